This is an optimization exercise on Yosys and OpenROAD, whose aim is a short achievable clock period and few clock cycles, not a production implementation.
Only simulation tests tie the RTL to the original design; equivalence was not proved.
Runs are listed by start time; runs that overlapped did not see each other's results, and the first one shown may already differ from the original design.
The series may have gaps, and a smaller design here may also do less where the tests do not look.
Power and IR drop assume default switching activity.

==> design/flow/design.v <==
module solar16_core (
    input  wire        clk,
    input  wire        rst,           
    input  wire [16:0] prog_len,      
    output wire        imem_req,
    output wire [15:0] imem_addr,
    input  wire        imem_ack,
    input  wire [31:0] imem_rdata,
    output wire        dmem_req,
    output wire        dmem_we,
    output wire [15:0] dmem_addr,
    output wire [7:0]  dmem_wdata,
    input  wire        dmem_ack,
    input  wire [7:0]  dmem_rdata,
    output wire        in_req,
    input  wire        in_ack,
    input  wire        in_eof,
    input  wire [20:0] in_char,
    output reg         out_valid,
    output reg  [7:0]  out_data,
    output wire [1:0]  run_state,     
    output reg  [2:0]  fault_cause,
    output reg  [16:0] fault_pc,
    output reg  [7:0]  fault_opcode,
    output reg  [7:0]  fault_operand,
    output wire [16:0] pc_out,
    output wire        z_out,
    input  wire [3:0]  dbg_sel,
    output wire [15:0] dbg_reg
);
    localparam OP_ADD  = 8'h00, OP_SUB  = 8'h01, OP_MUL  = 8'h02;
    localparam OP_RADD = 8'h03, OP_RSUB = 8'h04, OP_RMUL = 8'h05;
    localparam OP_MOV  = 8'h10, OP_LD   = 8'h11, OP_ST   = 8'h12, OP_CLR = 8'h13;
    localparam OP_JMP  = 8'h20, OP_JZ   = 8'h21, OP_JNZ  = 8'h22, OP_HALT = 8'h23;
    localparam OP_CMP  = 8'h30;
    localparam OP_AND  = 8'h40, OP_NOT  = 8'h41, OP_OR   = 8'h42, OP_XOR = 8'h43;
    localparam OP_SHL  = 8'h44, OP_SHR  = 8'h45;
    localparam OP_CLZ  = 8'hF0, OP_NOP  = 8'hFF;
    localparam F_ILLEGAL  = 3'd1, F_MISALIGN = 3'd2, F_OUTOFPROG = 3'd3, F_BADREG = 3'd4;
    localparam S_FETCH  = 4'd0,   
               S_FWAIT  = 4'd1,   
               S_EXEC   = 4'd2,   
               S_MREQ0  = 4'd3,   
               S_MWAIT0 = 4'd4,
               S_MREQ1  = 4'd5,   
               S_MWAIT1 = 4'd6,
               S_INREQ  = 4'd7,   
               S_INWAIT = 4'd8,
               S_HALTED = 4'd9,
               S_FAULTED = 4'd10;
    reg [3:0]  state;
    reg [16:0] pc;
    reg        zf;
    reg [31:0] ir;
    reg [7:0]  lo_byte;           
    reg [15:0] regs [0:15];
    wire [7:0]  op   = ir[7:0];
    wire [7:0]  op1  = ir[15:8];
    wire [7:0]  op2  = ir[23:16];
    wire [15:0] imm  = ir[31:16];
    wire [3:0]  amt  = ir[19:16];
    wire [3:0]  rd   = op1[3:0];
    wire [3:0]  rs   = op2[3:0];
    wire [15:0] a_val = regs[rd];
    wire [15:0] b_reg = regs[rs];
    wire [17:0] pc_end = {1'b0, pc} + 18'd4;
    wire [16:0] pc_next = pc + 17'd4;
    reg legal, uses_op1, uses_op2;
    always @(*) begin
        legal = 1'b1; uses_op1 = 1'b0; uses_op2 = 1'b0;
        case (op)
            OP_ADD, OP_SUB, OP_MUL, OP_LD, OP_ST, OP_CLR, OP_NOT, OP_SHL, OP_SHR:
                uses_op1 = 1'b1;
            OP_RADD, OP_RSUB, OP_RMUL, OP_MOV, OP_CMP, OP_AND, OP_OR, OP_XOR: begin
                uses_op1 = 1'b1; uses_op2 = 1'b1;
            end
            OP_JMP, OP_JZ, OP_JNZ, OP_HALT, OP_CLZ, OP_NOP: ;
            default: legal = 1'b0;
        endcase
    end
    wire bad_op1 = uses_op1 && (op1[7:4] != 4'd0);
    wire bad_op2 = uses_op2 && (op2[7:4] != 4'd0);
    reg [15:0] alu;
    always @(*) begin
        case (op)
            OP_ADD:  alu = a_val + imm;
            OP_SUB:  alu = a_val - imm;
            OP_MUL:  alu = a_val * imm;
            OP_RADD: alu = a_val + b_reg;
            OP_RSUB: alu = a_val - b_reg;
            OP_RMUL: alu = a_val * b_reg;
            OP_MOV:  alu = b_reg;
            OP_AND:  alu = a_val & b_reg;
            OP_OR:   alu = a_val | b_reg;
            OP_XOR:  alu = a_val ^ b_reg;
            OP_NOT:  alu = ~a_val;
            OP_SHL:  alu = a_val << amt;
            OP_SHR:  alu = a_val >> amt;
            default: alu = 16'd0;
        endcase
    end
    wire alu_sets_z = (op == OP_ADD) || (op == OP_SUB) || (op == OP_MUL) ||
                      (op == OP_RADD) || (op == OP_RSUB) || (op == OP_RMUL) ||
                      (op == OP_AND) || (op == OP_OR) || (op == OP_XOR) ||
                      (op == OP_NOT) || (op == OP_SHL) || (op == OP_SHR);
    wire [15:0] in_value = (in_eof || in_char == 21'd10) ? 16'd0 : in_char[15:0];
    assign imem_req   = (state == S_FETCH) && (pc[1:0] == 2'b00) && (pc_end <= {1'b0, prog_len});
    assign imem_addr  = pc[15:0];
    assign dmem_req   = (state == S_MREQ0) || (state == S_MREQ1);
    assign dmem_we    = (op == OP_ST);
    assign dmem_addr  = (state == S_MREQ1) ? imm + 16'd1 : imm;
    assign dmem_wdata = (state == S_MREQ1) ? a_val[15:8] : a_val[7:0];
    assign in_req     = (state == S_INREQ);
    assign run_state = (state == S_HALTED)  ? 2'd1 :
                       (state == S_FAULTED) ? 2'd2 : 2'd0;
    assign pc_out  = pc;
    assign z_out   = zf;
    assign dbg_reg = regs[dbg_sel];
    integer i;
    always @(posedge clk) begin
        out_valid <= 1'b0;
        if (rst) begin
            state         <= S_FETCH;
            pc            <= 17'd0;
            zf            <= 1'b0;
            ir            <= 32'd0;
            lo_byte       <= 8'd0;
            out_data      <= 8'd0;
            fault_cause   <= 3'd0;
            fault_pc      <= 17'd0;
            fault_opcode  <= 8'd0;
            fault_operand <= 8'd0;
            for (i = 0; i < 16; i = i + 1)
                regs[i] <= 16'd0;
        end else begin
            case (state)
                S_FETCH: begin
                    if (pc[1:0] != 2'b00) begin
                        state       <= S_FAULTED;
                        fault_cause <= F_MISALIGN;
                        fault_pc    <= pc;
                    end else if (pc_end > {1'b0, prog_len}) begin
                        state       <= S_FAULTED;
                        fault_cause <= F_OUTOFPROG;
                        fault_pc    <= pc;
                    end else begin
                        state <= S_FWAIT;
                    end
                end
                S_FWAIT: begin
                    if (imem_ack) begin
                        ir    <= imem_rdata;
                        state <= S_EXEC;
                    end
                end
                S_EXEC: begin
                    if (!legal) begin
                        state        <= S_FAULTED;
                        fault_cause  <= F_ILLEGAL;
                        fault_pc     <= pc;
                        fault_opcode <= op;
                    end else if (bad_op1 || bad_op2) begin
                        state         <= S_FAULTED;
                        fault_cause   <= F_BADREG;
                        fault_pc      <= pc;
                        fault_opcode  <= op;
                        fault_operand <= bad_op1 ? op1 : op2;
                    end else begin
                        pc    <= pc_next;
                        state <= S_FETCH;
                        if (alu_sets_z) begin
                            regs[rd] <= alu;
                            zf       <= (alu == 16'd0);
                        end
                        case (op)
                            OP_MOV: regs[rd] <= alu;
                            OP_CLR: begin regs[rd] <= 16'd0; zf <= 1'b1; end
                            OP_CMP: zf <= (a_val == b_reg);
                            OP_CLZ: zf <= 1'b0;
                            OP_JMP: pc <= {1'b0, imm};
                            OP_JZ:  if (zf)  pc <= {1'b0, imm};
                            OP_JNZ: if (!zf) pc <= {1'b0, imm};
                            OP_HALT: begin pc <= pc; state <= S_HALTED; end
                            OP_LD: begin
                                pc    <= pc;
                                state <= (imm == 16'hFF10) ? S_INREQ : S_MREQ0;
                            end
                            OP_ST: begin
                                pc    <= pc;
                                state <= S_MREQ0;
                            end
                            default: ;
                        endcase
                    end
                end
                S_MREQ0: state <= S_MWAIT0;
                S_MWAIT0: begin
                    if (dmem_ack) begin
                        lo_byte <= dmem_rdata;
                        state   <= S_MREQ1;
                    end
                end
                S_MREQ1: state <= S_MWAIT1;
                S_MWAIT1: begin
                    if (dmem_ack) begin
                        if (op == OP_LD) begin
                            regs[rd] <= {dmem_rdata, lo_byte};
                        end else if (imm == 16'hFF00) begin
                            out_valid <= 1'b1;
                            out_data  <= a_val[7:0];
                        end
                        pc    <= pc_next;
                        state <= S_FETCH;
                    end
                end
                S_INREQ: state <= S_INWAIT;
                S_INWAIT: begin
                    if (in_ack) begin
                        regs[rd] <= in_value;
                        pc       <= pc_next;
                        state    <= S_FETCH;
                    end
                end
                default: ;   
            endcase
        end
    end
endmodule
==> design/flow/run.sh <==
#!/bin/bash
# synth_recipe.tcl (not shown) runs the flow's synth.tcl, then flattens the netlist and writes it again
# the make line also repeats each setting of config.mk as NAME=value (left out here)
make -C /OpenROAD-flow-scripts/flow DESIGN_CONFIG=/design/flow/config.mk WORK_HOME=/design/flow/orfs CLKGATE_MAP_FILE= SYNTH_SCRIPT=/design/flow/synth_recipe.tcl finish
==> design/flow/config.mk <==
export PLATFORM = sky130hd
export DESIGN_NAME = solar16_core
export DESIGN_NICKNAME = solar16_core
export VERILOG_FILES = /design/flow/design.v
export SDC_FILE = /design/flow/constraint.sdc
export NUM_CORES = 4
export LEC_CHECK = 0
export CAP_MARGIN = 20
export CORE_MARGIN = 2
export CORE_UTILIZATION = 40
export PLACE_DENSITY = 0.6
export SLEW_MARGIN = 20
==> design/flow/constraint.sdc <==
create_clock -name core_clock -period 10.0 [get_ports {clk}]
set_input_delay 2.0000 -clock core_clock [delete_from_list [all_inputs] [get_ports {clk}]]
set_output_delay 2.0000 -clock core_clock [all_outputs]
set_load 0.01 [all_outputs]
==> impl_results.md, run 1 <==
- Synth top area share: 22.6%
- Vias in the first global route: 28800
- First-pass GRT wire length: 199 mm
- Vias post-DR: 29400
- I/O pins: 213
- Crit-path max cell delay: 690 ps
- Status: timing/DRC/antenna clean
- Fraction of layout cells with a size suffix above 1: 14.7%
- WL final: 138 mm
- Setup violators final: 0
- Seq pwr share: 17.4%
- Drt via density: 6.20
- Post-synthesis sequential area ratio: 29.4%
- Die area: 87300 um^2
- # rows: 106
- Slew Viols, Final: 0
- MaxCap Viol Count: 0
- Slew HR: 25.3%
- Gr ovfl total: 0
- Critical Path AT: 9280 ps
- Critical path buffer and inverter count: 7
- Largest net degree at the start of global routing: 77
- Ys flop type: edfxtp_1
- Max rail drop VDD: 349 uV
- Worst slew pin tran: 1110 ps
- CP max-delay cell: a2bb2oi_2
- Number of nets in the layout: 4015
- Final Skew: 22.5 ps
- H-tree Lvls: 2
- Number of synthesized flops with an enable pin: 256
- FF-to-FF setup slack: 990 ps
- Sw Ratio: 50.8%
- Unrepaired setup endpoints after global routing: no
- Leading area contributor after synthesis: edfxtp_1
- Tot GR Track Use: 31.3%
- Synth cell count leaders: nor2_1 (488), nand2_1 (386), inv_1 (279), edfxtp_1 (256), mux4_2 (215)
- Synth Warn #: 1
- WS Path Type: register to register
- Final Hold Fails: 0
- CTS Hold Bufs: 0
- Post-Synthesis Cells: 3456
- Crit. End Element: register
- Period minus WS final: 9010 ps
- CTS tree: done
- Core area: 83800 um^2
- Yosys cell types: 103
- Hold_sp: fault_operand[3]$_SDFFE_PP0P_
- Pwr dens: 281 nW/um^2
- Placer Congestion: 1.07
- CTS root buffer: clkbuf_16
- Post-place instance area: 37400 um^2
- Fillcell total: 8007
- I/O Buffers: 212
- Non-filler cells, final: 4751
- Worst-path clk slew: 60 ps
- Combinational fraction of design power: 69.1%
- FF-to-FF End: regs[12][11]$_SDFFCE_PN0P_
- Placed cell count: 4679
- Clock network fraction of design power: 13.5%
- DR pass1 iterations: 7
- Highest Clock Rate: 111 MHz
- Setup Fix Bufs, Post-CTS: 0
- Seq cells post-synth: 371
- Initial Utilization: 40.5%
- Worst Hold Class: register to register
- Initial antenna violation count: 4
- Clock buffer depth: 3
- Post-synth ARST share: 0%
- Clock sinks: 371
- Syn-to-layout area delta: 13.8%
- Cell leakage power: 14.8 nW
- ANT nets after route: 0
- Period utilization: 90.1%
- Switching pwr: 0.00552 W
- # DRC: 0
- Detailed Place HPWL: 102 mm
- Layout Utilization: 46.1%
- Fin area: 38600 um^2
- Drt first-iter violations: 3707
- Chip height: 295 um
- Die W: 295 um
- Drt wl/cell: 29.0 um
- Setup TNS: 0 ps
- Post-synthesis average cell area: 9.83 um^2
- Clk Latency, worst-skew pair: 560 ps
- Critical path fanouts, max: 31
- Worst Hold Endpoint: fault_operand[3]$_SDFFE_PP0P_
- Cells resized by post-CTS repair: 0
- Hold path cells: 2
- Cells on worst reg2reg path: 27
- CTS Buf Count: 38
- Critical path required time: 10280 ps
- CP top delay family: adder cells
- Count leader, synth: nor2_1
- Synthesized area: 34000 um^2
- Synth Net Count: 3886
- P_int: 0.00534 W
- CP Launch Type: register
- Synth area leaders: edfxtp_1 (23%), mux4_2 (14%), fa_1 (9.5%)
cell families after synthesis:
kind of cell	count (synthesis)	synth area share (%)
AOI/OAI and AO/OA	520	10.4
and+or+nand+nor	1213	15.9
muxes	329	17.7
adders and majority gates	342	16.2
buffers and inverters	556	6.96
xor gates and xnor gates	125	3.38
DFF	371	29.4
power by group through the flow:
stage | Combinational, W | Clock [W] | Sequential, W
floorplan | 0.00500 | 0 | 0.00181
global placement | 0.00727 | 0 | 0.00191
finish | 0.00750 | 0.00147 | 0.00188
global route | 0.00810 | 0.00153 | 0.00190
detailed placement | 0.00731 | 0 | 0.00191
CTS | 0.00736 | 0.00147 | 0.00188
placed cells by master, fill, tap and decap left out, types with 27 or more instances in the layout:
| cell type | synthesis | final |
|---|---|---|
| a21oi_1 | 150 | 149 |
| and2_1 | 56 | 56 |
| buf_4 | 25 | 137 |
| clkbuf_16 | 0 | 39 |
| clkdlybuf4s50_1 | 0 | 209 |
| dfxtp_1 | 115 | 107 |
| edfxtp_1 | 256 | 256 |
| fa_1 | 162 | 162 |
| ha_1 | 180 | 180 |
| inv_1 | 279 | 279 |
| mux2i_1 | 96 | 93 |
| mux4_2 | 215 | 215 |
| nand2_1 | 386 | 386 |
| nand2b_1 | 29 | 29 |
| nand3_1 | 45 | 45 |
| nand4_1 | 27 | 27 |
| nor2_1 | 488 | 487 |
| nor3_1 | 44 | 39 |
| o21ai_0 | 84 | 83 |
| xnor2_1 | 80 | 80 |
| xor2_1 | 41 | 41 |
worst reg2reg max path, delay by kind of cell, from the launching register on:
family / cells / cell delay, ps
AOI/OAI and AO/OA: 7 / 2530
and+or+nand+nor: 3 / 560
buffers and inverters: 7 / 1060
adders and majority gates: 8 / 3210
DFF: 1 / 620
xor gates and xnor gates: 1 / 160
muxes: 1 / 600
layer usage:
layer  routed length, um  up-vias  track usage, %
li1                    -    12500               -
met1               53000    14600            41.4
met2               61800     1962            48.6
met3               15100      405            6.64
met4                8070        4            15.9
met5                  26        -               0
flip-flops by register name, indices dropped and copies added (netlist names), 4 cells and up, named ones only:
| name | flops |
|---|---|
| fault_opcode | 8 |
| fault_operand | 8 |
| fault_pc | 17 |
| ir | 32 |
| lo_byte | 8 |
| out_data | 8 |
| pc | 17 |
| regs | 256 |
| state | 4 |
layout make-up:
type                            count  area (um^2)  share of cell area [%]
Clock inverter                     25          240                   0.622
Inverter                          297         1120                    2.89
Sequential cell                   371        10000                    25.9
Antenna cell                        2         5.00                  0.0130
Tap cell                         1134         1420                    3.67
Clock buffer                       45         1020                    2.64
Multi-Input combinational cell   2529        21700                    56.1
Timing Repair Buffer              348         3150                    8.14
per-stage QoR:
| step | power, W | hold WS [ps] | worst slack (ps) |
|---|---|---|---|
| after floorplan | 0.00681 | 442 | 2270 |
| after global routing | 0.0115 | 471 | 823 |
| final | 0.0109 | 451 | 992 |
| after CTS | 0.0107 | 452 | 1150 |
| after detailed placement | 0.00922 | 443 | 1210 |
| after global placement | 0.00918 | 440 | 1200 |
worst max path at each step:
stage / start / to / slack [ps] / cells past startpoint
floorplan: register / regs[0][12]$_SDFFCE_PN0P_ / 2270 / 31
global placement: register / regs[3][15]$_SDFFCE_PN0P_ / 1200 / 25
detailed placement: register / regs[5][15]$_SDFFCE_PN0P_ / 1210 / 25
CTS: register / regs[0][15]$_SDFFCE_PN0P_ / 1150 / 25
global route: register / regs[12][11]$_SDFFCE_PN0P_ / 820 / 27
finish: register / regs[12][11]$_SDFFCE_PN0P_ / 990 / 27
Testbench counts, summed over its fixed seeds: cycles 102,738.
==> run 2: changes to the inputs <==
==> design/flow/design.v (replaced) <==
module solar16_core (
    input  wire        clk,
    input  wire        rst,           
    input  wire [16:0] prog_len,      
    output wire        imem_req,
    output wire [15:0] imem_addr,
    input  wire        imem_ack,
    input  wire [31:0] imem_rdata,
    output wire        dmem_req,
    output wire        dmem_we,
    output wire [15:0] dmem_addr,
    output wire [7:0]  dmem_wdata,
    input  wire        dmem_ack,
    input  wire [7:0]  dmem_rdata,
    output wire        in_req,
    input  wire        in_ack,
    input  wire        in_eof,
    input  wire [20:0] in_char,
    output reg         out_valid,
    output reg  [7:0]  out_data,
    output wire [1:0]  run_state,     
    output reg  [2:0]  fault_cause,
    output reg  [16:0] fault_pc,
    output reg  [7:0]  fault_opcode,
    output reg  [7:0]  fault_operand,
    output wire [16:0] pc_out,
    output wire        z_out,
    input  wire [3:0]  dbg_sel,
    output wire [15:0] dbg_reg
);
    localparam OP_ADD  = 8'h00, OP_SUB  = 8'h01, OP_MUL  = 8'h02;
    localparam OP_RADD = 8'h03, OP_RSUB = 8'h04, OP_RMUL = 8'h05;
    localparam OP_MOV  = 8'h10, OP_LD   = 8'h11, OP_ST   = 8'h12, OP_CLR = 8'h13;
    localparam OP_JMP  = 8'h20, OP_JZ   = 8'h21, OP_JNZ  = 8'h22, OP_HALT = 8'h23;
    localparam OP_CMP  = 8'h30;
    localparam OP_AND  = 8'h40, OP_NOT  = 8'h41, OP_OR   = 8'h42, OP_XOR = 8'h43;
    localparam OP_SHL  = 8'h44, OP_SHR  = 8'h45;
    localparam OP_CLZ  = 8'hF0, OP_NOP  = 8'hFF;
    localparam F_ILLEGAL  = 3'd1, F_MISALIGN = 3'd2, F_OUTOFPROG = 3'd3, F_BADREG = 3'd4;
    localparam ST_RUN = 2'd0, ST_HALT = 2'd1, ST_FAULT = 2'd2;
    localparam D_FAULT = 0,    
               D_U1    = 1,    
               D_U2    = 2,    
               D_ADD   = 3,    
               D_SUB   = 4,    
               D_MUL   = 5,    
               D_AND   = 6,
               D_OR    = 7,
               D_XOR   = 8,
               D_NOT   = 9,
               D_SHL   = 10,
               D_SHR   = 11,
               D_MOV   = 12,
               D_CLR   = 13,
               D_CMP   = 14,
               D_CLZ   = 15,
               D_JMP   = 16,
               D_JZ    = 17,
               D_JNZ   = 18,
               D_HALT  = 19,
               D_LD    = 20,   
               D_LDIN  = 21,   
               D_ST    = 22,
               D_OUT   = 23,   
               D_WR    = 24,   
               D_RES   = 25,   
               D_BIMM  = 26,   
               D_TBAD  = 27,   
               D_FOPND = 28,   
               D_ILL   = 29,   
               DW      = 30;
    reg [16:0] plen;
    function [DW-1:0] predecode(input [31:0] w, input [16:0] len);
        reg [7:0] o, b1, b2;
        reg [15:0] im;
        reg legal, u1, u2, bad1, bad2;
        begin
            o = w[7:0]; b1 = w[15:8]; b2 = w[23:16]; im = w[31:16];
            predecode = {DW{1'b0}};
            legal = 1'b1; u1 = 1'b0; u2 = 1'b0;
            case (o)
                OP_ADD, OP_SUB, OP_MUL, OP_LD, OP_ST, OP_CLR, OP_NOT, OP_SHL, OP_SHR:
                    u1 = 1'b1;
                OP_RADD, OP_RSUB, OP_RMUL, OP_MOV, OP_CMP, OP_AND, OP_OR, OP_XOR: begin
                    u1 = 1'b1; u2 = 1'b1;
                end
                OP_JMP, OP_JZ, OP_JNZ, OP_HALT, OP_CLZ, OP_NOP: ;
                default: legal = 1'b0;
            endcase
            bad1 = u1 && (b1[7:4] != 4'd0);
            bad2 = u2 && (b2[7:4] != 4'd0);
            predecode[D_FAULT] = !legal || bad1 || bad2;
            predecode[D_ILL]   = !legal;
            predecode[D_FOPND] = !bad1;
            predecode[D_U1]    = u1;
            predecode[D_U2]    = u2;
            predecode[D_ADD]   = (o == OP_ADD) || (o == OP_RADD);
            predecode[D_SUB]   = (o == OP_SUB) || (o == OP_RSUB);
            predecode[D_MUL]   = (o == OP_MUL) || (o == OP_RMUL);
            predecode[D_AND]   = (o == OP_AND);
            predecode[D_OR]    = (o == OP_OR);
            predecode[D_XOR]   = (o == OP_XOR);
            predecode[D_NOT]   = (o == OP_NOT);
            predecode[D_SHL]   = (o == OP_SHL);
            predecode[D_SHR]   = (o == OP_SHR);
            predecode[D_MOV]   = (o == OP_MOV);
            predecode[D_CLR]   = (o == OP_CLR);
            predecode[D_CMP]   = (o == OP_CMP);
            predecode[D_CLZ]   = (o == OP_CLZ);
            predecode[D_JMP]   = (o == OP_JMP);
            predecode[D_JZ]    = (o == OP_JZ);
            predecode[D_JNZ]   = (o == OP_JNZ);
            predecode[D_HALT]  = (o == OP_HALT);
            predecode[D_LD]    = (o == OP_LD) && (im != 16'hFF10);
            predecode[D_LDIN]  = (o == OP_LD) && (im == 16'hFF10);
            predecode[D_ST]    = (o == OP_ST);
            predecode[D_OUT]   = (o == OP_ST) && (im == 16'hFF00);
            predecode[D_WR]    = (o == OP_ADD) || (o == OP_SUB) || (o == OP_MUL) ||
                                 (o == OP_RADD) || (o == OP_RSUB) || (o == OP_RMUL) ||
                                 (o == OP_AND) || (o == OP_OR) || (o == OP_XOR) ||
                                 (o == OP_NOT) || (o == OP_SHL) || (o == OP_SHR) ||
                                 (o == OP_MOV) || (o == OP_CLR);
            predecode[D_RES]   = (o == OP_ADD) || (o == OP_SUB) || (o == OP_MUL) ||
                                 (o == OP_RADD) || (o == OP_RSUB) || (o == OP_RMUL) ||
                                 (o == OP_AND) || (o == OP_OR) || (o == OP_XOR) ||
                                 (o == OP_NOT) || (o == OP_SHL) || (o == OP_SHR);
            predecode[D_BIMM]  = (o == OP_ADD) || (o == OP_SUB) || (o == OP_MUL) ||
                                 (o == OP_SHL) || (o == OP_SHR);
            predecode[D_TBAD]  = (im[1:0] != 2'b00) || ({1'b0, im} + 17'd4 > len);
        end
    endfunction
    function fetch_bad(input [16:0] a, input [16:0] len);
        fetch_bad = (a[1:0] != 2'b00) || ({1'b0, a} + 18'd4 > {1'b0, len});
    endfunction
    reg [1:0]  st;
    reg [16:0] pc;                
    reg        zf;
    reg [15:0] regs [0:15];
    reg [16:0] fpc;               
    reg        fbad;              
    reg        f_pend;            
    reg        f_kill;            
    reg [31:0] fb0, fb1;          
    reg [1:0]  fq;                
    reg        ir_v;
    reg [31:0] ir;
    reg [DW-1:0] id;
    reg [15:0] opa, opb;          
    reg [1:0]  ls_ph;             
    reg        ls_we;
    reg [15:0] ls_a1;             
    reg [7:0]  ls_hi;             
    reg [7:0]  ls_lo;             
    reg        lp;
    reg        lp_in;
    reg [3:0]  lp_rd;
    wire [7:0]  ir_op1 = ir[15:8];
    wire [7:0]  ir_op2 = ir[23:16];
    wire [15:0] ir_imm = ir[31:16];
    wire [3:0]  ir_rd  = ir[11:8];
    wire [3:0]  ir_rs  = ir[19:16];
    wire [15:0] in_value = (in_eof || in_char == 21'd10) ? 16'd0 : in_char[15:0];
    wire        l_wr  = lp && (lp_in ? in_ack : (ls_ph == 2'd2 && dmem_ack));
    wire [15:0] l_val = lp_in ? in_value : {dmem_rdata, ls_lo};
    wire e_act   = ir_v && (st == ST_RUN);
    wire quiet   = !lp && (ls_ph != 2'd1);
    wire dep     = lp && ((id[D_U1] && ir_rd == lp_rd) || (id[D_U2] && ir_rs == lp_rd));
    wire port_ok = (ls_ph == 2'd0) || (ls_ph == 2'd2 && dmem_ack);
    wire lp_ok   = !lp || l_wr;
    wire stall   = (id[D_FAULT] || id[D_HALT]) ? !quiet :
                   (dep ||
                    (id[D_LD]   && !(port_ok && lp_ok)) ||
                    (id[D_LDIN] && !lp_ok) ||
                    (id[D_ST]   && !port_ok));
    wire e_go    = e_act && !stall;
    wire e_ok    = e_go && !id[D_FAULT];           
    wire br_tk   = e_act && (id[D_JMP] || (id[D_JZ] && zf) || (id[D_JNZ] && !zf));
    wire e_wr    = e_ok && id[D_WR];
    wire e_mem   = e_ok && (id[D_LD] || id[D_ST]);
    wire e_in    = e_ok && id[D_LDIN];
    wire [15:0] sum  = opa + opb;
    wire [15:0] dif  = opa - opb;
    wire [15:0] prod = opa * opb;
    wire [15:0] shl  = opa << opb[3:0];
    wire [15:0] shr  = opa >> opb[3:0];
    wire [15:0] res  = ({16{id[D_ADD]}} & sum) |
                       ({16{id[D_SUB]}} & dif) |
                       ({16{id[D_MUL]}} & prod) |
                       ({16{id[D_AND]}} & (opa & opb)) |
                       ({16{id[D_OR]}}  & (opa | opb)) |
                       ({16{id[D_XOR]}} & (opa ^ opb)) |
                       ({16{id[D_NOT]}} & ~opa) |
                       ({16{id[D_SHL]}} & shl) |
                       ({16{id[D_SHR]}} & shr) |
                       ({16{id[D_MOV]}} & opb);
    wire live    = f_pend && !f_kill;
    wire new_in  = imem_ack && live && !br_tk;
    wire [2:0] occ = {2'b0, ir_v} + {1'b0, fq} + {2'b0, live};
    wire f_can   = !f_pend || imem_ack;
    wire want    = (st == ST_RUN) && !fbad && (occ <= 3'd2);
    wire f_issue = br_tk ? (!id[D_TBAD] && f_can) : (want && f_can);
    wire drained = !ir_v && (fq == 2'd0) && !live && fbad;
    assign imem_req  = f_issue;
    assign imem_addr = br_tk ? ir_imm : fpc[15:0];
    wire [16:0] fpc_n = br_tk ? ({1'b0, ir_imm} + {14'd0, f_issue, 2'b00}) :
                                (fpc + {14'd0, f_issue, 2'b00});
    wire adv     = !ir_v || e_go;
    wire take_fb = adv && !br_tk && (fq != 2'd0);
    wire take_in = adv && new_in && (fq == 2'd0);
    wire [31:0] nxw = take_fb ? fb0 : take_in ? imem_rdata : ir;
    wire [3:0]  nrd = nxw[11:8];
    wire [3:0]  nrs = nxw[19:16];
    wire [DW-1:0] nid = predecode(nxw, plen);
    function [15:0] rdreg(input [3:0] i);
        begin
            if (e_wr && ir_rd == i)      rdreg = res;
            else if (l_wr && lp_rd == i) rdreg = l_val;
            else                         rdreg = regs[i];
        end
    endfunction
    assign dmem_req   = (ls_ph == 2'd1 && dmem_ack) || e_mem;
    assign dmem_we    = (ls_ph == 2'd1) ? ls_we : id[D_ST];
    assign dmem_addr  = (ls_ph == 2'd1) ? ls_a1 : ir_imm;
    assign dmem_wdata = (ls_ph == 2'd1) ? ls_hi : opa[7:0];
    assign in_req     = e_in;
    assign run_state = st;
    assign pc_out    = pc;
    assign z_out     = zf;
    assign dbg_reg   = regs[dbg_sel];
    always @(posedge clk) plen <= prog_len;
    integer i;
    always @(posedge clk) begin
        out_valid <= 1'b0;
        if (rst) begin
            st            <= ST_RUN;
            pc            <= 17'd0;
            zf            <= 1'b0;
            fault_cause   <= 3'd0;
            fault_pc      <= 17'd0;
            fault_opcode  <= 8'd0;
            fault_operand <= 8'd0;
            out_data      <= 8'd0;
            for (i = 0; i < 16; i = i + 1)
                regs[i] <= 16'd0;
            fpc    <= 17'd0;
            fbad   <= fetch_bad(17'd0, prog_len);
            f_pend <= 1'b0;
            f_kill <= 1'b0;
            fq     <= 2'd0;
            fb0    <= 32'd0;
            fb1    <= 32'd0;
            ir_v   <= 1'b0;
            ir     <= 32'd0;
            id     <= {DW{1'b0}};
            opa    <= 16'd0;
            opb    <= 16'd0;
            ls_ph  <= 2'd0;
            ls_we  <= 1'b0;
            ls_a1  <= 16'd0;
            ls_hi  <= 8'd0;
            ls_lo  <= 8'd0;
            lp     <= 1'b0;
            lp_in  <= 1'b0;
            lp_rd  <= 4'd0;
        end else begin
            if (f_issue) begin
                f_pend <= 1'b1;
                f_kill <= 1'b0;
            end else if (imem_ack) begin
                f_pend <= 1'b0;
                f_kill <= 1'b0;
            end else if (br_tk) begin
                f_kill <= f_pend;
            end
            if (br_tk || f_issue) begin
                fpc  <= fpc_n;
                fbad <= fetch_bad(fpc_n, plen);
            end
            if (br_tk) begin
                fq   <= 2'd0;
                ir_v <= 1'b0;
            end else begin
                if (adv) begin
                    ir_v <= take_fb || take_in;
                    ir   <= nxw;
                    id   <= nid;
                    if (fq == 2'd2) begin
                        fb0 <= fb1;
                        if (new_in) fb1 <= imem_rdata;
                        fq <= new_in ? 2'd2 : 2'd1;
                    end else if (fq == 2'd1) begin
                        if (new_in) fb0 <= imem_rdata;
                        fq <= new_in ? 2'd1 : 2'd0;
                    end
                end else if (new_in) begin
                    if (fq == 2'd0) fb0 <= imem_rdata;
                    else            fb1 <= imem_rdata;
                    fq <= fq + 2'd1;
                end
            end
            opa <= rdreg(nrd);
            opb <= nid[D_BIMM] ? nxw[31:16] : rdreg(nrs);
            if (e_go) begin
                if (id[D_FAULT]) begin
                    st            <= ST_FAULT;
                    fault_cause   <= id[D_ILL] ? F_ILLEGAL : F_BADREG;
                    fault_pc      <= pc;
                    fault_opcode  <= ir[7:0];
                    fault_operand <= id[D_ILL] ? 8'd0 : (id[D_FOPND] ? ir_op2 : ir_op1);
                end else if (id[D_HALT]) begin
                    st <= ST_HALT;
                end else begin
                    pc <= br_tk ? {1'b0, ir_imm} : pc + 17'd4;
                    if (id[D_RES]) zf <= (res == 16'd0);
                    if (id[D_CLR]) zf <= 1'b1;
                    if (id[D_CMP]) zf <= (opa == opb);
                    if (id[D_CLZ]) zf <= 1'b0;
                    if (id[D_OUT]) begin
                        out_valid <= 1'b1;
                        out_data  <= opa[7:0];
                    end
                end
            end else if (drained && quiet && st == ST_RUN) begin
                st          <= ST_FAULT;
                fault_cause <= (fpc[1:0] != 2'b00) ? F_MISALIGN : F_OUTOFPROG;
                fault_pc    <= fpc;
            end
            if (e_wr) regs[ir_rd] <= id[D_CLR] ? 16'd0 : res;
            if (l_wr) regs[lp_rd] <= l_val;
            if (e_mem) begin
                ls_ph <= 2'd1;
                ls_we <= id[D_ST];
                ls_a1 <= ir_imm + 16'd1;
                ls_hi <= opa[15:8];
            end else if (ls_ph == 2'd1 && dmem_ack) begin
                ls_ph <= 2'd2;
                ls_lo <= dmem_rdata;
            end else if (ls_ph == 2'd2 && dmem_ack) begin
                ls_ph <= 2'd0;
            end
            if ((e_ok && id[D_LD]) || e_in) begin
                lp    <= 1'b1;
                lp_in <= id[D_LDIN];
                lp_rd <= ir_rd;
            end else if (l_wr) begin
                lp <= 1'b0;
            end
        end
    end
endmodule
==> run 2 against run 1 <==
Hold slack better by 1.6 ps. Die area increased by 17%. Clock skew up 22 ps. Count of clock-buffer cells in the layout up 55. Critical path type unchanged. Combinational power grew 18%.
==> impl_results.md, run 2 <==
- CTS root buffer: clkbuf_16
- Simple-Gate Fraction of Synth Area: 20.5%
- Post-synthesis average cell area: 8.55 um^2
- Detailed Place HPWL: 115 mm
- Die W: 320 um
- Crit. End Element: register
- Syn-to-layout area delta: 13.6%
- Synthesized area: 39900 um^2
- Post-place instance area: 43000 um^2
- Final Skew: 44.5 ps
- CTS Buf Count: 69
- Placer Congestion: 1.01
- Main combinational cell family by area after synthesis: simple AND/OR/NAND/NOR gates
- Drt wl/cell: 28.9 um
- Adder-cell area share of the yosys netlist: 8.75%
- Most common cell after layout, fill and taps aside: nand2_1
- Slew Viols, Final: 0
- Gr ovfl total: 0
- Placed cell count: 5878
- CTS Hold Bufs: 0
- Seq cells post-synth: 559
- Worst-path clk slew: 60 ps
- Period minus WS final: 8080 ps
- # rows: 115
- Synth top area share: 19.4%
- Unrepaired setup endpoints after global routing: no
- Synth Net Count: 4980
- First-pass GRT wire length: 251 mm
- Worst Hold Endpoint: fb1[21]$_SDFFE_PP0P_
- Number of diodes: 0
- DR pass1 iterations: 6
- Worst slew pin tran: 1190 ps
- XOR/XNOR share of the synthesized area: 2.90%
- Synth cell count leaders: nand2_1 (825), nor2_1 (331), clkbuf_1 (307), dfxtp_1 (302), nand3_1 (288)
- Max rail drop VDD: 630 uV
- Power Total: 0.0145 W
- Hold path cells: 2
- Critical path fanouts, max: 16
- Hold_sp: fb1[21]$_SDFFE_PP0P_
- # DRC: 0
- WL final: 174 mm
- Cells resized by post-CTS repair: 0
- Post-synth ARST share: 0%
- Complex-gate fraction of the synthesized area: 18.0%
- Initial antenna violation count: 6
- Critical path required time: 10350 ps
- Fin area: 45300 um^2
- Yosys cell types: 100
- Post-synthesis sequential area ratio: 34.5%
- FF-to-FF setup slack: 1920 ps
- Post-Synthesis Cells: 4663
- Mux contribution to synthesized area: 9.05%
- Layout Utilization: 46.0%
- Synth Warn #: 1
- Core area: 98600 um^2
- Reg with most FFs: regs
- Synth area leaders: edfxtp_1 (19%), dfxtp_1 (15%), nand2_1 (7.8%)
- Clock sinks: 559
- Number of synthesized flops with an enable pin: 257
- Pwr dens: 319 nW/um^2
- Setup Fix Bufs, Post-CTS: 0
- Die area: 102000 um^2
- H-tree Lvls: 3
- I/O Buffers: 212
- Highest Clock Rate: 124 MHz
- Flip-flop count of the largest register after layout: 256
- Fraction of layout cells with a size suffix above 1: 9.28%
- Setup violators final: 0
- Count leader, synth: nand2_1
- Vias post-DR: 39300
- Slew HR: 20.5%
- MaxCap Viol Count: 0
- Drt first-iter violations: 5730
- Chip height: 320 um
- Leading area contributor after synthesis: edfxtp_1
- Non-filler cells, final: 6005
- ANT nets after route: 0
- Vias in the first global route: 36900
- Drt via density: 6.55
- Tot GR Track Use: 32.9%
- Reg2reg start: opa[2]$_SDFF_PP0_
- FF-to-FF End: regs[0][13]$_DFFE_PP_
- Final Hold Fails: 0
- CTS tree: done
- Clk Latency, worst-skew pair: 660 ps
- Worst Hold Class: register to register
- Number of nets in the layout: 4981
- WS Path Type: register to register
- Initial Utilization: 40.4%
- Cells on worst reg2reg path: 20
- Period utilization: 80.8%
- Cell leakage power: 16.5 nW
- Status: timing/DRC/antenna clean
- Largest net degree at the start of global routing: 131
- Most frequent cells in the layout: nand2_1 (824), nor2_1 (330), dfxtp_1 (301)
- I/O pins: 213
- Setup TNS: 0 ps
- Critical Path AT: 8430 ps
- CP Launch Type: register
- Ys flop type: dfxtp_1
- Clock buffer depth: 3
-- run 2: routing by layer --
metal  up-vias  global-route usage [%]  wire length [um]
li1      17000                       -                 -
met1     18900                    43.0             66400
met2      2826                    49.0             73900
met3       636                    9.23             22200
met4         8                    18.2             11000
met5         -                       0                45
-- run 2: area by class of cell --
class	instances	area, um^2
Fill cell	9557	53300
Multi-Input combinational cell	3475	23800
Sequential cell	559	13800
Timing Repair Buffer	345	3160
Clock buffer	100	1990
Tap cell	1287	1610
Inverter	214	805
Clock inverter	25	199
-- run 2: kinds of logic (layout without fill, tap and decap cells) --
kind of cell	after synthesis	after routing
buffers and inverters	629	684
and+or+nand+nor	1807	1807
adders and majority gates	229	229
xor gates and xnor gates	132	132
DFF	559	559
AOI/OAI and AO/OA	1063	1063
muxes	244	244
-- run 2: how the worst max path moves through the flow --
stage	slack, ps	start	to
final	1920	opa[2]$_SDFF_PP0_	regs[0][13]$_DFFE_PP_
after CTS	2240	opa[2]$_SDFF_PP0_	regs[0][13]$_DFFE_PP_
after detailed placement	1730	dmem_ack	id[27]$_SDFFE_PP0P_
after floorplan	3050	opb[1]$_SDFF_PP0_	regs[11][14]$_DFFE_PP_
after global placement	1750	dmem_ack	id[27]$_SDFFE_PP0P_
after global routing	1800	opa[2]$_SDFF_PP0_	regs[10][13]$_DFFE_PP_
-- run 2: per-stage QoR --
step	hold slack, ps	setup slack (ps)
2_1_floorplan	428	3050
3_3_place_gp	439	1750
3_5_place_dp	444	1730
4_1_cts	453	2240
5_1_grt	471	1800
6_report	453	1920
-- run 2: power breakdown --
group / leakage, nW / total (W) / internal (W) / switching (W)
registers: 5.11 / 0.00313 / 0.00269 / 0.000449
clock network: 1.07 / 0.00246 / 0.00139 / 0.00106
logic: 10.3 / 0.00886 / 0.00287 / 0.00599
total: 16.5 / 0.0145 / 0.00695 / 0.00750
-- run 2: worst max-delay path, cell delays in order (launching register included) --
cell and delay (ps):
dfxtp_1 1060, clkinv_1 810, nor2_1 330, fa_1 450, inv_1 80, fa_1 400, inv_1 60, ha_1 150
fa_1 440, fa_1 540, inv_1 50, fa_1 470, inv_1 40, ha_1 320, a21o_1 170, o21ai_0 450
o221ai_1 300, xnor2_1 410, o211ai_1 340, nand2b_1 660, o22ai_1 210
Testbench counts for the RTL of run 2, summed over its fixed seeds: cycles 35,963.
==> run 3: changes to the inputs <==
--- a/design/flow/design.v
+++ b/design/flow/design.v
@@ -143,4 +143,10 @@
     reg [31:0] fb0, fb1;          
     reg [1:0]  fq;                
+    reg        f_pt, fb0_pt, fb1_pt, ir_pt;   
+    localparam NB = 4;
+    reg [NB-1:0] bv;
+    reg [15:0] bpc [0:NB-1];
+    reg [15:0] btg [0:NB-1];
+    reg [1:0]  bptr;
     reg        ir_v;
     reg [31:0] ir;
@@ -175,5 +181,23 @@
     wire e_go    = e_act && !stall;
     wire e_ok    = e_go && !id[D_FAULT];           
-    wire br_tk   = e_act && (id[D_JMP] || (id[D_JZ] && zf) || (id[D_JNZ] && !zf));
+    wire is_br   = id[D_JMP] || id[D_JZ] || id[D_JNZ];
+    wire tk      = id[D_JMP] || (id[D_JZ] && zf) || (id[D_JNZ] && !zf);
+    wire br_tk   = e_act && tk;                    
+    wire redir   = e_act && is_br && (tk != ir_pt);   
+    wire [16:0] pc4  = pc + 17'd4;
+    wire [16:0] rtgt = tk ? {1'b0, ir_imm} : pc4;
+    wire        rbad = tk ? id[D_TBAD] : fetch_bad(pc4, plen);
+    reg        bhit;
+    reg [15:0] bt;
+    integer k;
+    always @(*) begin
+        bhit = 1'b0;
+        bt   = 16'd0;
+        for (k = 0; k < NB; k = k + 1)
+            if (bv[k] && bpc[k] == fpc[15:0]) begin
+                bhit = 1'b1;
+                bt   = btg[k];
+            end
+    end
     wire e_wr    = e_ok && id[D_WR];
     wire e_mem   = e_ok && (id[D_LD] || id[D_ST]);
@@ -195,18 +219,19 @@
                        ({16{id[D_MOV]}} & opb);
     wire live    = f_pend && !f_kill;
-    wire new_in  = imem_ack && live && !br_tk;
+    wire new_in  = imem_ack && live && !redir;
     wire [2:0] occ = {2'b0, ir_v} + {1'b0, fq} + {2'b0, live};
     wire f_can   = !f_pend || imem_ack;
     wire want    = (st == ST_RUN) && !fbad && (occ <= 3'd2);
-    wire f_issue = br_tk ? (!id[D_TBAD] && f_can) : (want && f_can);
+    wire f_issue = redir ? (!rbad && f_can) : (want && f_can);
     wire drained = !ir_v && (fq == 2'd0) && !live && fbad;
     assign imem_req  = f_issue;
-    assign imem_addr = br_tk ? ir_imm : fpc[15:0];
-    wire [16:0] fpc_n = br_tk ? ({1'b0, ir_imm} + {14'd0, f_issue, 2'b00}) :
-                                (fpc + {14'd0, f_issue, 2'b00});
+    assign imem_addr = redir ? rtgt[15:0] : fpc[15:0];
+    wire [16:0] fpc_n = redir   ? (rtgt + {14'd0, f_issue, 2'b00}) :
+                        f_issue ? (bhit ? {1'b0, bt} : fpc + 17'd4) : fpc;
     wire adv     = !ir_v || e_go;
-    wire take_fb = adv && !br_tk && (fq != 2'd0);
+    wire take_fb = adv && !redir && (fq != 2'd0);
     wire take_in = adv && new_in && (fq == 2'd0);
     wire [31:0] nxw = take_fb ? fb0 : take_in ? imem_rdata : ir;
+    wire        npt = take_fb ? fb0_pt : take_in ? f_pt : ir_pt;
     wire [3:0]  nrd = nxw[11:8];
     wire [3:0]  nrs = nxw[19:16];
@@ -248,4 +273,14 @@
             f_kill <= 1'b0;
             fq     <= 2'd0;
+            f_pt   <= 1'b0;
+            fb0_pt <= 1'b0;
+            fb1_pt <= 1'b0;
+            ir_pt  <= 1'b0;
+            bv     <= {NB{1'b0}};
+            bptr   <= 2'd0;
+            for (i = 0; i < NB; i = i + 1) begin
+                bpc[i] <= 16'd0;
+                btg[i] <= 16'd0;
+            end
             fb0    <= 32'd0;
             fb1    <= 32'd0;
@@ -267,15 +302,16 @@
                 f_pend <= 1'b1;
                 f_kill <= 1'b0;
+                f_pt   <= !redir && bhit;
             end else if (imem_ack) begin
                 f_pend <= 1'b0;
                 f_kill <= 1'b0;
-            end else if (br_tk) begin
+            end else if (redir) begin
                 f_kill <= f_pend;
             end
-            if (br_tk || f_issue) begin
+            if (redir || f_issue) begin
                 fpc  <= fpc_n;
                 fbad <= fetch_bad(fpc_n, plen);
             end
-            if (br_tk) begin
+            if (redir) begin
                 fq   <= 2'd0;
                 ir_v <= 1'b0;
@@ -285,15 +321,17 @@
                     ir   <= nxw;
                     id   <= nid;
+                    ir_pt <= npt;
                     if (fq == 2'd2) begin
                         fb0 <= fb1;
-                        if (new_in) fb1 <= imem_rdata;
+                        fb0_pt <= fb1_pt;
+                        if (new_in) begin fb1 <= imem_rdata; fb1_pt <= f_pt; end
                         fq <= new_in ? 2'd2 : 2'd1;
                     end else if (fq == 2'd1) begin
-                        if (new_in) fb0 <= imem_rdata;
+                        if (new_in) begin fb0 <= imem_rdata; fb0_pt <= f_pt; end
                         fq <= new_in ? 2'd1 : 2'd0;
                     end
                 end else if (new_in) begin
-                    if (fq == 2'd0) fb0 <= imem_rdata;
-                    else            fb1 <= imem_rdata;
+                    if (fq == 2'd0) begin fb0 <= imem_rdata; fb0_pt <= f_pt; end
+                    else            begin fb1 <= imem_rdata; fb1_pt <= f_pt; end
                     fq <= fq + 2'd1;
                 end
@@ -311,5 +349,5 @@
                     st <= ST_HALT;
                 end else begin
-                    pc <= br_tk ? {1'b0, ir_imm} : pc + 17'd4;
+                    pc <= br_tk ? {1'b0, ir_imm} : pc4;
                     if (id[D_RES]) zf <= (res == 16'd0);
                     if (id[D_CLR]) zf <= 1'b1;
@@ -328,4 +366,15 @@
             if (e_wr) regs[ir_rd] <= id[D_CLR] ? 16'd0 : res;
             if (l_wr) regs[lp_rd] <= l_val;
+            if (e_act && is_br) begin
+                if (tk && !ir_pt) begin
+                    bv[bptr]  <= 1'b1;
+                    bpc[bptr] <= pc[15:0];
+                    btg[bptr] <= ir_imm;
+                    bptr      <= bptr + 2'd1;
+                end else if (!tk && ir_pt) begin
+                    for (i = 0; i < NB; i = i + 1)
+                        if (bpc[i] == pc[15:0]) bv[i] <= 1'b0;
+                end
+            end
             if (e_mem) begin
                 ls_ph <= 2'd1;
--- a/design/flow/config.mk
+++ b/design/flow/config.mk
@@ -6,7 +6,9 @@
 export NUM_CORES = 4
 export LEC_CHECK = 0
+export ABC_CLOCK_PERIOD_IN_PS = 5000
 export CAP_MARGIN = 20
 export CORE_MARGIN = 2
 export CORE_UTILIZATION = 40
 export PLACE_DENSITY = 0.6
+export SETUP_SLACK_MARGIN = 4.5
 export SLEW_MARGIN = 20
==> run 3 against run 2 <==
Hold slack better by 1.3 ps. Cell area is 37% higher. Wire length is 31% higher. Total power is 28% higher. First-iteration DRC count is 32% higher. Largest cell class unchanged. Synthesized area is 23% higher. Synthesized cell count is 18% higher. Sequential power is about 20% higher. Via count is 25% higher.
==> impl_results.md, run 3 <==
- Met1 Track Usage GR: 45.1%
- Max rail drop VDD: 222 uV
- Seq pwr share: 20.2%
- Register Area: 17900 um^2
- CP top delay family: compound AO/OA/AOI/OAI gates
- Clock buffer depth: 3
- Critical path required time: 10450 ps
- Setup TNS: 0 ps
- Period utilization: 73.4%
- # rows: 128
- Synth top area share: 23.6%
- Reg with most FFs: regs
- CP max-delay cell: or4_4
- CP Launch Type: register
- ANT nets after route: 0
- Clock sinks: 697
- Combinational fraction of design power: 62.6%
- Clock network fraction of design power: 17.2%
- Critical path buffer and inverter count: 3
- Highest Clock Rate: 136 MHz
- Cell mode on critical path: a21o_1
- Slew Viols, Final: 0
- Flip-flop count of the largest register after layout: 256
- Die W: 354 um
- Met3 Track Usage GR: 9.00%
- I/O pins: 213
- Post-Synthesis Cells: 5510
- Worst slew pin tran: 1380 ps
- Number of nets in the layout: 6142
- Biggest regs: regs: 256 flops, bpc: 64 flops, btg: 64 flops
- Number of synthesized flops with an enable pin: 385
- Synth Warn #: 1
- Vias in the first global route: 45400
- Die area: 125000 um^2
- WL final: 228 mm
- I/O Buffers: 212
- Fraction of layout cells with a size suffix above 1: 21.4%
- Multi-input logic area: 31000 um^2
- Synth area leaders: edfxtp_1 (24%), dfxtp_1 (13%), nand2_1 (6.3%)
- Largest net degree at the start of global routing: 96
- Status: timing/DRC/antenna clean
- H-tree Lvls: 3
- Synthesized area: 48900 um^2
- Cell leakage power: 22.9 nW
- Worst Hold Endpoint: fb1[2]$_SDFFE_PP0P_
- MaxCap Viol Count: 0
- Final Hold Fails: 0
- Post-synthesis sequential area ratio: 36.4%
- Placed cell count: 7019
- Synth Net Count: 5851
- # DRC: 0
- Count leader, synth: nand2_1
- DR pass1 iterations: 9
- CTS Buf Count: 82
- Worst Hold Class: register to register
- Core area: 122000 um^2
- Most common cell after layout, fill and taps aside: nand2_1
- Non-filler cells, final: 7498
- Synth cell count leaders: nand2_1 (818), nor2_1 (408), edfxtp_1 (385), clkbuf_1 (354), dfxtp_1 (312)
- CTS tree: done
- Period minus WS final: 7340 ps
- P_int: 0.00955 W
- Most frequent cells in the layout: nand2_1 (796), nor2_1 (385), edfxtp_1 (385)
- Drt wl/cell: 30.4 um
- Drt first-iter violations: 7580
- Cells on worst reg2reg path: 36
- Clk Latency, worst-skew pair: 720 ps
- Final Skew: 50.6 ps
- Yosys cell types: 109
- Placer Congestion: 0.998
- Sw Ratio: 48.5%
- Unrepaired setup endpoints after global routing: yes
- Seq cells post-synth: 697
- WS Path Type: register to register
- Critical path fanouts, max: 8
- Slew HR: 8.07%
- Crit-path max cell delay: 530 ps
- Initial Utilization: 40.3%
- Chip height: 354 um
- Fillcell total: 11100
- Setup violators final: 0
- Tot GR Track Use: 34.5%
- Fin area: 61900 um^2
- Met2 usage: 52.2%
- Post-synthesis average cell area: 8.88 um^2
- Switching pwr: 0.00900 W
- Initial antenna violation count: 10
- Hold path cells: 2
- Post-synth ARST share: 0%
- Post-place instance area: 53000 um^2
- Gr ovfl total: 0
- Hold_sp: fb1[2]$_SDFFE_PP0P_
- Ys flop type: edfxtp_1
- Critical Path AT: 7790 ps
- CTS root buffer: clkbuf_16
- Crit. End Element: register
- Detailed Place HPWL: 145 mm
- Reg2reg start: pc[2]$_SDFFE_PP0P_
- FF-to-FF End: fbad$_DFFE_PP_
- Pwr dens: 300 nW/um^2
- Drt via density: 6.57
- Worst-path clk slew: 70 ps
- Syn-to-layout area delta: 26.4%
- FF-to-FF setup slack: 2660 ps
- Leading area contributor after synthesis: edfxtp_1
- Layer with the highest usage: met2
- Vias post-DR: 49300
- First-pass GRT wire length: 321 mm
- Power Total: 0.0186 W
-- run 3: layer usage --
| metal | vias to the layer above | part of all wire, % | wire length, um |
|---|---|---|---|
| li1 | 20700 | - | - |
| met1 | 23800 | 37 | 84700 |
| met2 | 3803 | 43 | 97700 |
| met3 | 916 | 13 | 29400 |
| met4 | 4 | 6.9 | 15800 |
| met5 | - | 0.010 | 23 |
-- run 3: logic make-up (layout without fill, tap and decap cells) --
group                    count (synthesis)  count (layout)  share of synthesized area [%]
AO/OA/AOI/OAI                         1231            1234                           17.1
XOR/XNOR                               285             285                           5.10
adder cells (fa/ha/maj)                253             253                           7.74
buffers and inverters                  720            1066                           5.82
flip-flops                             697             697                           36.4
multiplexers                           239             239                           7.99
other                                    0               2                              0
AND/OR/NAND/NOR                       2085            2097                           19.8
-- run 3: power by group through the flow --
stage	logic, W	registers (W)	clock network, W
detailed placement	0.00888	0.00378	0
global route	0.0120	0.00377	0.00331
global placement	0.00884	0.00378	0
finish	0.0116	0.00375	0.00320
CTS	0.0102	0.00372	0.00321
floorplan	0.00604	0.00358	0
-- run 3: worst max path at each step --
stage | startpoint | endpoint | slack, ps | cells past startpoint
after floorplan | pc[5]$_SDFFE_PP0P_ | fbad$_DFFE_PP_ | 3180 | 37
after global placement | pc[2]$_SDFFE_PP0P_ | fbad$_DFFE_PP_ | 1720 | 38
after detailed placement | pc[7]$_SDFFE_PP0P_ | fbad$_DFFE_PP_ | 1700 | 35
after CTS | pc[2]$_SDFFE_PP0P_ | fbad$_DFFE_PP_ | 2820 | 38
after global routing | pc[2]$_SDFFE_PP0P_ | fbad$_DFFE_PP_ | 2330 | 37
final | pc[2]$_SDFFE_PP0P_ | fbad$_DFFE_PP_ | 2660 | 36
-- run 3: worst register-to-register path, delay by kind of cell, from the launching register on --
family | cells | cell delay [ps]
AOI/OAI and AO/OA | 17 | 2670
and+or+nand+nor | 9 | 2400
adders and majority gates | 3 | 750
xor gates and xnor gates | 3 | 450
DFF | 1 | 430
buffers and inverters | 3 | 330
muxes | 1 | 90
-- run 3: final cells by class --
cell class              instances  share of cell area [%]
repair inverters                1                  0.0142
clock buffers                 116                    3.70
multi-input cells            4108                    50.0
diodes                          2                 0.00809
inverters                     234                    1.64
clock inverters                38                   0.846
well taps                    1625                    3.29
flip-flops and latches        697                    28.9
repair buffers                677                    11.5
-- run 3: timing repair --
| action | 4_1_cts | 5_1_grt |
|---|---|---|
| cloned | 26 | 8 |
| pin swaps | 105 | 107 |
| setup buffers | 204 | 84 |
| hold buffers | 0 | 0 |
| setup endpoints to repair | 390 | 245 |
| resized for setup | 528 | 249 |
-- run 3: metrics by stage --
| step | util (%) | hold slack, ps | setup WS, ps |
|---|---|---|---|
| after floorplan | - | 437 | 3180 |
| after global placement | 43.6 | 442 | 1720 |
| after detailed placement | 43.6 | 447 | 1700 |
| after CTS | 49.2 | 455 | 2820 |
| after global routing | 50.9 | 471 | 2330 |
| final | 50.9 | 454 | 2660 |
Testbench counts for the RTL of run 3, summed over its fixed seeds: cycles 31,409.
==> run 4: changes to the inputs <==
--- a/design/flow/design.v
+++ b/design/flow/design.v
@@ -64,15 +64,18 @@
                D_OUT   = 23,   
                D_WR    = 24,   
-               D_RES   = 25,   
+               D_ZRES  = 25,   
                D_BIMM  = 26,   
                D_TBAD  = 27,   
-               D_FOPND = 28,   
-               D_ILL   = 29,   
-               DW      = 30;
-    reg [16:0] plen;
-    function [DW-1:0] predecode(input [31:0] w, input [16:0] len);
+               D_TBAD4 = 28,   
+               D_FOPND = 29,   
+               D_ILL   = 30,   
+               D_ZW    = 31,   
+               DW      = 32;
+    reg        plt4;              
+    reg [14:0] limw;              
+    function [DW-1:0] predecode(input [31:0] w, input lt4, input [14:0] lim);
         reg [7:0] o, b1, b2;
         reg [15:0] im;
-        reg legal, u1, u2, bad1, bad2;
+        reg legal, u1, u2, bad1, bad2, mis;
         begin
             o = w[7:0]; b1 = w[15:8]; b2 = w[23:16]; im = w[31:16];
@@ -90,4 +93,5 @@
             bad1 = u1 && (b1[7:4] != 4'd0);
             bad2 = u2 && (b2[7:4] != 4'd0);
+            mis  = (im[1:0] != 2'b00) || lt4;
             predecode[D_FAULT] = !legal || bad1 || bad2;
             predecode[D_ILL]   = !legal;
@@ -116,21 +120,24 @@
             predecode[D_ST]    = (o == OP_ST);
             predecode[D_OUT]   = (o == OP_ST) && (im == 16'hFF00);
-            predecode[D_WR]    = (o == OP_ADD) || (o == OP_SUB) || (o == OP_MUL) ||
-                                 (o == OP_RADD) || (o == OP_RSUB) || (o == OP_RMUL) ||
+            predecode[D_WR]    = (o == OP_ADD) || (o == OP_SUB) ||
+                                 (o == OP_RADD) || (o == OP_RSUB) ||
                                  (o == OP_AND) || (o == OP_OR) || (o == OP_XOR) ||
                                  (o == OP_NOT) || (o == OP_SHL) || (o == OP_SHR) ||
                                  (o == OP_MOV) || (o == OP_CLR);
-            predecode[D_RES]   = (o == OP_ADD) || (o == OP_SUB) || (o == OP_MUL) ||
-                                 (o == OP_RADD) || (o == OP_RSUB) || (o == OP_RMUL) ||
+            predecode[D_ZRES]  = (o == OP_ADD) || (o == OP_SUB) ||
+                                 (o == OP_RADD) || (o == OP_RSUB) ||
                                  (o == OP_AND) || (o == OP_OR) || (o == OP_XOR) ||
                                  (o == OP_NOT) || (o == OP_SHL) || (o == OP_SHR);
+            predecode[D_ZW]    = (o == OP_ADD) || (o == OP_SUB) ||
+                                 (o == OP_RADD) || (o == OP_RSUB) ||
+                                 (o == OP_AND) || (o == OP_OR) || (o == OP_XOR) ||
+                                 (o == OP_NOT) || (o == OP_SHL) || (o == OP_SHR) ||
+                                 (o == OP_CLR) || (o == OP_CMP) || (o == OP_CLZ);
             predecode[D_BIMM]  = (o == OP_ADD) || (o == OP_SUB) || (o == OP_MUL) ||
                                  (o == OP_SHL) || (o == OP_SHR);
-            predecode[D_TBAD]  = (im[1:0] != 2'b00) || ({1'b0, im} + 17'd4 > len);
+            predecode[D_TBAD]  = mis || ({1'b0, im[15:2]} > lim);
+            predecode[D_TBAD4] = mis || ({1'b0, im[15:2]} >= lim);
         end
     endfunction
-    function fetch_bad(input [16:0] a, input [16:0] len);
-        fetch_bad = (a[1:0] != 2'b00) || ({1'b0, a} + 18'd4 > {1'b0, len});
-    endfunction
     reg [1:0]  st;
     reg [16:0] pc;                
@@ -146,4 +153,5 @@
     localparam NB = 4;
     reg [NB-1:0] bv;
+    reg [NB-1:0] bbad;            
     reg [15:0] bpc [0:NB-1];
     reg [15:0] btg [0:NB-1];
@@ -153,8 +161,15 @@
     reg [DW-1:0] id;
     reg [15:0] opa, opb;          
-    reg [1:0]  ls_ph;             
-    reg        ls_we;
-    reg [15:0] ls_a1;             
-    reg [7:0]  ls_hi;             
+    reg        mp;
+    reg [3:0]  mp_rd;
+    reg [15:0] ms, mc;            
+    reg        cv, cur_we;
+    reg [15:0] cur_a1;
+    reg [7:0]  cur_hi;
+    reg        nv, nxt_we;
+    reg [15:0] nxt_a;
+    reg [7:0]  nxt_lo, nxt_hi;
+    reg        d_pend;            
+    reg        d_ld0, d_ld1;      
     reg [7:0]  ls_lo;             
     reg        lp;
@@ -167,48 +182,39 @@
     wire [3:0]  ir_rs  = ir[19:16];
     wire [15:0] in_value = (in_eof || in_char == 21'd10) ? 16'd0 : in_char[15:0];
-    wire        l_wr  = lp && (lp_in ? in_ack : (ls_ph == 2'd2 && dmem_ack));
+    wire        l_wr  = lp && (lp_in ? in_ack : (d_pend && d_ld1 && dmem_ack));
     wire [15:0] l_val = lp_in ? in_value : {dmem_rdata, ls_lo};
+    wire [15:0] mprod = ms + mc;
     wire e_act   = ir_v && (st == ST_RUN);
-    wire quiet   = !lp && (ls_ph != 2'd1);
-    wire dep     = lp && ((id[D_U1] && ir_rd == lp_rd) || (id[D_U2] && ir_rs == lp_rd));
-    wire port_ok = (ls_ph == 2'd0) || (ls_ph == 2'd2 && dmem_ack);
-    wire lp_ok   = !lp || l_wr;
+    wire quiet   = !lp && !cv && !nv;
+    wire dep     = (lp && ((id[D_U1] && ir_rd == lp_rd) || (id[D_U2] && ir_rs == lp_rd))) ||
+                   (mp && ((id[D_U1] && ir_rd == mp_rd) || (id[D_U2] && ir_rs == mp_rd) ||
+                           id[D_JZ] || id[D_JNZ]));
     wire stall   = (id[D_FAULT] || id[D_HALT]) ? !quiet :
                    (dep ||
-                    (id[D_LD]   && !(port_ok && lp_ok)) ||
-                    (id[D_LDIN] && !lp_ok) ||
-                    (id[D_ST]   && !port_ok));
+                    (id[D_LD]   && (lp || nv)) ||
+                    (id[D_LDIN] && lp) ||
+                    (id[D_ST]   && nv));
     wire e_go    = e_act && !stall;
     wire e_ok    = e_go && !id[D_FAULT];           
+    wire e_wr    = e_ok && id[D_WR];
+    wire e_mul   = e_ok && id[D_MUL];
+    wire e_mem   = e_ok && (id[D_LD] || id[D_ST]);
+    wire e_in    = e_ok && id[D_LDIN];
     wire is_br   = id[D_JMP] || id[D_JZ] || id[D_JNZ];
     wire tk      = id[D_JMP] || (id[D_JZ] && zf) || (id[D_JNZ] && !zf);
-    wire br_tk   = e_act && tk;                    
-    wire redir   = e_act && is_br && (tk != ir_pt);   
+    wire br_tk   = e_go && tk;                         
+    wire redir   = e_go && is_br && (tk != ir_pt);     
     wire [16:0] pc4  = pc + 17'd4;
+    wire [16:0] pc8  = pc + 17'd8;
+    wire        pcb4 = plt4 || (pc[16:2] >= {1'b0, limw});         
+    wire        pcb8 = plt4 || (pc[16:2] + 15'd1 >= {1'b0, limw});  
     wire [16:0] rtgt = tk ? {1'b0, ir_imm} : pc4;
-    wire        rbad = tk ? id[D_TBAD] : fetch_bad(pc4, plen);
-    reg        bhit;
-    reg [15:0] bt;
-    integer k;
-    always @(*) begin
-        bhit = 1'b0;
-        bt   = 16'd0;
-        for (k = 0; k < NB; k = k + 1)
-            if (bv[k] && bpc[k] == fpc[15:0]) begin
-                bhit = 1'b1;
-                bt   = btg[k];
-            end
-    end
-    wire e_wr    = e_ok && id[D_WR];
-    wire e_mem   = e_ok && (id[D_LD] || id[D_ST]);
-    wire e_in    = e_ok && id[D_LDIN];
+    wire        rbad = tk ? id[D_TBAD] : pcb4;
     wire [15:0] sum  = opa + opb;
     wire [15:0] dif  = opa - opb;
-    wire [15:0] prod = opa * opb;
     wire [15:0] shl  = opa << opb[3:0];
     wire [15:0] shr  = opa >> opb[3:0];
     wire [15:0] res  = ({16{id[D_ADD]}} & sum) |
                        ({16{id[D_SUB]}} & dif) |
-                       ({16{id[D_MUL]}} & prod) |
                        ({16{id[D_AND]}} & (opa & opb)) |
                        ({16{id[D_OR]}}  & (opa | opb)) |
@@ -218,34 +224,55 @@
                        ({16{id[D_SHR]}} & shr) |
                        ({16{id[D_MOV]}} & opb);
+    wire [15:0] ts, tc;
+    solar16_mul_tree u_mul (.a(opa), .b(opb), .s(ts), .c(tc));
+    reg        bhit, bhbad;
+    reg [15:0] bt;
+    integer k;
+    always @(*) begin
+        bhit  = 1'b0;
+        bhbad = 1'b0;
+        bt    = 16'd0;
+        for (k = 0; k < NB; k = k + 1)
+            if (bv[k] && bpc[k] == fpc[15:0]) begin
+                bhit  = 1'b1;
+                bhbad = bbad[k];
+                bt    = btg[k];
+            end
+    end
     wire live    = f_pend && !f_kill;
     wire new_in  = imem_ack && live && !redir;
     wire [2:0] occ = {2'b0, ir_v} + {1'b0, fq} + {2'b0, live};
-    wire f_can   = !f_pend || imem_ack;
     wire want    = (st == ST_RUN) && !fbad && (occ <= 3'd2);
-    wire f_issue = redir ? (!rbad && f_can) : (want && f_can);
+    wire f_try   = redir ? !rbad : want;           
+    wire f_issue = f_try && (!f_pend || imem_ack);
+    wire fb4     = plt4 || (fpc[16:2] >= {1'b0, limw});            
     wire drained = !ir_v && (fq == 2'd0) && !live && fbad;
     assign imem_req  = f_issue;
     assign imem_addr = redir ? rtgt[15:0] : fpc[15:0];
-    wire [16:0] fpc_n = redir   ? (rtgt + {14'd0, f_issue, 2'b00}) :
-                        f_issue ? (bhit ? {1'b0, bt} : fpc + 17'd4) : fpc;
+    wire [16:0] fpc_i = redir ? (tk ? {1'b0, ir_imm} + 17'd4 : pc8) :
+                                (bhit ? {1'b0, bt} : fpc + 17'd4);
+    wire        fbad_i = redir ? (tk ? id[D_TBAD4] : pcb8) : (bhit ? bhbad : fb4);
     wire adv     = !ir_v || e_go;
-    wire take_fb = adv && !redir && (fq != 2'd0);
-    wire take_in = adv && new_in && (fq == 2'd0);
-    wire [31:0] nxw = take_fb ? fb0 : take_in ? imem_rdata : ir;
-    wire        npt = take_fb ? fb0_pt : take_in ? f_pt : ir_pt;
-    wire [3:0]  nrd = nxw[11:8];
-    wire [3:0]  nrs = nxw[19:16];
-    wire [DW-1:0] nid = predecode(nxw, plen);
+    wire [31:0] nxw = (fq != 2'd0) ? fb0 : imem_rdata;
+    wire        npt = (fq != 2'd0) ? fb0_pt : f_pt;
+    wire [31:0] sel_w = adv ? nxw : ir;
+    wire [3:0]  nrd = sel_w[11:8];
+    wire [3:0]  nrs = sel_w[19:16];
+    wire [DW-1:0] nid = predecode(nxw, plt4, limw);
+    wire        nbimm = adv ? nid[D_BIMM] : id[D_BIMM];
     function [15:0] rdreg(input [3:0] i);
         begin
             if (e_wr && ir_rd == i)      rdreg = res;
+            else if (mp && mp_rd == i)   rdreg = mprod;
             else if (l_wr && lp_rd == i) rdreg = l_val;
             else                         rdreg = regs[i];
         end
     endfunction
-    assign dmem_req   = (ls_ph == 2'd1 && dmem_ack) || e_mem;
-    assign dmem_we    = (ls_ph == 2'd1) ? ls_we : id[D_ST];
-    assign dmem_addr  = (ls_ph == 2'd1) ? ls_a1 : ir_imm;
-    assign dmem_wdata = (ls_ph == 2'd1) ? ls_hi : opa[7:0];
+    wire d_try = cv || nv || e_mem;
+    wire d_issue = d_try && (!d_pend || dmem_ack);
+    assign dmem_req   = d_issue;
+    assign dmem_we    = cv ? cur_we : nv ? nxt_we : id[D_ST];
+    assign dmem_addr  = cv ? cur_a1 : nv ? nxt_a  : ir_imm;
+    assign dmem_wdata = cv ? cur_hi : nv ? nxt_lo : opa[7:0];
     assign in_req     = e_in;
     assign run_state = st;
@@ -253,5 +280,8 @@
     assign z_out     = zf;
     assign dbg_reg   = regs[dbg_sel];
-    always @(posedge clk) plen <= prog_len;
+    always @(posedge clk) begin
+        plt4 <= (prog_len < 17'd4);
+        limw <= prog_len[16:2] - 15'd1;
+    end
     integer i;
     always @(posedge clk) begin
@@ -269,5 +299,5 @@
                 regs[i] <= 16'd0;
             fpc    <= 17'd0;
-            fbad   <= fetch_bad(17'd0, prog_len);
+            fbad   <= (prog_len < 17'd4);
             f_pend <= 1'b0;
             f_kill <= 1'b0;
@@ -278,4 +308,5 @@
             ir_pt  <= 1'b0;
             bv     <= {NB{1'b0}};
+            bbad   <= {NB{1'b0}};
             bptr   <= 2'd0;
             for (i = 0; i < NB; i = i + 1) begin
@@ -290,8 +321,20 @@
             opa    <= 16'd0;
             opb    <= 16'd0;
-            ls_ph  <= 2'd0;
-            ls_we  <= 1'b0;
-            ls_a1  <= 16'd0;
-            ls_hi  <= 8'd0;
+            mp     <= 1'b0;
+            mp_rd  <= 4'd0;
+            ms     <= 16'd0;
+            mc     <= 16'd0;
+            cv     <= 1'b0;
+            cur_we <= 1'b0;
+            cur_a1 <= 16'd0;
+            cur_hi <= 8'd0;
+            nv     <= 1'b0;
+            nxt_we <= 1'b0;
+            nxt_a  <= 16'd0;
+            nxt_lo <= 8'd0;
+            nxt_hi <= 8'd0;
+            d_pend <= 1'b0;
+            d_ld0  <= 1'b0;
+            d_ld1  <= 1'b0;
             ls_lo  <= 8'd0;
             lp     <= 1'b0;
@@ -303,13 +346,17 @@
                 f_kill <= 1'b0;
                 f_pt   <= !redir && bhit;
-            end else if (imem_ack) begin
-                f_pend <= 1'b0;
-                f_kill <= 1'b0;
-            end else if (redir) begin
-                f_kill <= f_pend;
-            end
-            if (redir || f_issue) begin
-                fpc  <= fpc_n;
-                fbad <= fetch_bad(fpc_n, plen);
+                fpc    <= fpc_i;
+                fbad   <= fbad_i;
+            end else begin
+                if (imem_ack) begin
+                    f_pend <= 1'b0;
+                    f_kill <= 1'b0;
+                end else if (redir) begin
+                    f_kill <= f_pend;
+                end
+                if (redir) begin
+                    fpc  <= rtgt;
+                    fbad <= rbad;
+                end
             end
             if (redir) begin
@@ -318,10 +365,10 @@
             end else begin
                 if (adv) begin
-                    ir_v <= take_fb || take_in;
-                    ir   <= nxw;
-                    id   <= nid;
+                    ir_v  <= (fq != 2'd0) || new_in;
+                    ir    <= nxw;
+                    id    <= nid;
                     ir_pt <= npt;
                     if (fq == 2'd2) begin
-                        fb0 <= fb1;
+                        fb0    <= fb1;
                         fb0_pt <= fb1_pt;
                         if (new_in) begin fb1 <= imem_rdata; fb1_pt <= f_pt; end
@@ -338,5 +385,5 @@
             end
             opa <= rdreg(nrd);
-            opb <= nid[D_BIMM] ? nxw[31:16] : rdreg(nrs);
+            opb <= nbimm ? sel_w[31:16] : rdreg(nrs);
             if (e_go) begin
                 if (id[D_FAULT]) begin
@@ -350,8 +397,4 @@
                 end else begin
                     pc <= br_tk ? {1'b0, ir_imm} : pc4;
-                    if (id[D_RES]) zf <= (res == 16'd0);
-                    if (id[D_CLR]) zf <= 1'b1;
-                    if (id[D_CMP]) zf <= (opa == opb);
-                    if (id[D_CLZ]) zf <= 1'b0;
                     if (id[D_OUT]) begin
                         out_valid <= 1'b1;
@@ -364,12 +407,26 @@
                 fault_pc    <= fpc;
             end
-            if (e_wr) regs[ir_rd] <= id[D_CLR] ? 16'd0 : res;
-            if (l_wr) regs[lp_rd] <= l_val;
-            if (e_act && is_br) begin
+            if (e_ok && id[D_ZW])
+                zf <= id[D_CLR] || (id[D_CMP] && opa == opb) ||
+                      (id[D_ZRES] && res == 16'd0);
+            else if (mp)
+                zf <= (mprod == 16'd0);
+            for (i = 0; i < 16; i = i + 1)
+                if (e_wr && ir_rd == i)      regs[i] <= res;
+                else if (mp && mp_rd == i)   regs[i] <= mprod;
+                else if (l_wr && lp_rd == i) regs[i] <= l_val;
+            mp <= e_mul;
+            if (e_mul) begin
+                mp_rd <= ir_rd;
+                ms    <= ts;
+                mc    <= tc;
+            end
+            if (e_go && is_br) begin
                 if (tk && !ir_pt) begin
-                    bv[bptr]  <= 1'b1;
-                    bpc[bptr] <= pc[15:0];
-                    btg[bptr] <= ir_imm;
-                    bptr      <= bptr + 2'd1;
+                    bv[bptr]   <= 1'b1;
+                    bbad[bptr] <= id[D_TBAD];
+                    bpc[bptr]  <= pc[15:0];
+                    btg[bptr]  <= ir_imm;
+                    bptr       <= bptr + 2'd1;
                 end else if (!tk && ir_pt) begin
                     for (i = 0; i < NB; i = i + 1)
@@ -377,15 +434,38 @@
                 end
             end
-            if (e_mem) begin
-                ls_ph <= 2'd1;
-                ls_we <= id[D_ST];
-                ls_a1 <= ir_imm + 16'd1;
-                ls_hi <= opa[15:8];
-            end else if (ls_ph == 2'd1 && dmem_ack) begin
-                ls_ph <= 2'd2;
-                ls_lo <= dmem_rdata;
-            end else if (ls_ph == 2'd2 && dmem_ack) begin
-                ls_ph <= 2'd0;
+            if (d_issue) begin
+                d_pend <= 1'b1;
+                if (cv) begin
+                    cv    <= 1'b0;
+                    d_ld0 <= 1'b0;
+                    d_ld1 <= !cur_we;
+                end else if (nv) begin
+                    cv     <= 1'b1;
+                    cur_we <= nxt_we;
+                    cur_a1 <= nxt_a + 16'd1;
+                    cur_hi <= nxt_hi;
+                    nv     <= 1'b0;
+                    d_ld0  <= !nxt_we;
+                    d_ld1  <= 1'b0;
+                end else begin
+                    cv     <= 1'b1;
+                    cur_we <= id[D_ST];
+                    cur_a1 <= ir_imm + 16'd1;
+                    cur_hi <= opa[15:8];
+                    d_ld0  <= id[D_LD];
+                    d_ld1  <= 1'b0;
+                end
+            end else if (dmem_ack) begin
+                d_pend <= 1'b0;
+            end
+            if (e_mem && (cv || nv || !d_issue)) begin
+                nv     <= 1'b1;
+                nxt_we <= id[D_ST];
+                nxt_a  <= ir_imm;
+                nxt_lo <= opa[7:0];
+                nxt_hi <= opa[15:8];
             end
+            if (d_pend && dmem_ack && d_ld0)
+                ls_lo <= dmem_rdata;
             if ((e_ok && id[D_LD]) || e_in) begin
                 lp    <= 1'b1;
@@ -398,2 +478,215 @@
     end
 endmodule
+module solar16_mul_tree (input wire [15:0] a, input wire [15:0] b, output wire [15:0] s, output wire [15:0] c);
+    wire [16:0] bb = {b, 1'b0};
+    wire one0 = bb[0] ^ bb[1];
+    wire two0 = (bb[2] & ~bb[1] & ~bb[0]) | (~bb[2] & bb[1] & bb[0]);
+    wire neg0 = bb[2] & ~(bb[1] & bb[0]);
+    wire pp0_0 = (((one0 & a[0]) | (two0 & 1'b0)) ^ neg0);
+    wire pp0_1 = (((one0 & a[1]) | (two0 & a[0])) ^ neg0);
+    wire pp0_2 = (((one0 & a[2]) | (two0 & a[1])) ^ neg0);
+    wire pp0_3 = (((one0 & a[3]) | (two0 & a[2])) ^ neg0);
+    wire pp0_4 = (((one0 & a[4]) | (two0 & a[3])) ^ neg0);
+    wire pp0_5 = (((one0 & a[5]) | (two0 & a[4])) ^ neg0);
+    wire pp0_6 = (((one0 & a[6]) | (two0 & a[5])) ^ neg0);
+    wire pp0_7 = (((one0 & a[7]) | (two0 & a[6])) ^ neg0);
+    wire pp0_8 = (((one0 & a[8]) | (two0 & a[7])) ^ neg0);
+    wire pp0_9 = (((one0 & a[9]) | (two0 & a[8])) ^ neg0);
+    wire pp0_10 = (((one0 & a[10]) | (two0 & a[9])) ^ neg0);
+    wire pp0_11 = (((one0 & a[11]) | (two0 & a[10])) ^ neg0);
+    wire pp0_12 = (((one0 & a[12]) | (two0 & a[11])) ^ neg0);
+    wire pp0_13 = (((one0 & a[13]) | (two0 & a[12])) ^ neg0);
+    wire pp0_14 = (((one0 & a[14]) | (two0 & a[13])) ^ neg0);
+    wire pp0_15 = (((one0 & a[15]) | (two0 & a[14])) ^ neg0);
+    wire one1 = bb[2] ^ bb[3];
+    wire two1 = (bb[4] & ~bb[3] & ~bb[2]) | (~bb[4] & bb[3] & bb[2]);
+    wire neg1 = bb[4] & ~(bb[3] & bb[2]);
+    wire pp1_0 = (((one1 & a[0]) | (two1 & 1'b0)) ^ neg1);
+    wire pp1_1 = (((one1 & a[1]) | (two1 & a[0])) ^ neg1);
+    wire pp1_2 = (((one1 & a[2]) | (two1 & a[1])) ^ neg1);
+    wire pp1_3 = (((one1 & a[3]) | (two1 & a[2])) ^ neg1);
+    wire pp1_4 = (((one1 & a[4]) | (two1 & a[3])) ^ neg1);
+    wire pp1_5 = (((one1 & a[5]) | (two1 & a[4])) ^ neg1);
+    wire pp1_6 = (((one1 & a[6]) | (two1 & a[5])) ^ neg1);
+    wire pp1_7 = (((one1 & a[7]) | (two1 & a[6])) ^ neg1);
+    wire pp1_8 = (((one1 & a[8]) | (two1 & a[7])) ^ neg1);
+    wire pp1_9 = (((one1 & a[9]) | (two1 & a[8])) ^ neg1);
+    wire pp1_10 = (((one1 & a[10]) | (two1 & a[9])) ^ neg1);
+    wire pp1_11 = (((one1 & a[11]) | (two1 & a[10])) ^ neg1);
+    wire pp1_12 = (((one1 & a[12]) | (two1 & a[11])) ^ neg1);
+    wire pp1_13 = (((one1 & a[13]) | (two1 & a[12])) ^ neg1);
+    wire one2 = bb[4] ^ bb[5];
+    wire two2 = (bb[6] & ~bb[5] & ~bb[4]) | (~bb[6] & bb[5] & bb[4]);
+    wire neg2 = bb[6] & ~(bb[5] & bb[4]);
+    wire pp2_0 = (((one2 & a[0]) | (two2 & 1'b0)) ^ neg2);
+    wire pp2_1 = (((one2 & a[1]) | (two2 & a[0])) ^ neg2);
+    wire pp2_2 = (((one2 & a[2]) | (two2 & a[1])) ^ neg2);
+    wire pp2_3 = (((one2 & a[3]) | (two2 & a[2])) ^ neg2);
+    wire pp2_4 = (((one2 & a[4]) | (two2 & a[3])) ^ neg2);
+    wire pp2_5 = (((one2 & a[5]) | (two2 & a[4])) ^ neg2);
+    wire pp2_6 = (((one2 & a[6]) | (two2 & a[5])) ^ neg2);
+    wire pp2_7 = (((one2 & a[7]) | (two2 & a[6])) ^ neg2);
+    wire pp2_8 = (((one2 & a[8]) | (two2 & a[7])) ^ neg2);
+    wire pp2_9 = (((one2 & a[9]) | (two2 & a[8])) ^ neg2);
+    wire pp2_10 = (((one2 & a[10]) | (two2 & a[9])) ^ neg2);
+    wire pp2_11 = (((one2 & a[11]) | (two2 & a[10])) ^ neg2);
+    wire one3 = bb[6] ^ bb[7];
+    wire two3 = (bb[8] & ~bb[7] & ~bb[6]) | (~bb[8] & bb[7] & bb[6]);
+    wire neg3 = bb[8] & ~(bb[7] & bb[6]);
+    wire pp3_0 = (((one3 & a[0]) | (two3 & 1'b0)) ^ neg3);
+    wire pp3_1 = (((one3 & a[1]) | (two3 & a[0])) ^ neg3);
+    wire pp3_2 = (((one3 & a[2]) | (two3 & a[1])) ^ neg3);
+    wire pp3_3 = (((one3 & a[3]) | (two3 & a[2])) ^ neg3);
+    wire pp3_4 = (((one3 & a[4]) | (two3 & a[3])) ^ neg3);
+    wire pp3_5 = (((one3 & a[5]) | (two3 & a[4])) ^ neg3);
+    wire pp3_6 = (((one3 & a[6]) | (two3 & a[5])) ^ neg3);
+    wire pp3_7 = (((one3 & a[7]) | (two3 & a[6])) ^ neg3);
+    wire pp3_8 = (((one3 & a[8]) | (two3 & a[7])) ^ neg3);
+    wire pp3_9 = (((one3 & a[9]) | (two3 & a[8])) ^ neg3);
+    wire one4 = bb[8] ^ bb[9];
+    wire two4 = (bb[10] & ~bb[9] & ~bb[8]) | (~bb[10] & bb[9] & bb[8]);
+    wire neg4 = bb[10] & ~(bb[9] & bb[8]);
+    wire pp4_0 = (((one4 & a[0]) | (two4 & 1'b0)) ^ neg4);
+    wire pp4_1 = (((one4 & a[1]) | (two4 & a[0])) ^ neg4);
+    wire pp4_2 = (((one4 & a[2]) | (two4 & a[1])) ^ neg4);
+    wire pp4_3 = (((one4 & a[3]) | (two4 & a[2])) ^ neg4);
+    wire pp4_4 = (((one4 & a[4]) | (two4 & a[3])) ^ neg4);
+    wire pp4_5 = (((one4 & a[5]) | (two4 & a[4])) ^ neg4);
+    wire pp4_6 = (((one4 & a[6]) | (two4 & a[5])) ^ neg4);
+    wire pp4_7 = (((one4 & a[7]) | (two4 & a[6])) ^ neg4);
+    wire one5 = bb[10] ^ bb[11];
+    wire two5 = (bb[12] & ~bb[11] & ~bb[10]) | (~bb[12] & bb[11] & bb[10]);
+    wire neg5 = bb[12] & ~(bb[11] & bb[10]);
+    wire pp5_0 = (((one5 & a[0]) | (two5 & 1'b0)) ^ neg5);
+    wire pp5_1 = (((one5 & a[1]) | (two5 & a[0])) ^ neg5);
+    wire pp5_2 = (((one5 & a[2]) | (two5 & a[1])) ^ neg5);
+    wire pp5_3 = (((one5 & a[3]) | (two5 & a[2])) ^ neg5);
+    wire pp5_4 = (((one5 & a[4]) | (two5 & a[3])) ^ neg5);
+    wire pp5_5 = (((one5 & a[5]) | (two5 & a[4])) ^ neg5);
+    wire one6 = bb[12] ^ bb[13];
+    wire two6 = (bb[14] & ~bb[13] & ~bb[12]) | (~bb[14] & bb[13] & bb[12]);
+    wire neg6 = bb[14] & ~(bb[13] & bb[12]);
+    wire pp6_0 = (((one6 & a[0]) | (two6 & 1'b0)) ^ neg6);
+    wire pp6_1 = (((one6 & a[1]) | (two6 & a[0])) ^ neg6);
+    wire pp6_2 = (((one6 & a[2]) | (two6 & a[1])) ^ neg6);
+    wire pp6_3 = (((one6 & a[3]) | (two6 & a[2])) ^ neg6);
+    wire one7 = bb[14] ^ bb[15];
+    wire two7 = (bb[16] & ~bb[15] & ~bb[14]) | (~bb[16] & bb[15] & bb[14]);
+    wire neg7 = bb[16] & ~(bb[15] & bb[14]);
+    wire pp7_0 = (((one7 & a[0]) | (two7 & 1'b0)) ^ neg7);
+    wire pp7_1 = (((one7 & a[1]) | (two7 & a[0])) ^ neg7);
+    wire s1 = pp0_10 ^ pp1_8;
+    wire c2 = pp0_10 & pp1_8;
+    wire s3 = pp0_11 ^ pp1_9;
+    wire c4 = pp0_11 & pp1_9;
+    wire s5 = pp0_12 ^ pp1_10 ^ pp2_8;
+    wire c6 = (pp0_12 & pp1_10) | (pp0_12 & pp2_8) | (pp1_10 & pp2_8);
+    wire s7 = pp3_6 ^ pp4_4;
+    wire c8 = pp3_6 & pp4_4;
+    wire s9 = pp0_13 ^ pp1_11 ^ pp2_9;
+    wire c10 = (pp0_13 & pp1_11) | (pp0_13 & pp2_9) | (pp1_11 & pp2_9);
+    wire s11 = pp3_7 ^ pp4_5;
+    wire c12 = pp3_7 & pp4_5;
+    wire s13 = pp0_14 ^ pp1_12 ^ pp2_10;
+    wire c14 = (pp0_14 & pp1_12) | (pp0_14 & pp2_10) | (pp1_12 & pp2_10);
+    wire s15 = pp3_8 ^ pp4_6 ^ pp5_4;
+    wire c16 = (pp3_8 & pp4_6) | (pp3_8 & pp5_4) | (pp4_6 & pp5_4);
+    wire s17 = pp6_2 ^ pp7_0;
+    wire c18 = pp6_2 & pp7_0;
+    wire s19 = pp0_15 ^ pp1_13 ^ pp2_11;
+    wire c20 = (pp0_15 & pp1_13) | (pp0_15 & pp2_11) | (pp1_13 & pp2_11);
+    wire s21 = pp3_9 ^ pp4_7 ^ pp5_5;
+    wire c22 = (pp3_9 & pp4_7) | (pp3_9 & pp5_5) | (pp4_7 & pp5_5);
+    wire s23 = pp6_3 ^ pp7_1;
+    wire c24 = pp6_3 & pp7_1;
+    wire s25 = pp0_6 ^ pp1_4;
+    wire c26 = pp0_6 & pp1_4;
+    wire s27 = pp0_7 ^ pp1_5;
+    wire c28 = pp0_7 & pp1_5;
+    wire s29 = pp0_8 ^ pp1_6 ^ pp2_4;
+    wire c30 = (pp0_8 & pp1_6) | (pp0_8 & pp2_4) | (pp1_6 & pp2_4);
+    wire s31 = pp3_2 ^ pp4_0;
+    wire c32 = pp3_2 & pp4_0;
+    wire s33 = pp0_9 ^ pp1_7 ^ pp2_5;
+    wire c34 = (pp0_9 & pp1_7) | (pp0_9 & pp2_5) | (pp1_7 & pp2_5);
+    wire s35 = pp3_3 ^ pp4_1;
+    wire c36 = pp3_3 & pp4_1;
+    wire s37 = pp2_6 ^ pp3_4 ^ pp4_2;
+    wire c38 = (pp2_6 & pp3_4) | (pp2_6 & pp4_2) | (pp3_4 & pp4_2);
+    wire s39 = pp5_0 ^ neg5 ^ s1;
+    wire c40 = (pp5_0 & neg5) | (pp5_0 & s1) | (neg5 & s1);
+    wire s41 = pp2_7 ^ pp3_5 ^ pp4_3;
+    wire c42 = (pp2_7 & pp3_5) | (pp2_7 & pp4_3) | (pp3_5 & pp4_3);
+    wire s43 = pp5_1 ^ s3 ^ c2;
+    wire c44 = (pp5_1 & s3) | (pp5_1 & c2) | (s3 & c2);
+    wire s45 = pp5_2 ^ pp6_0 ^ neg6;
+    wire c46 = (pp5_2 & pp6_0) | (pp5_2 & neg6) | (pp6_0 & neg6);
+    wire s47 = s5 ^ s7 ^ c4;
+    wire c48 = (s5 & s7) | (s5 & c4) | (s7 & c4);
+    wire s49 = pp5_3 ^ pp6_1 ^ s9;
+    wire c50 = (pp5_3 & pp6_1) | (pp5_3 & s9) | (pp6_1 & s9);
+    wire s51 = s11 ^ c6 ^ c8;
+    wire c52 = (s11 & c6) | (s11 & c8) | (c6 & c8);
+    wire s53 = neg7 ^ s13 ^ s15;
+    wire c54 = (neg7 & s13) | (neg7 & s15) | (s13 & s15);
+    wire s55 = s17 ^ c10 ^ c12;
+    wire c56 = (s17 & c10) | (s17 & c12) | (c10 & c12);
+    wire s57 = s19 ^ s21 ^ s23;
+    wire c58 = (s19 & s21) | (s19 & s23) | (s21 & s23);
+    wire s59 = c14 ^ c16 ^ c18;
+    wire c60 = (c14 & c16) | (c14 & c18) | (c16 & c18);
+    wire s61 = pp0_4 ^ pp1_2;
+    wire c62 = pp0_4 & pp1_2;
+    wire s63 = pp0_5 ^ pp1_3;
+    wire c64 = pp0_5 & pp1_3;
+    wire s65 = pp2_2 ^ pp3_0 ^ neg3;
+    wire c66 = (pp2_2 & pp3_0) | (pp2_2 & neg3) | (pp3_0 & neg3);
+    wire s67 = pp2_3 ^ pp3_1 ^ s27;
+    wire c68 = (pp2_3 & pp3_1) | (pp2_3 & s27) | (pp3_1 & s27);
+    wire s69 = neg4 ^ s29 ^ s31;
+    wire c70 = (neg4 & s29) | (neg4 & s31) | (s29 & s31);
+    wire s71 = s33 ^ s35 ^ c30;
+    wire c72 = (s33 & s35) | (s33 & c30) | (s35 & c30);
+    wire s73 = s37 ^ s39 ^ c34;
+    wire c74 = (s37 & s39) | (s37 & c34) | (s39 & c34);
+    wire s75 = s41 ^ s43 ^ c38;
+    wire c76 = (s41 & s43) | (s41 & c38) | (s43 & c38);
+    wire s77 = s45 ^ s47 ^ c42;
+    wire c78 = (s45 & s47) | (s45 & c42) | (s47 & c42);
+    wire s79 = s49 ^ s51 ^ c46;
+    wire c80 = (s49 & s51) | (s49 & c46) | (s51 & c46);
+    wire s81 = s53 ^ s55 ^ c50;
+    wire c82 = (s53 & s55) | (s53 & c50) | (s55 & c50);
+    wire s83 = s57 ^ s59 ^ c54;
+    wire c84 = (s57 & s59) | (s57 & c54) | (s59 & c54);
+    wire s85 = pp0_2 ^ pp1_0;
+    wire c86 = pp0_2 & pp1_0;
+    wire s87 = pp0_3 ^ pp1_1;
+    wire c88 = pp0_3 & pp1_1;
+    wire s89 = pp2_0 ^ neg2 ^ s61;
+    wire c90 = (pp2_0 & neg2) | (pp2_0 & s61) | (neg2 & s61);
+    wire s91 = pp2_1 ^ s63 ^ c62;
+    wire c92 = (pp2_1 & s63) | (pp2_1 & c62) | (s63 & c62);
+    wire s93 = s25 ^ s65 ^ c64;
+    wire c94 = (s25 & s65) | (s25 & c64) | (s65 & c64);
+    wire s95 = c26 ^ s67 ^ c66;
+    wire c96 = (c26 & s67) | (c26 & c66) | (s67 & c66);
+    wire s97 = c28 ^ s69 ^ c68;
+    wire c98 = (c28 & s69) | (c28 & c68) | (s69 & c68);
+    wire s99 = c32 ^ s71 ^ c70;
+    wire c100 = (c32 & s71) | (c32 & c70) | (s71 & c70);
+    wire s101 = c36 ^ s73 ^ c72;
+    wire c102 = (c36 & s73) | (c36 & c72) | (s73 & c72);
+    wire s103 = c40 ^ s75 ^ c74;
+    wire c104 = (c40 & s75) | (c40 & c74) | (s75 & c74);
+    wire s105 = c44 ^ s77 ^ c76;
+    wire c106 = (c44 & s77) | (c44 & c76) | (s77 & c76);
+    wire s107 = c48 ^ s79 ^ c78;
+    wire c108 = (c48 & s79) | (c48 & c78) | (s79 & c78);
+    wire s109 = c52 ^ s81 ^ c80;
+    wire c110 = (c52 & s81) | (c52 & c80) | (s81 & c80);
+    wire s111 = c56 ^ s83 ^ c82;
+    wire c112 = (c56 & s83) | (c56 & c82) | (s83 & c82);
+    assign s = {s111, s109, s107, s105, s103, s101, s99, s97, s95, s93, s91, s89, s87, neg1, pp0_1, pp0_0};
+    assign c = {c110, c108, c106, c104, c102, c100, c98, c96, c94, c92, c90, c88, c86, s85, 1'b0, neg0};
+endmodule
--- a/design/flow/config.mk
+++ b/design/flow/config.mk
@@ -6,9 +6,9 @@
 export NUM_CORES = 4
 export LEC_CHECK = 0
-export ABC_CLOCK_PERIOD_IN_PS = 5000
+export ABC_CLOCK_PERIOD_IN_PS = 4500
 export CAP_MARGIN = 20
 export CORE_MARGIN = 2
 export CORE_UTILIZATION = 40
 export PLACE_DENSITY = 0.6
-export SETUP_SLACK_MARGIN = 4.5
+export SETUP_SLACK_MARGIN = 4.8
 export SLEW_MARGIN = 20
==> run 4 against run 3 <==
Still clean. Utilization is 2.7 points lower. Count of clock-buffer cells in the layout is 14 higher. Die area rose by 11%. Via count up 23%. Clock skew grew 11 ps. Flip-flop and latch count up 77. Maximum frequency increased by 32%.
==> impl_results.md, run 4 <==
- Hold slack: 448 ps
- ANT nets after route: 0
- DP Worst Slack: 2560 ps
- Setup slack after layout: 4420 ps
- Core area: 135000 um^2
- # DRC: 0
- I/O pins: 213
- Die W: 373 um
- Unrepaired setup endpoints after global routing: yes
- FF-to-FF setup slack: 4780 ps
- Gr ovfl total: 0
- CTS Hold Bufs: 0
- Seq cells post-synth: 774
- Max rail drop VDD: 175 uV
- Setup TNS: 0 ps
- Ys flop type: dfxtp_1
- Initial Utilization: 40.2%
- Flip-flop count of the largest register after layout: 256
- Synth top area share: 23.7%
- DR pass1 iterations: 10
- Worst-path clk slew: 60 ps
- Period minus WS final: 5580 ps
- Cell mode on critical path: buf_12
- Pwr dens: 217 nW/um^2
- Drt first-iter violations: 8900
- Most frequent cells in the layout: nand2_1 (928), nor2_1 (792), dfxtp_1 (623)
- Slew Viols, Final: 0
- Critical Path AT: 3580 ps
- Reg with most FFs: regs
- Leading area contributor after synthesis: dfxtp_1
- Drt wl/cell: 34.8 um
- CP top delay family: buffers and inverters
- Number of nets in the layout: 7452
- Post-Synthesis Cells: 7103
- Synth Warn #: 2
- Slew HR: 15.0%
- Largest net degree at the start of global routing: 92
- Highest Clock Rate: 179 MHz
- Placer Congestion: 1.03
- Number of synthesized flops with an enable pin: 129
- CTS tree: done
- Crit-path max cell delay: 260 ps
- # rows: 135
- Clk Latency, worst-skew pair: 780 ps
- CP Launch Type: input pin
- Clock sinks: 774
- Critical path required time: 8000 ps
- Yosys cell types: 96
- Synth area leaders: dfxtp_1 (24%), edfxtp_1 (7.1%), nand2_1 (6.6%)
- Cell leakage power: 24.9 nW
- First-pass GRT wire length: 435 mm
- Post-synth ARST share: 0%
- WL final: 315 mm
- Post-synthesis sequential area ratio: 30.9%
- Detailed Place HPWL: 210 mm
- Final Hold Fails: 0
- Cell Chain, Critical Path: buf_12 -> buf_4 -> buf_12 -> nor4_4 -> buf_4 -> buf_12 -> a21oi_1 -> nand4_1 -> o22a_2 -> buf_6
- Tot GR Track Use: 43.4%
- Die area: 139000 um^2
- Final Skew: 61.7 ps
- Register Area: 16800 um^2
- Fraction of layout cells with a size suffix above 1: 13.3%
- Chip height: 373 um
- Count leader, synth: nand2_1
- Synth cell count leaders: nand2_1 (956), nor2_1 (821), dfxtp_1 (645), clkbuf_1 (544), a21oi_1 (475)
- Worst slew pin tran: 1280 ps
- I/O Buffers: 210
- Vias in the first global route: 55600
- Fillcell total: 13200
- CP max-delay cell: o22a_2
- Vias post-DR: 60600
- WS Path Type: input pin to primary output
- Period utilization: 55.8%
- Status: timing/DRC/antenna clean
- MaxCap Viol Count: 0
- Post-synthesis average cell area: 7.66 um^2
- Crit. End Element: primary output
- H-tree Lvls: 3
- Synthesized area: 54400 um^2
- Setup violators final: 0
- Initial antenna violation count: 19
- CTS root buffer: clkbuf_16
- Clock buffer depth: 3
- CTS Buf Count: 95
- Worst Hold Class: register to register
- Most common cell after layout, fill and taps aside: nand2_1
- Multi-input logic area: 35900 um^2
- Synth Net Count: 7387
- Critical path buffer and inverter count: 6
- Drt via density: 6.70
- Syn-to-layout area delta: 19.7%
- Critical path fanouts, max: 8
- Biggest regs: regs: 256 flops, bpc: 64 flops, btg: 64 flops
-- run 4: cell types whose count changed after synthesis, sizes merged, moves of 157 or more --
cell    previous run  this run
a211oi            65       329
a21oi            257       476
a22oi             33       219
clkbuf           355       545
dfxtp            312       645
edfxtp           385       129
nor2             412       824
o21ai            143       339
o22ai            289       132
-- run 4: kinds of logic after synthesis --
| kind of cell | count (synthesis) | synth area share (%) |
|---|---|---|
| simple gates | 2575 | 21.0 |
| compound gates | 2093 | 26.0 |
| buf+inv | 827 | 5.90 |
| flops | 774 | 30.9 |
| xor+xnor | 339 | 5.46 |
| mux | 299 | 5.84 |
| fa+ha+maj | 196 | 4.99 |
-- run 4: path summary, 6_finish.rpt --
kind                                 from                 endpoint  depth (start not counted)
hold / removal    cur_a1[12]$_SDFFE_PP0P_  cur_a1[12]$_SDFFE_PP0P_                          2
hold reg to reg   cur_a1[12]$_SDFFE_PP0P_  cur_a1[12]$_SDFFE_PP0P_                          2
setup / recovery               dbg_sel[1]              dbg_reg[12]                         10
setup reg to reg          cv$_SDFFE_PP0P_        opa[4]$_SDFF_PP0_                         15
-- run 4: repair_timing --
item	in CTS	in global routing
setup buffers	105	39
endpoints found under the setup margin	258	96
resized for setup	419	63
pin swaps	72	50
gates cloned	9	2
-- run 4: metrics by stage --
stage | cells | cell area, um^2 | util, % | total power (W)
after floorplan | 7103 | 54600 | - | 0.00721
after global placement | 8693 | 58900 | 43.6 | 0.00983
after detailed placement | 8695 | 58900 | 43.6 | 0.00984
after CTS | 8986 | 64400 | 47.6 | 0.0138
after global routing | 9032 | 65100 | 48.2 | 0.0146
final | 9039 | 65100 | 48.2 | 0.0141
-- run 4: worst reg2reg max path, cell delays in order (launching register included) --
cell      delay, ps
dfxtp_4         360
or3_4           420
a211oi_4        250
nand2_2         110
buf_4           170
o21ai_4         230
buf_12          350
buf_12          360
mux2i_4         290
buf_4           590
nor2_2          240
buf_4           300
a311o_1         370
a211oi_2        530
o21ai_0         250
a31o_2          290
-- run 4: layer usage --
metal  global-route usage (%)  routed length [um]  vias to the layer above
met2                     64.3              132000                     4110
li1                         -                   -                    25900
met4                     29.8               26400                       18
met5                        0                 122                        -
met3                     12.3               35400                     1204
met1                     54.5              121000                    29300
-- run 4: cell type report --
class                      count  area share [%]
sequential                   774            25.9
clock buffer                 130            4.19
multi-input combinational   5506            55.2
clock inverter                47           0.996
inverter                     169           0.988
antenna                       10          0.0384
timing repair buffer         622            9.30
tap                         1781            3.42
-- run 4: where the power goes --
group / switching, W / internal, W
sequential: 0.000386 / 0.00341
combinational: 0.00442 / 0.00215
clock: 0.00162 / 0.00214
total: 0.00643 / 0.00770
Testbench counts for the RTL of run 4, summed over its fixed seeds: cycles 31,819.
==> run 5: changes to the inputs <==
--- a/design/flow/design.v
+++ b/design/flow/design.v
@@ -74,4 +74,6 @@
     reg        plt4;              
     reg [14:0] limw;              
+    reg        plt8;              
+    reg [14:0] limw1;             
     function [DW-1:0] predecode(input [31:0] w, input lt4, input [14:0] lim);
         reg [7:0] o, b1, b2;
@@ -142,4 +144,6 @@
     reg [1:0]  st;
     reg [16:0] pc;                
+    reg [16:0] pc4r;              
+    reg        pcb4r, pcb8r;      
     reg        zf;
     reg [15:0] regs [0:15];
@@ -161,4 +165,5 @@
     reg [DW-1:0] id;
     reg [15:0] opa, opb;          
+    reg        ra_z, ra_nz, ti_z, ti_nz;
     reg        mp;
     reg [3:0]  mp_rd;
@@ -202,13 +207,15 @@
     wire e_in    = e_ok && id[D_LDIN];
     wire is_br   = id[D_JMP] || id[D_JZ] || id[D_JNZ];
-    wire tk      = id[D_JMP] || (id[D_JZ] && zf) || (id[D_JNZ] && !zf);
+    wire tk      = zf ? ti_z : ti_nz;
     wire br_tk   = e_go && tk;                         
-    wire redir   = e_go && is_br && (tk != ir_pt);     
-    wire [16:0] pc4  = pc + 17'd4;
-    wire [16:0] pc8  = pc + 17'd8;
-    wire        pcb4 = plt4 || (pc[16:2] >= {1'b0, limw});         
-    wire        pcb8 = plt4 || (pc[16:2] + 15'd1 >= {1'b0, limw});  
+    wire redir   = ir_v && (st == ST_RUN) && !(mp && (id[D_JZ] || id[D_JNZ])) &&
+                   (zf ? ra_z : ra_nz);                
+    wire [16:0] pc4  = pc4r;
+    wire [16:0] pc8  = pc4r + 17'd4;
+    wire        pcb4 = pcb4r;
+    wire        pcb8 = pcb8r;
     wire [16:0] rtgt = tk ? {1'b0, ir_imm} : pc4;
     wire        rbad = tk ? id[D_TBAD] : pcb4;
+    wire [16:0] npc  = br_tk ? {1'b0, ir_imm} : pc4;
     wire [15:0] sum  = opa + opb;
     wire [15:0] dif  = opa - opb;
@@ -283,4 +290,6 @@
         plt4 <= (prog_len < 17'd4);
         limw <= prog_len[16:2] - 15'd1;
+        plt8 <= (prog_len < 17'd8);
+        limw1 <= prog_len[16:2] - 15'd2;
     end
     integer i;
@@ -290,4 +299,11 @@
             st            <= ST_RUN;
             pc            <= 17'd0;
+            pc4r          <= 17'd4;
+            pcb4r         <= (prog_len < 17'd8);
+            pcb8r         <= (prog_len < 17'd12);
+            ra_z          <= 1'b0;
+            ra_nz         <= 1'b0;
+            ti_z          <= 1'b0;
+            ti_nz         <= 1'b0;
             zf            <= 1'b0;
             fault_cause   <= 3'd0;
@@ -361,6 +377,8 @@
             end
             if (redir) begin
-                fq   <= 2'd0;
-                ir_v <= 1'b0;
+                fq    <= 2'd0;
+                ir_v  <= 1'b0;
+                ra_z  <= 1'b0;
+                ra_nz <= 1'b0;
             end else begin
                 if (adv) begin
@@ -369,4 +387,8 @@
                     id    <= nid;
                     ir_pt <= npt;
+                    ra_z  <= nid[D_JMP] ? !npt : nid[D_JZ] ? !npt : nid[D_JNZ] ? npt : 1'b0;
+                    ra_nz <= nid[D_JMP] ? !npt : nid[D_JZ] ? npt : nid[D_JNZ] ? !npt : 1'b0;
+                    ti_z  <= nid[D_JMP] || nid[D_JZ];
+                    ti_nz <= nid[D_JMP] || nid[D_JNZ];
                     if (fq == 2'd2) begin
                         fb0    <= fb1;
@@ -396,5 +418,8 @@
                     st <= ST_HALT;
                 end else begin
-                    pc <= br_tk ? {1'b0, ir_imm} : pc4;
+                    pc    <= npc;
+                    pc4r  <= npc + 17'd4;
+                    pcb4r <= plt4 || (npc[16:2] >= {1'b0, limw});
+                    pcb8r <= plt8 || (npc[16:2] >= {1'b0, limw1});
                     if (id[D_OUT]) begin
                         out_valid <= 1'b1;
--- a/design/flow/config.mk
+++ b/design/flow/config.mk
@@ -6,9 +6,8 @@
 export NUM_CORES = 4
 export LEC_CHECK = 0
-export ABC_CLOCK_PERIOD_IN_PS = 4500
 export CAP_MARGIN = 20
 export CORE_MARGIN = 2
 export CORE_UTILIZATION = 40
 export PLACE_DENSITY = 0.6
-export SETUP_SLACK_MARGIN = 4.8
+export SETUP_SLACK_MARGIN = 4.9
 export SLEW_MARGIN = 20
==> run 5 against run 4 <==
Highest routed layer unchanged. Critical path type unchanged. Still clean. Largest cell class unchanged. Non-clock buffer count fell by 51. Clock power barely moved. Final cell count rose by 1.9%. Clock skew barely moved. Critical path depth did not move.
==> impl_results.md, run 5 <==
- Status: timing/DRC/antenna clean
- Synth top area share: 24.3%
- Ys flop type: dfxtp_1
- CTS root buffer: clkbuf_16
- I/O Buffers: 210
- Final Skew: 61.5 ps
- Biggest regs: regs: 256 flops, bpc: 64 flops, btg: 64 flops
- Vias in the first global route: 55000
- Crit-path max cell delay: 270 ps
- H-tree Lvls: 3
- Slew HR: 14.3%
- Post-synthesis sequential area ratio: 31.3%
- Die W: 378 um
- Worst Hold Class: register to register
- ANT nets after route: 0
- Highest Clock Rate: 178 MHz
- Crit. End Element: primary output
- Die area: 143000 um^2
- Synthesized area: 56000 um^2
- Hold path cells: 2
- Cell mode on critical path: buf_12
- Initial antenna violation count: 14
- Placer Congestion: 1.05
- Count leader, synth: nand2_1
- Synth Net Count: 7515
- Hold slack: 450 ps
- Unrepaired setup endpoints after global routing: yes
- Setup violators final: 0
- Tot GR Track Use: 40.5%
- Critical path fanouts, max: 7
- Yosys cell types: 96
- Pwr dens: 238 nW/um^2
- Most common cell after layout, fill and taps aside: nand2_1
- Period minus WS final: 5620 ps
- Cells on worst reg2reg path: 16
- CTS Buf Count: 98
- Drt wl/cell: 32.7 um
- Reg with most FFs: regs
- MaxCap Viol Count: 0
- Worst-path clk slew: 60 ps
- # DRC: 0
- DR pass1 iterations: 8
- Initial Utilization: 40.2%
- CP Launch Type: input pin
- # rows: 137
- Drt first-iter violations: 9327
- CP max-delay cell: nor2_4
- Cell Chain, Critical Path: buf_12 -> nand2b_4 -> nor2_4 -> buf_8 -> buf_6 -> buf_12 -> a21oi_2 -> nand4_1 -> o22a_1 -> buf_2
- Synth area leaders: dfxtp_1 (24%), edfxtp_1 (7.0%), nand2_1 (7.0%)
- Max rail drop VDD: 170 uV
- Seq cells post-synth: 811
- Synth cell count leaders: nand2_1 (1037), nor2_1 (767), dfxtp_1 (680), clkbuf_1 (526), a21oi_1 (493)
- Clk Latency, worst-skew pair: 770 ps
- WS Path Type: input pin to primary output
- Detailed Place HPWL: 202 mm
- Clock sinks: 811
- Fraction of layout cells with a size suffix above 1: 12.2%
- Final Hold Fails: 0
- Chip height: 378 um
- Syn-to-layout area delta: 17.5%
- Critical path required time: 8000 ps
- Synth Warn #: 2
- Most frequent cells in the layout: nand2_1 (1019), nor2_1 (739), dfxtp_1 (661)
- Core area: 139000 um^2
- Period utilization: 56.2%
- Setup TNS: 0 ps
- Cell leakage power: 24.1 nW
- Post-Synthesis Cells: 7229
- Slew Viols, Final: 0
- CTS Hold Bufs: 0
- Flip-flop count of the largest register after layout: 256
- CTS tree: done
- Worst slew pin tran: 1280 ps
- First-pass GRT wire length: 418 mm
- Gr ovfl total: 0
- Number of synthesized flops with an enable pin: 131
- Drt via density: 6.63
- Post-synth ARST share: 0%
- Clock buffer depth: 3
- Post-synthesis average cell area: 7.75 um^2
- Leading area contributor after synthesis: dfxtp_1
- Largest net degree at the start of global routing: 172
- I/O pins: 213
- Number of nets in the layout: 7534
- Critical Path AT: 3620 ps
- Vias post-DR: 61100
- WL final: 301 mm
[run 5: cell families (layout without fill, tap and decap cells)]
logic type	count (synthesis)	count (layout)	synth area share (%)
other	0	7	0
xor gates and xnor gates	340	340	5.32
buffers and inverters	858	955	6.05
DFF	811	811	31.3
adders and majority gates	198	198	4.89
AOI/OAI and AO/OA	2051	2053	25.2
and+or+nand+nor	2635	2635	20.9
muxes	336	336	6.35
[run 5: path summary, 6_finish.rpt]
check,start,to,slack [ps]
max,dbg_sel[2],dbg_reg[14],4380
min,cur_a1[8]$_SDFFE_PP0P_,cur_a1[8]$_SDFFE_PP0P_,450
max reg2reg,ir[11]$_SDFFE_PP0N_,opb[0]$_SDFF_PP0_,4850
min reg2reg,cur_a1[8]$_SDFFE_PP0P_,cur_a1[8]$_SDFFE_PP0P_,450
[run 5: stage by stage]
step	util (%)	std cells	power, W	cell area, um^2	worst slack [ps]
2_1_floorplan	-	7229	0.00823	56300	4800
3_3_place_gp	43.4	8916	0.0111	60500	2450
3_5_place_dp	43.5	8918	0.0112	60500	2410
5_1_grt	47.3	9204	0.0160	65800	4370
4_1_cts	46.8	9174	0.0151	65200	4430
6_report	47.3	9211	0.0156	65800	4380
[run 5: repair_timing]
action / 4_1_cts / 5_1_grt
endpoints found under the setup margin: 149 / 73
gates resized for setup: 264 / 85
setup buffers: 70 / 23
cloned: 6 / 6
pin swaps: 48 / 39
[run 5: final cells by class]
| cell class | count | area, um^2 |
|---|---|---|
| tap | 1876 | 2350 |
| sequential | 811 | 17600 |
| inverter | 201 | 776 |
| clock inverter | 41 | 558 |
| timing repair buffer | 571 | 5400 |
| clock buffer | 139 | 2780 |
| multi-input combinational | 5562 | 36300 |
| fill | 13600 | 73400 |
| timing repair inverter | 3 | 15.0 |
| antenna | 7 | 17.5 |
[run 5: worst max-delay path, delay by kind of cell]
kind            cells  cell delay (ps)
buf+inv             5              760
simple gates        3              560
compound gates      2              290
[run 5: routing by layer]
layer,routed length (um),vias to the layer above,GRT usage (%)
met5,87,-,0
met4,21200,14,23.0
met3,38300,1085,12.1
met2,121000,4273,57.4
met1,121000,29500,54.3
li1,-,26200,-
[run 5: report_power, final]
part           internal [W]  switching (W)  total [W]
Combinational       0.00247        0.00532    0.00779
Clock               0.00216        0.00162    0.00377
Sequential          0.00362       0.000461    0.00408
Total               0.00825        0.00740     0.0156
Testbench counts for the RTL of run 5, summed over its fixed seeds: cycles 31,819.
==> run 6: changes to the inputs <==
--- a/design/flow/design.v
+++ b/design/flow/design.v
@@ -148,4 +148,6 @@
     reg        zf;
     reg [15:0] regs [0:15];
+    reg [15:0] dregs [0:15];
+    reg [1:0]  st_d;
     reg [16:0] fpc;               
     reg        fbad;              
@@ -233,4 +235,5 @@
     wire [15:0] ts, tc;
     solar16_mul_tree u_mul (.a(opa), .b(opb), .s(ts), .c(tc));
+    integer i;
     reg        bhit, bhbad;
     reg [15:0] bt;
@@ -283,8 +286,13 @@
     assign dmem_wdata = cv ? cur_hi : nv ? nxt_lo : opa[7:0];
     assign in_req     = e_in;
-    assign run_state = st;
+    assign run_state = st_d;
     assign pc_out    = pc;
     assign z_out     = zf;
-    assign dbg_reg   = regs[dbg_sel];
+    assign dbg_reg   = dregs[dbg_sel];
+    always @(posedge clk) begin
+        for (i = 0; i < 16; i = i + 1)
+            dregs[i] <= regs[i];
+        st_d <= rst ? ST_RUN : st;
+    end
     always @(posedge clk) begin
         plt4 <= (prog_len < 17'd4);
@@ -293,5 +301,4 @@
         limw1 <= prog_len[16:2] - 15'd2;
     end
-    integer i;
     always @(posedge clk) begin
         out_valid <= 1'b0;
--- a/design/flow/config.mk
+++ b/design/flow/config.mk
@@ -8,6 +8,6 @@
 export CAP_MARGIN = 20
 export CORE_MARGIN = 2
-export CORE_UTILIZATION = 40
-export PLACE_DENSITY = 0.6
+export CORE_UTILIZATION = 45
+export PLACE_DENSITY = 0.65
 export SETUP_SLACK_MARGIN = 4.9
 export SLEW_MARGIN = 20
==> run 6 against run 5 <==
Cell area grew 9.4%. Sequential power grew 25%. Synthesized area grew 9.4%. Synthesized cell count grew 1.8%. First-iteration DRC count grew 16%. Hold slack lost 81 ps. Register-to-register slack is essentially flat. Via count grew 4.7%. Utilization grew 6.0 points. Largest cell class unchanged.
==> impl_results.md, run 6 <==
- WS Path Type: input pin to primary output
- Worst-path clk slew: 70 ps
- Period utilization: 55.8%
- Tot GR Track Use: 42.2%
- Clk Latency, worst-skew pair: 810 ps
- Slew Viols, Final: 0
- Synth top area share: 30.6%
- Slew HR: 12.4%
- Fillcell total: 12300
- Detailed Place HPWL: 204 mm
- Fraction of layout cells with a size suffix above 1: 12.4%
- CTS root buffer: clkbuf_16
- Critical path fanouts, max: 8
- Pwr dens: 227 nW/um^2
- Largest net degree at the start of global routing: 97
- First-pass GRT wire length: 430 mm
- Number of nets in the layout: 7699
- Critical Path AT: 3580 ps
- Synth Net Count: 7646
- Post-synthesis sequential area ratio: 37.1%
- Most common cell after layout, fill and taps aside: nand2_1
- Max rail drop VDD: 173 uV
- Fin area: 72000 um^2
- CTS tree: done
- ANT nets after route: 0
- CTS Buf Count: 117
- Synth Warn #: 3
- # DRC: 0
- Die area: 139000 um^2
- DR pass1 iterations: 13
- # rows: 135
- Vias post-DR: 64000
- Clock sinks: 1069
- Initial Utilization: 45.3%
- Initial antenna violation count: 32
- I/O pins: 213
- Drt wl/cell: 33.1 um
- Synthesized area: 61300 um^2
- Final Hold Fails: 0
- Setup violators final: 0
- Critical path required time: 8000 ps
- Vias in the first global route: 57800
- Leading area contributor after synthesis: dfxtp_1
- Post-Synthesis Cells: 7360
- Number of synthesized flops with an enable pin: 131
- Cell leakage power: 26.8 nW
- Placer Congestion: 1.07
- Drt first-iter violations: 10800
- Ys flop type: dfxtp_1
- Post-synthesis average cell area: 8.33 um^2
- Core area: 135000 um^2
- WL final: 308 mm
- Seq cells post-synth: 1069
- CP startpoint: dbg_sel[1]
- Crit path to: dbg_reg[15]
- FF-to-FF End: opa[11]$_SDFF_PP0_
- Chip height: 373 um
- Post-synth ARST share: 0%
- CP Launch Type: input pin
- Drt via density: 6.87
- FF-to-FF setup slack: 4840 ps
- Count leader, synth: nand2_1
- Worst Hold Class: register to register
- Biggest regs: dregs: 256 flops, regs: 256 flops
- Setup TNS: 0 ps
- Synth cell count leaders: nand2_1 (953), dfxtp_1 (938), nor2_1 (743), clkbuf_1 (529), a21oi_1 (433)
- Cells on worst reg2reg path: 13
- Post-place instance area: 65500 um^2
- I/O Buffers: 210
- Most frequent cells in the layout: nand2_1 (945), dfxtp_1 (923), nor2_1 (720)
- Syn-to-layout area delta: 17.6%
- Period minus WS final: 5580 ps
- Gr ovfl total: 0
- Synth area leaders: dfxtp_1 (31%), edfxtp_1 (6.4%), nand2_1 (5.8%)
- Crit. End Element: primary output
- H-tree Lvls: 3
- MaxCap Viol Count: 0
- Worst slew pin tran: 1290 ps
- Yosys cell types: 109
- Status: timing/DRC/antenna clean
- Reg2reg start: ir[10]$_SDFFE_PP0N_
- Final Skew: 47.5 ps
- Unrepaired setup endpoints after global routing: yes
- Die W: 373 um
- Clock buffer depth: 3
- Highest Clock Rate: 179 MHz
run 6: cell types whose count changed after synthesis, moves of 55 or more:
cell / before / now
a21oi_1: 493 / 433
o21ai_0: 234 / 157
dfxtp_1: 680 / 938
o211ai_1: 255 / 128
o22ai_1: 39 / 119
nand2_1: 1037 / 953
o221ai_1: 16 / 82
mux2i_1: 250 / 195
run 6: per-stage QoR:
stage,setup WS [ps],cells,hold slack [ps],util (%),power (W)
after floorplan,4910,7360,346,-,0.00868
after global placement,3180,8955,359,48.4,0.0109
after detailed placement,3180,8955,365,48.4,0.0109
after CTS,4470,9266,361,52.7,0.0160
after global routing,4400,9296,378,53.2,0.0168
final,4420,9305,369,53.2,0.0163
run 6: worst min-delay path by stage:
| stage | from | to | slack, ps | cells past startpoint |
|---|---|---|---|---|
| after floorplan | regs[0][7]$_SDFFE_PP0P_ | dregs[0][7]$_DFF_P_ | 350 | 0 |
| after global placement | regs[3][11]$_SDFFE_PP0P_ | dregs[3][11]$_DFF_P_ | 360 | 0 |
| after detailed placement | regs[3][11]$_SDFFE_PP0P_ | dregs[3][11]$_DFF_P_ | 360 | 0 |
| after CTS | regs[7][8]$_SDFFE_PP0P_ | dregs[7][8]$_DFF_P_ | 360 | 0 |
| after global routing | regs[2][8]$_SDFFE_PP0P_ | dregs[2][8]$_DFF_P_ | 380 | 0 |
| final | regs[7][8]$_SDFFE_PP0P_ | dregs[7][8]$_DFF_P_ | 370 | 0 |
run 6: cell type report:
cell class / count / area (um^2) / share of cell area, %
antenna: 9 / 22.5 / 0.0313
clock buffer: 158 / 3270 / 4.54
clock inverter: 63 / 1050 / 1.46
inverter: 180 / 694 / 0.964
multi-input combinational: 5456 / 36300 / 50.4
sequential: 1069 / 22700 / 31.6
tap: 1781 / 2230 / 3.09
timing repair buffer: 588 / 5680 / 7.89
timing repair inverter: 1 / 6.26 / 0.00868
run 6: cell families (layout without fill, tap and decap cells):
| logic type | Yosys count | after routing | share of synthesized area (%) |
|---|---|---|---|
| xor gates and xnor gates | 331 | 331 | 4.73 |
| other | 0 | 9 | 0 |
| and+or+nand+nor | 2612 | 2612 | 19.4 |
| DFF | 1069 | 1069 | 37.1 |
| muxes | 308 | 308 | 5.75 |
| AOI/OAI and AO/OA | 2007 | 2007 | 23.2 |
| adders and majority gates | 198 | 198 | 4.47 |
| buffers and inverters | 835 | 990 | 5.40 |
run 6: report_power, final:
part	internal, W	switching, W
combinational	0.00218	0.00411
sequential	0.00463	0.000490
clock	0.00292	0.00201
run 6: timing repair:
item                       CTS  global route
pin swaps                   28            37
cloned                       5             3
resized for setup          260            94
setup buffers               85            25
hold buffers                 0             0
setup endpoints to repair  112            73
run 6: metal layers:
metal / part of all wire [%] / global-route usage [%]
met1: 38 / 54.6
met2: 39 / 58.1
met3: 14 / 15.6
met4: 8.4 / 28.3
met5: 0.16 / 0.874
run 6: worst max-delay path, stage by stage:
cell and delay (ps):
buf_12 110, buf_4 130, nor3_2 250, buf_12 200
buf_4 220, a22oi_1 90, nand3_1 100, o22a_2 220
clkdlybuf4s15_2 240
Testbench counts for the RTL of run 6, summed over its fixed seeds: cycles 31,859.
==> run 7: changes to the inputs <==
--- a/design/flow/design.v
+++ b/design/flow/design.v
@@ -71,5 +71,6 @@
                D_ILL   = 30,   
                D_ZW    = 31,   
-               DW      = 32;
+               D_BYP   = 32,   
+               DW      = 33;
     reg        plt4;              
     reg [14:0] limw;              
@@ -138,4 +139,7 @@
             predecode[D_BIMM]  = (o == OP_ADD) || (o == OP_SUB) || (o == OP_MUL) ||
                                  (o == OP_SHL) || (o == OP_SHR);
+            predecode[D_BYP]   = (o == OP_AND) || (o == OP_OR) || (o == OP_XOR) ||
+                                 (o == OP_NOT) || (o == OP_SHL) || (o == OP_SHR) ||
+                                 (o == OP_MOV) || (o == OP_CMP);
             predecode[D_TBAD]  = mis || ({1'b0, im[15:2]} > lim);
             predecode[D_TBAD4] = mis || ({1'b0, im[15:2]} >= lim);
@@ -180,7 +184,8 @@
     reg        d_ld0, d_ld1;      
     reg [7:0]  ls_lo;             
-    reg        lp;
-    reg        lp_in;
-    reg [3:0]  lp_rd;
+    reg        li;
+    reg [3:0]  li_rd;
+    reg        lm0, lm1;
+    reg [3:0]  lm_rd0, lm_rd1;
     wire [7:0]  ir_op1 = ir[15:8];
     wire [7:0]  ir_op2 = ir[23:16];
@@ -189,16 +194,20 @@
     wire [3:0]  ir_rs  = ir[19:16];
     wire [15:0] in_value = (in_eof || in_char == 21'd10) ? 16'd0 : in_char[15:0];
-    wire        l_wr  = lp && (lp_in ? in_ack : (d_pend && d_ld1 && dmem_ack));
-    wire [15:0] l_val = lp_in ? in_value : {dmem_rdata, ls_lo};
+    wire        li_wr = li && in_ack;
+    wire        lm_wr = d_pend && d_ld1 && dmem_ack;    
+    wire [15:0] lm_val = {dmem_rdata, ls_lo};
     wire [15:0] mprod = ms + mc;
     wire e_act   = ir_v && (st == ST_RUN);
-    wire quiet   = !lp && !cv && !nv;
-    wire dep     = (lp && ((id[D_U1] && ir_rd == lp_rd) || (id[D_U2] && ir_rs == lp_rd))) ||
-                   (mp && ((id[D_U1] && ir_rd == mp_rd) || (id[D_U2] && ir_rs == mp_rd) ||
-                           id[D_JZ] || id[D_JNZ]));
+    wire quiet   = !li && !lm0 && !cv && !nv;
+    wire byp_a   = mp && id[D_U1] && ir_rd == mp_rd;
+    wire byp_b   = mp && id[D_U2] && ir_rs == mp_rd;
+    wire dep     = (li  && ((id[D_U1] && ir_rd == li_rd)  || (id[D_U2] && ir_rs == li_rd))) ||
+                   (lm0 && ((id[D_U1] && ir_rd == lm_rd0) || (id[D_U2] && ir_rs == lm_rd0))) ||
+                   (lm1 && ((id[D_U1] && ir_rd == lm_rd1) || (id[D_U2] && ir_rs == lm_rd1))) ||
+                   (mp && (((byp_a || byp_b) && !id[D_BYP]) || id[D_JZ] || id[D_JNZ]));
     wire stall   = (id[D_FAULT] || id[D_HALT]) ? !quiet :
                    (dep ||
-                    (id[D_LD]   && (lp || nv)) ||
-                    (id[D_LDIN] && lp) ||
+                    (id[D_LD]   && (lm1 || nv)) ||
+                    (id[D_LDIN] && li) ||
                     (id[D_ST]   && nv));
     wire e_go    = e_act && !stall;
@@ -222,15 +231,17 @@
     wire [15:0] sum  = opa + opb;
     wire [15:0] dif  = opa - opb;
-    wire [15:0] shl  = opa << opb[3:0];
-    wire [15:0] shr  = opa >> opb[3:0];
+    wire [15:0] la   = byp_a ? mprod : opa;
+    wire [15:0] lb   = byp_b ? mprod : opb;
+    wire [15:0] shl  = la << opb[3:0];
+    wire [15:0] shr  = la >> opb[3:0];
     wire [15:0] res  = ({16{id[D_ADD]}} & sum) |
                        ({16{id[D_SUB]}} & dif) |
-                       ({16{id[D_AND]}} & (opa & opb)) |
-                       ({16{id[D_OR]}}  & (opa | opb)) |
-                       ({16{id[D_XOR]}} & (opa ^ opb)) |
-                       ({16{id[D_NOT]}} & ~opa) |
+                       ({16{id[D_AND]}} & (la & lb)) |
+                       ({16{id[D_OR]}}  & (la | lb)) |
+                       ({16{id[D_XOR]}} & (la ^ lb)) |
+                       ({16{id[D_NOT]}} & ~la) |
                        ({16{id[D_SHL]}} & shl) |
                        ({16{id[D_SHR]}} & shr) |
-                       ({16{id[D_MOV]}} & opb);
+                       ({16{id[D_MOV]}} & lb);
     wire [15:0] ts, tc;
     solar16_mul_tree u_mul (.a(opa), .b(opb), .s(ts), .c(tc));
@@ -275,5 +286,6 @@
             if (e_wr && ir_rd == i)      rdreg = res;
             else if (mp && mp_rd == i)   rdreg = mprod;
-            else if (l_wr && lp_rd == i) rdreg = l_val;
+            else if (lm_wr && lm_rd0 == i) rdreg = lm_val;
+            else if (li_wr && li_rd == i)  rdreg = in_value;
             else                         rdreg = regs[i];
         end
@@ -361,7 +373,10 @@
             d_ld1  <= 1'b0;
             ls_lo  <= 8'd0;
-            lp     <= 1'b0;
-            lp_in  <= 1'b0;
-            lp_rd  <= 4'd0;
+            li     <= 1'b0;
+            li_rd  <= 4'd0;
+            lm0    <= 1'b0;
+            lm1    <= 1'b0;
+            lm_rd0 <= 4'd0;
+            lm_rd1 <= 4'd0;
         end else begin
             if (f_issue) begin
@@ -440,5 +455,5 @@
             end
             if (e_ok && id[D_ZW])
-                zf <= id[D_CLR] || (id[D_CMP] && opa == opb) ||
+                zf <= id[D_CLR] || (id[D_CMP] && la == lb) ||
                       (id[D_ZRES] && res == 16'd0);
             else if (mp)
@@ -447,5 +462,6 @@
                 if (e_wr && ir_rd == i)      regs[i] <= res;
                 else if (mp && mp_rd == i)   regs[i] <= mprod;
-                else if (l_wr && lp_rd == i) regs[i] <= l_val;
+                else if (lm_wr && lm_rd0 == i) regs[i] <= lm_val;
+                else if (li_wr && li_rd == i)  regs[i] <= in_value;
             mp <= e_mul;
             if (e_mul) begin
@@ -500,10 +516,23 @@
             if (d_pend && dmem_ack && d_ld0)
                 ls_lo <= dmem_rdata;
-            if ((e_ok && id[D_LD]) || e_in) begin
-                lp    <= 1'b1;
-                lp_in <= id[D_LDIN];
-                lp_rd <= ir_rd;
-            end else if (l_wr) begin
-                lp <= 1'b0;
+            if (e_in) begin
+                li    <= 1'b1;
+                li_rd <= ir_rd;
+            end else if (li_wr) begin
+                li <= 1'b0;
+            end
+            if (lm_wr) begin
+                lm0    <= lm1 || (e_ok && id[D_LD]);
+                lm_rd0 <= lm1 ? lm_rd1 : ir_rd;
+                lm1    <= lm1 && e_ok && id[D_LD];
+                lm_rd1 <= ir_rd;
+            end else if (e_ok && id[D_LD]) begin
+                if (lm0) begin
+                    lm1    <= 1'b1;
+                    lm_rd1 <= ir_rd;
+                end else begin
+                    lm0    <= 1'b1;
+                    lm_rd0 <= ir_rd;
+                end
             end
         end
==> run 7 against run 6 <==
Final cell count grew 6.3%. Clock power fell by 3%. Total power increased by 2.6%. Combinational power is 7.9% higher. Global-route usage down 2.2 points. Maximum frequency increased by 2.8%. Critical path type unchanged. Largest power group unchanged.
==> impl_results.md, run 7 <==
- CP max-delay cell: a22o_4
- Drt first-iter violations: 9646
- Critical path buffer and inverter count: 3
- Seq cells post-synth: 1079
- Final Skew: 84.0 ps
- Post-synthesis average cell area: 8.13 um^2
- DR pass1 iterations: 10
- Tot GR Track Use: 40.0%
- Fraction of layout cells with a size suffix above 1: 12.0%
- Die area: 146000 um^2
- First-pass GRT wire length: 435 mm
- Count leader, synth: dfxtp_1
- Post-synthesis sequential area ratio: 35.5%
- Synth top area share: 29.4%
- Core area: 142000 um^2
- MaxCap Viol Count: 0
- Largest net degree at the start of global routing: 177
- CTS tree: done
- Pwr dens: 223 nW/um^2
- Period minus WS final: 5430 ps
- Crit-path max cell delay: 270 ps
- Drt wl/cell: 31.1 um
- I/O pins: 213
- # rows: 138
- Initial Utilization: 45.5%
- Final Hold Fails: 0
- Cell leakage power: 27.5 nW
- Slew Viols, Final: 0
- Unrepaired setup endpoints after global routing: yes
- Fillcell total: 13200
- Vias in the first global route: 61400
- Vias post-DR: 66500
- Setup slack after layout: 4570 ps
- Hold path cells: 0
- Drt via density: 6.73
- Critical path required time: 8000 ps
- # DRC: 0
- Gr ovfl total: 0
- Synth area leaders: dfxtp_1 (29%), a211oi_1 (9.8%), edfxtp_1 (6.1%)
- CP top delay family: compound AO/OA/AOI/OAI gates
- CTS Buf Count: 118
- Die W: 383 um
- Chip height: 383 um
- Clock buffer depth: 3
- CTS root buffer: clkbuf_16
- Synth cell count leaders: dfxtp_1 (948), nor2_1 (883), a211oi_1 (846), nand2_1 (765), clkbuf_1 (668)
- Worst Hold Class: register to register
- Worst slew pin tran: 1350 ps
- Critical Path AT: 3430 ps
- Ys flop type: dfxtp_1
- CTS Hold Bufs: 0
- Max rail drop VDD: 235 uV
- Post-Synthesis Cells: 7937
- DP Worst Slack: 2890 ps
- Hold_sp: regs[13][1]$_SDFFE_PP0P_
- Most common cell after layout, fill and taps aside: dfxtp_1
- Biggest regs: dregs: 256 flops, regs: 256 flops
- FF-to-FF setup slack: 4860 ps
- Status: timing/DRC/antenna clean
- Cell Chain, Critical Path: buf_12 -> nand2b_4 -> nor2_4 -> buf_8 -> a22o_4 -> a221oi_4 -> nand3_1 -> o22a_1 -> buf_2
- Most frequent cells in the layout: dfxtp_1 (930), nor2_1 (840), a211oi_1 (832)
- Critical path fanouts, max: 6
- Cells on worst reg2reg path: 17
- Post-synth ARST share: 0%
- Clock sinks: 1079
- Worst-path clk slew: 60 ps
- Synth Net Count: 8237
- Highest Clock Rate: 184 MHz
- Setup violators final: 0
- Power Total: 0.0168 W
- H-tree Lvls: 3
- Detailed Place HPWL: 210 mm
- WL final: 307 mm
- FF-to-FF End: opb[10]$_SDFF_PP0_
- Yosys cell types: 97
- WS Path Type: input pin to primary output
- I/O Buffers: 210
- Reg2reg start: ir[16]$_SDFFE_PP0N_
- Leading area contributor after synthesis: dfxtp_1
- Number of nets in the layout: 8199
- CP Launch Type: input pin
- Slew HR: 10.2%
- Crit. End Element: primary output
- Worst Hold Endpoint: dregs[13][1]$_DFF_P_
- Syn-to-layout area delta: 16.8%
- Synth Warn #: 3
- Number of synthesized flops with an enable pin: 131
- Clk Latency, worst-skew pair: 810 ps
- Period utilization: 54.3%
- Initial antenna violation count: 17
- Placer Congestion: 1.05
- Synthesized area: 64500 um^2
- Setup TNS: 0 ps
- ANT nets after route: 0
-- run 7: worst max-delay path by stage --
stage               startpoint          end  slack [ps]  depth (start not counted)
global route        dbg_sel[3]   dbg_reg[1]        4500                          9
global placement    dbg_sel[0]   dbg_reg[7]        2920                          8
floorplan           dbg_sel[3]   dbg_reg[6]        4910                          5
finish              dbg_sel[3]   dbg_reg[1]        4570                          9
detailed placement  dbg_sel[3]   dbg_reg[0]        2890                          8
CTS                 dbg_sel[1]  dbg_reg[10]        4590                         10
-- run 7: power breakdown --
group          leakage [nW]  total, W  switching, W  internal [W]
Combinational          16.5   0.00679       0.00447       0.00232
Sequential             9.04   0.00518      0.000489       0.00469
Clock                  2.04   0.00480       0.00198       0.00282
Total                  27.5    0.0168       0.00694       0.00983
-- run 7: cell type report --
cell class                      instances  area [um^2]  share of cell area, %
Clock buffer                          162         3370                   4.48
Clock inverter                         55          831                   1.10
Timing Repair Buffer                  585         5430                   7.20
Inverter                              203          766                   1.02
Sequential cell                      1079        23000                   30.5
Multi-Input combinational cell       5912        39600                   52.6
Antenna cell                            7         17.5                 0.0232
Tap cell                             1890         2360                   3.14
-- run 7: kinds of logic (layout without fill, tap and decap cells) --
| family | after synthesis | after routing | synth area share [%] |
|---|---|---|---|
| adder cells (fa/ha/maj) | 212 | 212 | 4.52 |
| AO/OA/AOI/OAI | 2444 | 2444 | 26.4 |
| buffers and inverters | 951 | 1005 | 5.66 |
| AND/OR/NAND/NOR | 2587 | 2590 | 18.1 |
| flip-flops | 1079 | 1079 | 35.5 |
| other | 0 | 7 | 0 |
| multiplexers | 302 | 302 | 4.91 |
| XOR/XNOR | 362 | 364 | 4.91 |
-- run 7: routing by layer --
| layer | wire length, um | track usage [%] | part of all wire [%] |
|---|---|---|---|
| met5 | 480 | 1.06 | 0.16 |
| met4 | 17900 | 20.0 | 5.8 |
| met2 | 124000 | 56.8 | 40 |
| met1 | 121000 | 52.1 | 39 |
| met3 | 44400 | 16.0 | 14 |
-- run 7: metrics by stage --
stage                     utilization [%]  cells  hold slack (ps)  area, um^2
after floorplan                         -   7937              362       64600
after global placement               48.5   9543              380       68800
after detailed placement             48.5   9543              386       68800
after CTS                            52.5   9853              356       74500
after global routing                 53.1   9888              369       75300
final                                53.1   9893              357       75400
-- run 7: worst reg2reg max path, stage by stage, from the launching register on --
cell and delay, ps:
dfxtp_4 360, buf_12 130, xor2_1 150, or4_4 520, buf_12 150, a211o_4 350, buf_4 160, buf_4 130
a311oi_4 270, buf_4 340, mux2i_1 650, xor2_1 160, nor4b_1 190, buf_4 170, nor2_1 610, o21ai_0 190
a21oi_1 330, o21ai_1 130
-- run 7: repair_timing --
item / in CTS / in global routing
pin swaps: 56 / 54
setup buffers: 85 / 26
setup endpoints to repair: 196 / 99
resized for setup: 271 / 106
cloned: 8 / 7
hold endpoints to repair: 0 / 0
Testbench counts for the RTL of run 7, summed over its fixed seeds: cycles 31,538.
==> run 8: changes to the inputs <==
--- a/design/flow/design.v
+++ b/design/flow/design.v
@@ -72,5 +72,6 @@
                D_ZW    = 31,   
                D_BYP   = 32,   
-               DW      = 33;
+               D_LBYP  = 33,   
+               DW      = 34;
     reg        plt4;              
     reg [14:0] limw;              
@@ -136,5 +137,6 @@
                                  (o == OP_AND) || (o == OP_OR) || (o == OP_XOR) ||
                                  (o == OP_NOT) || (o == OP_SHL) || (o == OP_SHR) ||
-                                 (o == OP_CLR) || (o == OP_CMP) || (o == OP_CLZ);
+                                 (o == OP_CLR) || (o == OP_CMP) || (o == OP_CLZ) ||
+                                 (o == OP_MUL) || (o == OP_RMUL);
             predecode[D_BIMM]  = (o == OP_ADD) || (o == OP_SUB) || (o == OP_MUL) ||
                                  (o == OP_SHL) || (o == OP_SHR);
@@ -142,4 +144,9 @@
                                  (o == OP_NOT) || (o == OP_SHL) || (o == OP_SHR) ||
                                  (o == OP_MOV) || (o == OP_CMP);
+            predecode[D_LBYP]  = (o == OP_ADD) || (o == OP_SUB) ||
+                                 (o == OP_RADD) || (o == OP_RSUB) ||
+                                 (o == OP_AND) || (o == OP_OR) || (o == OP_XOR) ||
+                                 (o == OP_NOT) || (o == OP_SHL) || (o == OP_SHR) ||
+                                 (o == OP_MOV) || (o == OP_CMP) || (o == OP_CLR);
             predecode[D_TBAD]  = mis || ({1'b0, im[15:2]} > lim);
             predecode[D_TBAD4] = mis || ({1'b0, im[15:2]} >= lim);
@@ -202,8 +209,12 @@
     wire byp_a   = mp && id[D_U1] && ir_rd == mp_rd;
     wire byp_b   = mp && id[D_U2] && ir_rs == mp_rd;
+    wire lbyp_a  = lm0 && id[D_U1] && ir_rd == lm_rd0;
+    wire lbyp_b  = lm0 && id[D_U2] && ir_rs == lm_rd0;
+    wire l_late  = d_pend && d_ld1;                
+    wire l_byp   = (lbyp_a || lbyp_b) && id[D_LBYP] && l_late;
     wire dep     = (li  && ((id[D_U1] && ir_rd == li_rd)  || (id[D_U2] && ir_rs == li_rd))) ||
-                   (lm0 && ((id[D_U1] && ir_rd == lm_rd0) || (id[D_U2] && ir_rs == lm_rd0))) ||
+                   ((lbyp_a || lbyp_b) && !l_byp) ||
                    (lm1 && ((id[D_U1] && ir_rd == lm_rd1) || (id[D_U2] && ir_rs == lm_rd1))) ||
-                   (mp && (((byp_a || byp_b) && !id[D_BYP]) || id[D_JZ] || id[D_JNZ]));
+                   (mp && (byp_a || byp_b) && !id[D_BYP]);
     wire stall   = (id[D_FAULT] || id[D_HALT]) ? !quiet :
                    (dep ||
@@ -211,14 +222,15 @@
                     (id[D_LDIN] && li) ||
                     (id[D_ST]   && nv));
-    wire e_go    = e_act && !stall;
+    wire e_gor   = e_act && !stall;                
+    wire e_go    = e_gor && (!l_byp || dmem_ack);   
     wire e_ok    = e_go && !id[D_FAULT];           
     wire e_wr    = e_ok && id[D_WR];
-    wire e_mul   = e_ok && id[D_MUL];
-    wire e_mem   = e_ok && (id[D_LD] || id[D_ST]);
-    wire e_in    = e_ok && id[D_LDIN];
+    wire e_mul   = e_gor && !id[D_FAULT] && id[D_MUL];
+    wire e_mem   = e_gor && !id[D_FAULT] && (id[D_LD] || id[D_ST]);
+    wire e_in    = e_gor && !id[D_FAULT] && id[D_LDIN];
     wire is_br   = id[D_JMP] || id[D_JZ] || id[D_JNZ];
     wire tk      = zf ? ti_z : ti_nz;
     wire br_tk   = e_go && tk;                         
-    wire redir   = ir_v && (st == ST_RUN) && !(mp && (id[D_JZ] || id[D_JNZ])) &&
+    wire redir   = ir_v && (st == ST_RUN) &&
                    (zf ? ra_z : ra_nz);                
     wire [16:0] pc4  = pc4r;
@@ -228,9 +240,15 @@
     wire [16:0] rtgt = tk ? {1'b0, ir_imm} : pc4;
     wire        rbad = tk ? id[D_TBAD] : pcb4;
-    wire [16:0] npc  = br_tk ? {1'b0, ir_imm} : pc4;
-    wire [15:0] sum  = opa + opb;
-    wire [15:0] dif  = opa - opb;
-    wire [15:0] la   = byp_a ? mprod : opa;
-    wire [15:0] lb   = byp_b ? mprod : opb;
+    wire [16:0] npc  = tk ? {1'b0, ir_imm} : pc4;      
+    wire [1:0] st_n = (e_go && id[D_FAULT]) ? ST_FAULT :
+                      (e_go && id[D_HALT])  ? ST_HALT :
+                      (!e_go && drained && quiet && st == ST_RUN) ? ST_FAULT : st;
+    wire any_wr = e_wr || mp || lm_wr || li_wr;
+    wire [15:0] xa   = lbyp_a ? lm_val : opa;
+    wire [15:0] xb   = lbyp_b ? lm_val : opb;
+    wire [15:0] sum  = xa + xb;
+    wire [15:0] dif  = xa - xb;
+    wire [15:0] la   = byp_a ? mprod : xa;
+    wire [15:0] lb   = byp_b ? mprod : xb;
     wire [15:0] shl  = la << opb[3:0];
     wire [15:0] shr  = la >> opb[3:0];
@@ -246,4 +264,18 @@
     wire [15:0] ts, tc;
     solar16_mul_tree u_mul (.a(opa), .b(opb), .s(ts), .c(tc));
+    reg  [16:0] za, zb;           
+    reg         mz;
+    integer q;
+    always @(*) begin
+        za[0] = 1'b1;
+        zb[0] = 1'b1;
+        for (q = 1; q <= 16; q = q + 1) begin
+            za[q] = za[q-1] && !opa[q-1];
+            zb[q] = zb[q-1] && !opb[q-1];
+        end
+        mz = 1'b0;
+        for (q = 0; q <= 16; q = q + 1)
+            mz = mz || (za[q] && zb[16-q]);
+    end
     integer i;
     reg        bhit, bhbad;
@@ -305,5 +337,5 @@
         for (i = 0; i < 16; i = i + 1)
             dregs[i] <= regs[i];
-        st_d <= rst ? ST_RUN : st;
+        st_d <= rst ? ST_RUN : (any_wr ? st : st_n);
     end
     always @(posedge clk) begin
@@ -456,7 +488,5 @@
             if (e_ok && id[D_ZW])
                 zf <= id[D_CLR] || (id[D_CMP] && la == lb) ||
-                      (id[D_ZRES] && res == 16'd0);
-            else if (mp)
-                zf <= (mprod == 16'd0);
+                      (id[D_ZRES] && res == 16'd0) || (id[D_MUL] && mz);
             for (i = 0; i < 16; i = i + 1)
                 if (e_wr && ir_rd == i)      regs[i] <= res;
==> run 8 against run 7 <==
Synthesized area increased by 1.2%. Highest routed layer unchanged. Clock skew decreased by 22 ps. Critical endpoint is now dbg_reg[15]. Count of clock-buffer cells in the layout increased by 5. Total power decreased by 6.1%. Largest cell class unchanged. Sequential share of layout area decreased by 1.1 points.
==> impl_results.md, run 8 <==
- Status: timing/DRC/antenna clean
- Critical path fanouts, max: 8
- Placer Congestion: 1.07
- Number of synthesized flops with an enable pin: 131
- Period minus WS final: 5500 ps
- Slew HR: 11.1%
- Worst Hold Class: register to register
- Cells on worst reg2reg path: 13
- Critical path required time: 8000 ps
- Period utilization: 55.0%
- Yosys cell types: 104
- Fillcell total: 13000
- Detailed Place HPWL: 220 mm
- Clock buffer depth: 3
- Slew Viols, Final: 0
- I/O Buffers: 210
- Leading area contributor after synthesis: dfxtp_1
- Setup TNS: 0 ps
- Chip height: 385 um
- Highest Clock Rate: 182 MHz
- Clk Latency, worst-skew pair: 810 ps
- Pwr dens: 201 nW/um^2
- Register Area: 23000 um^2
- Core area: 144000 um^2
- Post-Synthesis Cells: 8000
- Critical path buffer and inverter count: 5
- First-pass GRT wire length: 449 mm
- Clock sinks: 1080
- Biggest regs: dregs: 256 flops, regs: 256 flops
- Ys flop type: dfxtp_1
- Synthesized area: 65300 um^2
- Multi-input logic area: 40800 um^2
- MaxCap Viol Count: 0
- Initial antenna violation count: 20
- Synth Warn #: 3
- CP top delay family: buffers and inverters
- Drt first-iter violations: 10200
- Tot GR Track Use: 41.3%
- CTS tree: done
- Synth area leaders: dfxtp_1 (29%), a211oi_1 (9.6%), edfxtp_1 (6.0%)
- Most common cell after layout, fill and taps aside: dfxtp_1
- Vias post-DR: 68400
- Die W: 385 um
- WS Path Type: input pin to primary output
- Crit-path max cell delay: 220 ps
- Most frequent cells in the layout: dfxtp_1 (925), nand2_1 (844), a211oi_1 (820)
- Die area: 148000 um^2
- Cell leakage power: 28.4 nW
- Crit. End Element: primary output
- Seq cells post-synth: 1080
- Largest net degree at the start of global routing: 213
- DR pass1 iterations: 9
- Fraction of layout cells with a size suffix above 1: 14.9%
- Number of nets in the layout: 8390
- Hold path cells: 0
- Worst-path clk slew: 60 ps
- Unrepaired setup endpoints after global routing: yes
- Final Skew: 62.3 ps
- Worst slew pin tran: 1300 ps
- Drt via density: 6.77
- Fin area: 78200 um^2
- Vias in the first global route: 61800
- ANT nets after route: 0
- # DRC: 0
- Hold_sp: regs[11][11]$_SDFFE_PP0P_
- # rows: 139
- WL final: 322 mm
- Initial Utilization: 45.4%
- Synth Net Count: 8299
- Count leader, synth: dfxtp_1
- Syn-to-layout area delta: 19.8%
- Synth top area share: 29.1%
- Drt wl/cell: 31.9 um
- Gr ovfl total: 0
- Post-synthesis sequential area ratio: 35.1%
- FF-to-FF setup slack: 4870 ps
- Post-synthesis average cell area: 8.16 um^2
- Critical Path AT: 3500 ps
- Worst Hold Endpoint: dregs[11][11]$_DFF_P_
- H-tree Lvls: 3
- Setup violators final: 0
- Reg2reg start: ms[0]$_SDFFE_PP0P_
- Post-place instance area: 69400 um^2
- I/O pins: 213
- CP Launch Type: input pin
- CTS Buf Count: 120
- CP max-delay cell: o22a_1
- Synth cell count leaders: dfxtp_1 (949), nand2_1 (854), nor2_1 (837), a211oi_1 (835), clkbuf_1 (633)
- Max rail drop VDD: 191 uV
- Cell Chain, Critical Path: buf_12 -> nand2b_4 -> buf_6 -> nor2_4 -> buf_12 -> buf_4 -> a22oi_1 -> nand4_1 -> o22a_1 -> buf_6
- CTS root buffer: clkbuf_16
- FF-to-FF End: zf$_SDFFE_PP0P_
- Final Hold Fails: 0
- Post-synth ARST share: 0%
-- run 8: final cells by class --
cell class / count / area share [%]
inverters: 206 / 1.02
well taps: 1903 / 3.05
flip-flops and latches: 1080 / 29.4
diodes: 10 / 0.0320
clock buffers: 167 / 4.35
multi-input cells: 5961 / 52.1
repair buffers: 722 / 9.23
clock inverters: 53 / 0.778
-- run 8: repair_timing --
action                     in CTS  in global routing
hold buffers                    0                  0
setup endpoints to repair     468                174
gates resized for setup       425                184
cloned                         13                  8
setup buffers                 158                 79
pin swaps                      71                 76
-- run 8: cell families after synthesis --
| group | synth area share (%) |
|---|---|
| AOI/OAI and AO/OA | 27.3 |
| and+or+nand+nor | 17.1 |
| DFF | 35.1 |
| muxes | 5.37 |
| adders and majority gates | 4.45 |
| xor gates and xnor gates | 4.79 |
| buffers and inverters | 5.87 |
-- run 8: worst max path at each step --
stage / from / endpoint / slack [ps] / cells past startpoint
after floorplan: dbg_sel[2] / dbg_reg[10] / 4780 / 5
after global placement: dmem_ack / opb[15]$_SDFF_PP0_ / 2610 / 14
after detailed placement: dmem_ack / opa[6]$_SDFF_PP0_ / 2460 / 15
after CTS: dbg_sel[2] / dbg_reg[1] / 4540 / 10
after global routing: dbg_sel[1] / dbg_reg[4] / 4490 / 9
final: dbg_sel[1] / dbg_reg[15] / 4500 / 10
-- run 8: metrics by stage --
stage | worst slack (ps) | hold WS [ps] | total power (W) | instances | utilization, %
after global routing | 4490 | 402 | 0.0161 | 10100 | 54.3
after global placement | 2610 | 407 | 0.00994 | 9611 | 48.2
after CTS | 4540 | 403 | 0.0151 | 10000 | 53.1
final | 4500 | 420 | 0.0157 | 10100 | 54.4
after detailed placement | 2460 | 407 | 0.00998 | 9612 | 48.2
after floorplan | 4780 | 356 | 0.00797 | 8000 | -
-- run 8: power by group --
part / total [W] / switching [W] / leakage, nW / internal (W)
clock: 0.00457 / 0.00203 / 1.95 / 0.00255
combinational: 0.00611 / 0.00393 / 17.4 / 0.00218
sequential: 0.00506 / 0.000407 / 9.04 / 0.00465
-- run 8: per-layer routing --
layer | up-vias | GRT usage [%] | wire, um
li1 | 29600 | - | -
met1 | 33000 | 54.6 | 124000
met2 | 4832 | 57.5 | 129000
met3 | 1003 | 17.0 | 50000
met4 | 26 | 20.1 | 18200
met5 | - | 2.60 | 668
-- run 8: worst reg2reg max path: stages (launching register included) --
cell and delay, ps:
dfxtp_1 340, ha_1 240, ha_1 290, xor2_1 980, nor3_1 110, a31oi_1 460
ha_1 350, a21oi_1 270, o221ai_1 220, a221o_1 360, a221oi_1 340, and3_2 660
and4_1 300, a41o_1 190
Testbench counts for the RTL of run 8, summed over its fixed seeds: cycles 31,255.
==> run 9: changes to the inputs <==
--- a/design/flow/design.v
+++ b/design/flow/design.v
@@ -333,5 +333,10 @@
     assign pc_out    = pc;
     assign z_out     = zf;
-    assign dbg_reg   = dregs[dbg_sel];
+    solar16_dbg_mux u_dbg (
+        .r0(dregs[0]),   .r1(dregs[1]),   .r2(dregs[2]),   .r3(dregs[3]),
+        .r4(dregs[4]),   .r5(dregs[5]),   .r6(dregs[6]),   .r7(dregs[7]),
+        .r8(dregs[8]),   .r9(dregs[9]),   .r10(dregs[10]), .r11(dregs[11]),
+        .r12(dregs[12]), .r13(dregs[13]), .r14(dregs[14]), .r15(dregs[15]),
+        .sel(dbg_sel), .q(dbg_reg));
     always @(posedge clk) begin
         for (i = 0; i < 16; i = i + 1)
@@ -569,4 +574,31 @@
     end
 endmodule
+module solar16_dbg_mux (
+    input  wire [15:0] r0, r1, r2, r3, r4, r5, r6, r7,
+    input  wire [15:0] r8, r9, r10, r11, r12, r13, r14, r15,
+    input  wire [3:0]  sel,
+    output reg  [15:0] q
+);
+    always @(*) begin
+        case (sel)
+            4'd0:  q = r0;
+            4'd1:  q = r1;
+            4'd2:  q = r2;
+            4'd3:  q = r3;
+            4'd4:  q = r4;
+            4'd5:  q = r5;
+            4'd6:  q = r6;
+            4'd7:  q = r7;
+            4'd8:  q = r8;
+            4'd9:  q = r9;
+            4'd10: q = r10;
+            4'd11: q = r11;
+            4'd12: q = r12;
+            4'd13: q = r13;
+            4'd14: q = r14;
+            default: q = r15;
+        endcase
+    end
+endmodule
 module solar16_mul_tree (input wire [15:0] a, input wire [15:0] b, output wire [15:0] s, output wire [15:0] c);
     wire [16:0] bb = {b, 1'b0};
--- a/design/flow/config.mk
+++ b/design/flow/config.mk
@@ -12,2 +12,3 @@
 export SETUP_SLACK_MARGIN = 4.9
 export SLEW_MARGIN = 20
+export SYNTH_HIERARCHICAL = 1
==> run 9 against run 8 <==
Count of clock-buffer cells in the layout is 20 higher. First-iteration DRC count is 2.7% higher. Register-to-register slack lost 70 ps. Worst setup slack worse by 120 ps. Flip-flop and latch count is 1 higher. Total power increased by 18%. Sequential power rose by 4%. Hold slack worse by 25 ps. Critical path type unchanged. Largest power group unchanged. Highest routed layer unchanged.
==> impl_results.md, run 9 <==
- Leading area contributor after synthesis: dfxtp_1
- DR pass1 iterations: 10
- I/O pins: 213
- Post-place instance area: 71100 um^2
- Core area: 148000 um^2
- Metal2 WL: 140 mm
- Tot GR Track Use: 44.2%
- Ys flop type: dfxtp_1
- Vias post-DR: 71000
- Drt first-iter violations: 10400
- Critical Path AT: 3620 ps
- Setup slack after layout: 4380 ps
- XOR/XNOR share of the synthesized area: 4.88%
- Setup violators final: 0
- Highest Clock Rate: 178 MHz
- Post-Synthesis Cells: 8409
- Critical path fanouts, max: 5
- Drt wl/cell: 33.4 um
- Synth Warn #: 12
- Post-synthesis sequential area ratio: 34.1%
- Final Skew: 38.3 ps
- Clock sinks: 1081
- Chip height: 391 um
- Worst-path clk slew: 60 ps
- Setup TNS: 0 ps
- Synth cell count leaders: nand2_1 (990), dfxtp_1 (950), nor2_1 (863), clkbuf_1 (580), a211oi_1 (520)
- Worst slew pin tran: 1270 ps
- Post-synth ARST share: 0%
- # rows: 141
- CTS Buf Count: 130
- Gr ovfl total: 0
- ANT nets after route: 0
- Die area: 153000 um^2
- Placer Congestion: 1.04
- I/O Buffers: 210
- DP Worst Slack: 2550 ps
- First-pass GRT wire length: 487 mm
- Sw Ratio: 43.2%
- Count leader, synth: nand2_1
- Slew Viols, Final: 0
- # DRC: 0
- Top Layer Used: met5
- Worst Hold Class: register to register
- Drt via density: 6.74
- H-tree Lvls: 4
- Synth top area share: 28.3%
- WS Path Type: input pin to primary output
- Status: timing/DRC/antenna clean
- Cell leakage power: 29.6 nW
- Biggest regs: dregs: 256 flops, regs: 256 flops
- Clock buffer depth: 3
- Combinational fraction of design power: 45.3%
- CTS root buffer: clkbuf_16
- Synth Net Count: 8709
- Most frequent cells in the layout: nand2_1 (978), dfxtp_1 (919), nor2_1 (828)
- Yosys cell types: 127
- Adder-cell area share of the yosys netlist: 4.35%
- Detailed Place HPWL: 243 mm
- Simple-Gate Fraction of Synth Area: 18.7%
- Switching pwr: 0.00801 W
- Synth area leaders: dfxtp_1 (28%), edfxtp_1 (5.8%), a211oi_1 (5.8%)
- Period utilization: 56.2%
- Complex-gate fraction of the synthesized area: 26.7%
- Post-Route M1 WL: 137 mm
- Number of synthesized flops with an enable pin: 131
- DR WL met3: 52.2 mm
- Initial Utilization: 45.4%
- Fin area: 80700 um^2
- Mux contribution to synthesized area: 4.79%
- Post-synthesis average cell area: 8.00 um^2
- Die W: 391 um
- Critical path required time: 8000 ps
- Period minus WS final: 5620 ps
- Clk Latency, worst-skew pair: 800 ps
- Number of nets in the layout: 8799
- Largest net degree at the start of global routing: 166
- Pwr dens: 229 nW/um^2
- Main combinational cell family by area after synthesis: compound AO/OA/AOI/OAI gates
- Max rail drop VDD: 194 uV
- Final Hold Fails: 0
- Unrepaired setup endpoints after global routing: yes
- CTS tree: done
- CP Launch Type: input pin
- Vias in the first global route: 64200
- Syn-to-layout area delta: 20.0%
- Crit. End Element: primary output
- Slew HR: 15.1%
- Most common cell after layout, fill and taps aside: nand2_1
- Fraction of layout cells with a size suffix above 1: 15.5%
- WL final: 352 mm
- Initial antenna violation count: 23
- Clock network fraction of design power: 26.4%
- Layout Utilization: 54.5%
- MaxCap Viol Count: 0
- Synthesized area: 67300 um^2
- Seq pwr share: 28.3%
- Seq cells post-synth: 1081
- P_int: 0.0105 W
run 9: worst paths after layout:
check,from,endpoint,slack (ps),cells after the start
setup / recovery,dbg_sel[2],dbg_reg[15],4380,8
hold / removal,regs[0][5]$_SDFFE_PP0P_,dregs[0][5]$_DFF_P_,390,0
setup reg to reg,ir[8]$_SDFFE_PP0N_,zf$_SDFFE_PP0P_,4800,21
hold reg to reg,regs[0][5]$_SDFFE_PP0P_,dregs[0][5]$_DFF_P_,390,0
run 9: area by class of cell:
type | instances | area, um^2
Clock buffer | 187 | 3770
Clock inverter | 46 | 586
Inverter | 225 | 860
Multi-Input combinational cell | 6312 | 42500
Antenna cell | 11 | 27.5
Tap cell | 1930 | 2410
Timing Repair Buffer | 749 | 7540
Fill cell | 13500 | 67300
Sequential cell | 1081 | 23000
run 9: cells by family (layout without fill, tap and decap cells):
group | Yosys count | count (layout)
flops | 1081 | 1081
fa+ha+maj | 212 | 212
mux | 305 | 306
buf+inv | 1027 | 1207
xor+xnor | 370 | 371
simple gates | 2785 | 2794
other cells | 1 | 12
compound gates | 2628 | 2628
run 9: Yosys stat by module (local to each module, per instance):
module	cells	cell area (um^2)	flip-flops and latches	times used
solar16_core	7735	62000	1081	1
solar16_dbg_mux	302	2230	0	1
solar16_mul_tree	372	3050	0	1
run 9: stage by stage:
step	hold slack, ps	std cells	power [W]
5_1_grt	408	10500	0.0191
3_3_place_gp	381	10000	0.0123
3_5_place_dp	383	10000	0.0123
2_1_floorplan	358	8409	0.00975
4_1_cts	393	10400	0.0178
6_report	395	10500	0.0185
run 9: per-layer routing:
layer | global-route usage [%] | vias up
met5 | 0.383 | -
met4 | 23.5 | 16
met3 | 18.2 | 1105
met2 | 61.3 | 5001
met1 | 57.8 | 34100
li1 | - | 30800
run 9: worst max-delay path, cell delays in order:
cell and delay [ps]:
buf_16 120, buf_12 130, or3b_4 330, buf_6 130, o22ai_2 50, a211o_1 280, o32a_1 390, buf_2 190
run 9: timing repair:
item / 4_1_cts / 5_1_grt
hold buffers: 0 / 0
hold endpoints to repair: 0 / 0
setup buffers: 127 / 93
pin swaps: 59 / 97
setup endpoints to repair: 377 / 264
gates cloned: 29 / 9
resized for setup: 450 / 270
run 9: power by group through the flow:
stage / Sequential, W / Clock [W] / Combinational (W)
after CTS: 0.00520 / 0.00489 / 0.00768
after global placement: 0.00526 / 0 / 0.00703
final: 0.00524 / 0.00489 / 0.00840
after detailed placement: 0.00526 / 0 / 0.00706
after floorplan: 0.00500 / 0 / 0.00475
after global routing: 0.00525 / 0.00506 / 0.00876
Testbench counts for the RTL of run 9, summed over its fixed seeds: cycles 31,255.
==> run 10: changes to the inputs <==
--- a/design/flow/design.v
+++ b/design/flow/design.v
@@ -578,26 +578,25 @@
     input  wire [15:0] r8, r9, r10, r11, r12, r13, r14, r15,
     input  wire [3:0]  sel,
-    output reg  [15:0] q
+    output wire [15:0] q
 );
-    always @(*) begin
-        case (sel)
-            4'd0:  q = r0;
-            4'd1:  q = r1;
-            4'd2:  q = r2;
-            4'd3:  q = r3;
-            4'd4:  q = r4;
-            4'd5:  q = r5;
-            4'd6:  q = r6;
-            4'd7:  q = r7;
-            4'd8:  q = r8;
-            4'd9:  q = r9;
-            4'd10: q = r10;
-            4'd11: q = r11;
-            4'd12: q = r12;
-            4'd13: q = r13;
-            4'd14: q = r14;
-            default: q = r15;
-        endcase
-    end
+    wire [3:0] lo, hi;
+    solar16_dec2 u_dlo (.s(sel[1:0]), .y(lo));
+    solar16_dec2 u_dhi (.s(sel[3:2]), .y(hi));
+    wire [15:0] g0, g1, g2, g3;
+    solar16_ao4 u_g0 (.e(lo), .a(r0),  .b(r1),  .c(r2),  .d(r3),  .y(g0));
+    solar16_ao4 u_g1 (.e(lo), .a(r4),  .b(r5),  .c(r6),  .d(r7),  .y(g1));
+    solar16_ao4 u_g2 (.e(lo), .a(r8),  .b(r9),  .c(r10), .d(r11), .y(g2));
+    solar16_ao4 u_g3 (.e(lo), .a(r12), .b(r13), .c(r14), .d(r15), .y(g3));
+    solar16_ao4 u_q  (.e(hi), .a(g0),  .b(g1),  .c(g2),  .d(g3),  .y(q));
+endmodule
+module solar16_dec2 (input wire [1:0] s, output wire [3:0] y);
+    assign y = {s[1] & s[0], s[1] & ~s[0], ~s[1] & s[0], ~s[1] & ~s[0]};
+endmodule
+module solar16_ao4 (
+    input  wire [3:0]  e,
+    input  wire [15:0] a, b, c, d,
+    output wire [15:0] y
+);
+    assign y = ({16{e[0]}} & a) | ({16{e[1]}} & b) | ({16{e[2]}} & c) | ({16{e[3]}} & d);
 endmodule
 module solar16_mul_tree (input wire [15:0] a, input wire [15:0] b, output wire [15:0] s, output wire [15:0] c);
==> run 10 against run 9 <==
Cell area decreased by 3.6%. Synthesized area is 0.61% lower. Maximum frequency is 1.9% higher. Flip-flop and latch count unchanged. Final cell count fell by 3.1%. Count of clock-buffer cells in the layout is 34 lower.
==> impl_results.md, run 10 <==
- Status: timing/DRC/antenna clean
- Count leader, synth: nand2_1
- Initial antenna violation count: 24
- Drt first-iter violations: 12100
- Seq cells post-synth: 1081
- Critical Path AT: 3510 ps
- Post-synthesis average cell area: 8.09 um^2
- Vias post-DR: 70300
- Tot GR Track Use: 40.6%
- WS Path Type: input pin to primary output
- Mux contribution to synthesized area: 4.48%
- Leading area contributor after synthesis: dfxtp_1
- Pwr dens: 209 nW/um^2
- Synth area leaders: dfxtp_1 (28%), a211oi_1 (7.1%), edfxtp_1 (5.9%)
- Period minus WS final: 5510 ps
- Cell Chain, Critical Path: buf_12 -> and2b_4 -> buf_6 -> a22oi_2 -> nand2_1 -> a22oi_2 -> nand2_2 -> buf_6
- Non-filler cells, final: 10200
- Crit-path max cell delay: 310 ps
- Max rail drop VDD: 175 uV
- Fraction of layout cells with a size suffix above 1: 14.1%
- Syn-to-layout area delta: 16.4%
- Biggest regs: dregs: 256 flops, regs: 256 flops
- Met2 usage: 56.2%
- Vias in the first global route: 63600
- Worst Hold Class: register to register
- Simple-Gate Fraction of Synth Area: 17.9%
- I/O pins: 213
- Synth Warn #: 11
- CTS root buffer: clkbuf_16
- # rows: 141
- ANT nets after route: 0
- CP Launch Type: input pin
- First-pass GRT wire length: 453 mm
- Met3 Track Usage GR: 16.4%
- Largest net degree at the start of global routing: 100
- Detailed Place HPWL: 206 mm
- Highest Clock Rate: 181 MHz
- I/O Buffers: 210
- Number of nets in the layout: 8474
- Crit. End Element: primary output
- Met1 Track Usage GR: 52.0%
- Slew HR: 17.4%
- Gr ovfl total: 0
- Yosys cell types: 123
- Drt via density: 6.88
- Placed cell count: 9848
- Register Area: 23000 um^2
- Final Skew: 67.8 ps
- Clock buffer depth: 3
- Cell leakage power: 27.8 nW
- Ys flop type: dfxtp_1
- Reg2reg start: mc[10]$_SDFFE_PP0P_
- Period utilization: 55.1%
- DR pass1 iterations: 13
- Fillcell total: 13600
- CTS Buf Count: 118
- Synth cell count leaders: nand2_1 (1042), dfxtp_1 (950), nor2_1 (812), a211oi_1 (631), clkbuf_1 (609)
- CP startpoint: dbg_sel[0]
- Critical path required time: 8000 ps
- Hold_sp: regs[15][12]$_SDFFE_PP0P_
- Initial Utilization: 45.3%
- Die area: 152000 um^2
- Layer with the highest usage: met2
- Setup violators final: 0
- Worst slew pin tran: 1230 ps
- WL final: 325 mm
- H-tree Lvls: 3
- Setup TNS: 0 ps
- Adder-cell area share of the yosys netlist: 4.37%
- XOR/XNOR share of the synthesized area: 4.88%
- Most frequent cells in the layout: nand2_1 (1014), dfxtp_1 (919), nor2_1 (776)
- Core area: 148000 um^2
- Placer Congestion: 1.05
- Chip height: 389 um
- Complex-gate fraction of the synthesized area: 27.2%
- Critical path fanouts, max: 5
- Die W: 389 um
- MaxCap Viol Count: 0
- Post-synth ARST share: 0%
- CTS Hold Bufs: 0
- Unrepaired setup endpoints after global routing: yes
- Most common cell after layout, fill and taps aside: nand2_1
- Main combinational cell family by area after synthesis: compound AO/OA/AOI/OAI gates
- CP max-delay cell: a22oi_2
- # DRC: 0
- Multi-input logic area: 41300 um^2
- Synthesized area: 66900 um^2
- Clock sinks: 1081
- Number of synthesized flops with an enable pin: 131
- Post-Synthesis Cells: 8268
- Clk Latency, worst-skew pair: 810 ps
- Drt wl/cell: 31.8 um
- Synth Net Count: 8568
- Synth top area share: 28.4%
- Final Hold Fails: 0
- Post-synthesis sequential area ratio: 34.3%
- CTS tree: done
- Slew Viols, Final: 0
- Worst-path clk slew: 70 ps
[run 10: cell types whose count changed after synthesis, moves of 51 or more]
cell	delta
a22oi_1	+146
a211oi_1	+111
o211ai_1	-75
a22oi_2	+70
nand3_1	-61
nand2_1	+52
nor2_1	-51
[run 10: cells by family (layout without fill, tap and decap cells)]
kind of cell               Yosys count  after routing
and+or+nand+nor                   2673           2676
AOI/OAI and AO/OA                 2614           2614
DFF                               1081           1081
buffers and inverters             1040           1046
xor gates and xnor gates           366            366
muxes                              281            281
adders and majority gates          212            212
other                                1             12
[run 10: stage by stage]
stage | utilization (%) | instance area [um^2] | hold WS (ps) | setup slack [ps] | power [W]
detailed placement | 47.4 | 70100 | 379 | 2810 | 0.0106
floorplan | - | 66900 | 363 | 4940 | 0.00866
finish | 52.7 | 77800 | 362 | 4490 | 0.0163
global route | 52.7 | 77800 | 379 | 4540 | 0.0167
global placement | 47.4 | 70000 | 382 | 2800 | 0.0105
CTS | 51.8 | 76500 | 354 | 4540 | 0.0157
[run 10: cell type report]
class,instances,area share (%)
Antenna cell,11,0.0354
Clock inverter,70,1.04
Timing Repair Buffer,588,7.72
Inverter,235,1.15
Multi-Input combinational cell,6150,53.1
Tap cell,1930,3.10
Sequential cell,1081,29.6
Clock buffer,153,4.29
[run 10: per-module statistics from Yosys (local to each module, per instance), excerpt]
module,area (um^2),flip-flops and latches
solar16_ao4,464,0
solar16_dec2,26.3,0
solar16_mul_tree,3020,0
solar16_core,61500,1081
[run 10: worst paths after layout]
path,endpoint,slack [ps],cells past startpoint
max,dbg_reg[13],4490,8
min,dregs[15][12]$_DFF_P_,360,0
max reg2reg,zf$_SDFFE_PP0P_,4670,14
min reg2reg,dregs[15][12]$_DFF_P_,360,0
[run 10: where the power goes]
group | internal, W | switching, W | leakage, nW
registers | 0.00468 | 0.000419 | 9.05
logic | 0.00227 | 0.00418 | 16.7
clock network | 0.00268 | 0.00204 | 2.00
[run 10: layer usage]
metal,wire [um],up-vias
met5,188,-
met4,25600,18
met3,50300,1536
met2,128000,5632
met1,121000,33300
li1,-,29800
[run 10: worst max-delay path: cells and delay by family]
kind	cells	cell delay (ps)
buffers and inverters	3	450
AO/OA/AOI/OAI	2	550
AND/OR/NAND/NOR	3	500
[run 10: repair_timing]
item / in CTS / in global routing
resized for setup: 422 / 169
setup buffers: 76 / 39
setup endpoints to repair: 491 / 287
gates cloned: 15 / 6
pin swaps: 83 / 58
Testbench counts for the RTL of run 10, summed over its fixed seeds: cycles 31,255.
==> run 11: changes to the inputs <==
--- a/design/flow/design.v
+++ b/design/flow/design.v
@@ -194,4 +194,6 @@
     reg [3:0]  li_rd;
     reg        lm0, lm1;
+    reg [15:0] m_li, m_lm0, m_lm1, m_mp;
+    reg [15:0] ir_oh1, ir_oh2;
     reg [3:0]  lm_rd0, lm_rd1;
     wire [7:0]  ir_op1 = ir[15:8];
@@ -207,14 +209,13 @@
     wire e_act   = ir_v && (st == ST_RUN);
     wire quiet   = !li && !lm0 && !cv && !nv;
-    wire byp_a   = mp && id[D_U1] && ir_rd == mp_rd;
-    wire byp_b   = mp && id[D_U2] && ir_rs == mp_rd;
-    wire lbyp_a  = lm0 && id[D_U1] && ir_rd == lm_rd0;
-    wire lbyp_b  = lm0 && id[D_U2] && ir_rs == lm_rd0;
+    wire byp_a   = |(ir_oh1 & m_mp);
+    wire byp_b   = |(ir_oh2 & m_mp);
+    wire lbyp_a  = |(ir_oh1 & m_lm0);
+    wire lbyp_b  = |(ir_oh2 & m_lm0);
     wire l_late  = d_pend && d_ld1;                
     wire l_byp   = (lbyp_a || lbyp_b) && id[D_LBYP] && l_late;
-    wire dep     = (li  && ((id[D_U1] && ir_rd == li_rd)  || (id[D_U2] && ir_rs == li_rd))) ||
+    wire dep     = |((ir_oh1 | ir_oh2) & (m_li | m_lm1)) ||
                    ((lbyp_a || lbyp_b) && !l_byp) ||
-                   (lm1 && ((id[D_U1] && ir_rd == lm_rd1) || (id[D_U2] && ir_rs == lm_rd1))) ||
-                   (mp && (byp_a || byp_b) && !id[D_BYP]);
+                   ((byp_a || byp_b) && !id[D_BYP]);
     wire stall   = (id[D_FAULT] || id[D_HALT]) ? !quiet :
                    (dep ||
@@ -229,4 +230,5 @@
     wire e_mem   = e_gor && !id[D_FAULT] && (id[D_LD] || id[D_ST]);
     wire e_in    = e_gor && !id[D_FAULT] && id[D_LDIN];
+    wire e_ldm   = e_mem && id[D_LD];
     wire is_br   = id[D_JMP] || id[D_JZ] || id[D_JNZ];
     wire tk      = zf ? ti_z : ti_nz;
@@ -309,9 +311,7 @@
     wire [31:0] nxw = (fq != 2'd0) ? fb0 : imem_rdata;
     wire        npt = (fq != 2'd0) ? fb0_pt : f_pt;
-    wire [31:0] sel_w = adv ? nxw : ir;
-    wire [3:0]  nrd = sel_w[11:8];
-    wire [3:0]  nrs = sel_w[19:16];
+    wire [3:0]  nrd = nxw[11:8];
+    wire [3:0]  nrs = nxw[19:16];
     wire [DW-1:0] nid = predecode(nxw, plt4, limw);
-    wire        nbimm = adv ? nid[D_BIMM] : id[D_BIMM];
     function [15:0] rdreg(input [3:0] i);
         begin
@@ -323,4 +323,12 @@
         end
     endfunction
+    function [15:0] hold(input [3:0] i, input [15:0] cur);
+        begin
+            if (mp && mp_rd == i)          hold = mprod;
+            else if (lm_wr && lm_rd0 == i) hold = lm_val;
+            else if (li_wr && li_rd == i)  hold = in_value;
+            else                           hold = cur;
+        end
+    endfunction
     wire d_try = cv || nv || e_mem;
     wire d_issue = d_try && (!d_pend || dmem_ack);
@@ -416,4 +424,10 @@
             lm_rd0 <= 4'd0;
             lm_rd1 <= 4'd0;
+            m_li   <= 16'd0;
+            m_lm0  <= 16'd0;
+            m_lm1  <= 16'd0;
+            m_mp   <= 16'd0;
+            ir_oh1 <= 16'd0;
+            ir_oh2 <= 16'd0;
         end else begin
             if (f_issue) begin
@@ -446,4 +460,6 @@
                     id    <= nid;
                     ir_pt <= npt;
+                    ir_oh1 <= nid[D_U1] ? (16'd1 << nxw[11:8]) : 16'd0;
+                    ir_oh2 <= nid[D_U2] ? (16'd1 << nxw[19:16]) : 16'd0;
                     ra_z  <= nid[D_JMP] ? !npt : nid[D_JZ] ? !npt : nid[D_JNZ] ? npt : 1'b0;
                     ra_nz <= nid[D_JMP] ? !npt : nid[D_JZ] ? npt : nid[D_JNZ] ? !npt : 1'b0;
@@ -465,6 +481,11 @@
                 end
             end
-            opa <= rdreg(nrd);
-            opb <= nbimm ? sel_w[31:16] : rdreg(nrs);
+            if (adv) begin
+                opa <= rdreg(nrd);
+                opb <= nid[D_BIMM] ? nxw[31:16] : rdreg(nrs);
+            end else begin
+                opa <= hold(ir_rd, opa);
+                opb <= id[D_BIMM] ? opb : hold(ir_rs, opb);
+            end
             if (e_go) begin
                 if (id[D_FAULT]) begin
@@ -500,4 +521,5 @@
                 else if (li_wr && li_rd == i)  regs[i] <= in_value;
             mp <= e_mul;
+            m_mp <= e_mul ? ir_oh1 : 16'd0;
             if (e_mul) begin
                 mp_rd <= ir_rd;
@@ -554,19 +576,25 @@
                 li    <= 1'b1;
                 li_rd <= ir_rd;
+                m_li  <= ir_oh1;
             end else if (li_wr) begin
-                li <= 1'b0;
+                li   <= 1'b0;
+                m_li <= 16'd0;
             end
             if (lm_wr) begin
-                lm0    <= lm1 || (e_ok && id[D_LD]);
+                lm0    <= lm1 || e_ldm;
                 lm_rd0 <= lm1 ? lm_rd1 : ir_rd;
-                lm1    <= lm1 && e_ok && id[D_LD];
+                m_lm0  <= lm1 ? m_lm1 : (e_ldm ? ir_oh1 : 16'd0);
+                lm1    <= lm1 && e_ldm;
                 lm_rd1 <= ir_rd;
-            end else if (e_ok && id[D_LD]) begin
+                m_lm1  <= (lm1 && e_ldm) ? ir_oh1 : 16'd0;
+            end else if (e_ldm) begin
                 if (lm0) begin
                     lm1    <= 1'b1;
                     lm_rd1 <= ir_rd;
+                    m_lm1  <= ir_oh1;
                 end else begin
                     lm0    <= 1'b1;
                     lm_rd0 <= ir_rd;
+                    m_lm0  <= ir_oh1;
                 end
             end
==> run 11 against run 10 <==
Still clean on timing, DRC and antenna. Clock skew is 31 ps lower. Count of clock-buffer cells in the layout is 32 higher. Register-to-register slack better by 90 ps. Synthesized area is 5.9% higher. Combinational power is 16% higher. Critical path type unchanged. Critical endpoint is now dbg_reg[12]. Largest power group unchanged.
==> impl_results.md, run 11 <==
- # DRC: 0
- Worst-path clk slew: 60 ps
- Post-place instance area: 74600 um^2
- # rows: 145
- Post-Synthesis Cells: 8698
- Synth top area share: 29.5%
- Synth Warn #: 11
- Max rail drop VDD: 166 uV
- Crit. End Element: primary output
- Worst Hold Class: register to register
- Final Hold Fails: 0
- Hold path cells: 0
- Detailed Place HPWL: 215 mm
- Slew HR: 16.1%
- Synth Net Count: 8998
- Chip height: 401 um
- Period minus WS final: 5570 ps
- Synth cell count leaders: dfxtp_1 (1044), nand2_1 (988), a211oi_1 (937), nor2_1 (893), clkbuf_1 (738)
- Fin area: 85000 um^2
- MaxCap Viol Count: 0
- Most frequent cells in the layout: dfxtp_1 (1010), nand2_1 (958), a211oi_1 (850)
- Clock network fraction of design power: 28.7%
- Register Area: 24900 um^2
- Number of synthesized flops with an enable pin: 131
- Crit-path max cell delay: 500 ps
- Highest Clock Rate: 179 MHz
- Die area: 160000 um^2
- Final Skew: 36.7 ps
- I/O pins: 213
- Gr ovfl total: 0
- Most common cell after layout, fill and taps aside: dfxtp_1
- Drt wl/cell: 31.2 um
- Status: timing/DRC/antenna clean
- Core area: 156000 um^2
- Cell Chain, Critical Path: buf_12 -> and2b_4 -> buf_12 -> buf_16 -> a22oi_2 -> nand2_1 -> a22oi_2 -> nand2_4 -> buf_6
- WL final: 339 mm
- Switching pwr: 0.00741 W
- Hold_sp: regs[0][9]$_SDFFE_PP0P_
- Reg2reg start: ir_oh1[0]$_SDFFE_PP0P_
- CTS tree: done
- Yosys cell types: 102
- Critical path required time: 8000 ps
- Synth area leaders: dfxtp_1 (30%), a211oi_1 (9.9%), edfxtp_1 (5.6%)
- ANT nets after route: 0
- Sw Ratio: 40.4%
- FF-to-FF setup slack: 4760 ps
- Setup violators final: 0
- Met2 usage: 54.9%
- I/O Buffers: 210
- CTS Hold Bufs: 0
- CP Launch Type: input pin
- Vias in the first global route: 67200
- Post-synthesis sequential area ratio: 35.1%
- Vias post-DR: 74700
- Clk Latency, worst-skew pair: 830 ps
- Largest net degree at the start of global routing: 182
- Drt via density: 6.88
- CP startpoint: dbg_sel[1]
- Placer Congestion: 1.00
- Met1 Track Usage GR: 52.5%
- Synthesized area: 70800 um^2
- Unrepaired setup endpoints after global routing: yes
- FF-to-FF End: zf$_SDFFE_PP0P_
- Drt first-iter violations: 12600
- Critical path fanouts, max: 7
- First-pass GRT wire length: 477 mm
- Setup TNS: 0 ps
- P_int: 0.0109 W
- Pwr dens: 216 nW/um^2
- Count leader, synth: dfxtp_1
- Tot GR Track Use: 40.0%
- Post-synthesis average cell area: 8.14 um^2
- Clock sinks: 1175
- Die W: 401 um
- Multi-input logic area: 44500 um^2
- Cells on worst reg2reg path: 24
- Period utilization: 55.7%
- Seq cells post-synth: 1175
- H-tree Lvls: 4
- Met3 Track Usage GR: 16.7%
- WS Path Type: input pin to primary output
- DR pass1 iterations: 9
- CTS root buffer: clkbuf_16
- Slew Viols, Final: 0
- CTS Buf Count: 133
- Post-synth ARST share: 0%
- Fillcell total: 14200
- Worst Hold Endpoint: dregs[0][9]$_DFF_P_
- Combinational fraction of design power: 40.7%
- Number of nets in the layout: 8980
- Worst slew pin tran: 1260 ps
- CP max-delay cell: and2b_4
- Initial antenna violation count: 16
- Leading area contributor after synthesis: dfxtp_1
- Seq pwr share: 30.6%
- Layer with the highest usage: met2
- Ys flop type: dfxtp_1
- Critical Path AT: 3570 ps
- Syn-to-layout area delta: 20.1%
- Biggest regs: dregs: 256 flops, regs: 256 flops
- Fraction of layout cells with a size suffix above 1: 17.3%
- Clock buffer depth: 3
- Initial Utilization: 45.3%
- Cell leakage power: 30.6 nW
## run 11: changes by cell type in the layout (fill, tap and decap cells not counted), moves of 56 or more
cell / change
a211oi_1: +226
o211ai_1: -152
o21ai_0: -150
a21oi_1: +132
buf_4: +92
dfxtp_1: +91
nor2_1: +69
a211oi_2: +67
a22oi_1: -56
nand2_1: -56
## run 11: cell type report
type,count,share of cell area (%)
flip-flops and latches,1175,29.3
inverters,215,0.988
diodes,9,0.0265
well taps,2058,3.03
clock inverters,57,1.01
clock buffers,185,4.48
repair buffers,728,8.81
multi-input cells,6425,52.3
repair inverters,2,0.0147
## run 11: per-layer routing
layer / part of all wire [%] / vias up
met2: 39 / 5819
met4: 7.0 / 14
met3: 15 / 1547
met1: 38 / 35700
li1: - / 31700
met5: 0.037 / -
## run 11: kinds of logic after synthesis
| kind of cell | after synthesis | synth area share [%] |
|---|---|---|
| AO/OA/AOI/OAI | 2803 | 27.8 |
| XOR/XNOR | 368 | 4.66 |
| adder cells (fa/ha/maj) | 212 | 4.13 |
| buffers and inverters | 1107 | 6.66 |
| flip-flops | 1175 | 35.1 |
| multiplexers | 266 | 4.06 |
| other | 1 | 0.00530 |
| AND/OR/NAND/NOR | 2766 | 17.6 |
## run 11: worst max path at each step
stage | end | slack, ps
after floorplan | opb[13]$_SDFFE_PP0P_ | 4780
after global placement | in_req | 2450
after detailed placement | in_req | 2340
after CTS | dbg_reg[10] | 4550
after global routing | dbg_reg[10] | 4490
final | dbg_reg[12] | 4430
## run 11: power by group through the flow
stage	logic, W	registers [W]	clock network (W)
final	0.00746	0.00562	0.00526
after global routing	0.00788	0.00563	0.00544
after CTS	0.00679	0.00558	0.00524
after detailed placement	0.00634	0.00567	0
after global placement	0.00628	0.00566	0
after floorplan	0.00452	0.00540	0
## run 11: stage by stage
step	setup slack, ps	instances	total power, W	util [%]	hold WS [ps]
final	4430	10900	0.0183	54.4	392
after floorplan	4780	8698	0.00992	-	362
after global routing	4490	10800	0.0190	54.4	393
after detailed placement	2340	10400	0.0120	47.7	379
after CTS	4550	10800	0.0176	52.9	385
after global placement	2450	10400	0.0119	47.7	378
## run 11: per-module statistics from Yosys, one instance, submodules excluded, excerpt
module            area (um^2)  copies in the design  flip-flops and latches  cells inside
solar16_core            65300                     1                    1175          8043
solar16_dec2             26.3                     2                       0             4
solar16_mul_tree         3130                     1                       0           367
solar16_ao4               464                     5                       0            56
## run 11: critical path: cells and delay by family
family,cells,cell delay (ps)
buf+inv,4,590
compound gates,2,160
simple gates,3,790
## run 11: timing repair
action                                  in CTS  in global routing
endpoints found under the setup margin     604                308
pin swaps                                  128                136
resized for setup                          550                278
setup buffers                              116                 81
gates cloned                                27                  9
Testbench counts for the RTL of run 11, summed over its fixed seeds: cycles 31,255.
==> run 12: changes to the inputs <==
--- a/design/flow/design.v
+++ b/design/flow/design.v
@@ -608,8 +608,26 @@
     output wire [15:0] q
 );
+    genvar k;
+    generate
+        for (k = 0; k < 4; k = k + 1) begin : sl
+            solar16_dbg_slice u_sl (
+                .r0(r0[4*k+3:4*k]),   .r1(r1[4*k+3:4*k]),   .r2(r2[4*k+3:4*k]),   .r3(r3[4*k+3:4*k]),
+                .r4(r4[4*k+3:4*k]),   .r5(r5[4*k+3:4*k]),   .r6(r6[4*k+3:4*k]),   .r7(r7[4*k+3:4*k]),
+                .r8(r8[4*k+3:4*k]),   .r9(r9[4*k+3:4*k]),   .r10(r10[4*k+3:4*k]), .r11(r11[4*k+3:4*k]),
+                .r12(r12[4*k+3:4*k]), .r13(r13[4*k+3:4*k]), .r14(r14[4*k+3:4*k]), .r15(r15[4*k+3:4*k]),
+                .sel(sel), .q(q[4*k+3:4*k]));
+        end
+    endgenerate
+endmodule
+module solar16_dbg_slice (
+    input  wire [3:0] r0, r1, r2, r3, r4, r5, r6, r7,
+    input  wire [3:0] r8, r9, r10, r11, r12, r13, r14, r15,
+    input  wire [3:0] sel,
+    output wire [3:0] q
+);
     wire [3:0] lo, hi;
     solar16_dec2 u_dlo (.s(sel[1:0]), .y(lo));
     solar16_dec2 u_dhi (.s(sel[3:2]), .y(hi));
-    wire [15:0] g0, g1, g2, g3;
+    wire [3:0] g0, g1, g2, g3;
     solar16_ao4 u_g0 (.e(lo), .a(r0),  .b(r1),  .c(r2),  .d(r3),  .y(g0));
     solar16_ao4 u_g1 (.e(lo), .a(r4),  .b(r5),  .c(r6),  .d(r7),  .y(g1));
@@ -622,9 +640,9 @@
 endmodule
 module solar16_ao4 (
-    input  wire [3:0]  e,
-    input  wire [15:0] a, b, c, d,
-    output wire [15:0] y
+    input  wire [3:0] e,
+    input  wire [3:0] a, b, c, d,
+    output wire [3:0] y
 );
-    assign y = ({16{e[0]}} & a) | ({16{e[1]}} & b) | ({16{e[2]}} & c) | ({16{e[3]}} & d);
+    assign y = ({4{e[0]}} & a) | ({4{e[1]}} & b) | ({4{e[2]}} & c) | ({4{e[3]}} & d);
 endmodule
 module solar16_mul_tree (input wire [15:0] a, input wire [15:0] b, output wire [15:0] s, output wire [15:0] c);
==> run 12 against run 11 <==
Highest routed layer unchanged. Wire length hardly changed. Die area is 0.98% lower. Now fails the layout checks on antenna violations. Via count increased by 0.80%.
==> impl_results.md, run 12 <==
- Clock sinks: 1175
- Pwr dens: 217 nW/um^2
- CP top delay family: buffers and inverters
- H-tree Lvls: 4
- WS Path Type: input pin to primary output
- Synth top area share: 29.8%
- Drt wl/cell: 31.3 um
- Synth Net Count: 8988
- Status: finished with violations
- Layout check faults: antenna violations
- Unrepaired setup endpoints after global routing: yes
- Vias in the first global route: 67900
- Gr ovfl total: 0
- Clock buffer depth: 3
- Count leader, synth: dfxtp_1
- Cell Chain, Critical Path: buf_16 -> nor2b_4 -> buf_6 -> a22oi_2 -> nand2_2 -> a22oi_2 -> nand2_2 -> buf_6
- Most common cell after layout, fill and taps aside: dfxtp_1
- I/O Buffers: 210
- CTS Buf Count: 134
- Clk Latency, worst-skew pair: 820 ps
- Worst slew pin tran: 1440 ps
- Syn-to-layout area delta: 18.8%
- Power Total: 0.0181 W
- Fraction of layout cells with a size suffix above 1: 15.5%
- Highest Clock Rate: 190 MHz
- Crit-path max cell delay: 200 ps
- Number of nets in the layout: 8950
- Sw Ratio: 40.3%
- Critical Path AT: 3270 ps
- Post-place instance area: 74300 um^2
- # DRC: 0
- Synth area leaders: dfxtp_1 (30%), a211oi_1 (10%), edfxtp_1 (5.6%)
- Drt via density: 6.95
- Switching pwr: 0.00730 W
- Detailed Place HPWL: 216 mm
- Final Hold Fails: 0
- Clock network fraction of design power: 28.7%
- Yosys cell types: 98
- WL final: 339 mm
- Fin area: 83300 um^2
- Most frequent cells in the layout: dfxtp_1 (996), nand2_1 (964), a211oi_1 (912)
- Leading area contributor after synthesis: dfxtp_1
- Critical path required time: 8000 ps
- Slew HR: 3.60%
- I/O pins: 213
- Ys flop type: dfxtp_1
- # rows: 144
- Largest net degree at the start of global routing: 205
- Chip height: 399 um
- Critical path fanouts, max: 7
- Slew Viols, Final: 0
- Synth Warn #: 11
- Critical path buffer and inverter count: 3
- Period utilization: 52.7%
- Number of synthesized flops with an enable pin: 131
- Die area: 159000 um^2
- Synth cell count leaders: dfxtp_1 (1044), nand2_1 (993), a211oi_1 (936), nor2_1 (900), clkbuf_1 (739)
- Setup TNS: 0 ps
- Initial antenna violation count: 22
- Biggest regs: dregs: 256 flops, regs: 256 flops
- Vias post-DR: 75300
- Die W: 399 um
- ANT nets after route: 1
- Period minus WS final: 5270 ps
- CP max-delay cell: a22oi_2
- First-pass GRT wire length: 477 mm
- Post-synthesis average cell area: 8.07 um^2
- Initial Utilization: 45.4%
- CP Launch Type: input pin
- Crit. End Element: primary output
- Tot GR Track Use: 40.7%
- Cell leakage power: 29.9 nW
- CTS tree: done
- Fillcell total: 14000
- Post-synth ARST share: 0%
- Final Skew: 40.6 ps
- Post-Synthesis Cells: 8688
- Seq pwr share: 30.9%
- Post-synthesis sequential area ratio: 35.4%
- Drt first-iter violations: 12400
- MaxCap Viol Count: 0
- P_int: 0.0108 W
- Worst-path clk slew: 60 ps
- Setup violators final: 0
- Max rail drop VDD: 167 uV
- Placer Congestion: 1.04
- Worst Hold Class: register to register
- DR pass1 iterations: 9
- CTS root buffer: clkbuf_16
- Layout Utilization: 53.9%
- Core area: 154000 um^2
- Seq cells post-synth: 1175
- Combinational fraction of design power: 40.4%
- Synthesized area: 70100 um^2
[run 12: cell count changes after synthesis, sizes merged, moves of 2 or more]
cell    before  now
buf        153  113
and2b        7   11
and2       168  174
nor2       893  900
nand2      990  995
clkbuf     739  741
nor2b       27   35
[run 12: cell families (layout without fill, tap and decap cells)]
logic type / after synthesis / count (layout) / share of synthesized area (%)
compound gates: 2804 / 2804 / 27.5
simple gates: 2794 / 2800 / 18.0
flops: 1175 / 1175 / 35.4
buf+inv: 1068 / 1132 / 6.04
xor+xnor: 368 / 369 / 4.71
mux: 266 / 266 / 4.10
fa+ha+maj: 212 / 212 / 4.17
other cells: 1 / 26 / 0.00535
[run 12: power by group through the flow]
stage / sequential (W) / clock [W] / combinational [W]
3_3_place_gp: 0.00564 / 0 / 0.00636
6_report: 0.00559 / 0.00520 / 0.00731
3_5_place_dp: 0.00565 / 0 / 0.00641
5_1_grt: 0.00560 / 0.00539 / 0.00767
2_1_floorplan: 0.00539 / 0 / 0.00450
4_1_cts: 0.00556 / 0.00520 / 0.00679
[run 12: final timing paths]
kind / from / to / slack [ps] / cells after the start
setup / recovery: dbg_sel[1] / dbg_reg[9] / 4730 / 8
hold / removal: regs[2][0]$_SDFFE_PP0P_ / dregs[2][0]$_DFF_P_ / 370 / 0
setup reg to reg: m_lm0[0]$_SDFFE_PP0P_ / opb[13]$_SDFFE_PP0P_ / 4880 / 22
hold reg to reg: regs[2][0]$_SDFFE_PP0P_ / dregs[2][0]$_DFF_P_ / 370 / 0
[run 12: metrics by stage]
step | worst slack (ps) | cells | hold slack (ps)
after floorplan | 4780 | 8688 | 362
after global placement | 2920 | 10400 | 375
after detailed placement | 2860 | 10400 | 377
after CTS | 4790 | 10700 | 372
after global routing | 4610 | 10800 | 381
final | 4730 | 10800 | 369
[run 12: layout make-up]
type | count | area, um^2 | share of cell area, %
well taps | 2044 | 2560 | 3.07
clock buffers | 188 | 3820 | 4.59
multi-input cells | 6452 | 43800 | 52.6
repair inverters | 1 | 7.51 | 0.00902
inverters | 214 | 851 | 1.02
repair buffers | 672 | 6480 | 7.79
flip-flops and latches | 1175 | 24900 | 29.9
diodes | 25 | 62.6 | 0.0751
clock inverters | 57 | 779 | 0.936
[run 12: timing repair]
action                     4_1_cts  5_1_grt
cloned                          20        4
pin swaps                      115       85
setup buffers                   82       70
setup endpoints to repair      432      295
hold buffers                     0        0
resized for setup              571      209
[run 12: routing by layer]
| metal | part of all wire, % | routed length [um] | GRT usage (%) | vias to the layer above |
|---|---|---|---|---|
| met5 | 0.18 | 600 | 1.03 | - |
| li1 | - | - | - | 31600 |
| met2 | 40 | 134000 | 56.7 | 6385 |
| met3 | 16 | 53300 | 15.8 | 1678 |
| met4 | 7.6 | 25700 | 24.7 | 28 |
| met1 | 37 | 125000 | 52.6 | 35600 |
[run 12: Yosys stat by module, one instance, submodules excluded, excerpt]
module	copies in the design	flip-flops and latches	cell area [um^2]
solar16_mul_tree	1	0	3090
solar16_core	1	1175	65300
solar16_ao4	20	0	75.1
solar16_dec2	8	0	26.3
Testbench counts for the RTL of run 12, summed over its fixed seeds: cycles 31,255.
==> run 13: changes to the inputs <==
--- a/design/flow/design.v
+++ b/design/flow/design.v
@@ -196,4 +196,5 @@
     reg [15:0] m_li, m_lm0, m_lm1, m_mp;
     reg [15:0] ir_oh1, ir_oh2;
+    reg        dep1_r;            
     reg [3:0]  lm_rd0, lm_rd1;
     wire [7:0]  ir_op1 = ir[15:8];
@@ -228,6 +229,7 @@
     wire e_wr    = e_ok && id[D_WR];
     wire e_mul   = e_gor && !id[D_FAULT] && id[D_MUL];
-    wire e_mem   = e_gor && !id[D_FAULT] && (id[D_LD] || id[D_ST]);
-    wire e_in    = e_gor && !id[D_FAULT] && id[D_LDIN];
+    wire e_mem   = e_act && !id[D_FAULT] && !dep1_r && !nv &&
+                   ((id[D_LD] && !lm1) || id[D_ST]);
+    wire e_in    = e_act && !id[D_FAULT] && !dep1_r && !li && id[D_LDIN];
     wire e_ldm   = e_mem && id[D_LD];
     wire is_br   = id[D_JMP] || id[D_JZ] || id[D_JNZ];
@@ -314,4 +316,11 @@
     wire [3:0]  nrs = nxw[19:16];
     wire [DW-1:0] nid = predecode(nxw, plt4, limw);
+    wire [15:0] m_li_n  = e_in ? ir_oh1 : (li_wr ? 16'd0 : m_li);
+    wire [15:0] m_mp_n  = e_mul ? ir_oh1 : 16'd0;
+    wire [15:0] m_lm0_n = lm_wr ? (lm1 ? m_lm1 : (e_ldm ? ir_oh1 : 16'd0)) :
+                          (e_ldm && !lm0) ? ir_oh1 : m_lm0;
+    wire [15:0] m_lm1_n = lm_wr ? ((lm1 && e_ldm) ? ir_oh1 : 16'd0) :
+                          (e_ldm && lm0) ? ir_oh1 : m_lm1;
+    wire [15:0] oh1_n   = (adv && !redir) ? (nid[D_U1] ? (16'd1 << nxw[11:8]) : 16'd0) : ir_oh1;
     function [15:0] rdreg(input [3:0] i);
         begin
@@ -430,4 +439,5 @@
             ir_oh1 <= 16'd0;
             ir_oh2 <= 16'd0;
+            dep1_r <= 1'b0;
         end else begin
             if (f_issue) begin
@@ -521,5 +531,6 @@
                 else if (li_wr && li_rd == i)  regs[i] <= in_value;
             mp <= e_mul;
-            m_mp <= e_mul ? ir_oh1 : 16'd0;
+            m_mp <= m_mp_n;
+            dep1_r <= |(oh1_n & (m_li_n | m_lm0_n | m_lm1_n | m_mp_n));
             if (e_mul) begin
                 mp_rd <= ir_rd;
@@ -573,28 +584,25 @@
             if (d_pend && dmem_ack && d_ld0)
                 ls_lo <= dmem_rdata;
+            m_li  <= m_li_n;
+            m_lm0 <= m_lm0_n;
+            m_lm1 <= m_lm1_n;
             if (e_in) begin
                 li    <= 1'b1;
                 li_rd <= ir_rd;
-                m_li  <= ir_oh1;
             end else if (li_wr) begin
                 li   <= 1'b0;
-                m_li <= 16'd0;
             end
             if (lm_wr) begin
                 lm0    <= lm1 || e_ldm;
                 lm_rd0 <= lm1 ? lm_rd1 : ir_rd;
-                m_lm0  <= lm1 ? m_lm1 : (e_ldm ? ir_oh1 : 16'd0);
                 lm1    <= lm1 && e_ldm;
                 lm_rd1 <= ir_rd;
-                m_lm1  <= (lm1 && e_ldm) ? ir_oh1 : 16'd0;
             end else if (e_ldm) begin
                 if (lm0) begin
                     lm1    <= 1'b1;
                     lm_rd1 <= ir_rd;
-                    m_lm1  <= ir_oh1;
                 end else begin
                     lm0    <= 1'b1;
                     lm_rd0 <= ir_rd;
-                    m_lm0  <= ir_oh1;
                 end
             end
==> run 13 against run 12 <==
Now clean on timing, DRC and antenna. Register-to-register slack lost 330 ps. Synthesized cell count up 3.1%. First-iteration DRC count fell by 2.4%. Utilization is 0.38 points lower. Sequential share of layout area shrank 0.19 points. Synthesized area increased by 1.1%. Combinational power shrank 11%. Flip-flop and latch count up 1. Final cell count is 2.1% higher. Critical path depth grew 7. Global-route usage down 0.62 points. Count of clock-buffer cells in the layout fell by 5. Critical endpoint is now opb[11]$_SDFFE_PP0P_. Highest routed layer unchanged.
==> impl_results.md, run 13 <==
- Synth area leaders: dfxtp_1 (30%), a211oi_1 (6.5%), edfxtp_1 (5.6%)
- Cell Chain, Critical Path: clkdlybuf4s50_1 -> buf_4 -> mux2i_4 -> inv_1 -> ha_1 -> inv_1 -> a221o_1 -> xnor2_1 -> a222oi_1 -> nor4bb_4 -> o211ai_1 -> buf_6 -> o21a_1 -> a221oi_2 -> a211oi_1
- Post-synthesis average cell area: 7.92 um^2
- Chip height: 401 um
- WS Path Type: input pin to register
- Largest net degree at the start of global routing: 205
- Critical path fanouts, max: 23
- WL final: 341 mm
- Pwr dens: 205 nW/um^2
- Placer Congestion: 1.04
- Final Skew: 33.0 ps
- Final Hold Fails: 0
- Register Area: 24900 um^2
- CP max-delay cell: a222oi_1
- Synth cell count leaders: dfxtp_1 (1045), nor2_1 (1031), nand2_1 (1015), clkbuf_1 (742), a211oi_1 (609)
- Die W: 401 um
- Ys flop type: dfxtp_1
- Highest Clock Rate: 182 MHz
- Gr ovfl total: 0
- Setup TNS: 0 ps
- CTS Buf Count: 134
- Placed cell count: 10600
- Post-synth ARST share: 0%
- Clock sinks: 1176
- Slew HR: 3.84%
- MaxCap Viol Count: 0
- DR pass1 iterations: 13
- Critical Path AT: 6100 ps
- Detailed Place HPWL: 221 mm
- Initial Utilization: 45.3%
- Slew Viols, Final: 0
- Crit. End Element: register
- CTS Hold Bufs: 0
- Post-synthesis sequential area ratio: 35.1%
- First-pass GRT wire length: 483 mm
- Core area: 156000 um^2
- Synthesized area: 70900 um^2
- Syn-to-layout area delta: 18.1%
- Synth Net Count: 9253
- Number of synthesized flops with an enable pin: 131
- Number of nets in the layout: 9178
- Adder-cell area share of the yosys netlist: 4.12%
- Initial antenna violation count: 17
- Critical path required time: 10600 ps
- Vias in the first global route: 68800
- Drt first-iter violations: 12100
- Cell leakage power: 30.8 nW
- I/O pins: 213
- Worst Hold Class: register to register
- Clock buffer depth: 3
- Tot GR Track Use: 40.1%
- Mux contribution to synthesized area: 4.15%
- # DRC: 0
- Worst slew pin tran: 1440 ps
- Most frequent cells in the layout: dfxtp_1 (1018), nand2_1 (989), nor2_1 (955)
- Period utilization: 55.0%
- Critical path buffer and inverter count: 5
- I/O Buffers: 210
- Vias post-DR: 76000
- H-tree Lvls: 4
- Post-Synthesis Cells: 8953
- Synth top area share: 29.5%
- CTS tree: done
- Synth Warn #: 11
- Clk Latency, worst-skew pair: 800 ps
- # rows: 145
- Drt via density: 6.88
- ANT nets after route: 0
- CTS root buffer: clkbuf_16
- Max rail drop VDD: 196 uV
- CP top delay family: compound AO/OA/AOI/OAI gates
- Multi-input logic area: 44900 um^2
- Unrepaired setup endpoints after global routing: yes
- Leading area contributor after synthesis: dfxtp_1
- Seq cells post-synth: 1176
- Main combinational cell family by area after synthesis: compound AO/OA/AOI/OAI gates
- Simple-Gate Fraction of Synth Area: 20.0%
- Cell mode on critical path: inv_1
- Power Total: 0.0172 W
- Fillcell total: 14400
- Most common cell after layout, fill and taps aside: dfxtp_1
- Setup violators final: 0
- Status: timing/DRC/antenna clean
- Count leader, synth: dfxtp_1
- Fraction of layout cells with a size suffix above 1: 14.9%
- Non-filler cells, final: 11100
- Crit-path max cell delay: 510 ps
- Complex-gate fraction of the synthesized area: 26.1%
- Period minus WS final: 5500 ps
- Biggest regs: dregs: 256 flops, regs: 256 flops
- CP Launch Type: input pin
- Yosys cell types: 105
- XOR/XNOR share of the synthesized area: 4.58%
- Drt wl/cell: 30.9 um
- Die area: 161000 um^2
- Worst-path clk slew: 60 ps
## run 13: cell types whose count changed after synthesis, moves of 15 or more
cell / previous run / this run
a21oi_1: 603 / 583
o211ai_1: 105 / 235
a22oi_1: 371 / 425
and2_1: 164 / 122
nand3_1: 196 / 179
nand2_1: 993 / 1015
nor3_1: 138 / 278
nand3b_1: 21 / 40
a221oi_1: 75 / 52
buf_2: 16 / 31
nor2_1: 900 / 1031
o21ai_0: 268 / 383
and3_1: 23 / 110
a211oi_1: 936 / 609
## run 13: worst register-to-register path, cell delays in order (launching register included)
cell	delay [ps]
dfxtp_4	370
a22oi_2	200
nand2_1	110
or4_4	580
buf_12	210
mux2i_4	220
inv_2	90
buf_6	130
ha_4	150
o311a_4	370
nor4b_4	330
o41ai_4	140
a221o_1	360
xnor2_1	150
a222oi_1	510
nor4bb_4	450
o211ai_1	150
buf_6	160
o21a_1	190
a221oi_2	300
a211oi_1	120
## run 13: timing repair
action	CTS	global route
gates resized for setup	444	357
pin swaps	91	181
setup buffers	69	57
setup endpoints to repair	563	370
cloned	16	13
## run 13: final cells by class
class                      instances  share of cell area, %
timing repair buffer             637                   7.08
antenna                            9                 0.0269
timing repair inverter             1                0.00598
sequential                      1176                   29.8
clock inverter                    58                  0.885
clock buffer                     183                   4.53
inverter                         211                  0.977
multi-input combinational       6717                   53.7
tap                             2058                   3.08
## run 13: through the flow
| step | util (%) | hold WS [ps] | setup WS (ps) | instance area, um^2 |
|---|---|---|---|---|
| final | 53.5 | 389 | 4500 | 83700 |
| after global routing | 53.5 | 395 | 4460 | 83700 |
| after CTS | 52.1 | 384 | 4680 | 81500 |
| after detailed placement | 47.9 | 379 | 2610 | 74900 |
| after global placement | 47.9 | 374 | 2580 | 74800 |
| after floorplan | - | 360 | 4840 | 70900 |
## run 13: cell families after synthesis
family	count (synthesis)
adders and majority gates	212
and+or+nand+nor	3135
other	1
muxes	271
buffers and inverters	1071
AOI/OAI and AO/OA	2721
DFF	1176
xor gates and xnor gates	366
## run 13: path summary, 6_finish.rpt
check                                               start                    end  slack, ps  cells after the start
worst max register to register     ir_oh1[0]$_SDFFE_PP0P_   opb[11]$_SDFFE_PP0P_       4550                     20
worst min register to register  regs[12][12]$_SDFFE_PP0P_  dregs[12][12]$_DFF_P_        390                      0
worst min-delay path            regs[12][12]$_SDFFE_PP0P_  dregs[12][12]$_DFF_P_        390                      0
worst max-delay path                        dmem_rdata[2]   opb[11]$_SDFFE_PP0P_       4500                     15
## run 13: modules after synthesis, one instance, submodules excluded, a selection
module / copies in the design / flops+latches / cells / cell area, um^2
solar16_ao4: 20 / 0 / 12 / 75.1
solar16_core: 1 / 1176 / 8316 / 66100
solar16_dec2: 8 / 0 / 4 / 26.3
solar16_mul_tree: 1 / 0 / 365 / 3020
## run 13: where the power goes
part           internal, W  switching, W  leakage, nW  total (W)
sequential         0.00503      0.000515         9.81    0.00555
clock              0.00297       0.00220         2.21    0.00517
combinational      0.00243       0.00403         18.8    0.00647
## run 13: per-layer routing
metal  vias to the layer above  part of all wire [%]  track usage (%)
met4                        20                   7.5             24.8
met3                      1516                    15             14.0
met5                         -                  0.12            0.803
met1                     36100                    37             51.8
met2                      6038                    40             56.8
li1                      32300                     -                -
Testbench counts for the RTL of run 13, summed over its fixed seeds: cycles 31,255.
==> run 14: changes to the inputs <==
--- a/design/flow/design.v
+++ b/design/flow/design.v
@@ -197,4 +197,7 @@
     reg [15:0] ir_oh1, ir_oh2;
     reg        dep1_r;            
+    reg        byp_a, byp_b;      
+    reg        lbyp_a, lbyp_b;    
+    reg        dep_x;             
     reg [3:0]  lm_rd0, lm_rd1;
     wire [7:0]  ir_op1 = ir[15:8];
@@ -210,11 +213,7 @@
     wire e_act   = ir_v && (st == ST_RUN);
     wire quiet   = !li && !lm0 && !cv && !nv;
-    wire byp_a   = |(ir_oh1 & m_mp);
-    wire byp_b   = |(ir_oh2 & m_mp);
-    wire lbyp_a  = |(ir_oh1 & m_lm0);
-    wire lbyp_b  = |(ir_oh2 & m_lm0);
     wire l_late  = d_pend && d_ld1;                
     wire l_byp   = (lbyp_a || lbyp_b) && id[D_LBYP] && l_late;
-    wire dep     = |((ir_oh1 | ir_oh2) & (m_li | m_lm1)) ||
+    wire dep     = dep_x ||
                    ((lbyp_a || lbyp_b) && !l_byp) ||
                    ((byp_a || byp_b) && !id[D_BYP]);
@@ -323,4 +322,5 @@
                           (e_ldm && lm0) ? ir_oh1 : m_lm1;
     wire [15:0] oh1_n   = (adv && !redir) ? (nid[D_U1] ? (16'd1 << nxw[11:8]) : 16'd0) : ir_oh1;
+    wire [15:0] oh2_n   = (adv && !redir) ? (nid[D_U2] ? (16'd1 << nxw[19:16]) : 16'd0) : ir_oh2;
     function [15:0] rdreg(input [3:0] i);
         begin
@@ -440,4 +440,9 @@
             ir_oh2 <= 16'd0;
             dep1_r <= 1'b0;
+            byp_a  <= 1'b0;
+            byp_b  <= 1'b0;
+            lbyp_a <= 1'b0;
+            lbyp_b <= 1'b0;
+            dep_x  <= 1'b0;
         end else begin
             if (f_issue) begin
@@ -533,4 +538,9 @@
             m_mp <= m_mp_n;
             dep1_r <= |(oh1_n & (m_li_n | m_lm0_n | m_lm1_n | m_mp_n));
+            byp_a  <= |(oh1_n & m_mp_n);
+            byp_b  <= |(oh2_n & m_mp_n);
+            lbyp_a <= |(oh1_n & m_lm0_n);
+            lbyp_b <= |(oh2_n & m_lm0_n);
+            dep_x  <= |((oh1_n | oh2_n) & (m_li_n | m_lm1_n));
             if (e_mul) begin
                 mp_rd <= ir_rd;
==> run 14 against run 13 <==
Synthesized area rose by 0.51%. Die area rose by 0.50%. Hold slack improved by 4.5 ps. Worst setup slack improved by 200 ps. Non-clock buffer count fell by 98. Flip-flop and latch count fell by 11. Global-route usage rose by 0.83 points. Sequential power rose by 1%. Sequential share of layout area rose by 0.24 points. Final cell count fell by 0.74%. Clock skew rose by 41 ps. Critical path type is now input pin to primary output. Largest power group unchanged.
==> impl_results.md, run 14 <==
- Seq cells post-synth: 1165
- I/O Buffers: 210
- Period utilization: 52.9%
- Reg2reg start: mc[10]$_SDFFE_PP0P_
- # DRC: 0
- # rows: 145
- Clock buffer depth: 3
- Die W: 402 um
- Fillcell total: 14600
- Post-synthesis average cell area: 7.94 um^2
- Critical path buffer and inverter count: 3
- CTS root buffer: clkbuf_16
- Unrepaired setup endpoints after global routing: yes
- Syn-to-layout area delta: 15.4%
- Placed cell count: 10600
- Count leader, synth: nand2_1
- Biggest regs: dregs: 256 flops, regs: 256 flops
- CTS Buf Count: 133
- Non-filler cells, final: 11000
- Initial antenna violation count: 37
- CTS tree: done
- Gr ovfl total: 0
- Number of synthesized flops with an enable pin: 131
- H-tree Lvls: 4
- Most frequent cells in the layout: nand2_1 (1036), dfxtp_1 (1024), nor2_1 (875)
- Pwr dens: 212 nW/um^2
- Final Hold Fails: 0
- FF-to-FF End: zf$_SDFFE_PP0P_
- Final Skew: 74.3 ps
- Number of nets in the layout: 9070
- FF-to-FF setup slack: 4970 ps
- Period minus WS final: 5290 ps
- Worst slew pin tran: 1270 ps
- WS Path Type: input pin to primary output
- WL final: 346 mm
- Synth Net Count: 9271
- Power Total: 0.0174 W
- Vias in the first global route: 68300
- Synth Warn #: 11
- MaxCap Viol Count: 0
- Crit-path max cell delay: 240 ps
- Post-synthesis sequential area ratio: 34.6%
- Worst-path clk slew: 60 ps
- Register Area: 24700 um^2
- Setup TNS: 0 ps
- CP top delay family: buffers and inverters
- Hold_sp: regs[5][4]$_SDFFE_PP0P_
- Critical path required time: 8000 ps
- DR pass1 iterations: 14
- Cell mode on critical path: a22oi_2
- Largest net degree at the start of global routing: 176
- Placer Congestion: 1.04
- Post-Synthesis Cells: 8971
- Synthesized area: 71200 um^2
- Post-synth ARST share: 0%
- Drt via density: 6.88
- Crit. End Element: primary output
- Synth cell count leaders: nand2_1 (1071), dfxtp_1 (1034), nor2_1 (925), a211oi_1 (822), clkbuf_1 (724)
- Die area: 161000 um^2
- CP Launch Type: input pin
- Leading area contributor after synthesis: dfxtp_1
- Most common cell after layout, fill and taps aside: nand2_1
- Critical path fanouts, max: 8
- Cells on worst reg2reg path: 18
- Synth top area share: 29.1%
- Synth area leaders: dfxtp_1 (29%), a211oi_1 (8.7%), nand2_1 (5.6%)
- Slew Viols, Final: 0
- Hold path cells: 0
- Worst Hold Class: register to register
- Multi-input logic area: 44400 um^2
- Drt first-iter violations: 12500
- Setup violators final: 0
- CP max-delay cell: a22oi_2
- I/O pins: 213
- Detailed Place HPWL: 225 mm
- DP Worst Slack: 2750 ps
- ANT nets after route: 0
- Chip height: 402 um
- Drt wl/cell: 31.6 um
- Core area: 157000 um^2
- Highest Clock Rate: 189 MHz
- First-pass GRT wire length: 488 mm
- Cell leakage power: 29.2 nW
- Vias post-DR: 75500
- Ys flop type: dfxtp_1
- Max rail drop VDD: 143 uV
- Clk Latency, worst-skew pair: 850 ps
- Fraction of layout cells with a size suffix above 1: 12.6%
- Tot GR Track Use: 40.9%
- Slew HR: 15.1%
- Initial Utilization: 45.4%
- Critical Path AT: 3290 ps
- Yosys cell types: 117
- Cell Chain, Critical Path: buf_16 -> nor2b_4 -> buf_8 -> a22oi_2 -> nand2_1 -> a22oi_2 -> nand2_4 -> buf_6
- Setup slack after layout: 4710 ps
- Clock sinks: 1165
- Worst Hold Endpoint: dregs[5][4]$_DFF_P_
- Status: timing/DRC/antenna clean
==> run 14: cell types whose count changed after synthesis, moves of 35 or more <==
| cell | delta |
|---|---|
| a211oi_1 | +213 |
| nor3_1 | -136 |
| nor2_1 | -106 |
| o211ai_1 | -90 |
| and3_1 | -82 |
| nand2_1 | +56 |
| a21oi_1 | +55 |
| nor2b_1 | +36 |
| mux2i_1 | -35 |
==> run 14: cell families (layout without fill, tap and decap cells) <==
kind of cell	after synthesis	in the layout	share of synthesized area, %
simple gates	2965	2969	18.9
flops	1165	1165	34.6
buf+inv	1084	980	6.18
compound gates	2918	2918	27.9
other cells	1	36	0.00527
xor+xnor	380	384	4.74
fa+ha+maj	212	212	4.10
mux	246	246	3.63
==> run 14: per-layer routing <==
| metal | routed length (um) | share of wire, % | track usage (%) | up-vias |
|---|---|---|---|---|
| met3 | 51000 | 15 | 16.5 | 1534 |
| met5 | 394 | 0.11 | 1.34 | - |
| met4 | 26800 | 7.7 | 25.9 | 30 |
| met1 | 133000 | 38 | 53.1 | 35900 |
| li1 | - | - | - | 32200 |
| met2 | 135000 | 39 | 55.7 | 5768 |
==> run 14: per-module statistics from Yosys, one instance, submodules excluded, excerpt <==
| module | cells inside | times used | area (um^2) | flops+latches |
|---|---|---|---|---|
| solar16_ao4 | 12 | 20 | 75.1 | 0 |
| solar16_core | 8326 | 1 | 66400 | 1165 |
| solar16_dec2 | 4 | 8 | 26.3 | 0 |
| solar16_mul_tree | 373 | 1 | 3060 | 0 |
==> run 14: repair_timing <==
action / 4_1_cts / 5_1_grt
hold buffers: 0 / 0
pin swaps: 74 / 59
resized for setup: 386 / 153
setup buffers: 29 / 19
gates cloned: 20 / 1
setup endpoints to repair: 339 / 230
==> run 14: final cells by class <==
| cell class | count | share of cell area, % |
|---|---|---|
| multi-input cells | 6730 | 54.0 |
| flip-flops and latches | 1165 | 30.0 |
| repair buffers | 539 | 6.23 |
| clock buffers | 177 | 4.56 |
| well taps | 2058 | 3.13 |
| clock inverters | 63 | 1.04 |
| inverters | 201 | 0.927 |
| diodes | 35 | 0.107 |
==> run 14: per-stage QoR <==
step	hold WS [ps]	utilization, %	cell area [um^2]
floorplan	360	-	71200
global placement	384	47.8	74900
detailed placement	382	47.8	75000
CTS	391	51.8	81200
global route	403	52.4	82100
finish	394	52.4	82200
==> run 14: how the worst max path moves through the flow <==
| stage | cells after the start | slack (ps) | endpoint | start |
|---|---|---|---|---|
| after detailed placement | 17 | 2750 | zf$_SDFFE_PP0P_ | dmem_rdata[3] |
| after floorplan | 5 | 4950 | dbg_reg[0] | dbg_sel[1] |
| after CTS | 8 | 4720 | dbg_reg[6] | dbg_sel[1] |
| final | 8 | 4710 | dbg_reg[6] | dbg_sel[1] |
| after global placement | 17 | 2710 | zf$_SDFFE_PP0P_ | dmem_rdata[3] |
| after global routing | 9 | 4680 | dbg_reg[0] | dbg_sel[1] |
==> run 14: power breakdown <==
| part | internal, W | switching, W | total, W | leakage (nW) |
|---|---|---|---|---|
| Clock | 0.00295 | 0.00225 | 0.00519 | 2.23 |
| Combinational | 0.00228 | 0.00429 | 0.00656 | 17.3 |
| Sequential | 0.00505 | 0.000575 | 0.00563 | 9.72 |
| Total | 0.0103 | 0.00711 | 0.0174 | 29.2 |
Testbench counts for the RTL of run 14, summed over its fixed seeds: cycles 31,255.
==> run 15: changes to the inputs <==
--- a/design/flow/design.v
+++ b/design/flow/design.v
@@ -144,7 +144,5 @@
                                  (o == OP_NOT) || (o == OP_SHL) || (o == OP_SHR) ||
                                  (o == OP_MOV) || (o == OP_CMP);
-            predecode[D_LBYP]  = (o == OP_ADD) || (o == OP_SUB) ||
-                                 (o == OP_RADD) || (o == OP_RSUB) ||
-                                 (o == OP_AND) || (o == OP_OR) || (o == OP_XOR) ||
+            predecode[D_LBYP]  = (o == OP_AND) || (o == OP_OR) || (o == OP_XOR) ||
                                  (o == OP_NOT) || (o == OP_SHL) || (o == OP_SHR) ||
                                  (o == OP_MOV) || (o == OP_CMP) || (o == OP_CLR);
@@ -250,6 +248,6 @@
     wire [15:0] xa   = lbyp_a ? lm_val : opa;
     wire [15:0] xb   = lbyp_b ? lm_val : opb;
-    wire [15:0] sum  = xa + xb;
-    wire [15:0] dif  = xa - xb;
+    wire [15:0] sum  = opa + opb;
+    wire [15:0] dif  = opa - opb;
     wire [15:0] la   = byp_a ? mprod : xa;
     wire [15:0] lb   = byp_b ? mprod : xb;
==> run 15 against run 14 <==
Still clean on timing, DRC and antenna. Worst setup slack got worse by 38 ps. Wire length increased by 1.8%. Clock power increased by 3%. Cell area increased by 0.33%. Count of clock-buffer cells in the layout increased by 9. Synthesized cell count decreased by 0.27%. Via count increased by 1.3%. Non-clock buffer count increased by 45.
==> impl_results.md, run 15 <==
- CTS Buf Count: 136
- Worst slew pin tran: 1330 ps
- Max rail drop VDD: 187 uV
- I/O Buffers: 210
- Ys flop type: dfxtp_1
- Synth top area share: 29.2%
- Core area: 156000 um^2
- Critical path required time: 8000 ps
- CP Launch Type: input pin
- Chip height: 401 um
- ANT nets after route: 0
- Layer with the highest usage: met2
- Crit. End Element: primary output
- Clk Latency, worst-skew pair: 830 ps
- Post-synthesis sequential area ratio: 34.7%
- Synth Net Count: 9247
- Final Skew: 65.5 ps
- Layout Utilization: 52.7%
- Leading area contributor after synthesis: dfxtp_1
- Worst Hold Class: register to register
- Unrepaired setup endpoints after global routing: yes
- Initial Utilization: 45.4%
- Yosys cell types: 114
- Post-synthesis average cell area: 7.93 um^2
- CTS root buffer: clkbuf_16
- Number of synthesized flops with an enable pin: 131
- Detailed Place HPWL: 227 mm
- Drt wl/cell: 32.0 um
- Slew Viols, Final: 0
- Setup TNS: 0 ps
- Period utilization: 53.3%
- Met2 usage: 57.2%
- # DRC: 0
- Synth Warn #: 11
- Post-Synthesis Cells: 8947
- Count leader, synth: nand2_1
- First-pass GRT wire length: 495 mm
- Setup violators final: 0
- Critical path fanouts, max: 8
- Initial antenna violation count: 20
- Most common cell after layout, fill and taps aside: dfxtp_1
- Drt via density: 6.95
- Most frequent cells in the layout: dfxtp_1 (1025), nand2_1 (1016), nor2_1 (942)
- # rows: 145
- Tot GR Track Use: 41.6%
- Worst-path clk slew: 60 ps
- Vias in the first global route: 69100
- Seq cells post-synth: 1165
- Die area: 161000 um^2
- Placer Congestion: 1.05
- Largest net degree at the start of global routing: 169
- Met1 Track Usage GR: 53.5%
- Status: timing/DRC/antenna clean
- Cell leakage power: 29.9 nW
- Biggest regs: dregs: 256 flops, regs: 256 flops
- Met3 Track Usage GR: 17.3%
- Fraction of layout cells with a size suffix above 1: 12.3%
- Clock sinks: 1165
- WL final: 352 mm
- CTS tree: done
- H-tree Lvls: 4
- WS Path Type: input pin to primary output
- Die W: 401 um
- Clock buffer depth: 3
- Pwr dens: 205 nW/um^2
- MaxCap Viol Count: 0
- Fillcell total: 14500
- Synth area leaders: dfxtp_1 (29%), a211oi_1 (8.8%), edfxtp_1 (5.5%)
- Gr ovfl total: 0
- Critical Path AT: 3330 ps
- I/O pins: 213
- Post-synth ARST share: 0%
- Slew HR: 10.6%
- DR pass1 iterations: 12
- Number of nets in the layout: 9110
- Synth cell count leaders: nand2_1 (1039), dfxtp_1 (1034), nor2_1 (987), a211oi_1 (832), clkbuf_1 (737)
- Vias post-DR: 76500
- Syn-to-layout area delta: 16.3%
- Highest Clock Rate: 188 MHz
- Synthesized area: 70900 um^2
- Period minus WS final: 5330 ps
- Final Hold Fails: 0
- Drt first-iter violations: 12900
==> run 15: cell types whose count changed after synthesis, sizes merged, moves of 19 or more <==
cell / before / now
nor2b: 80 / 50
xnor2: 283 / 242
nand2: 1071 / 1039
nand2b: 76 / 55
buf: 155 / 126
mux2i: 161 / 194
o21ai: 381 / 338
a21oi: 640 / 667
a21o: 31 / 50
mux2: 84 / 56
nor3: 144 / 172
nor2: 927 / 988
==> run 15: power by group <==
group	switching, W	total, W	internal, W
combinational	0.00405	0.00617	0.00212
sequential	0.000390	0.00539	0.00500
clock	0.00225	0.00537	0.00312
total	0.00669	0.0169	0.0102
==> run 15: timing repair <==
| item | CTS | global route |
|---|---|---|
| gates cloned | 11 | 3 |
| hold buffers | 0 | 0 |
| setup buffers | 39 | 31 |
| endpoints found under the setup margin | 296 | 178 |
| pin swaps | 74 | 64 |
| gates resized for setup | 341 | 135 |
==> run 15: kinds of logic after synthesis <==
group | share of synthesized area (%)
compound gates | 27.9
xor+xnor | 4.48
fa+ha+maj | 4.12
buf+inv | 6.01
flops | 34.7
mux | 3.80
other cells | 0.00529
simple gates | 19.0
==> run 15: critical path, cell delays in order <==
cell	delay [ps]
buf_16	110
and2b_4	260
buf_12	150
a22oi_2	110
nand2_1	110
a22oi_2	280
nand2_2	150
buf_6	150
==> run 15: path summary, 6_finish.rpt <==
check / startpoint / end / slack (ps) / cells past startpoint
worst max-delay path: dbg_sel[1] / dbg_reg[10] / 4670 / 8
worst min-delay path: regs[4][9]$_SDFFE_PP0P_ / dregs[4][9]$_DFF_P_ / 390 / 0
worst max register to register: lbyp_a$_SDFF_PP0_ / regs[12][9]$_SDFFE_PP0P_ / 4860 / 13
worst min register to register: regs[4][9]$_SDFFE_PP0P_ / dregs[4][9]$_DFF_P_ / 390 / 0
==> run 15: metal layers <==
| layer | share of wire [%] | routed length (um) | vias up |
|---|---|---|---|
| li1 | - | - | 32300 |
| met1 | 38 | 133000 | 36300 |
| met2 | 39 | 137000 | 6226 |
| met3 | 16 | 54800 | 1611 |
| met4 | 7.6 | 26700 | 40 |
| met5 | 0.26 | 905 | - |
==> run 15: stage by stage <==
step	setup slack [ps]	total power (W)	hold WS (ps)	std cells	area, um^2
after floorplan	4950	0.00908	360	8947	70900
after global placement	2990	0.0110	378	10600	75000
after detailed placement	2990	0.0111	380	10600	75100
after CTS	4740	0.0165	373	10900	81400
after global routing	4690	0.0174	391	11000	82400
final	4670	0.0169	387	11000	82500
==> run 15: layout make-up <==
| cell class | count | area (um^2) | share of cell area, % |
|---|---|---|---|
| Timing Repair Buffer | 584 | 5560 | 6.74 |
| Sequential cell | 1165 | 24700 | 29.9 |
| Tap cell | 2058 | 2570 | 3.12 |
| Clock inverter | 64 | 886 | 1.07 |
| Multi-Input combinational cell | 6707 | 44000 | 53.4 |
| Inverter | 216 | 831 | 1.01 |
| Antenna cell | 19 | 47.5 | 0.0577 |
| Clock buffer | 186 | 3910 | 4.75 |
==> run 15: modules after synthesis (local to each module, per instance), excerpt <==
| module | cells | cell area [um^2] | flops+latches |
|---|---|---|---|
| solar16_core | 8302 | 66100 | 1165 |
| solar16_mul_tree | 373 | 3060 | 0 |
| solar16_ao4 | 12 | 75.1 | 0 |
| solar16_dec2 | 4 | 26.3 | 0 |
Testbench counts for the RTL of run 15, summed over its fixed seeds: cycles 31,341.
==> run 16: changes to the inputs <==
--- a/design/flow/config.mk
+++ b/design/flow/config.mk
@@ -8,6 +8,6 @@
 export CAP_MARGIN = 20
 export CORE_MARGIN = 2
-export CORE_UTILIZATION = 45
-export PLACE_DENSITY = 0.65
+export CORE_UTILIZATION = 40
+export PLACE_DENSITY = 0.6
 export SETUP_SLACK_MARGIN = 4.9
 export SLEW_MARGIN = 20
==> run 16 against run 15 <==
First-iteration DRC count decreased by 8.0%. Die area rose by 12%. Synthesized area is the same. Flip-flop and latch count is the same. Synthesized cell count unchanged. Utilization down 5.9 points. Critical endpoint is now dbg_reg[2]. Via count is 1.6% lower. Clock power hardly changed. Combinational power is 2% lower. Total power fell by 0.85%.
==> impl_results.md, run 16 <==
- CP startpoint: dbg_sel[1]
- Setup TNS: 0 ps
- Initial antenna violation count: 35
- Most common cell after layout, fill and taps aside: dfxtp_1
- Largest net degree at the start of global routing: 92
- Cells on worst reg2reg path: 12
- Synth Net Count: 9247
- Biggest regs: dregs: 256 flops, regs: 256 flops
- Slew Viols, Final: 0
- Tot GR Track Use: 37.0%
- Clock sinks: 1165
- Cell Chain, Critical Path: buf_12 -> buf_16 -> nor2b_4 -> buf_8 -> a22oi_2 -> nand2_1 -> a22oi_2 -> nand2_2 -> buf_6
- Vias post-DR: 75200
- Final Skew: 88.7 ps
- Status: timing/DRC/antenna clean
- Crit-path max cell delay: 210 ps
- Leading area contributor after synthesis: dfxtp_1
- Critical path buffer and inverter count: 4
- MaxCap Viol Count: 0
- Die area: 181000 um^2
- Gr ovfl total: 0
- Reg2reg start: byp_b$_SDFF_PP0_
- Placer Congestion: 1.03
- Clk Latency, worst-skew pair: 840 ps
- Drt first-iter violations: 11900
- Number of synthesized flops with an enable pin: 131
- Worst-path clk slew: 60 ps
- Post-Synthesis Cells: 8947
- Setup slack after layout: 4610 ps
- Vias in the first global route: 68400
- CTS tree: done
- Mux contribution to synthesized area: 3.80%
- Cell mode on critical path: a22oi_2
- DR pass1 iterations: 10
- Period minus WS final: 5390 ps
- # DRC: 0
- Synthesized area: 70900 um^2
- Stages on worst setup path: 9
- Max rail drop VDD: 189 uV
- WL final: 352 mm
- Period utilization: 53.9%
- Complex-gate fraction of the synthesized area: 27.9%
- Critical path fanouts, max: 8
- WS Path Type: input pin to primary output
- Fraction of layout cells with a size suffix above 1: 11.7%
- Core area: 176000 um^2
- CTS root buffer: clkbuf_16
- Drt wl/cell: 31.3 um
- Fin area: 82400 um^2
- FF-to-FF End: regs[13][10]$_SDFFE_PP0P_
- Clock buffer depth: 3
- Critical Path AT: 3390 ps
- Drt via density: 6.68
- Post-synth ARST share: 0%
- Simple-Gate Fraction of Synth Area: 19.0%
- CTS Hold Bufs: 0
- Chip height: 425 um
- CP Launch Type: input pin
- Initial Utilization: 40.3%
- Pwr dens: 204 nW/um^2
- CP max-delay cell: a22oi_2
- Synth cell count leaders: nand2_1 (1039), dfxtp_1 (1034), nor2_1 (987), a211oi_1 (832), clkbuf_1 (737)
- Worst slew pin tran: 1350 ps
- Highest Clock Rate: 185 MHz
- XOR/XNOR share of the synthesized area: 4.48%
- Placed cell count: 10900
- Fillcell total: 17000
- CP top delay family: buffers and inverters
- Critical path required time: 8000 ps
- First-pass GRT wire length: 492 mm
- Post-synthesis average cell area: 7.93 um^2
- Yosys cell types: 114
- ANT nets after route: 0
- Slew HR: 9.02%
- Crit. End Element: primary output
- I/O Buffers: 210
- Crit path to: dbg_reg[2]
- Post-place instance area: 75400 um^2
- Most frequent cells in the layout: dfxtp_1 (1027), nand2_1 (1023), nor2_1 (939)
- Worst Hold Class: register to register
- Post-synthesis sequential area ratio: 34.7%
- Non-filler cells, final: 11300
- CTS Buf Count: 136
- Cell leakage power: 29.6 nW
- Count leader, synth: nand2_1
- DP Worst Slack: 2690 ps
- H-tree Lvls: 4
- # rows: 154
- Adder-cell area share of the yosys netlist: 4.12%
- Unrepaired setup endpoints after global routing: yes
- Setup violators final: 0
- Ys flop type: dfxtp_1
- Hold_sp: regs[13][8]$_SDFFE_PP0P_
- FF-to-FF setup slack: 4950 ps
- Detailed Place HPWL: 225 mm
- Number of nets in the layout: 9072
- Final Hold Fails: 0
- Synth top area share: 29.2%
- Seq cells post-synth: 1165
- Syn-to-layout area delta: 16.2%
- Die W: 425 um
- Synth area leaders: dfxtp_1 (29%), a211oi_1 (8.8%), edfxtp_1 (5.5%)
- Main combinational cell family by area after synthesis: compound AO/OA/AOI/OAI gates
- I/O pins: 213
- Synth Warn #: 11
## run 16: timing repair
action / CTS / global route
setup endpoints to repair: 210 / 194
gates cloned: 10 / 5
gates resized for setup: 339 / 107
setup buffers: 24 / 22
pin swaps: 86 / 52
## run 16: worst min path at each step
stage                           endpoint  slack (ps)  cells past startpoint
finish              dregs[13][8]$_DFF_P_         390                      0
global route        dregs[13][8]$_DFF_P_         390                      0
CTS                 dregs[13][8]$_DFF_P_         390                      0
detailed placement   dregs[8][1]$_DFF_P_         380                      0
global placement    dregs[13][8]$_DFF_P_         380                      0
floorplan            dregs[0][3]$_DFF_P_         360                      0
## run 16: per-module statistics from Yosys (local to each module, per instance), a selection
| module | cells inside | cell area, um^2 | times used |
|---|---|---|---|
| solar16_core | 8302 | 66100 | 1 |
| solar16_mul_tree | 373 | 3060 | 1 |
| solar16_ao4 | 12 | 75.1 | 20 |
| solar16_dec2 | 4 | 26.3 | 8 |
## run 16: metrics by stage
step,hold WS (ps),total power (W),util (%)
4_1_cts,391,0.0164,46.2
5_1_grt,393,0.0173,46.8
3_5_place_dp,382,0.0111,42.8
3_3_place_gp,378,0.0110,42.7
6_report,385,0.0168,46.8
2_1_floorplan,360,0.00908,-
## run 16: logic make-up (layout without fill, tap and decap cells)
kind of cell    after synthesis  count (layout)
simple gates               2976            2982
compound gates             2902            2903
flops                      1165            1165
buf+inv                    1079            1007
xor+xnor                    357             359
mux                         255             255
fa+ha+maj                   212             212
other cells                   1              34
## run 16: power breakdown
part | leakage, nW | switching, W | total (W) | internal [W]
sequential | 9.71 | 0.000369 | 0.00536 | 0.00500
combinational | 17.6 | 0.00402 | 0.00606 | 0.00204
clock | 2.32 | 0.00222 | 0.00535 | 0.00313
total | 29.6 | 0.00661 | 0.0168 | 0.0102
## run 16: metal layers
metal	vias to the layer above	GRT usage [%]	routed length, um
met3	1505	14.7	49700
met5	-	0.212	368
li1	32200	-	-
met2	5732	51.3	140000
met4	18	22.7	25900
met1	35800	47.5	136000
## run 16: final cells by class
class | count | area, um^2 | area share (%)
Multi-Input combinational cell | 6712 | 44000 | 53.4
Sequential cell | 1165 | 24600 | 29.9
Timing Repair Buffer | 541 | 5150 | 6.25
Clock buffer | 181 | 3820 | 4.63
Tap cell | 2340 | 2930 | 3.55
Clock inverter | 69 | 922 | 1.12
Inverter | 216 | 817 | 0.992
Antenna cell | 33 | 82.6 | 0.100

[what the ideal ports hide]
The flow's constraints put no driver on any port. The routed layouts listed below were extracted and timed again, unchanged, in two steps. Step 1 assumes that a clkbuf_16 drives the clock port and a buf_2 every other input. Step 2 also shifts input and output timing later by t, the mid clock arrival at the registers, as if the neighbouring blocks saw the same clock. Slacks: ideal / step 1 / step 2; pairs: ideal / step 1.
run	t, ns	setup slack, ns	worst setup path after step 2	worst slew at a driven data input, ns
run 1	0.611	0.992 / 0.992 / 0.992	register to register	0.10
run 2	0.712	1.925 / 1.925 / 1.490	input to register	0.05
run 3	0.761	2.656 / 2.656 / 2.656	register to register	0.50
run 4	0.847	4.416 / 4.363 / 3.846	input to register	0.10
run 5	0.826	4.382 / 4.328 / 4.056	input to register	0.10
run 6	0.867	4.423 / 4.372 / 4.058	input to register	0.12
run 7	0.843	4.574 / 4.507 / 4.138	input to register	0.15
run 8	0.855	4.499 / 4.448 / 3.852	input to register	0.11
run 9	0.863	4.382 / 4.236 / 4.007	input to register	0.20
run 10	0.855	4.485 / 4.421 / 3.705	input to register	0.15
run 11	0.901	4.425 / 4.369 / 3.917	input to register	0.12
run 12	0.879	4.731 / 4.434 / 3.948	input to register	0.33
run 13	0.868	4.501 / 4.229 / 3.697	input to register	0.49
run 14	0.897	4.705 / 4.335 / 3.889	input to register	0.46
run 15	0.884	4.667 / 4.338 / 3.852	input to register	0.36
run 16	0.883	4.606 / 4.544 / 3.886	input to register	0.17
The setup slack of run 14, which loses most, moves by -0.370 ns with the drivers and by -0.816 ns with both steps.
